This design comes from an exercise in tuning for small area, a short achievable clock period and few clock cycles per item on the open sky130 flow, not from production work. At most, simulation tests tie the RTL to the original design; equivalence was not proved. Order is by start time. A run may have started before the one above it ended, and the first run may already hold edits. Some runs may be left out. An edit can pass the tests and still lose a function that they never use. No functional check of the RTL was part of runs 2 to 4 and 8 to 10.

**flow/design.v**
```verilog
module dsha256_ce (
    input  wire        clk,
    input  wire        rst_n,       
    input  wire        cmd_valid,
    output wire        cmd_ready,
    input  wire [15:0] cmd,
    output wire        rsp_valid,
    input  wire        rsp_ready,
    output wire        rsp_err,
    output wire [31:0] rsp_data
);
    localparam [1:0] PH_IDLE = 2'd0, PH_ABSORB = 2'd1, PH_DONE = 2'd2, PH_FAULT = 2'd3;
    localparam [3:0] CAUSE_ILLOP = 4'd1, CAUSE_ILLFLD = 4'd2, CAUSE_SEQ = 4'd3,
                     CAUSE_LENOVF = 4'd4;
    localparam [3:0] OP_NOP = 4'h0, OP_INIT = 4'h1, OP_PUSH = 4'h2, OP_FINAL = 4'h3,
                     OP_RDTAG = 4'h4, OP_RDSTAT = 4'h5, OP_RST = 4'hF;
    localparam [255:0] IV = {32'h6a09e667, 32'hbb67ae85, 32'h3c6ef372, 32'ha54ff53a,
                             32'h510e527f, 32'h9b05688c, 32'h1f83d9ab, 32'h5be0cd19};
    localparam [3:0] S_IDLE   = 4'd0,   
                     S_EXEC   = 4'd1,   
                     S_RSP    = 4'd2,   
                     S_PAD    = 4'd3,   
                     S_LOAD   = 4'd4,   
                     S_ROUND  = 4'd5,   
                     S_ADD    = 4'd6,   
                     S_LENBLK = 4'd7,   
                     S_PASS2  = 4'd8,   
                     S_TAG    = 4'd9;   
    localparam [1:0] CM_PUSH  = 2'd0,   
                     CM_PAD1  = 2'd1,   
                     CM_LAST1 = 2'd2,   
                     CM_PASS2 = 2'd3;   
    reg [1:0]   phase;
    reg [255:0] hs;        
    reg [511:0] blk;       
    reg [5:0]   cnt;
    reg [60:0]  len;
    reg [31:0]  tag;
    reg [3:0]   cause;
    reg [15:0]  fcmd;
    reg [3:0]   state;
    reg [15:0]  cmd_q;
    reg         rsp_err_q;
    reg [31:0]  rsp_data_q;
    reg [1:0]   cmode;
    reg [31:0]  va, vb, vc, vd, ve, vf, vg, vh;
    reg [511:0] w;         
    reg [5:0]   t;
    assign cmd_ready = rst_n & (state == S_IDLE);
    assign rsp_valid = rst_n & (state == S_RSP);
    assign rsp_err   = rsp_err_q;
    assign rsp_data  = rsp_data_q;
    function [31:0] rotr;
        input [31:0] x;
        input [4:0]  n;
        rotr = (x >> n) | (x << (6'd32 - {1'b0, n}));
    endfunction
    wire [31:0] bsig0 = rotr(va, 5'd2)  ^ rotr(va, 5'd13) ^ rotr(va, 5'd22);
    wire [31:0] bsig1 = rotr(ve, 5'd6)  ^ rotr(ve, 5'd11) ^ rotr(ve, 5'd25);
    wire [31:0] ch    = (ve & vf) ^ (~ve & vg);
    wire [31:0] maj   = (va & vb) ^ (va & vc) ^ (vb & vc);
    wire [31:0] w0    = w[511:480];
    wire [31:0] w1    = w[479:448];
    wire [31:0] w9    = w[223:192];
    wire [31:0] w14   = w[63:32];
    wire [31:0] ssig0 = rotr(w1, 5'd7)   ^ rotr(w1, 5'd18)  ^ (w1 >> 3);
    wire [31:0] ssig1 = rotr(w14, 5'd17) ^ rotr(w14, 5'd19) ^ (w14 >> 10);
    wire [31:0] w_new = ssig1 + w9 + ssig0 + w0;
    reg  [31:0] k;
    always @(*) begin
        case (t)
            6'd0:  k = 32'h428a2f98; 6'd1:  k = 32'h71374491; 6'd2:  k = 32'hb5c0fbcf; 6'd3:  k = 32'he9b5dba5;
            6'd4:  k = 32'h3956c25b; 6'd5:  k = 32'h59f111f1; 6'd6:  k = 32'h923f82a4; 6'd7:  k = 32'hab1c5ed5;
            6'd8:  k = 32'hd807aa98; 6'd9:  k = 32'h12835b01; 6'd10: k = 32'h243185be; 6'd11: k = 32'h550c7dc3;
            6'd12: k = 32'h72be5d74; 6'd13: k = 32'h80deb1fe; 6'd14: k = 32'h9bdc06a7; 6'd15: k = 32'hc19bf174;
            6'd16: k = 32'he49b69c1; 6'd17: k = 32'hefbe4786; 6'd18: k = 32'h0fc19dc6; 6'd19: k = 32'h240ca1cc;
            6'd20: k = 32'h2de92c6f; 6'd21: k = 32'h4a7484aa; 6'd22: k = 32'h5cb0a9dc; 6'd23: k = 32'h76f988da;
            6'd24: k = 32'h983e5152; 6'd25: k = 32'ha831c66d; 6'd26: k = 32'hb00327c8; 6'd27: k = 32'hbf597fc7;
            6'd28: k = 32'hc6e00bf3; 6'd29: k = 32'hd5a79147; 6'd30: k = 32'h06ca6351; 6'd31: k = 32'h14292967;
            6'd32: k = 32'h27b70a85; 6'd33: k = 32'h2e1b2138; 6'd34: k = 32'h4d2c6dfc; 6'd35: k = 32'h53380d13;
            6'd36: k = 32'h650a7354; 6'd37: k = 32'h766a0abb; 6'd38: k = 32'h81c2c92e; 6'd39: k = 32'h92722c85;
            6'd40: k = 32'ha2bfe8a1; 6'd41: k = 32'ha81a664b; 6'd42: k = 32'hc24b8b70; 6'd43: k = 32'hc76c51a3;
            6'd44: k = 32'hd192e819; 6'd45: k = 32'hd6990624; 6'd46: k = 32'hf40e3585; 6'd47: k = 32'h106aa070;
            6'd48: k = 32'h19a4c116; 6'd49: k = 32'h1e376c08; 6'd50: k = 32'h2748774c; 6'd51: k = 32'h34b0bcb5;
            6'd52: k = 32'h391c0cb3; 6'd53: k = 32'h4ed8aa4a; 6'd54: k = 32'h5b9cca4f; 6'd55: k = 32'h682e6ff3;
            6'd56: k = 32'h748f82ee; 6'd57: k = 32'h78a5636f; 6'd58: k = 32'h84c87814; 6'd59: k = 32'h8cc70208;
            6'd60: k = 32'h90befffa; 6'd61: k = 32'ha4506ceb; 6'd62: k = 32'hbef9a3f7; default: k = 32'hc67178f2;
        endcase
    end
    wire [31:0] t1 = vh + bsig1 + ch + k + w0;
    wire [31:0] t2 = bsig0 + maj;
    wire [3:0] op    = cmd_q[15:12];
    wire [3:0] rsvd  = cmd_q[11:8];
    wire [7:0] imm   = cmd_q[7:0];
    wire       illop = (op >= 4'h6) && (op <= 4'hE);
    wire       illfld = !illop && ((rsvd != 4'd0) || ((op != OP_PUSH) && (imm != 8'd0)));
    reg [511:0] padded;
    integer i;
    always @(*) begin
        padded = blk;
        for (i = 0; i < 64; i = i + 1) begin
            if (i == cnt)
                padded[511 - 8*i -: 8] = 8'h80;
            else if (i > cnt)
                padded[511 - 8*i -: 8] = 8'h00;
        end
        if (cnt < 6'd56)
            padded[63:0] = {len, 3'b000};
    end
    wire [255:0] base = (cmode == CM_PASS2) ? IV : hs;
    always @(posedge clk) begin
        if (!rst_n) begin
            state <= S_IDLE;
            phase <= PH_IDLE;
            hs    <= 256'd0;
            blk   <= 512'd0;
            cnt   <= 6'd0;
            len   <= 61'd0;
            tag   <= 32'd0;
            cause <= 4'd0;
            fcmd  <= 16'd0;
        end else begin
            case (state)
                S_IDLE: begin
                    if (cmd_valid) begin
                        cmd_q <= cmd;
                        state <= S_EXEC;
                    end
                end
                S_EXEC: begin
                    rsp_err_q  <= 1'b0;
                    rsp_data_q <= 32'd0;
                    state      <= S_RSP;
                    if (illop || illfld) begin
                        rsp_err_q <= 1'b1;
                        if (phase != PH_FAULT) begin
                            phase <= PH_FAULT;
                            cause <= illop ? CAUSE_ILLOP : CAUSE_ILLFLD;
                            fcmd  <= cmd_q;
                        end
                    end else begin
                        case (op)
                            OP_NOP: ;
                            OP_RDSTAT: rsp_data_q <= {fcmd, 8'h00, cause, 2'b00, phase};
                            OP_RST: begin
                                phase <= PH_IDLE;
                                hs    <= 256'd0;
                                blk   <= 512'd0;
                                cnt   <= 6'd0;
                                len   <= 61'd0;
                                tag   <= 32'd0;
                                cause <= 4'd0;
                                fcmd  <= 16'd0;
                            end
                            OP_INIT: begin
                                if (phase == PH_FAULT) begin
                                    rsp_err_q <= 1'b1;
                                end else begin
                                    hs    <= IV;
                                    cnt   <= 6'd0;
                                    len   <= 61'd0;
                                    tag   <= 32'd0;
                                    phase <= PH_ABSORB;
                                end
                            end
                            OP_PUSH: begin
                                if (phase != PH_ABSORB) begin
                                    rsp_err_q <= 1'b1;
                                    if (phase != PH_FAULT) begin
                                        phase <= PH_FAULT;
                                        cause <= CAUSE_SEQ;
                                        fcmd  <= cmd_q;
                                    end
                                end else if (&len) begin
                                    rsp_err_q <= 1'b1;
                                    phase     <= PH_FAULT;
                                    cause     <= CAUSE_LENOVF;
                                    fcmd      <= cmd_q;
                                end else begin
                                    blk[511 - 8*cnt -: 8] <= imm;
                                    len <= len + 61'd1;
                                    if (cnt == 6'd63) begin
                                        cnt   <= 6'd0;
                                        cmode <= CM_PUSH;
                                        state <= S_LOAD;
                                    end else begin
                                        cnt <= cnt + 6'd1;
                                    end
                                end
                            end
                            OP_FINAL: begin
                                if (phase != PH_ABSORB) begin
                                    rsp_err_q <= 1'b1;
                                    if (phase != PH_FAULT) begin
                                        phase <= PH_FAULT;
                                        cause <= CAUSE_SEQ;
                                        fcmd  <= cmd_q;
                                    end
                                end else begin
                                    state <= S_PAD;
                                end
                            end
                            OP_RDTAG: begin
                                if (phase != PH_DONE) begin
                                    rsp_err_q <= 1'b1;
                                    if (phase != PH_FAULT) begin
                                        phase <= PH_FAULT;
                                        cause <= CAUSE_SEQ;
                                        fcmd  <= cmd_q;
                                    end
                                end else begin
                                    rsp_data_q <= tag;
                                end
                            end
                            default: ;
                        endcase
                    end
                end
                S_PAD: begin
                    blk   <= padded;
                    cmode <= (cnt >= 6'd56) ? CM_PAD1 : CM_LAST1;
                    state <= S_LOAD;
                end
                S_LOAD: begin
                    {va, vb, vc, vd, ve, vf, vg, vh} <= base;
                    w     <= blk;
                    t     <= 6'd0;
                    state <= S_ROUND;
                end
                S_ROUND: begin
                    vh <= vg;
                    vg <= vf;
                    vf <= ve;
                    ve <= vd + t1;
                    vd <= vc;
                    vc <= vb;
                    vb <= va;
                    va <= t1 + t2;
                    w  <= {w[479:0], w_new};
                    t  <= t + 6'd1;
                    if (t == 6'd63)
                        state <= S_ADD;
                end
                S_ADD: begin
                    hs <= {base[255:224] + va, base[223:192] + vb,
                           base[191:160] + vc, base[159:128] + vd,
                           base[127:96]  + ve, base[95:64]   + vf,
                           base[63:32]   + vg, base[31:0]    + vh};
                    case (cmode)
                        CM_PUSH:  state <= S_RSP;
                        CM_PAD1:  state <= S_LENBLK;
                        CM_LAST1: state <= S_PASS2;
                        default:  state <= S_TAG;
                    endcase
                end
                S_LENBLK: begin
                    blk   <= {448'd0, len, 3'b000};
                    cmode <= CM_LAST1;
                    state <= S_LOAD;
                end
                S_PASS2: begin
                    blk   <= {hs, 8'h80, 232'd0, 16'h0100};
                    cmode <= CM_PASS2;
                    state <= S_LOAD;
                end
                S_TAG: begin
                    tag   <= {hs[231:224], hs[239:232], hs[247:240], hs[255:248]};
                    cnt   <= 6'd0;
                    phase <= PH_DONE;
                    state <= S_RSP;
                end
                S_RSP: begin
                    if (rsp_ready)
                        state <= S_IDLE;
                end
                default: state <= S_IDLE;
            endcase
        end
    end
endmodule
```
**flow/run.sh**
```bash
#!/bin/bash
# synth_recipe.tcl (not shown) runs the flow's synth.tcl, then flattens the netlist and writes it again
# the make line also repeats each setting of config.mk as NAME=value (left out here)
make -C /OpenROAD-flow-scripts/flow DESIGN_CONFIG=/design/flow/config.mk WORK_HOME=/design/flow/orfs CLKGATE_MAP_FILE= SYNTH_SCRIPT=/design/flow/synth_recipe.tcl finish
```
**flow/config.mk**
```make
export PLATFORM = sky130hd
export DESIGN_NAME = dsha256_ce
export DESIGN_NICKNAME = dsha256_ce
export VERILOG_FILES = /design/flow/design.v
export SDC_FILE = /design/flow/constraint.sdc
export NUM_CORES = 4
export LEC_CHECK = 0
export CAP_MARGIN = 20
export CORE_MARGIN = 2
export CORE_UTILIZATION = 40
export SLEW_MARGIN = 20
```
**flow/constraint.sdc**
```tcl
create_clock -name core_clock -period 10.0 [get_ports {clk}]
set_input_delay 2.0000 -clock core_clock [delete_from_list [all_inputs] [get_ports {clk}]]
set_output_delay 2.0000 -clock core_clock [all_outputs]
set_load 0.01 [all_outputs]
```
==> results of run 1 <==
==> metal layers <==
layer	vias up	GRT usage (%)	part of all wire, %
met5	-	0	0.021
met4	14	23.1	8.0
met3	1062	6.87	9.9
met2	5032	50.3	42
met1	43386	45.9	40
li1	38386	-	-
==> cell usage in the layout, fill, tap and decap left out, types with 49 or more instances in the layout <==
| cell type | instances |
|---|---|
| clkbuf_16 | 205 |
| buf_4 | 159 |
| o22ai_1 | 49 |
| o211ai_1 | 76 |
| and3_1 | 52 |
| and2_1 | 162 |
| nor2_1 | 609 |
| xor2_1 | 270 |
| dfxtp_1 | 924 |
| fa_1 | 195 |
| a22o_1 | 140 |
| ha_1 | 391 |
| nor3_1 | 91 |
| nor2b_1 | 54 |
| nand2_1 | 2296 |
| o21ai_0 | 839 |
| xnor2_1 | 373 |
| clkdlybuf4s50_1 | 53 |
| nand2b_1 | 192 |
| nand3_1 | 208 |
| edfxtp_1 | 825 |
| mux2_2 | 220 |
| a21oi_1 | 659 |
| clkbuf_1 | 50 |
| a21o_1 | 204 |
| inv_1 | 398 |
| a31oi_1 | 60 |
| a22oi_1 | 305 |
==> worst min path at each step <==
| stage | from | to | slack (ns) |
|---|---|---|---|
| after floorplan | blk[160]$_SDFFE_PN0P_ | blk[160]$_SDFFE_PN0P_ | 0.42 |
| after global placement | blk[160]$_SDFFE_PN0P_ | blk[160]$_SDFFE_PN0P_ | 0.43 |
| after detailed placement | blk[160]$_SDFFE_PN0P_ | blk[160]$_SDFFE_PN0P_ | 0.44 |
| after CTS | blk[160]$_SDFFE_PN0P_ | blk[160]$_SDFFE_PN0P_ | 0.45 |
| after global routing | blk[444]$_SDFFE_PN0P_ | blk[444]$_SDFFE_PN0P_ | 0.47 |
| final | tag[9]$_SDFFE_PN0P_ | tag[9]$_SDFFE_PN0P_ | 0.45 |
==> registers in the layout, indices dropped and copies added, names as in the netlist, 4 cells and up <==
register    cells
w             512
t               6
tag            32
blk           512
vh             32
vd             32
cmd_q          16
state           4
rsp_data_q     32
vb             32
len            61
vg             32
ve             32
cause           4
hs            256
vf             32
va             32
fcmd           16
k              32
vc             32
cnt             6
==> layout make-up <==
| cell class | instances | share of cell area, % |
|---|---|---|
| Inverter | 402 | 1.38 |
| Antenna cell | 18 | 0.0405 |
| Multi-Input combinational cell | 8255 | 47.9 |
| Clock inverter | 93 | 1.11 |
| Timing Repair Buffer | 224 | 1.77 |
| Clock buffer | 282 | 5.12 |
| Tap cell | 3330 | 3.75 |
| Sequential cell | 1750 | 39.0 |
==> worst min-delay path: stages (launching register included) <==
cell	delay [ns]
dfxtp_1	0.31
nand2_1	0.05
a21oi_1	0.05
==> per-stage QoR <==
step / setup WS, ns / cells / area (sq um)
3_5_place_dp: 1.09 / 13958 / 104000
5_1_grt: 0.493 / 14338 / 111000
2_1_floorplan: -5.79 / 11055 / 101000
3_3_place_gp: 1.04 / 13957 / 104000
6_report: 0.910 / 14354 / 111000
4_1_cts: 0.986 / 14333 / 111000
==> logic make-up (layout without fill, tap and decap cells) <==
logic type      after synthesis  after routing  share of synthesized area, %
simple gates               3900           3900                          16.8
flops                      1750           1750                          43.2
other cells                   0             18                             0
xor+xnor                    644            644                          5.64
mux                         248            248                          2.75
fa+ha+maj                   611            611                          9.03
compound gates             2852           2852                          18.4
buf+inv                    1050           1001                          4.13
==> results.py, run 1 <==
metrics = {
    "status": {
        "status": "timing/DRC/antenna clean",
    },
    "worst_setup_path": {
        "path_buf_inv": 5,
        "timing.rr.end": "va[31]$_DFFE_PP_",
        "rr_startpoint": "ve[13]$_DFFE_PP_",
        "crit_type": "reg2reg",
        "endpoint": "va[31]$_DFFE_PP_",
        "cp_max_fo": 6,
        "cp.arrival_ns": 9.64,
        "worstPathRequired_ns": 10.55,
        "rrSetupSlack_ns": 0.91,
        "crit_start": "ve[13]$_DFFE_PP_",
        "end_kind": "flip-flop",
        "critPathLaunchType": "flip-flop",
        "crit_family": "compound AO/OA/AOI/OAI gates",
        "cp.depth": 30,
        "crit_slowest_cell": "edfxtp_1",
        "cp_slowest_stage_delay_ns": 0.59,
        "worst_r2r_path_depth": 30,
    },
    "yosys": {
        "yosysMostFrequentCell": "nand2_1",
        "yosysUniqueCellTypes": 106,
        "yosysSeqAreaShare_pct": 43.2,
        "synthCells": 11055,
        "ys_top_cells_by_area": "edfxtp_1 (25%), dfxtp_1 (18%), nand2_1 (8.6%), ha_1 (4.9%), o21ai_0 (4.2%)",
        "synth_warnings": 1,
        "ys.flop_type": "dfxtp_1",
        "synth_edf_count": 825,
        "ys_ff_latch": 1750,
        "postSynthAreaPerCell_sq_um": 9.07,
        "synth_common_cells": "nand2_1 (2308), dfxtp_1 (925), o21ai_0 (847), edfxtp_1 (825), a21oi_1 (661)",
        "yosysTopAreaCellShare_pct": 24.7,
        "syn-num-nets": 11664,
        "synth-async-reset-ratio_pct": 0,
        "synthesis.area_sq_um": 100000,
        "synth_top_area_cell": "edfxtp_1",
    },
    "sta": {
        "finalHoldViolCount": 0,
        "min_period_ns": 9.09,
        "setup-tns-final_ns": 0,
        "setup_viol": 0,
        "rsz0062_at_grt": "no",
        "whs_ns": 0.448,
        "maxSlewHeadroom_pct": 15.7,
        "fmax_mhz": 110,
        "finClkSkew_ns": 0.104,
        "min_period_over_period_pct": 90.9,
        "worst_slew_pin_slew_ns": 1.26,
        "drv_slew": 0,
    },
    "global_route": {
        "grtUsageTotal_pct": 34.4,
        "antenna_found_initial": 35,
        "overflow": 0,
        "grt_max_degree": 187,
        "grt_pass1_wl_mm": 631,
        "grt_pass1_vias": 82419,
    },
    "floorplan": {
        "rows": 183,
        "coreArea_sq_um": 249000,
        "pin_count": 55,
        "die_w_um": 505,
        "dieArea_sq_um": 255000,
        "fp.dieH_um": 505,
        "start_util_pct": 40.3,
    },
    "routing": {
        "via_count": 87880,
        "via_per_inst": 6.12,
        "ant_nets": 0,
        "drtIter0Drc": 12171,
        "drt_first_pass_iters": 9,
        "drc": 0,
        "routedWlPerCell_um": 31.6,
        "finalWirelength_mm": 453,
    },
    "final_layout": {
        "fin_util_pct": 44.7,
        "fillers": 24122,
        "multi_input_area_sq_um": 53200,
        "final_layout_size_suffix_gt1_share_pct": 8.06,
        "final_nets": 11440,
        "seq_area_sq_um": 43300,
        "area_growth_pct": 10.8,
    },
    "worst_hold_path": {
        "hp-class": "reg2reg",
        "min_path_cells": 2,
    },
    "placement": {
        "portBuffers": 54,
        "hpwl_mm": 334,
        "place_congestion": 1.02,
    },
    "cts": {
        "cts_max_path_buffers": 3,
        "cts_made_buffers": 198,
        "clk_pin_slew_ns": 0.06,
        "cts_root_buf": "clkbuf_16",
        "numClockSinks": 1750,
        "insertion_delay_ns": 0.90,
        "htreeDepth": 4,
        "cts_setup_buffers": 0,
        "tritoncts": "done",
        "ctsResizeCount": 0,
        "holdBufCountCts": 0,
    },
    "run": {
        "max_cap_violations": 0,
    },
}
Testbench counts, summed over its fixed seeds: cycles 83,212, messages 193.
Power of run 1 is not shown: the default activity estimate is doubtful for this run.
==> run 2, diff against run 1 <==
==> flow/design.v (replaced) <==
module dsha256_ce (
    input  wire        clk,
    input  wire        rst_n,       
    input  wire        cmd_valid,
    output wire        cmd_ready,
    input  wire [15:0] cmd,
    output wire        rsp_valid,
    input  wire        rsp_ready,
    output wire        rsp_err,
    output wire [31:0] rsp_data
);
    localparam [1:0] PH_IDLE = 2'd0, PH_ABSORB = 2'd1, PH_DONE = 2'd2, PH_FAULT = 2'd3;
    localparam [2:0] SQ_IDLE = 3'd0,   
                     SQ_BLK  = 3'd1,   
                     SQ_F1   = 3'd2,   
                     SQ_F2   = 3'd3,   
                     SQ_P1   = 3'd4,   
                     SQ_P2   = 3'd5,   
                     SQ_TAG  = 3'd6;   
    function [31:0] rotr;
        input [31:0] x;
        input integer n;
        rotr = (x >> n) | (x << (32 - n));
    endfunction
    function [31:0] ivw;    
        input [2:0] i;
        case (i)
            3'd0: ivw = 32'h6a09e667; 3'd1: ivw = 32'hbb67ae85;
            3'd2: ivw = 32'h3c6ef372; 3'd3: ivw = 32'ha54ff53a;
            3'd4: ivw = 32'h510e527f; 3'd5: ivw = 32'h9b05688c;
            3'd6: ivw = 32'h1f83d9ab; default: ivw = 32'h5be0cd19;
        endcase
    endfunction
    reg [1:0]   phase;
    reg [2:0]   cause;
    reg [15:0]  fcmd;
    reg [60:0]  len;
    reg [31:0]  W [0:15];
    reg [31:0]  va, vb, vc, vd, ve, vf, vg, vh;
    reg [31:0]  h0, h1, h2, h3, h4, h5, h6, h7;
    reg [31:0]  kw;             
    reg         rsp_v, rsp_e, rsp_tag, rsp_stat;
    reg [2:0]   seq;
    reg         extra;          
    reg         kq;             
    reg [5:0]   j;
    reg         strm;           
    reg         p2m;            
    reg         rq;             
    reg         rl;             
    reg         ch_act;         
    reg [1:0]   ch_cnt;
    reg         ch_ivh, ch_ivv; 
    wire [5:0]  cnt = len[5:0];
    wire [1:0]  bj  = cnt[1:0];    
    wire busy   = (seq != SQ_IDLE) && (seq != SQ_TAG);
    wire can    = !busy && (!rsp_v || rsp_ready);
    assign cmd_ready = rst_n & can;
    assign rsp_valid = rst_n & rsp_v;
    assign rsp_err   = rsp_e;
    assign rsp_data  = rsp_tag  ? {h0[7:0], h0[15:8], h0[23:16], h0[31:24]} :
                       rsp_stat ? {fcmd, 8'h00, 1'b0, cause, 2'b00, phase} : 32'd0;
    wire acc = cmd_valid & can;
    wire [3:0] op    = cmd[15:12];
    wire       illop = (op >= 4'h6) && (op <= 4'hE);
    wire       illfld = !illop && ((cmd[11:8] != 4'd0) || ((op != 4'h2) && (cmd[7:0] != 8'd0)));
    wire       o_init = op == 4'h1, o_push = op == 4'h2, o_fin = op == 4'h3,
               o_rdtag = op == 4'h4, o_rdstat = op == 4'h5, o_rst = op == 4'hF;
    wire       seqerr = (o_init && phase == PH_FAULT) ||
                        ((o_push || o_fin) && phase != PH_ABSORB) ||
                        (o_rdtag && phase != PH_DONE);
    wire       lenovf = o_push && (&len);
    wire       rej    = illop || illfld || seqerr || lenovf;
    wire [2:0] cause_n = illop ? 3'd1 : illfld ? 3'd2 : seqerr ? 3'd3 : 3'd4;
    wire x_ok    = acc && !rej;
    wire x_init  = x_ok && o_init;
    wire x_push  = x_ok && o_push;
    wire x_fin   = x_ok && o_fin;
    wire x_rst   = x_ok && o_rst;
    wire [31:0] S0  = rotr(va, 2) ^ rotr(va, 13) ^ rotr(va, 22);
    wire [31:0] S1  = rotr(ve, 6) ^ rotr(ve, 11) ^ rotr(ve, 25);
    wire [31:0] chf = vg ^ (ve & (vf ^ vg));
    wire [31:0] maj = (va & vb) | (vc & (va | vb));
    wire [31:0] a_n = vh + kw + S1 + chf + S0 + maj;
    wire [31:0] e_n = vd + vh + kw + S1 + chf;
    wire [31:0] s0w = rotr(W[1], 7) ^ rotr(W[1], 18) ^ (W[1] >> 3);
    wire [31:0] s1w = rotr(W[14], 17) ^ rotr(W[14], 19) ^ (W[14] >> 10);
    wire [31:0] w_n = s1w + W[9] + s0w + W[0];
    wire        tagc  = (seq == SQ_TAG);
    wire [31:0] sum_a = (tagc ? 32'h6a09e667 : h3) + (tagc ? va : vd);
    wire [31:0] sum_e = h7 + vh;
    wire [31:0] iv_a  = ivw({1'b0, ~ch_cnt});       
    wire [31:0] iv_e  = ivw({1'b1, ~ch_cnt});       
    wire        ch_last = ch_act && (ch_cnt == 2'd3);
    wire        p2_go   = ch_last && (seq == SQ_P1);
    wire        kgo   = kq && (!ch_act || ch_last);
    wire        sgo   = kgo && strm;                  
    wire [6:0]  m     = p2m ? {1'b0, j} + 7'd8 : {1'b0, j} + 7'd1;    
    reg  [31:0] nword;
    always @(*) begin
        if (m[6])
            nword = 32'd0;
        else if (m[5:4] != 2'd0)
            nword = w_n;
        else if (p2m)
            nword = (m[3:0] == 4'd8)  ? 32'h80000000 :
                    (m[3:0] == 4'd15) ? 32'h00000100 : 32'd0;
        else if (!extra && m[3:0] == 4'd14)
            nword = len[60:29];
        else if (!extra && m[3:0] == 4'd15)
            nword = {len[28:0], 3'b000};
        else
            nword = 32'd0;
    end
    reg  [31:0] k;
    always @(*) begin
        case (j)
            6'd0:  k = 32'h428a2f98; 6'd1:  k = 32'h71374491; 6'd2:  k = 32'hb5c0fbcf; 6'd3:  k = 32'he9b5dba5;
            6'd4:  k = 32'h3956c25b; 6'd5:  k = 32'h59f111f1; 6'd6:  k = 32'h923f82a4; 6'd7:  k = 32'hab1c5ed5;
            6'd8:  k = 32'hd807aa98; 6'd9:  k = 32'h12835b01; 6'd10: k = 32'h243185be; 6'd11: k = 32'h550c7dc3;
            6'd12: k = 32'h72be5d74; 6'd13: k = 32'h80deb1fe; 6'd14: k = 32'h9bdc06a7; 6'd15: k = 32'hc19bf174;
            6'd16: k = 32'he49b69c1; 6'd17: k = 32'hefbe4786; 6'd18: k = 32'h0fc19dc6; 6'd19: k = 32'h240ca1cc;
            6'd20: k = 32'h2de92c6f; 6'd21: k = 32'h4a7484aa; 6'd22: k = 32'h5cb0a9dc; 6'd23: k = 32'h76f988da;
            6'd24: k = 32'h983e5152; 6'd25: k = 32'ha831c66d; 6'd26: k = 32'hb00327c8; 6'd27: k = 32'hbf597fc7;
            6'd28: k = 32'hc6e00bf3; 6'd29: k = 32'hd5a79147; 6'd30: k = 32'h06ca6351; 6'd31: k = 32'h14292967;
            6'd32: k = 32'h27b70a85; 6'd33: k = 32'h2e1b2138; 6'd34: k = 32'h4d2c6dfc; 6'd35: k = 32'h53380d13;
            6'd36: k = 32'h650a7354; 6'd37: k = 32'h766a0abb; 6'd38: k = 32'h81c2c92e; 6'd39: k = 32'h92722c85;
            6'd40: k = 32'ha2bfe8a1; 6'd41: k = 32'ha81a664b; 6'd42: k = 32'hc24b8b70; 6'd43: k = 32'hc76c51a3;
            6'd44: k = 32'hd192e819; 6'd45: k = 32'hd6990624; 6'd46: k = 32'hf40e3585; 6'd47: k = 32'h106aa070;
            6'd48: k = 32'h19a4c116; 6'd49: k = 32'h1e376c08; 6'd50: k = 32'h2748774c; 6'd51: k = 32'h34b0bcb5;
            6'd52: k = 32'h391c0cb3; 6'd53: k = 32'h4ed8aa4a; 6'd54: k = 32'h5b9cca4f; 6'd55: k = 32'h682e6ff3;
            6'd56: k = 32'h748f82ee; 6'd57: k = 32'h78a5636f; 6'd58: k = 32'h84c87814; 6'd59: k = 32'h8cc70208;
            6'd60: k = 32'h90befffa; 6'd61: k = 32'ha4506ceb; 6'd62: k = 32'hbef9a3f7; default: k = 32'hc67178f2;
        endcase
    end
    wire [31:0] ktap = p2m ? W[8] : W[15];
    reg [31:0] w15_n;
    always @(*) begin
        if (p2_go)
            w15_n = h6;                            
        else if (sgo)
            w15_n = nword;
        else if (x_push)
            w15_n = {W[15][23:0], cmd[7:0]};
        else
            case (bj)                              
                2'd0: w15_n = 32'h80000000;
                2'd1: w15_n = {W[15][7:0], 24'h800000};
                2'd2: w15_n = {W[15][15:0], 16'h8000};
                default: w15_n = {W[15][23:0], 8'h80};
            endcase
    end
    wire w15_en = p2_go || sgo || x_push || x_fin;
    integer i;
    always @(posedge clk) begin
        if (kgo) begin
            for (i = 0; i < 15; i = i + 1) W[i] <= W[i + 1];
        end
        if (w15_en) W[15] <= w15_n;
        if (p2_go) begin
            W[8]  <= sum_a; W[9]  <= h0; W[10] <= h1; W[11] <= h2;
            W[12] <= sum_e; W[13] <= h4; W[14] <= h5;
        end
        if (kgo) kw <= k + ktap;
        if (rq) begin
            va <= a_n; vb <= va; vc <= vb; vd <= vc;
            ve <= e_n; vf <= ve; vg <= vf; vh <= vg;
        end else if (ch_act) begin
            va <= ch_ivv ? iv_a : sum_a; vb <= va; vc <= vb; vd <= vc;
            ve <= ch_ivv ? iv_e : sum_e; vf <= ve; vg <= vf; vh <= vg;
        end
        if (ch_act) begin
            h0 <= ch_ivh ? iv_a : sum_a; h1 <= h0; h2 <= h1; h3 <= h2;
            h4 <= ch_ivh ? iv_e : sum_e; h5 <= h4; h6 <= h5; h7 <= h6;
        end
        if (tagc)
            h0 <= sum_a;
        if (!rst_n) begin
            phase  <= PH_IDLE;
            cause  <= 3'd0;
            fcmd   <= 16'd0;
            rsp_v  <= 1'b0;
            seq    <= SQ_IDLE;
            kq     <= 1'b0;
            rq     <= 1'b0;
            ch_act <= 1'b0;
        end else begin
            if (rsp_v && rsp_ready) rsp_v <= 1'b0;
            if (acc) begin
                rsp_v    <= 1'b1;
                rsp_e    <= rej;
                rsp_tag  <= !rej && o_rdtag;
                rsp_stat <= !rej && o_rdstat;
                if (rej) begin
                    if (phase != PH_FAULT) begin
                        phase <= PH_FAULT;
                        cause <= cause_n;
                        fcmd  <= cmd;
                    end
                end
            end
            if (x_rst) begin
                phase <= PH_IDLE;
                cause <= 3'd0;
                fcmd  <= 16'd0;
            end
            if (x_init) begin
                phase <= PH_ABSORB;
                len   <= 61'd0;
            end
            if (x_push) len <= len + 61'd1;
            if (ch_act) begin
                ch_cnt <= ch_cnt + 2'd1;
                if (ch_last) ch_act <= 1'b0;
            end
            if (kgo) begin
                rq <= 1'b1;
                rl <= (j == 6'd63);
                if (strm && j != 6'd63) begin
                    j <= j + 6'd1;
                end else begin
                    kq   <= 1'b0;
                    strm <= 1'b0;
                end
            end
            if (rq) begin
                rq <= kgo;
                if (rl) begin
                    ch_act <= 1'b1;
                    ch_cnt <= 2'd0;
                    ch_ivh <= 1'b0;
                    ch_ivv <= 1'b0;
                    case (seq)
                        SQ_BLK: seq <= SQ_IDLE;
                        SQ_F1: begin
                            if (extra) begin
                                seq   <= SQ_F2;
                                extra <= 1'b0;
                                kq    <= 1'b1;       
                                j     <= 6'd0;
                                strm  <= 1'b1;
                                p2m   <= 1'b0;
                            end else begin
                                seq    <= SQ_P1;
                                ch_ivv <= 1'b1;
                            end
                        end
                        SQ_F2: begin
                            seq    <= SQ_P1;
                            ch_ivv <= 1'b1;
                        end
                        default: begin    
                            seq    <= SQ_TAG;
                            ch_act <= 1'b0;
                        end
                    endcase
                end
            end
            if (p2_go) begin
                seq  <= SQ_P2;
                kq   <= 1'b1;
                j    <= 6'd0;
                strm <= 1'b1;
                p2m  <= 1'b1;
            end
            if (tagc) seq <= SQ_IDLE;
            if (x_push && bj == 2'd3) begin
                kq   <= 1'b1;
                j    <= {2'b00, cnt[5:2]};
                strm <= (cnt == 6'd63);
                p2m  <= 1'b0;
                if (cnt == 6'd63) seq <= SQ_BLK;
            end
            if (x_fin) begin
                phase <= PH_DONE;
                seq   <= SQ_F1;
                extra <= cnt >= 6'd56;
                kq    <= 1'b1;
                j     <= {2'b00, cnt[5:2]};
                strm  <= 1'b1;
                p2m   <= 1'b0;
            end
            if (x_init) begin
                kq     <= 1'b0;
                rq     <= 1'b0;
                ch_act <= 1'b1;
                ch_cnt <= 2'd0;
                ch_ivh <= 1'b1;
                ch_ivv <= 1'b1;
            end
        end
    end
endmodule
==> results.py, run 2 <==
metrics = {
    "floorplan": {
        "rows": 150,
        "pin_count": 55,
        "fp.dieH_um": 413,
        "start_util_pct": 40.1,
        "dieArea_sq_um": 171000,
        "die_w_um": 413,
        "coreArea_sq_um": 167000,
    },
    "global_route": {
        "overflow": 0,
        "grt_pass1_vias": 44618,
        "grtUsageTotal_pct": 27.1,
        "antenna_found_initial": 15,
        "grt_pass1_wl_mm": 329,
        "grt_max_degree": 179,
    },
    "final_layout": {
        "layout_common_cells": "edfxtp_1 (1134), nand2_1 (878), inv_1 (636)",
        "area_growth_pct": 10.6,
        "final_common_cell": "edfxtp_1",
        "stdcell_count": 8300,
        "largest_register_ffs": 512,
        "fillers": 15601,
        "max_flop_register": "W",
        "final_nets": 6512,
        "largest_registers": "W x512, len x61",
        "final_layout_size_suffix_gt1_share_pct": 6.36,
    },
    "status": {
        "status": "timing/DRC/antenna clean",
    },
    "yosys": {
        "ys_top_cells_by_area": "edfxtp_1 (51%), fa_1 (8.4%), nand2_1 (4.9%), xnor2_1 (4.3%), ha_1 (4.3%)",
        "synth-async-reset-ratio_pct": 0,
        "yosysSeqAreaShare_pct": 51.7,
        "syn-num-nets": 6530,
        "synth_top_area_cell": "edfxtp_1",
        "yosysUniqueCellTypes": 99,
        "synthCells": 6001,
        "synthesis.area_sq_um": 66900,
        "synth_common_cells": "edfxtp_1 (1134), nand2_1 (879), inv_1 (636), o21ai_0 (337), xnor2_1 (331)",
        "ys_ff_latch": 1162,
        "synth_edf_count": 1134,
        "synth_warnings": 2,
        "yosysMostFrequentCell": "edfxtp_1",
        "postSynthAreaPerCell_sq_um": 11.1,
        "ys.flop_type": "edfxtp_1",
        "yosysTopAreaCellShare_pct": 50.9,
    },
    "cts": {
        "ctsResizeCount": 0,
        "clk_pin_slew_ns": 0.06,
        "cts_root_buf": "clkbuf_16",
        "cts_made_buffers": 130,
        "numClockSinks": 1162,
        "cts_setup_buffers": 0,
        "cts_max_path_buffers": 3,
        "tritoncts": "done",
        "holdBufCountCts": 0,
        "htreeDepth": 4,
        "insertion_delay_ns": 0.78,
    },
    "sta": {
        "min_period_over_period_pct": 63.6,
        "whs_ns": 0.396,
        "setup_viol": 0,
        "min_period_ns": 6.36,
        "finalHoldViolCount": 0,
        "drv_slew": 0,
        "rsz0062_at_grt": "no",
        "setup-tns-final_ns": 0,
        "fmax_mhz": 157,
        "worst_slew_pin_slew_ns": 1.18,
        "finClkSkew_ns": 0.0530,
        "maxSlewHeadroom_pct": 20.5,
    },
    "routing": {
        "drtIter0Drc": 6196,
        "finalWirelength_mm": 232,
        "via_per_inst": 5.67,
        "via_count": 47020,
        "ant_nets": 0,
        "drt_first_pass_iters": 6,
        "routedWlPerCell_um": 28.0,
        "drc": 0,
    },
    "placement": {
        "hpwl_mm": 178,
        "portBuffers": 54,
        "place_congestion": 1.00,
        "dp_cells": 8055,
    },
    "worst_setup_path": {
        "cp_max_fo": 5,
        "critPathLaunchType": "flip-flop",
        "crit_type": "reg2reg",
        "cp.arrival_ns": 6.88,
        "end_kind": "flip-flop",
        "worstPathRequired_ns": 10.52,
    },
    "worst_hold_path": {
        "hp-class": "reg2reg",
    },
    "run": {
        "max_cap_violations": 0,
    },
}
[run 2: cell type report]
type | instances | area, sq um | area share, %
inverters | 641 | 2410 | 3.26
repair buffers | 112 | 1040 | 1.40
flip-flops and latches | 1162 | 34600 | 46.8
well taps | 2204 | 2760 | 3.73
diodes | 11 | 27.5 | 0.0372
multi-input cells | 3936 | 28900 | 39.1
clock inverters | 75 | 786 | 1.06
clock buffers | 159 | 3430 | 4.63
[run 2: through the flow]
step | utilization (%) | setup WS [ns] | cell area [sq um]
2_1_floorplan | - | 0.663 | 66900
3_3_place_gp | 41.8 | 3.61 | 69700
3_5_place_dp | 41.9 | 3.64 | 69800
4_1_cts | 44.4 | 3.67 | 74000
5_1_grt | 44.4 | 3.39 | 74000
6_report | 44.4 | 3.64 | 74000
[run 2: worst paths after layout]
kind                      startpoint            endpoint  slack, ns  cells after the start
hold reg to reg   W[4][16]$_DFFE_PP_  W[3][16]$_DFFE_PP_       0.40                      0
hold / removal    W[4][16]$_DFFE_PP_  W[3][16]$_DFFE_PP_       0.40                      0
setup reg to reg    ve[27]$_DFFE_PP_    va[30]$_DFFE_PP_       3.64                     22
setup / recovery    ve[27]$_DFFE_PP_    va[30]$_DFFE_PP_       3.64                     22
[run 2: cells by family (layout without fill, tap and decap cells)]
group                      count (synthesis)  count (layout)  synth area share [%]
adders and majority gates                513             513                  12.7
and+or+nand+nor                         1633            1633                  10.7
AOI/OAI and AO/OA                       1166            1166                  11.0
buffers and inverters                    903             987                  5.10
other                                      0              11                     0
muxes                                    154             154                  2.58
DFF                                     1162            1162                  51.7
xor gates and xnor gates                 470             470                  6.15
[run 2: critical path, stage by stage, from the launching register on]
cell and delay, ns:
edfxtp_1 0.52, xnor2_1 0.20, xnor2_1 0.38, inv_1 0.11, fa_1 0.50, inv_1 0.05
fa_1 0.48, inv_1 0.05, fa_1 0.47, inv_1 0.04, ha_1 0.22, fa_1 0.51
a211oi_2 0.28, o21ai_1 0.20, a41oi_1 0.33, a31oi_1 0.13, buf_4 0.18, o41ai_2 0.52
o31ai_1 0.19, o21ai_1 0.25, mux2i_1 0.21, o31ai_1 0.09, and2_1 0.20
[run 2: routing by layer]
layer / GRT usage (%) / part of all wire [%]
met1: 37.4 / 41
met2: 40.9 / 44
met3: 5.41 / 8.9
met4: 12.7 / 5.3
met5: 0 / 0.017
Power of run 2 is not shown: the default activity estimate is doubtful for this run.
==> run 3, diff against run 2 <==
--- a/flow/design.v
+++ b/flow/design.v
@@ -22,4 +22,8 @@
         input integer n;
         rotr = (x >> n) | (x << (32 - n));
+    endfunction
+    function [63:0] csa;    
+        input [31:0] x, y, z;
+        csa = {((x & y) | (x & z) | (y & z)) << 1, x ^ y ^ z};
     endfunction
     function [31:0] ivw;    
@@ -82,6 +86,10 @@
     wire [31:0] chf = vg ^ (ve & (vf ^ vg));
     wire [31:0] maj = (va & vb) | (vc & (va | vb));
-    wire [31:0] a_n = vh + kw + S1 + chf + S0 + maj;
-    wire [31:0] e_n = vd + vh + kw + S1 + chf;
+    wire [63:0] t1c = csa(kw, S1, chf);                   
+    wire [63:0] ec  = csa(t1c[31:0], t1c[63:32], vd);
+    wire [63:0] ac1 = csa(t1c[31:0], t1c[63:32], S0);
+    wire [63:0] ac  = csa(ac1[31:0], ac1[63:32], maj);
+    wire [31:0] a_n = ac[31:0] + ac[63:32];
+    wire [31:0] e_n = ec[31:0] + ec[63:32];
     wire [31:0] s0w = rotr(W[1], 7) ^ rotr(W[1], 18) ^ (W[1] >> 3);
     wire [31:0] s1w = rotr(W[14], 17) ^ rotr(W[14], 19) ^ (W[14] >> 10);
@@ -135,4 +143,5 @@
     end
     wire [31:0] ktap = p2m ? W[8] : W[15];
+    wire [31:0] hnxt = (rq || ch_act) ? vg : vh;          
     reg [31:0] w15_n;
     always @(*) begin
@@ -162,5 +171,5 @@
             W[12] <= sum_e; W[13] <= h4; W[14] <= h5;
         end
-        if (kgo) kw <= k + ktap;
+        if (kgo) kw <= k + ktap + hnxt;
         if (rq) begin
             va <= a_n; vb <= va; vc <= vb; vd <= vc;
--- a/flow/config.mk
+++ b/flow/config.mk
@@ -9,3 +9,4 @@
 export CORE_MARGIN = 2
 export CORE_UTILIZATION = 40
+export SETUP_SLACK_MARGIN = 4.5
 export SLEW_MARGIN = 20
==> results.py, run 3 <==
metrics = {
    "status": {
        "status": "timing/DRC/antenna clean",
    },
    "yosys": {
        "syn-num-nets": 6196,
        "yosysMostFrequentCell": "edfxtp_1",
        "synthesis.area_sq_um": 64700,
        "ys_ff_latch": 1162,
        "postSynthAreaPerCell_sq_um": 11.3,
        "synth_edf_count": 1134,
        "ys_top_cells_by_area": "edfxtp_1 (53%), fa_1 (6.8%), nand2_1 (5.3%), xnor2_1 (4.5%), ha_1 (4.4%)",
        "synth_top_area_cell": "edfxtp_1",
        "synth-async-reset-ratio_pct": 0,
        "yosysSeqAreaShare_pct": 53.5,
        "yosysUniqueCellTypes": 91,
        "synthCells": 5732,
        "yosysTopAreaCellShare_pct": 52.6,
        "synth_common_cells": "edfxtp_1 (1134), nand2_1 (919), inv_1 (456), o21ai_0 (365), xnor2_1 (331)",
        "synth_warnings": 2,
        "ys.flop_type": "edfxtp_1",
    },
    "final_layout": {
        "area_growth_pct": 13.3,
        "layout_common_cells": "edfxtp_1 (1134), nand2_1 (914), inv_1 (447)",
        "fillers": 14788,
        "largest_register_ffs": 512,
        "largest_registers": "W x512, len x61",
        "final_layout_size_suffix_gt1_share_pct": 9.26,
        "final_common_cell": "edfxtp_1",
        "max_flop_register": "W",
        "final_nets": 6271,
        "stdcell_count": 8072,
    },
    "floorplan": {
        "fp.dieH_um": 406,
        "dieArea_sq_um": 165000,
        "pin_count": 55,
        "start_util_pct": 40.3,
        "die_w_um": 406,
        "coreArea_sq_um": 161000,
        "rows": 147,
    },
    "placement": {
        "place_congestion": 0.996,
        "portBuffers": 54,
        "hpwl_mm": 172,
        "dp_cells": 7745,
        "place_ws_ns": 3.29,
    },
    "sta": {
        "whs_ns": 0.389,
        "finClkSkew_ns": 0.0568,
        "min_period_over_period_pct": 56.4,
        "fmax_mhz": 177,
        "setup_viol": 0,
        "setup-tns-final_ns": 0,
        "rsz0062_at_grt": "yes",
        "final.setup.worst_slack_ns": 4.36,
        "drv_slew": 0,
        "maxSlewHeadroom_pct": 18.7,
        "finalHoldViolCount": 0,
        "min_period_ns": 5.64,
        "worst_slew_pin_slew_ns": 1.21,
    },
    "routing": {
        "routedWlPerCell_um": 28.1,
        "drtIter0Drc": 5560,
        "via_per_inst": 5.58,
        "finalWirelength_mm": 227,
        "drc": 0,
        "drt_first_pass_iters": 6,
        "ant_nets": 0,
        "via_count": 45062,
    },
    "worst_setup_path": {
        "worstPathRequired_ns": 10.67,
        "cp.arrival_ns": 6.31,
        "critPathLaunchType": "flip-flop",
        "crit_type": "reg2reg",
        "cp_max_fo": 3,
        "end_kind": "flip-flop",
    },
    "global_route": {
        "antenna_found_initial": 11,
        "grt_pass1_wl_mm": 317,
        "grtUsageTotal_pct": 27.2,
        "grt_pass1_vias": 42808,
        "grt_max_degree": 175,
        "overflow": 0,
    },
    "run": {
        "max_cap_violations": 0,
    },
    "cts": {
        "holdBufCountCts": 0,
        "cts_root_buf": "clkbuf_16",
        "cts_made_buffers": 132,
        "cts_max_path_buffers": 3,
        "clk_pin_slew_ns": 0.06,
        "tritoncts": "done",
        "insertion_delay_ns": 0.80,
        "htreeDepth": 4,
        "numClockSinks": 1162,
    },
    "worst_hold_path": {
        "hp-class": "reg2reg",
    },
}
run 3: cell types whose count changed in the layout (fill, tap and decap cells not counted), moves of 13 or more:
cell	delta
inv_1	-189
nand3_1	-25
a211oi_1	-16
ha_1	-17
fa_1	-64
maj3_1	+27
xnor2_1	-20
mux2_2	-15
xnor2_2	+18
nand2_1	+36
buf_4	+70
a21oi_1	-21
o21ai_1	-13
run 3: critical path, cell delays in order (launching register included):
cell	delay, ns
edfxtp_1	0.43
xnor2_2	0.29
xnor2_2	0.17
fa_1	0.47
inv_2	0.10
fa_1	0.45
fa_1	0.53
inv_2	0.05
ha_4	0.16
inv_2	0.06
fa_2	0.24
nor2b_4	0.05
o31a_1	0.29
a221oi_4	0.30
o21ai_2	0.13
and3_4	0.20
o41a_4	0.38
a311oi_4	0.33
o22ai_2	0.12
mux2i_1	0.15
o31ai_2	0.42
o311a_1	0.23
run 3: metal layers:
layer	track usage (%)	share of wire (%)
met5	0	0.017
met3	5.42	8.1
met1	38.7	43
met4	12.6	5.3
met2	39.9	43
run 3: layout make-up:
| class | count | area (sq um) | area share [%] |
|---|---|---|---|
| Antenna cell | 5 | 12.5 | 0.0171 |
| Clock buffer | 161 | 3420 | 4.67 |
| Clock inverter | 73 | 907 | 1.24 |
| Inverter | 461 | 1760 | 2.40 |
| Multi-Input combinational cell | 3854 | 28100 | 38.3 |
| Sequential cell | 1162 | 34600 | 47.2 |
| Tap cell | 2160 | 2700 | 3.69 |
| Timing Repair Buffer | 196 | 1810 | 2.47 |
run 3: cell families after synthesis:
kind of cell	count (synthesis)	synth area share [%]
adders and majority gates	475	11.6
xor gates and xnor gates	485	6.57
and+or+nand+nor	1644	11.1
buffers and inverters	716	4.17
muxes	144	2.48
DFF	1162	53.5
AOI/OAI and AO/OA	1106	10.6
run 3: through the flow:
stage | area (sq um) | utilization, %
detailed placement | 67500 | 42.0
floorplan | 64700 | -
global placement | 67500 | 42.0
finish | 73300 | 45.6
global route | 73300 | 45.6
CTS | 72500 | 45.2
run 3: timing repair:
action | in CTS | in global routing
resized for setup | 98 | 87
gates cloned | 1 | 0
pin swaps | 26 | 39
setup buffers | 37 | 50
endpoints found under the setup margin | 39 | 43
run 3: path summary, 6_finish.rpt:
path                                   startpoint           endpoint  slack, ns  depth (start not counted)
worst max-delay path             ve[26]$_DFFE_PN_   va[31]$_DFFE_PN_       4.36                         21
worst min register to register  W[5][4]$_DFFE_PP_  W[4][4]$_DFFE_PP_       0.39                          0
worst max register to register   ve[26]$_DFFE_PN_   va[31]$_DFFE_PN_       4.36                         21
worst min-delay path            W[5][4]$_DFFE_PP_  W[4][4]$_DFFE_PP_       0.39                          0
Power of run 3 is not shown: the default activity estimate is doubtful for this run.
==> run 4, diff against run 3 <==
--- a/flow/config.mk
+++ b/flow/config.mk
@@ -9,4 +9,4 @@
 export CORE_MARGIN = 2
 export CORE_UTILIZATION = 40
-export SETUP_SLACK_MARGIN = 4.5
+export SETUP_SLACK_MARGIN = 5
 export SLEW_MARGIN = 20
==> results.py, run 4 <==
metrics = {
    "status": {
        "status": "timing/DRC/antenna clean",
    },
    "worst_setup_path": {
        "cp_max_fo": 5,
        "rr_startpoint": "ve[12]$_DFFE_PN_",
        "end_kind": "flip-flop",
        "cp.arrival_ns": 6.21,
        "rrSetupSlack_ns": 4.46,
        "crit_type": "reg2reg",
        "worstPathRequired_ns": 10.67,
        "timing.rr.end": "va[31]$_DFFE_PN_",
        "critPathLaunchType": "flip-flop",
        "worst_r2r_path_depth": 19,
    },
    "floorplan": {
        "pin_count": 55,
        "fp.dieH_um": 406,
        "die_w_um": 406,
        "coreArea_sq_um": 161000,
        "dieArea_sq_um": 165000,
        "rows": 147,
        "start_util_pct": 40.3,
    },
    "routing": {
        "finalWirelength_mm": 228,
        "drt_first_pass_iters": 8,
        "via_count": 46096,
        "dr_wl_met3_mm": 19.2,
        "drc": 0,
        "drtIter0Drc": 6079,
        "routedWlPerCell_um": 27.9,
        "ant_nets": 0,
        "wl_met1_mm": 97.6,
        "wl_met2_mm": 98.5,
        "via_per_inst": 5.64,
        "dr.max_layer_used": "met5",
    },
    "yosys": {
        "synth_common_cells": "edfxtp_1 (1134), nand2_1 (919), inv_1 (456), o21ai_0 (365), xnor2_1 (331)",
        "synth_edf_count": 1134,
        "ys_ff_latch": 1162,
        "synthesis.area_sq_um": 64700,
        "ys_top_cells_by_area": "edfxtp_1 (53%), fa_1 (6.8%), nand2_1 (5.3%), xnor2_1 (4.5%), ha_1 (4.4%)",
        "yosysSeqAreaShare_pct": 53.5,
        "yosysTopAreaCellShare_pct": 52.6,
        "synth-async-reset-ratio_pct": 0,
        "ys.flop_type": "edfxtp_1",
        "synth_top_area_cell": "edfxtp_1",
        "postSynthAreaPerCell_sq_um": 11.3,
        "synthCells": 5732,
        "yosysMostFrequentCell": "edfxtp_1",
        "yosysUniqueCellTypes": 91,
        "syn-num-nets": 6196,
        "synth_warnings": 2,
    },
    "placement": {
        "portBuffers": 54,
        "dp_cells": 7740,
        "dpl-instance-area_sq_um": 67500,
        "hpwl_mm": 169,
        "place_congestion": 1.01,
    },
    "sta": {
        "setup_viol": 0,
        "min_period_over_period_pct": 55.4,
        "finalHoldViolCount": 0,
        "worst_slew_pin_slew_ns": 1.22,
        "min_period_ns": 5.54,
        "fmax_mhz": 180,
        "setup-tns-final_ns": 0,
        "finClkSkew_ns": 0.0891,
        "drv_slew": 0,
        "maxSlewHeadroom_pct": 18.2,
        "rsz0062_at_grt": "yes",
    },
    "worst_hold_path": {
        "holdPathEnd": "W[1][30]$_DFFE_PP_",
        "min_from": "W[2][30]$_DFFE_PP_",
        "hp-class": "reg2reg",
        "min_path_cells": 0,
    },
    "cts": {
        "cts_made_buffers": 121,
        "clk_pin_slew_ns": 0.06,
        "insertion_delay_ns": 0.81,
        "numClockSinks": 1162,
        "cts_max_path_buffers": 3,
        "cts_root_buf": "clkbuf_16",
        "tritoncts": "done",
        "htreeDepth": 3,
        "holdBufCountCts": 0,
    },
    "final_layout": {
        "n_antenna_cell": 0,
        "largest_register_ffs": 512,
        "area_growth_pct": 16.8,
        "fin_util_pct": 47.0,
        "final_nets": 6369,
        "max_flop_register": "W",
        "largest_registers": "W x512, len x61",
        "final_common_cell": "edfxtp_1",
        "final_layout_size_suffix_gt1_share_pct": 14.3,
        "stdcell_count": 8169,
        "final_area_sq_um": 75500,
        "layout_common_cells": "edfxtp_1 (1134), nand2_1 (907), inv_1 (439)",
    },
    "global_route": {
        "grt_max_degree": 164,
        "grt_pass1_wl_mm": 318,
        "grt_pass1_vias": 42881,
        "antenna_found_initial": 14,
        "overflow": 0,
        "grtUsageTotal_pct": 27.2,
    },
    "run": {
        "max_cap_violations": 0,
    },
}
[run 4: cell counts after synthesis]
Identical to the previous run, type by type.
[run 4: layer usage]
layer | GRT usage (%) | vias up
met4 | 12.6 | 8
met2 | 39.8 | 2276
met5 | 0 | -
met3 | 4.25 | 402
met1 | 39.6 | 22970
li1 | - | 20440
[run 4: area by class of cell]
type,instances,area [sq um]
timing repair inverter,1,7.51
tap,2160,2700
clock buffer,145,3160
timing repair buffer,304,2790
sequential,1162,34600
fill,14512,85000
multi-input combinational,3854,29400
clock inverter,82,1060
inverter,461,1760
[run 4: kinds of logic (layout without fill, tap and decap cells)]
logic type	Yosys count	in the layout	synth area share, %
fa+ha+maj	475	475	11.6
mux	144	144	2.48
simple gates	1644	1644	11.1
compound gates	1106	1106	10.6
flops	1162	1162	53.5
xor+xnor	485	485	6.57
buf+inv	716	993	4.17
[run 4: through the flow]
stage | setup WS, ns | hold slack (ns)
CTS | 4.47 | 0.388
detailed placement | 3.47 | 0.405
global placement | 3.49 | 0.400
global route | 4.29 | 0.399
floorplan | 2.86 | 0.400
finish | 4.46 | 0.384
[run 4: worst max-delay path by stage]
stage	startpoint	to	slack, ns	cells past startpoint
3_5_place_dp	j[1]$_DFFE_PP_	kw[31]$_DFFE_PP_	3.47	24
3_3_place_gp	cmd[12]	p2m$_SDFFCE_PP0P_	3.49	11
6_report	ve[12]$_DFFE_PN_	va[31]$_DFFE_PN_	4.46	19
5_1_grt	ve[12]$_DFFE_PN_	va[31]$_DFFE_PN_	4.29	21
4_1_cts	ve[12]$_DFFE_PN_	va[31]$_DFFE_PN_	4.47	21
2_1_floorplan	ch_act$_SDFF_PN0_	W[10][0]$_DFFE_PP_	2.86	4
[run 4: worst max-delay path, stage by stage, from the launching register on]
cell      delay [ns]
edfxtp_1        0.47
xnor2_1         0.19
xnor2_1         0.32
fa_1            0.51
inv_2           0.13
fa_1            0.43
inv_1           0.08
fa_1            0.45
ha_4            0.29
a21o_1          0.16
a21o_1          0.20
a221oi_4        0.35
o21ai_2         0.12
and3_4          0.21
o41a_4          0.46
a311oi_4        0.25
o22ai_2         0.12
mux2i_2         0.18
o31ai_4         0.29
o311a_1         0.21
[run 4: repair_timing]
item	4_1_cts	5_1_grt
pin swaps	82	93
gates cloned	5	0
resized for setup	282	197
setup endpoints to repair	154	216
setup buffers	122	75
hold endpoints to repair	0	0
Power of run 4 is not shown: the default activity estimate is doubtful for this run.
==> run 5, diff against run 4 <==
--- a/flow/design.v
+++ b/flow/design.v
@@ -77,22 +77,26 @@
     wire       rej    = illop || illfld || seqerr || lenovf;
     wire [2:0] cause_n = illop ? 3'd1 : illfld ? 3'd2 : seqerr ? 3'd3 : 3'd4;
-    wire x_ok    = acc && !rej;
-    wire x_init  = x_ok && o_init;
-    wire x_push  = x_ok && o_push;
-    wire x_fin   = x_ok && o_fin;
-    wire x_rst   = x_ok && o_rst;
+    wire rsv0    = cmd[11:8] == 4'd0;
+    wire imm0    = cmd[7:0] == 8'd0;
+    wire x_init  = acc && o_init && rsv0 && imm0 && phase != PH_FAULT;
+    wire x_push  = acc && o_push && rsv0 && phase == PH_ABSORB && !(&len);
+    wire x_fin   = acc && o_fin && rsv0 && imm0 && phase == PH_ABSORB;
+    wire x_rst   = acc && o_rst && rsv0 && imm0;
     wire [31:0] S0  = rotr(va, 2) ^ rotr(va, 13) ^ rotr(va, 22);
     wire [31:0] S1  = rotr(ve, 6) ^ rotr(ve, 11) ^ rotr(ve, 25);
     wire [31:0] chf = vg ^ (ve & (vf ^ vg));
     wire [31:0] maj = (va & vb) | (vc & (va | vb));
-    wire [63:0] t1c = csa(kw, S1, chf);                   
-    wire [63:0] ec  = csa(t1c[31:0], t1c[63:32], vd);
-    wire [63:0] ac1 = csa(t1c[31:0], t1c[63:32], S0);
-    wire [63:0] ac  = csa(ac1[31:0], ac1[63:32], maj);
+    wire [63:0] ac1 = csa(kw, chf, maj);
+    wire [63:0] ac2 = csa(ac1[31:0], ac1[63:32], S1);
+    wire [63:0] ac  = csa(ac2[31:0], ac2[63:32], S0);
+    wire [63:0] ec1 = csa(kw, chf, vd);
+    wire [63:0] ec  = csa(ec1[31:0], ec1[63:32], S1);
     wire [31:0] a_n = ac[31:0] + ac[63:32];
     wire [31:0] e_n = ec[31:0] + ec[63:32];
     wire [31:0] s0w = rotr(W[1], 7) ^ rotr(W[1], 18) ^ (W[1] >> 3);
     wire [31:0] s1w = rotr(W[14], 17) ^ rotr(W[14], 19) ^ (W[14] >> 10);
-    wire [31:0] w_n = s1w + W[9] + s0w + W[0];
+    wire [63:0] wc1 = csa(W[9], W[0], s0w);
+    wire [63:0] wc  = csa(wc1[31:0], wc1[63:32], s1w);
+    wire [31:0] w_n = wc[31:0] + wc[63:32];
     wire        tagc  = (seq == SQ_TAG);
     wire [31:0] sum_a = (tagc ? 32'h6a09e667 : h3) + (tagc ? va : vd);
--- a/flow/config.mk
+++ b/flow/config.mk
@@ -9,4 +9,4 @@
 export CORE_MARGIN = 2
 export CORE_UTILIZATION = 40
-export SETUP_SLACK_MARGIN = 5
+export SETUP_SLACK_MARGIN = 4
 export SLEW_MARGIN = 20
==> results.py, run 5 <==
metrics = {
    "status": {
        "status": "timing/DRC/antenna clean",
    },
    "final_layout": {
        "largest_register_ffs": 512,
        "max_flop_register": "W",
        "final_area_sq_um": 73200,
        "layout_common_cells": "edfxtp_1 (1134), nand2_1 (860), inv_1 (364)",
        "final_layout_size_suffix_gt1_share_pct": 7.98,
        "final_common_cell": "edfxtp_1",
        "final_nets": 6196,
        "fin_util_pct": 45.0,
        "largest_registers": "W x512, len x61",
        "area_growth_pct": 11.6,
    },
    "sta": {
        "drv_slew": 0,
        "final.setup.worst_slack_ns": 4.21,
        "finClkSkew_ns": 0.0546,
        "fmax_mhz": 173,
        "min_period_ns": 5.79,
        "worst_slew_pin_slew_ns": 1.26,
        "rsz0062_at_grt": "yes",
        "setup_viol": 0,
        "finalHoldViolCount": 0,
        "setup-tns-final_ns": 0,
        "min_period_over_period_pct": 57.9,
        "maxSlewHeadroom_pct": 16.3,
    },
    "placement": {
        "portBuffers": 54,
        "place_ws_ns": 3.10,
        "hpwl_mm": 177,
        "place_congestion": 0.964,
        "dpl-instance-area_sq_um": 68400,
    },
    "global_route": {
        "grtUsageTotal_pct": 27.2,
        "grt_pass1_vias": 43181,
        "grt_max_degree": 172,
        "antenna_found_initial": 7,
        "overflow": 0,
        "grt_pass1_wl_mm": 325,
    },
    "cts": {
        "numClockSinks": 1162,
        "insertion_delay_ns": 0.79,
        "htreeDepth": 4,
        "cts_made_buffers": 130,
        "cts_max_path_buffers": 3,
        "cts_root_buf": "clkbuf_16",
        "clk_pin_slew_ns": 0.06,
        "tritoncts": "done",
    },
    "worst_setup_path": {
        "cp_slowest_stage_delay_ns": 0.51,
        "crit_type": "reg2reg",
        "path_buf_inv": 3,
        "end_kind": "flip-flop",
        "crit_chain": "buf_6 > clkinvlp_4 > buf_4 > ha_4 > nand2_1 > a21oi_2 > nor2_1 > a21oi_1 > o221ai_1 > nor2_1 > a21oi_1 > fa_1 > ha_1 > fa_1 > a21oi_2 > o21ai_1 > a22oi_2 > o22ai_4 > a2111oi_4 > nor4_1 > or4_1 > a21oi_1 > xnor2_1",
        "worst_r2r_path_depth": 23,
        "cp.arrival_ns": 6.29,
        "crit_slowest_cell": "or4_1",
        "crit_family": "compound AO/OA/AOI/OAI gates",
        "cp.depth": 23,
        "critPathLaunchType": "flip-flop",
        "crit_top_cell": "a21oi_1",
        "worstPathRequired_ns": 10.50,
        "cp_max_fo": 20,
    },
    "floorplan": {
        "start_util_pct": 40.3,
        "dieArea_sq_um": 167000,
        "fp.dieH_um": 409,
        "coreArea_sq_um": 163000,
        "rows": 148,
        "die_w_um": 409,
        "pin_count": 55,
    },
    "yosys": {
        "synthesis.area_sq_um": 65600,
        "synthCells": 5685,
        "syn-num-nets": 6181,
        "synth_edf_count": 1134,
        "synth_common_cells": "edfxtp_1 (1134), nand2_1 (864), inv_1 (369), o21ai_0 (327), a21oi_1 (314)",
        "ys_ff_latch": 1162,
        "ys_top_cells_by_area": "edfxtp_1 (52%), fa_1 (7.7%), nand2_1 (4.9%), ha_1 (4.3%), xnor2_1 (4.2%)",
        "yosysMostFrequentCell": "edfxtp_1",
        "postSynthAreaPerCell_sq_um": 11.5,
        "synth-async-reset-ratio_pct": 0,
        "synth_top_area_cell": "edfxtp_1",
        "yosysSeqAreaShare_pct": 52.8,
        "yosysUniqueCellTypes": 107,
        "ys.flop_type": "edfxtp_1",
        "synth_warnings": 2,
        "yosysTopAreaCellShare_pct": 51.9,
    },
    "routing": {
        "ant_nets": 0,
        "via_per_inst": 5.80,
        "finalWirelength_mm": 232,
        "routedWlPerCell_um": 29.1,
        "via_count": 46288,
        "drc": 0,
        "drtIter0Drc": 6971,
        "drt_first_pass_iters": 6,
    },
    "worst_hold_path": {
        "min_path_cells": 0,
        "hp-class": "reg2reg",
    },
    "run": {
        "max_cap_violations": 0,
    },
}
==> run 5: per-stage QoR <==
step | hold slack, ns | cells
final | 0.391 | 7978
after global routing | 0.413 | 7976
after CTS | 0.388 | 7954
after detailed placement | 0.405 | 7721
after global placement | 0.400 | 7720
after floorplan | 0.400 | 5685
==> run 5: layer usage <==
layer  vias to the layer above  track usage (%)  wire, um
met2                      2433             39.5     99500
met5                         -                0        27
met4                         4             9.31      8880
met3                       335             5.62     23800
li1                      20267                -         -
met1                     23249             40.4     99900
==> run 5: what timing repair did <==
| item | CTS | global route |
|---|---|---|
| endpoints found under the setup margin | 17 | 11 |
| hold buffers | 0 | 0 |
| gates cloned | 0 | 1 |
| gates resized for setup | 17 | 32 |
| setup buffers | 0 | 21 |
| pin swaps | 0 | 6 |
| hold endpoints to repair | 0 | 0 |
==> run 5: worst paths after layout <==
path | startpoint | to | slack [ns]
worst max-delay path | j[1]$_DFFE_PP_ | kw[31]$_DFFE_PP_ | 4.21
worst min-delay path | W[3][5]$_DFFE_PP_ | W[2][5]$_DFFE_PP_ | 0.39
worst max register to register | j[1]$_DFFE_PP_ | kw[31]$_DFFE_PP_ | 4.21
worst min register to register | W[3][5]$_DFFE_PP_ | W[2][5]$_DFFE_PP_ | 0.39
==> run 5: logic make-up (layout without fill, tap and decap cells) <==
family                     after synthesis  in the layout  synth area share, %
xor gates and xnor gates               469            469                 6.27
AOI/OAI and AO/OA                     1128           1128                 10.9
buffers and inverters                  621            737                 3.62
adders and majority gates              506            506                 12.4
other                                    0              2                    0
DFF                                   1162           1162                 52.8
and+or+nand+nor                       1616           1616                 10.9
muxes                                  183            183                 3.12
==> run 5: cell type report <==
| type | instances | area (sq um) |
|---|---|---|
| fillers | 14953 | 89600 |
| flip-flops and latches | 1162 | 34600 |
| multi-input cells | 3902 | 28800 |
| clock buffers | 159 | 3410 |
| well taps | 2175 | 2720 |
| inverters | 372 | 1430 |
| repair buffers | 132 | 1230 |
| clock inverters | 74 | 977 |
| diodes | 2 | 5.00 |
Testbench counts for the RTL of run 5, summed over its fixed seeds: cycles 49,215, messages 193.
Power of run 5 is not shown: the default activity estimate is doubtful for this run.
==> run 6, diff against run 5 <==
--- a/flow/config.mk
+++ b/flow/config.mk
@@ -9,4 +9,4 @@
 export CORE_MARGIN = 2
 export CORE_UTILIZATION = 40
-export SETUP_SLACK_MARGIN = 4
+export SETUP_SLACK_MARGIN = 5
 export SLEW_MARGIN = 20
==> results.py, run 6 <==
metrics = {
    "routing": {
        "ant_nets": 0,
        "drt_first_pass_iters": 8,
        "drc": 0,
        "via_count": 47050,
        "finalWirelength_mm": 237,
        "routedWlPerCell_um": 29.2,
        "via_per_inst": 5.79,
        "drtIter0Drc": 6284,
    },
    "placement": {
        "place_ws_ns": 3.13,
        "dp_cells": 7721,
        "portBuffers": 54,
        "hpwl_mm": 177,
        "place_congestion": 0.993,
    },
    "sta": {
        "finClkSkew_ns": 0.0748,
        "finalHoldViolCount": 0,
        "min_period_over_period_pct": 52.0,
        "rsz0062_at_grt": "yes",
        "final.setup.worst_slack_ns": 4.80,
        "worst_slew_pin_slew_ns": 1.24,
        "drv_slew": 0,
        "setup_viol": 0,
        "whs_ns": 0.394,
        "maxSlewHeadroom_pct": 16.6,
        "setup-tns-final_ns": 0,
        "min_period_ns": 5.20,
        "fmax_mhz": 192,
    },
    "floorplan": {
        "pin_count": 55,
        "fp.dieH_um": 409,
        "coreArea_sq_um": 163000,
        "die_w_um": 409,
        "dieArea_sq_um": 167000,
        "rows": 148,
        "start_util_pct": 40.3,
    },
    "final_layout": {
        "area_growth_pct": 15.6,
        "final_nets": 6344,
        "final_common_cell": "edfxtp_1",
        "stdcell_count": 8124,
        "seq_area_sq_um": 34600,
        "multi_input_area_sq_um": 29900,
        "fillers": 14708,
        "layout_common_cells": "edfxtp_1 (1134), nand2_1 (852), inv_1 (352)",
        "max_flop_register": "W",
        "largest_register_ffs": 512,
        "final_layout_size_suffix_gt1_share_pct": 13.4,
        "largest_registers": "W x512, len x61",
    },
    "status": {
        "status": "timing/DRC/antenna clean",
    },
    "global_route": {
        "grtUsageTotal_pct": 27.7,
        "grt_pass1_wl_mm": 331,
        "grt_max_degree": 188,
        "grt_pass1_vias": 44441,
        "overflow": 0,
        "antenna_found_initial": 8,
    },
    "cts": {
        "holdBufCountCts": 0,
        "insertion_delay_ns": 0.82,
        "clk_pin_slew_ns": 0.06,
        "cts_root_buf": "clkbuf_16",
        "numClockSinks": 1162,
        "cts_made_buffers": 132,
        "htreeDepth": 4,
        "tritoncts": "done",
        "cts_max_path_buffers": 3,
    },
    "yosys": {
        "synth_warnings": 2,
        "postSynthAreaPerCell_sq_um": 11.5,
        "yosysTopAreaCellShare_pct": 51.9,
        "yosysSeqAreaShare_pct": 52.8,
        "ys_top_cells_by_area": "edfxtp_1 (52%), fa_1 (7.7%), nand2_1 (4.9%), ha_1 (4.3%), xnor2_1 (4.2%)",
        "synth-async-reset-ratio_pct": 0,
        "synth_edf_count": 1134,
        "synth_top_area_cell": "edfxtp_1",
        "yosysUniqueCellTypes": 107,
        "ys_ff_latch": 1162,
        "synthesis.area_sq_um": 65600,
        "yosysMostFrequentCell": "edfxtp_1",
        "synth_common_cells": "edfxtp_1 (1134), nand2_1 (864), inv_1 (369), o21ai_0 (327), a21oi_1 (314)",
        "syn-num-nets": 6181,
        "ys.flop_type": "edfxtp_1",
        "synthCells": 5685,
    },
    "worst_setup_path": {
        "critPathLaunchType": "flip-flop",
        "crit_type": "reg2reg",
        "worstPathRequired_ns": 10.46,
        "rrSetupSlack_ns": 4.80,
        "end_kind": "flip-flop",
        "cp_max_fo": 3,
        "cp.arrival_ns": 5.66,
    },
    "worst_hold_path": {
        "hp-class": "reg2reg",
    },
    "run": {
        "max_cap_violations": 0,
    },
}
## run 6: critical path, stage by stage (launching register included)
cell and delay [ns]:
edfxtp_1 0.47, maj3_2 0.34, fa_1 0.51, inv_2 0.05, fa_1 0.47, inv_1 0.05
fa_1 0.48, ha_2 0.19, inv_2 0.04, fa_2 0.34, nand2b_4 0.17, a2111oi_4 0.37
o211ai_1 0.16, buf_4 0.18, a32oi_4 0.26, a21oi_4 0.12, o2111ai_2 0.23, a21oi_1 0.10
and3b_2 0.26, a311oi_2 0.05
## run 6: area by class of cell
class,instances,area share (%)
sequential,1162,45.7
multi-input combinational,3903,39.5
clock buffer,154,4.51
tap,2175,3.59
timing repair buffer,277,3.36
inverter,372,1.90
clock inverter,80,1.47
antenna,1,0.00330
## run 6: cell families after synthesis
logic type,Yosys count,synth area share (%)
simple gates,1616,10.9
mux,183,3.12
compound gates,1128,10.9
buf+inv,621,3.62
xor+xnor,469,6.27
fa+ha+maj,506,12.4
flops,1162,52.8
## run 6: worst paths after layout
check / cells after the start / endpoint / start
hold / removal: 0 / W[3][6]$_DFFE_PP_ / W[4][6]$_DFFE_PP_
setup reg to reg: 19 / va[31]$_DFFE_PN_ / va[1]$_DFFE_PN_
setup / recovery: 19 / va[31]$_DFFE_PN_ / va[1]$_DFFE_PN_
hold reg to reg: 0 / W[3][6]$_DFFE_PP_ / W[4][6]$_DFFE_PP_
## run 6: repair_timing
action	4_1_cts	5_1_grt
cloned	2	2
pin swaps	43	93
setup buffers	79	82
gates resized for setup	173	185
endpoints found under the setup margin	97	120
## run 6: layer usage
metal  track usage (%)  vias to the layer above  wire, um
met3              5.96                      359     23300
met1              40.4                    23774    102000
met4              9.56                        4      9170
li1                  -                    20528         -
met5                 0                        -        21
met2              40.8                     2385    103000
## run 6: through the flow
stage | instance area (sq um) | utilization [%]
3_3_place_gp | 68400 | 42.0
4_1_cts | 74300 | 45.6
5_1_grt | 75800 | 46.6
6_report | 75800 | 46.6
2_1_floorplan | 65600 | -
3_5_place_dp | 68400 | 42.0
Power of run 6 is not shown: the default activity estimate is doubtful for this run.
==> run 7, diff against run 6 <==
--- a/flow/config.mk
+++ b/flow/config.mk
@@ -9,4 +9,6 @@
 export CORE_MARGIN = 2
 export CORE_UTILIZATION = 40
+export CTS_BUF_LIST = sky130_fd_sc_hd__clkbuf_8
+export CTS_CLUSTER_SIZE = 30
 export SETUP_SLACK_MARGIN = 5
 export SLEW_MARGIN = 20
==> results.py, run 7 <==
metrics = {
    "final_layout": {
        "max_flop_register": "W",
        "final_layout_size_suffix_gt1_share_pct": 13.8,
        "layout_common_cells": "edfxtp_1 (1134), nand2_1 (847), inv_1 (420)",
        "final_nets": 6405,
        "final_common_cell": "edfxtp_1",
        "fillers": 14871,
        "area_growth_pct": 14.5,
        "largest_register_ffs": 512,
        "largest_registers": "W x512, len x61",
    },
    "sta": {
        "worst_slew_pin_slew_ns": 1.21,
        "setup_viol": 0,
        "drv_slew": 0,
        "maxSlewHeadroom_pct": 18.6,
        "setup-tns-final_ns": 0,
        "min_period_over_period_pct": 51.5,
        "fmax_mhz": 194,
        "finClkSkew_ns": 0.115,
        "finalHoldViolCount": 0,
        "rsz0062_at_grt": "yes",
        "min_period_ns": 5.15,
    },
    "yosys": {
        "synthCells": 5685,
        "synth_edf_count": 1134,
        "ys_ff_latch": 1162,
        "yosysUniqueCellTypes": 107,
        "yosysTopAreaCellShare_pct": 51.9,
        "synth_top_area_cell": "edfxtp_1",
        "ys_top_cells_by_area": "edfxtp_1 (52%), fa_1 (7.7%), nand2_1 (4.9%), ha_1 (4.3%), xnor2_1 (4.2%)",
        "yosysMostFrequentCell": "edfxtp_1",
        "synth_common_cells": "edfxtp_1 (1134), nand2_1 (864), inv_1 (369), o21ai_0 (327), a21oi_1 (314)",
        "synthesis.area_sq_um": 65600,
        "syn-num-nets": 6181,
        "synth-async-reset-ratio_pct": 0,
        "yosysSeqAreaShare_pct": 52.8,
        "synth_warnings": 2,
        "postSynthAreaPerCell_sq_um": 11.5,
        "ys.flop_type": "edfxtp_1",
    },
    "global_route": {
        "grt_pass1_wl_mm": 332,
        "globalRouteMet3Util_pct": 6.43,
        "overflow": 0,
        "use_met1_pct": 40.3,
        "top_usage_layer": "met2",
        "grt_max_degree": 188,
        "grt_pass1_vias": 45068,
        "grtUsageTotal_pct": 27.9,
        "use_met2_pct": 40.4,
        "antenna_found_initial": 17,
    },
    "routing": {
        "drc": 0,
        "routedWlPerCell_um": 28.8,
        "via_per_inst": 5.74,
        "finalWirelength_mm": 238,
        "drtIter0Drc": 6665,
        "via_count": 47427,
        "ant_nets": 0,
        "drt_first_pass_iters": 7,
    },
    "worst_setup_path": {
        "timing.rr.end": "va[31]$_DFFE_PN_",
        "crit_type": "reg2reg",
        "crit_start": "va[1]$_DFFE_PN_",
        "end_kind": "flip-flop",
        "worstPathRequired_ns": 10.66,
        "critPathLaunchType": "flip-flop",
        "rrSetupSlack_ns": 4.85,
        "worst_r2r_path_depth": 19,
        "cp.arrival_ns": 5.81,
        "cp_max_fo": 3,
        "rr_startpoint": "va[1]$_DFFE_PN_",
    },
    "worst_hold_path": {
        "hp-class": "reg2reg",
        "min_from": "W[6][13]$_DFFE_PP_",
        "holdPathEnd": "W[5][13]$_DFFE_PP_",
        "min_path_cells": 0,
    },
    "placement": {
        "portBuffers": 54,
        "place_congestion": 0.993,
        "hpwl_mm": 177,
    },
    "cts": {
        "tritoncts": "done",
        "numClockSinks": 1162,
        "insertion_delay_ns": 1.02,
        "cts_root_buf": "clkbuf_8",
        "cts_made_buffers": 194,
        "htreeDepth": 4,
        "clk_pin_slew_ns": 0.07,
        "cts_max_path_buffers": 3,
    },
    "floorplan": {
        "dieArea_sq_um": 167000,
        "coreArea_sq_um": 163000,
        "rows": 148,
        "die_w_um": 409,
        "pin_count": 55,
        "start_util_pct": 40.3,
        "fp.dieH_um": 409,
    },
    "status": {
        "status": "timing/DRC/antenna clean",
    },
    "run": {
        "max_cap_violations": 0,
    },
}
## run 7: cell counts after synthesis
Identical to the previous run, type by type.
## run 7: cell families (layout without fill, tap and decap cells)
kind of cell	after synthesis	after routing	share of synthesized area, %
simple gates	1616	1617	10.9
fa+ha+maj	506	506	12.4
xor+xnor	469	469	6.27
flops	1162	1162	52.8
buf+inv	621	1009	3.62
other cells	0	8	0
mux	183	183	3.12
compound gates	1128	1128	10.9
## run 7: through the flow
| stage | instance area, sq um | hold WS (ns) | cells | util [%] | setup slack [ns] |
|---|---|---|---|---|---|
| 2_1_floorplan | 65600 | 0.400 | 5685 | - | 2.90 |
| 3_3_place_gp | 68400 | 0.401 | 7721 | 42.0 | 3.24 |
| 3_5_place_dp | 68400 | 0.405 | 7721 | 42.0 | 3.13 |
| 4_1_cts | 73900 | 0.367 | 8181 | 45.4 | 4.75 |
| 5_1_grt | 75100 | 0.383 | 8254 | 46.2 | 4.69 |
| 6_report | 75100 | 0.390 | 8257 | 46.2 | 4.85 |
## run 7: final cells by class
cell class / count / area (sq um) / share of cell area [%]
diodes: 8 / 20.0 / 0.0266
clock buffers: 198 / 2730 / 3.63
clock inverters: 163 / 1170 / 1.56
flip-flops and latches: 1162 / 34600 / 46.1
inverters: 372 / 1460 / 1.94
multi-input cells: 3903 / 29800 / 39.7
well taps: 2175 / 2720 / 3.62
repair buffers: 276 / 2600 / 3.46
## run 7: how the worst max path moves through the flow
stage               slack [ns]  depth (start not counted)                 end
floorplan                 2.90                          4  W[10][0]$_DFFE_PP_
global placement          3.24                         22    kw[31]$_DFFE_PP_
detailed placement        3.13                         22    kw[31]$_DFFE_PP_
CTS                       4.75                         18    va[31]$_DFFE_PN_
global route              4.69                         21    kw[31]$_DFFE_PP_
finish                    4.85                         19    va[31]$_DFFE_PN_
## run 7: per-layer routing
| metal | share of wire, % | vias to the layer above |
|---|---|---|
| li1 | - | 20707 |
| met1 | 42 | 23646 |
| met2 | 43 | 2648 |
| met3 | 11 | 412 |
| met4 | 4.2 | 14 |
| met5 | 0.038 | - |
## run 7: what timing repair did
action	in CTS	in global routing
setup buffers	95	63
hold buffers	0	0
cloned	4	2
pin swaps	37	69
setup endpoints to repair	96	52
resized for setup	192	143
## run 7: critical path: stages (launching register included)
cell       delay, ns
edfxtp_1        0.48
maj3_2          0.34
fa_1            0.51
inv_2           0.05
fa_1            0.48
inv_1           0.05
fa_1            0.48
ha_2            0.19
inv_2           0.04
fa_2            0.34
nand2b_4        0.17
a2111oi_4       0.37
o211ai_1        0.16
buf_4           0.18
a32oi_4         0.23
a21oi_2         0.13
o2111ai_2       0.21
a21oi_1         0.09
and3b_2         0.26
a311oi_2        0.05
Power of run 7 is not shown: the default activity estimate is doubtful for this run.
==> run 8, diff against run 7 <==
--- a/flow/design.v
+++ b/flow/design.v
@@ -27,4 +27,33 @@
         csa = {((x & y) | (x & z) | (y & z)) << 1, x ^ y ^ z};
     endfunction
+    function [31:0] addbk;
+        input [31:0] x, y;
+        reg   [31:0] g, p, G, P;
+        integer q, d;
+        begin
+            g = x & y; p = x ^ y; G = g; P = p;
+            for (d = 1; d < 32; d = d * 2)
+                for (q = 2 * d - 1; q < 32; q = q + 2 * d) begin
+                    G[q] = G[q] | (P[q] & G[q - d]); P[q] = P[q] & P[q - d];
+                end
+            for (d = 8; d >= 1; d = d / 2)
+                for (q = 3 * d - 1; q < 32; q = q + 2 * d) begin
+                    G[q] = G[q] | (P[q] & G[q - d]); P[q] = P[q] & P[q - d];
+                end
+            addbk = p ^ {G[30:0], 1'b0};
+        end
+    endfunction
+    function [10:0] inc11;
+        input [10:0] x;
+        reg c;
+        integer q;
+        begin
+            c = 1'b1;
+            for (q = 0; q < 11; q = q + 1) begin
+                inc11[q] = x[q] ^ c;
+                c = c & x[q];
+            end
+        end
+    endfunction
     function [31:0] ivw;    
         input [2:0] i;
@@ -39,5 +68,6 @@
     reg [2:0]   cause;
     reg [15:0]  fcmd;
-    reg [60:0]  len;
+    reg [60:0]  len;            
+    reg [4:1]   lc;             
     reg [31:0]  W [0:15];
     reg [31:0]  va, vb, vc, vd, ve, vf, vg, vh;
@@ -74,5 +104,6 @@
                         ((o_push || o_fin) && phase != PH_ABSORB) ||
                         (o_rdtag && phase != PH_DONE);
-    wire       lenovf = o_push && (&len);
+    wire       lfull  = (&len) && (lc == 4'd0);
+    wire       lenovf = o_push && lfull;
     wire       rej    = illop || illfld || seqerr || lenovf;
     wire [2:0] cause_n = illop ? 3'd1 : illfld ? 3'd2 : seqerr ? 3'd3 : 3'd4;
@@ -80,5 +111,5 @@
     wire imm0    = cmd[7:0] == 8'd0;
     wire x_init  = acc && o_init && rsv0 && imm0 && phase != PH_FAULT;
-    wire x_push  = acc && o_push && rsv0 && phase == PH_ABSORB && !(&len);
+    wire x_push  = acc && o_push && rsv0 && phase == PH_ABSORB && !lfull;
     wire x_fin   = acc && o_fin && rsv0 && imm0 && phase == PH_ABSORB;
     wire x_rst   = acc && o_rst && rsv0 && imm0;
@@ -93,5 +124,5 @@
     wire [63:0] ec  = csa(ec1[31:0], ec1[63:32], S1);
     wire [31:0] a_n = ac[31:0] + ac[63:32];
-    wire [31:0] e_n = ec[31:0] + ec[63:32];
+    wire [31:0] e_n = addbk(ec[31:0], ec[63:32]);
     wire [31:0] s0w = rotr(W[1], 7) ^ rotr(W[1], 18) ^ (W[1] >> 3);
     wire [31:0] s1w = rotr(W[14], 17) ^ rotr(W[14], 19) ^ (W[14] >> 10);
@@ -100,6 +131,6 @@
     wire [31:0] w_n = wc[31:0] + wc[63:32];
     wire        tagc  = (seq == SQ_TAG);
-    wire [31:0] sum_a = (tagc ? 32'h6a09e667 : h3) + (tagc ? va : vd);
-    wire [31:0] sum_e = h7 + vh;
+    wire [31:0] sum_a = addbk(tagc ? 32'h6a09e667 : h3, tagc ? va : vd);
+    wire [31:0] sum_e = addbk(h7, vh);
     wire [31:0] iv_a  = ivw({1'b0, ~ch_cnt});       
     wire [31:0] iv_e  = ivw({1'b1, ~ch_cnt});       
@@ -218,9 +249,35 @@
                 fcmd  <= 16'd0;
             end
+            if (x_push) begin
+                len[5:0] <= len[5:0] + 6'd1;
+                if (&len[5:0]) begin
+                    len[16:6] <= inc11(len[16:6]);
+                    lc[1] <= &len[16:6];
+                end
+            end
+            if (lc[1]) begin
+                len[27:17] <= inc11(len[27:17]);
+                lc[1] <= 1'b0;
+                lc[2] <= &len[27:17];
+            end
+            if (lc[2]) begin
+                len[38:28] <= inc11(len[38:28]);
+                lc[2] <= 1'b0;
+                lc[3] <= &len[38:28];
+            end
+            if (lc[3]) begin
+                len[49:39] <= inc11(len[49:39]);
+                lc[3] <= 1'b0;
+                lc[4] <= &len[49:39];
+            end
+            if (lc[4]) begin
+                len[60:50] <= inc11(len[60:50]);
+                lc[4] <= 1'b0;
+            end
             if (x_init) begin
                 phase <= PH_ABSORB;
                 len   <= 61'd0;
+                lc    <= 4'd0;
             end
-            if (x_push) len <= len + 61'd1;
             if (ch_act) begin
                 ch_cnt <= ch_cnt + 2'd1;
--- a/flow/config.mk
+++ b/flow/config.mk
@@ -9,6 +9,4 @@
 export CORE_MARGIN = 2
 export CORE_UTILIZATION = 40
-export CTS_BUF_LIST = sky130_fd_sc_hd__clkbuf_8
-export CTS_CLUSTER_SIZE = 30
 export SETUP_SLACK_MARGIN = 5
 export SLEW_MARGIN = 20
==> results.py, run 8 <==
metrics = {
    "final_layout": {
        "final_area_sq_um": 74100,
        "fillers": 14499,
        "final_layout_size_suffix_gt1_share_pct": 12.4,
        "largest_registers": "W x512, len x61",
        "max_flop_register": "W",
        "layout_common_cells": "edfxtp_1 (1138), nand2_1 (921), xnor2_1 (290)",
        "final_nets": 6101,
        "seq_area_sq_um": 34700,
        "largest_register_ffs": 512,
        "final_common_cell": "edfxtp_1",
        "area_growth_pct": 15.3,
        "multi_input_area_sq_um": 28600,
    },
    "placement": {
        "portBuffers": 54,
        "dpl-instance-area_sq_um": 67000,
        "place_congestion": 0.949,
        "hpwl_mm": 167,
    },
    "yosys": {
        "synth_edf_count": 1138,
        "yosysMostFrequentCell": "edfxtp_1",
        "ys_ff_latch": 1166,
        "ys.flop_type": "edfxtp_1",
        "yosysSeqAreaShare_pct": 54.1,
        "synth_top_area_cell": "edfxtp_1",
        "synthCells": 5359,
        "syn-num-nets": 5940,
        "synth_warnings": 2,
        "synth_common_cells": "edfxtp_1 (1138), nand2_1 (928), xnor2_1 (297), fa_1 (294), o21ai_0 (281)",
        "ys_top_cells_by_area": "edfxtp_1 (53%), fa_1 (9.2%), nand2_1 (5.4%), ha_1 (5.2%), xnor2_1 (4.1%)",
        "yosysTopAreaCellShare_pct": 53.2,
        "synth-async-reset-ratio_pct": 0,
        "synthesis.area_sq_um": 64200,
        "postSynthAreaPerCell_sq_um": 12.0,
        "yosysUniqueCellTypes": 81,
    },
    "worst_setup_path": {
        "cp_slowest_stage_delay_ns": 0.67,
        "cp.arrival_ns": 5.61,
        "crit_top_cell": "ha_4",
        "crit_chain": "buf_12 > clkinvlp_4 > buf_6 > ha_4 > nor2_1 > nand2_1 > o21ai_0 > o311ai_1 > o21ai_1 > fa_1 > ha_4 > and3_1 > a221o_1 > a21oi_2 > o41ai_4 > a31o_2 > a311o_1 > a21o_1 > a21oi_1 > xnor2_1",
        "end_kind": "flip-flop",
        "path_buf_inv": 3,
        "worstPathRequired_ns": 10.51,
        "crit_slowest_cell": "fa_1",
        "cp_max_fo": 6,
        "critPathLaunchType": "flip-flop",
        "crit_family": "compound AO/OA/AOI/OAI gates",
        "crit_type": "reg2reg",
    },
    "routing": {
        "via_per_inst": 5.75,
        "wl_met2_mm": 97.1,
        "dr.max_layer_used": "met5",
        "wl_met1_mm": 96.7,
        "ant_nets": 0,
        "via_count": 44391,
        "drtIter0Drc": 6226,
        "drc": 0,
        "drt_first_pass_iters": 6,
        "routedWlPerCell_um": 29.3,
        "finalWirelength_mm": 226,
        "dr_wl_met3_mm": 23.1,
    },
    "global_route": {
        "overflow": 0,
        "grt_pass1_vias": 42180,
        "grt_max_degree": 196,
        "grt_pass1_wl_mm": 315,
        "antenna_found_initial": 12,
        "grtUsageTotal_pct": 27.3,
    },
    "cts": {
        "cts_max_path_buffers": 3,
        "numClockSinks": 1166,
        "insertion_delay_ns": 0.81,
        "cts_root_buf": "clkbuf_16",
        "cts_made_buffers": 133,
        "htreeDepth": 4,
        "tritoncts": "done",
        "holdBufCountCts": 0,
        "clk_pin_slew_ns": 0.06,
    },
    "floorplan": {
        "start_util_pct": 40.1,
        "dieArea_sq_um": 164000,
        "rows": 147,
        "coreArea_sq_um": 160000,
        "pin_count": 55,
        "fp.dieH_um": 405,
        "die_w_um": 405,
    },
    "sta": {
        "drv_slew": 0,
        "setup_viol": 0,
        "rsz0062_at_grt": "yes",
        "fmax_mhz": 196,
        "worst_slew_pin_slew_ns": 1.37,
        "finalHoldViolCount": 0,
        "min_period_ns": 5.10,
        "min_period_over_period_pct": 51.0,
        "setup-tns-final_ns": 0,
        "finClkSkew_ns": 0.0624,
        "maxSlewHeadroom_pct": 8.66,
    },
    "run": {
        "max_cap_violations": 0,
    },
    "worst_hold_path": {
        "hp-class": "reg2reg",
    },
    "status": {
        "status": "timing/DRC/antenna clean",
    },
}
run 8: changes by cell type after synthesis, sizes merged, moves of 26 or more:
cell and delta:
and2 +26, a21oi -38, clkbuf +27, nand3 -49, fa +43, xor2 -53, ha +42, inv -109
nor2 -44, nand2 +64, o21ai -50
run 8: cell families (layout without fill, tap and decap cells):
logic type	Yosys count	in the layout	synth area share [%]
adder cells (fa/ha/maj)	591	591	14.8
multiplexers	176	176	2.97
other	0	7	0
AO/OA/AOI/OAI	941	941	9.02
buffers and inverters	517	782	3.08
flip-flops	1166	1166	54.1
AND/OR/NAND/NOR	1569	1570	10.6
XOR/XNOR	399	399	5.44
run 8: worst paths after layout:
| check | from | slack, ns | cells after the start | to |
|---|---|---|---|---|
| min | W[2][12]$_DFFE_PP_ | 0.41 | 0 | W[1][12]$_DFFE_PP_ |
| max | j[1]$_DFFE_PP_ | 4.90 | 20 | kw[28]$_DFFE_PP_ |
| min reg2reg | W[2][12]$_DFFE_PP_ | 0.41 | 0 | W[1][12]$_DFFE_PP_ |
| max reg2reg | j[1]$_DFFE_PP_ | 4.90 | 20 | kw[28]$_DFFE_PP_ |
run 8: area by class of cell:
type,instances,area share [%]
antenna,7,0.0237
clock buffer,155,4.66
clock inverter,85,1.40
inverter,262,1.37
multi-input combinational,3677,38.6
sequential,1166,46.9
tap,2086,3.52
timing repair buffer,279,3.51
timing repair inverter,1,0.00676
run 8: metal layers:
layer	up-vias	GRT usage, %
li1	19294	-
met1	22397	39.5
met2	2312	39.7
met3	384	6.59
met4	4	9.78
met5	-	0
run 8: through the flow:
step	worst slack, ns	std cells	utilization [%]	hold slack [ns]
6_report	4.90	7718	46.3	0.410
5_1_grt	4.73	7712	46.3	0.419
4_1_cts	4.94	7638	45.7	0.406
3_5_place_dp	3.74	7301	41.8	0.405
3_3_place_gp	3.76	7300	41.8	0.400
2_1_floorplan	1.69	5359	-	0.400
run 8: timing repair:
action / in CTS / in global routing
cloned: 8 / 0
setup buffers: 89 / 72
endpoints found under the setup margin: 96 / 62
pin swaps: 60 / 54
gates resized for setup: 174 / 94
Power of run 8 is not shown: the default activity estimate is doubtful for this run.
==> run 9, diff against run 8 <==
--- a/flow/design.v
+++ b/flow/design.v
@@ -85,13 +85,16 @@
     reg         ch_act;         
     reg [1:0]   ch_cnt;
+    reg         ch_req;         
+    reg [1:0]   ph;             
     reg         ch_ivh, ch_ivv; 
     wire [5:0]  cnt = len[5:0];
     wire [1:0]  bj  = cnt[1:0];    
     wire busy   = (seq != SQ_IDLE) && (seq != SQ_TAG);
-    wire can    = !busy && (!rsp_v || rsp_ready);
+    wire kstall;                    
+    wire can    = !busy && !kstall && (!rsp_v || rsp_ready);
     assign cmd_ready = rst_n & can;
     assign rsp_valid = rst_n & rsp_v;
     assign rsp_err   = rsp_e;
-    assign rsp_data  = rsp_tag  ? {h0[7:0], h0[15:8], h0[23:16], h0[31:24]} :
+    assign rsp_data  = rsp_tag  ? {W[15][7:0], W[15][15:8], W[15][23:16], W[15][31:24]} :
                        rsp_stat ? {fcmd, 8'h00, 1'b0, cause, 2'b00, phase} : 32'd0;
     wire acc = cmd_valid & can;
@@ -135,7 +138,10 @@
     wire [31:0] iv_a  = ivw({1'b0, ~ch_cnt});       
     wire [31:0] iv_e  = ivw({1'b1, ~ch_cnt});       
+    wire [31:0] ih_a  = ivw({1'b0, ~ph});           
+    wire [31:0] ih_e  = ivw({1'b1, ~ph});
     wire        ch_last = ch_act && (ch_cnt == 2'd3);
     wire        p2_go   = ch_last && (seq == SQ_P1);
-    wire        kgo   = kq && (!ch_act || ch_last);
+    wire        kgo   = kq && !ch_req && (!ch_act || ch_last);
+    assign      kstall = kq && !kgo;
     wire        sgo   = kgo && strm;                  
     wire [6:0]  m     = p2m ? {1'b0, j} + 7'd8 : {1'b0, j} + 7'd1;    
@@ -181,5 +187,7 @@
     reg [31:0] w15_n;
     always @(*) begin
-        if (p2_go)
+        if (tagc)
+            w15_n = sum_a;                         
+        else if (p2_go)
             w15_n = h6;                            
         else if (sgo)
@@ -195,5 +203,5 @@
             endcase
     end
-    wire w15_en = p2_go || sgo || x_push || x_fin;
+    wire w15_en = tagc || p2_go || sgo || x_push || x_fin;
     integer i;
     always @(posedge clk) begin
@@ -214,10 +222,6 @@
             ve <= ch_ivv ? iv_e : sum_e; vf <= ve; vg <= vf; vh <= vg;
         end
-        if (ch_act) begin
-            h0 <= ch_ivh ? iv_a : sum_a; h1 <= h0; h2 <= h1; h3 <= h2;
-            h4 <= ch_ivh ? iv_e : sum_e; h5 <= h4; h6 <= h5; h7 <= h6;
-        end
-        if (tagc)
-            h0 <= sum_a;
+        h0 <= !ch_act ? h3 : ch_ivh ? ih_a : sum_a; h1 <= h0; h2 <= h1; h3 <= h2;
+        h4 <= !ch_act ? h7 : ch_ivh ? ih_e : sum_e; h5 <= h4; h6 <= h5; h7 <= h6;
         if (!rst_n) begin
             phase  <= PH_IDLE;
@@ -226,4 +230,6 @@
             rsp_v  <= 1'b0;
             seq    <= SQ_IDLE;
+            ph     <= 2'd0;
+            ch_req <= 1'b0;
             kq     <= 1'b0;
             rq     <= 1'b0;
@@ -280,8 +286,14 @@
                 lc    <= 4'd0;
             end
+            ph <= ph + 2'd1;
             if (ch_act) begin
                 ch_cnt <= ch_cnt + 2'd1;
                 if (ch_last) ch_act <= 1'b0;
             end
+            if (ch_req && ph == 2'd3) begin
+                ch_req <= 1'b0;
+                ch_act <= 1'b1;
+                ch_cnt <= 2'd0;
+            end
             if (kgo) begin
                 rq <= 1'b1;
@@ -297,6 +309,5 @@
                 rq <= kgo;
                 if (rl) begin
-                    ch_act <= 1'b1;
-                    ch_cnt <= 2'd0;
+                    ch_req <= 1'b1;
                     ch_ivh <= 1'b0;
                     ch_ivv <= 1'b0;
@@ -322,5 +333,5 @@
                         default: begin    
                             seq    <= SQ_TAG;
-                            ch_act <= 1'b0;
+                            ch_req <= 1'b0;
                         end
                     endcase
@@ -354,4 +365,5 @@
                 kq     <= 1'b0;
                 rq     <= 1'b0;
+                ch_req <= 1'b0;
                 ch_act <= 1'b1;
                 ch_cnt <= 2'd0;
==> results.py, run 9 <==
metrics = {
    "final_layout": {
        "max_flop_register": "W",
        "fillers": 14095,
        "layout_common_cells": "nand2_1 (912), edfxtp_1 (882), xnor2_1 (294)",
        "largest_register_ffs": 512,
        "multi_input_area_sq_um": 29600,
        "largest_registers": "W x512, len x61",
        "seq_area_sq_um": 32200,
        "final_nets": 6234,
        "final_area_sq_um": 72500,
        "final_layout_size_suffix_gt1_share_pct": 13.2,
        "area_growth_pct": 15.9,
        "final_common_cell": "nand2_1",
    },
    "routing": {
        "drtIter0Drc": 6397,
        "via_per_inst": 5.79,
        "via_count": 45247,
        "drt_first_pass_iters": 6,
        "finalWirelength_mm": 234,
        "ant_nets": 0,
        "drc": 0,
        "routedWlPerCell_um": 30.0,
    },
    "yosys": {
        "ys_ff_latch": 1169,
        "yosysUniqueCellTypes": 95,
        "synth_top_area_cell": "edfxtp_1",
        "yosysTopAreaCellShare_pct": 42.3,
        "synthesis.area_sq_um": 62600,
        "syn-num-nets": 6086,
        "synth_edf_count": 882,
        "postSynthAreaPerCell_sq_um": 11.4,
        "synth-async-reset-ratio_pct": 0,
        "ys.flop_type": "edfxtp_1",
        "yosysMostFrequentCell": "nand2_1",
        "synth_common_cells": "nand2_1 (922), edfxtp_1 (882), xnor2_1 (303), nor2_1 (302), fa_1 (294)",
        "ys_top_cells_by_area": "edfxtp_1 (42%), fa_1 (9.4%), dfxtp_1 (9.2%), nand2_1 (5.5%), ha_1 (5.5%)",
        "synth_warnings": 2,
        "synthCells": 5496,
        "yosysSeqAreaShare_pct": 51.5,
    },
    "worst_setup_path": {
        "crit_type": "reg2reg",
        "critPathLaunchType": "flip-flop",
        "crit_slowest_cell": "fa_1",
        "cp.depth": 21,
        "rrSetupSlack_ns": 4.62,
        "end_kind": "flip-flop",
        "cp_slowest_stage_delay_ns": 0.55,
        "crit_family": "compound AO/OA/AOI/OAI gates",
        "cp_max_fo": 3,
        "worstPathRequired_ns": 10.52,
        "timing.rr.end": "ve[31]$_DFFE_PN_",
        "rr_startpoint": "ve[2]$_DFFE_PN_",
        "path_buf_inv": 2,
        "worst_r2r_path_depth": 21,
        "cp.arrival_ns": 5.90,
        "crit_chain": "mux2_4 > fa_1 > inv_2 > fa_1 > inv_1 > ha_1 > a21o_1 > a21o_1 > a211oi_2 > o21ai_2 > nor2_4 > o21ai_4 > o21a_1 > o41a_1 > a21oi_2 > o21bai_1 > fa_2 > xnor2_2 > xnor2_2 > xnor2_1 > o21ai_1",
    },
    "run": {
        "max_cap_violations": 0,
    },
    "sta": {
        "fmax_mhz": 186,
        "drv_slew": 0,
        "maxSlewHeadroom_pct": 18.5,
        "worst_slew_pin_slew_ns": 1.22,
        "finalHoldViolCount": 0,
        "finClkSkew_ns": 0.0354,
        "min_period_over_period_pct": 53.8,
        "min_period_ns": 5.38,
        "rsz0062_at_grt": "yes",
        "setup_viol": 0,
    },
    "global_route": {
        "grtUsageTotal_pct": 28.8,
        "grt_max_degree": 184,
        "grt_pass1_vias": 42257,
        "globalRouteMet3Util_pct": 5.63,
        "top_usage_layer": "met2",
        "antenna_found_initial": 12,
        "grt_pass1_wl_mm": 323,
        "use_met2_pct": 44.0,
        "use_met1_pct": 40.1,
        "overflow": 0,
    },
    "cts": {
        "clk_pin_slew_ns": 0.07,
        "cts_made_buffers": 131,
        "cts_max_path_buffers": 3,
        "numClockSinks": 1169,
        "insertion_delay_ns": 0.80,
        "holdBufCountCts": 0,
        "tritoncts": "done",
        "cts_root_buf": "clkbuf_16",
        "htreeDepth": 4,
    },
    "floorplan": {
        "pin_count": 55,
        "rows": 145,
        "die_w_um": 400,
        "start_util_pct": 40.2,
        "fp.dieH_um": 400,
        "dieArea_sq_um": 160000,
        "coreArea_sq_um": 156000,
    },
    "placement": {
        "portBuffers": 54,
        "hpwl_mm": 171,
        "dpl-instance-area_sq_um": 65400,
        "place_congestion": 0.966,
    },
    "worst_hold_path": {
        "min_from": "h6[10]$_DFF_P_",
        "min_path_cells": 0,
        "hp-class": "reg2reg",
        "holdPathEnd": "h7[10]$_DFF_P_",
    },
    "status": {
        "status": "timing/DRC/antenna clean",
    },
}
run 9: per-layer routing:
metal | share of wire [%] | wire (um)
met5 | 0.035 | 83
met4 | 4.6 | 10800
met3 | 9.8 | 22900
met2 | 45 | 105000
met1 | 41 | 95600
run 9: what timing repair did:
item	4_1_cts	5_1_grt
setup buffers	68	71
gates resized for setup	188	172
pin swaps	51	88
endpoints found under the hold margin	0	0
setup endpoints to repair	337	197
gates cloned	6	9
run 9: worst max path at each step:
stage                    endpoint               startpoint
6_report         ve[31]$_DFFE_PN_          ve[2]$_DFFE_PN_
5_1_grt          ve[31]$_DFFE_PN_          ve[2]$_DFFE_PN_
4_1_cts          ve[31]$_DFFE_PN_          ve[2]$_DFFE_PN_
3_5_place_dp            cmd_ready                    rst_n
3_3_place_gp            cmd_ready                    rst_n
2_1_floorplan  W[10][0]$_DFFE_PP_  ch_cnt[0]$_SDFFCE_PP0P_
run 9: final cells by class:
cell class	count	area share [%]
flip-flops and latches	1169	44.4
inverters	292	1.58
diodes	4	0.0138
repair inverters	1	0.00690
multi-input cells	3778	40.7
clock buffers	181	5.09
clock inverters	59	0.978
well taps	2058	3.55
repair buffers	271	3.59
run 9: logic make-up after synthesis:
kind of cell,synth area share (%)
xor gates and xnor gates,5.50
and+or+nand+nor,11.0
muxes,2.93
AOI/OAI and AO/OA,10.3
DFF,51.5
buffers and inverters,3.39
adders and majority gates,15.4
run 9: stage by stage:
| step | setup TNS (ns) | utilization [%] | setup WS [ns] | hold WS, ns | std cells |
|---|---|---|---|---|---|
| finish | 0 | 46.6 | 4.62 | 0.338 | 7813 |
| global route | 0 | 46.5 | 4.46 | 0.350 | 7809 |
| CTS | 0 | 45.7 | 4.61 | 0.339 | 7729 |
| detailed placement | 0 | 42.0 | 3.05 | 0.335 | 7415 |
| global placement | 0 | 41.9 | 3.15 | 0.332 | 7415 |
| floorplan | -476.33 | - | -1.91 | 0.326 | 5496 |
Power of run 9 is not shown: the default activity estimate is doubtful for this run.
==> run 10, diff against run 9 <==
==> flow/design.v: back to that of run 8 <==
--- a/flow/config.mk
+++ b/flow/config.mk
@@ -8,5 +8,5 @@
 export CAP_MARGIN = 20
 export CORE_MARGIN = 2
-export CORE_UTILIZATION = 40
+export CORE_UTILIZATION = 55
 export SETUP_SLACK_MARGIN = 5
 export SLEW_MARGIN = 20
==> results.py, run 10 <==
metrics = {
    "yosys": {
        "synth_warnings": 2,
        "ys_ff_latch": 1166,
        "ys_top_cells_by_area": "edfxtp_1 (53%), fa_1 (9.2%), nand2_1 (5.4%), ha_1 (5.2%), xnor2_1 (4.1%)",
        "yosysSeqAreaShare_pct": 54.1,
        "synth_common_cells": "edfxtp_1 (1138), nand2_1 (928), xnor2_1 (297), fa_1 (294), o21ai_0 (281)",
        "postSynthAreaPerCell_sq_um": 12.0,
        "synthesis.area_sq_um": 64200,
        "synthCells": 5359,
        "yosysMostFrequentCell": "edfxtp_1",
        "yosysUniqueCellTypes": 81,
        "syn-num-nets": 5940,
        "synth_top_area_cell": "edfxtp_1",
        "ys.flop_type": "edfxtp_1",
        "synth-async-reset-ratio_pct": 0,
        "yosysTopAreaCellShare_pct": 53.2,
        "synth_edf_count": 1138,
    },
    "run": {
        "max_cap_violations": 0,
    },
    "cts": {
        "tritoncts": "done",
        "holdBufCountCts": 0,
        "cts_root_buf": "clkbuf_16",
        "clk_pin_slew_ns": 0.06,
        "numClockSinks": 1166,
        "insertion_delay_ns": 0.77,
        "cts_max_path_buffers": 3,
        "htreeDepth": 4,
        "cts_made_buffers": 130,
    },
    "final_layout": {
        "max_flop_register": "W",
        "area_growth_pct": 13.3,
        "final_layout_size_suffix_gt1_share_pct": 11.6,
        "stdcell_count": 7115,
        "final_common_cell": "edfxtp_1",
        "layout_common_cells": "edfxtp_1 (1138), nand2_1 (921), xnor2_1 (290)",
        "seq_area_sq_um": 34700,
        "final_nets": 6065,
        "largest_register_ffs": 512,
        "largest_registers": "W x512, len x61",
        "multi_input_area_sq_um": 28500,
        "fillers": 9196,
    },
    "worst_setup_path": {
        "worstPathRequired_ns": 10.49,
        "crit_slowest_cell": "fa_1",
        "crit_top_cell": "a21oi_1",
        "cp.arrival_ns": 5.62,
        "crit_chain": "buf_12 > clkinvlp_4 > ha_4 > buf_2 > buf_4 > nor2_1 > a21oi_1 > a21oi_1 > o22ai_1 > a21oi_1 > fa_1 > inv_1 > ha_1 > and3_1 > nor2b_1 > o2111ai_4 > a21oi_4 > o32ai_2 > o21a_1 > nor2b_2 > a31oi_1 > xnor2_1",
        "cp_slowest_stage_delay_ns": 0.51,
        "cp_max_fo": 8,
        "crit_type": "reg2reg",
        "critPathLaunchType": "flip-flop",
        "end_kind": "flip-flop",
    },
    "routing": {
        "drt_first_pass_iters": 8,
        "ant_nets": 0,
        "finalWirelength_mm": 223,
        "via_count": 44502,
        "routedWlPerCell_um": 31.4,
        "drc": 0,
        "drtIter0Drc": 6482,
        "via_per_inst": 6.25,
    },
    "global_route": {
        "antenna_found_initial": 11,
        "overflow": 0,
        "grtUsageTotal_pct": 37.1,
        "grt_max_degree": 197,
        "grt_pass1_wl_mm": 312,
        "grt_pass1_vias": 42246,
    },
    "sta": {
        "min_period_ns": 5.14,
        "rsz0062_at_grt": "yes",
        "fmax_mhz": 195,
        "whs_ns": 0.411,
        "finalHoldViolCount": 0,
        "setup-tns-final_ns": 0,
        "finClkSkew_ns": 0.0447,
        "min_period_over_period_pct": 51.4,
        "drv_slew": 0,
        "worst_slew_pin_slew_ns": 1.11,
        "maxSlewHeadroom_pct": 26.1,
        "setup_viol": 0,
    },
    "worst_hold_path": {
        "hp-class": "reg2reg",
    },
    "placement": {
        "portBuffers": 54,
        "hpwl_mm": 165,
        "place_congestion": 0.972,
        "dp_cells": 6742,
    },
    "floorplan": {
        "coreArea_sq_um": 116000,
        "die_w_um": 346,
        "dieArea_sq_um": 120000,
        "pin_count": 55,
        "fp.dieH_um": 346,
        "rows": 125,
        "start_util_pct": 55.3,
    },
    "status": {
        "status": "timing/DRC/antenna clean",
    },
}
run 10: layout make-up:
class | instances | area share (%)
well taps | 1524 | 2.62
inverters | 262 | 1.39
flip-flops and latches | 1166 | 47.8
diodes | 4 | 0.0138
clock inverters | 85 | 1.29
multi-input cells | 3677 | 39.1
repair buffers | 247 | 3.17
clock buffers | 150 | 4.60
run 10: cells by family after synthesis:
logic type / after synthesis / share of synthesized area, %
AO/OA/AOI/OAI: 941 / 9.02
multiplexers: 176 / 2.97
AND/OR/NAND/NOR: 1569 / 10.6
buffers and inverters: 517 / 3.08
adder cells (fa/ha/maj): 591 / 14.8
XOR/XNOR: 399 / 5.44
flip-flops: 1166 / 54.1
run 10: what timing repair did:
action                                  in CTS  in global routing
pin swaps                                   46                 72
resized for setup                          146                102
endpoints found under the setup margin      73                112
setup buffers                               74                 52
gates cloned                                 7                  0
run 10: critical path: cells and delay by family, from the launching register on:
kind	cells	cell delay [ns]
buf+inv	5	0.80
fa+ha+maj	3	1.25
simple gates	4	0.68
compound gates	9	1.61
flops	1	0.40
xor+xnor	1	0.14
run 10: routing by layer:
metal	part of all wire (%)	GRT usage [%]	vias to the layer above	wire, um
met1	40	53.3	22293	89900
met2	43	53.9	2588	96500
met3	12	9.42	413	25700
met5	0	0	-	0
met4	5.0	15.6	0	11100
li1	-	-	19208	-
run 10: final timing paths:
kind,startpoint,end,slack (ns),cells after the start
worst max-delay path,j[0]$_DFFE_PP_,kw[29]$_DFFE_PP_,4.86,22
worst min register to register,W[2][15]$_DFFE_PP_,W[1][15]$_DFFE_PP_,0.41,0
worst min-delay path,W[2][15]$_DFFE_PP_,W[1][15]$_DFFE_PP_,0.41,0
worst max register to register,j[0]$_DFFE_PP_,kw[29]$_DFFE_PP_,4.86,22
run 10: stage by stage:
step	cell area (sq um)	utilization, %	setup WS, ns
floorplan	64200	-	1.69
global placement	66200	57.1	3.81
detailed placement	66200	57.1	3.83
CTS	71900	61.9	4.84
global route	72700	62.7	4.68
finish	72700	62.7	4.86
Power of run 10 is not shown: the default activity estimate is doubtful for this run.
==> run 11, diff against run 10 <==
--- a/flow/design.v
+++ b/flow/design.v
@@ -16,6 +16,5 @@
                      SQ_F2   = 3'd3,   
                      SQ_P1   = 3'd4,   
-                     SQ_P2   = 3'd5,   
-                     SQ_TAG  = 3'd6;   
+                     SQ_P2   = 3'd5;   
     function [31:0] rotr;
         input [31:0] x;
@@ -44,4 +43,19 @@
         end
     endfunction
+    function [31:0] addsk;
+        input [31:0] x, y;
+        reg   [31:0] g, p, G, P;
+        integer q, d;
+        begin
+            g = x & y; p = x ^ y; G = g; P = p;
+            for (d = 1; d < 32; d = d * 2)
+                for (q = 0; q < 32; q = q + 1)
+                    if ((q / d) % 2 == 1) begin
+                        G[q] = G[q] | (P[q] & G[(q / d) * d - 1]);
+                        P[q] = P[q] & P[(q / d) * d - 1];
+                    end
+            addsk = p ^ {G[30:0], 1'b0};
+        end
+    endfunction
     function [10:0] inc11;
         input [10:0] x;
@@ -85,13 +99,16 @@
     reg         ch_act;         
     reg [1:0]   ch_cnt;
+    reg         ch_req;         
+    reg [1:0]   ph;             
     reg         ch_ivh, ch_ivv; 
     wire [5:0]  cnt = len[5:0];
     wire [1:0]  bj  = cnt[1:0];    
-    wire busy   = (seq != SQ_IDLE) && (seq != SQ_TAG);
-    wire can    = !busy && (!rsp_v || rsp_ready);
+    wire busy   = (seq != SQ_IDLE) && !(seq == SQ_P2 && rq && rl);
+    wire kstall;                    
+    wire can    = !busy && !kstall && (!rsp_v || rsp_ready);
     assign cmd_ready = rst_n & can;
     assign rsp_valid = rst_n & rsp_v;
     assign rsp_err   = rsp_e;
-    assign rsp_data  = rsp_tag  ? {h0[7:0], h0[15:8], h0[23:16], h0[31:24]} :
+    assign rsp_data  = rsp_tag  ? {va[7:0], va[15:8], va[23:16], va[31:24]} :
                        rsp_stat ? {fcmd, 8'h00, 1'b0, cause, 2'b00, phase} : 32'd0;
     wire acc = cmd_valid & can;
@@ -124,5 +141,5 @@
     wire [63:0] ec  = csa(ec1[31:0], ec1[63:32], S1);
     wire [31:0] a_n = ac[31:0] + ac[63:32];
-    wire [31:0] e_n = addbk(ec[31:0], ec[63:32]);
+    wire [31:0] e_n = addsk(ec[31:0], ec[63:32]);
     wire [31:0] s0w = rotr(W[1], 7) ^ rotr(W[1], 18) ^ (W[1] >> 3);
     wire [31:0] s1w = rotr(W[14], 17) ^ rotr(W[14], 19) ^ (W[14] >> 10);
@@ -130,12 +147,14 @@
     wire [63:0] wc  = csa(wc1[31:0], wc1[63:32], s1w);
     wire [31:0] w_n = wc[31:0] + wc[63:32];
-    wire        tagc  = (seq == SQ_TAG);
-    wire [31:0] sum_a = addbk(tagc ? 32'h6a09e667 : h3, tagc ? va : vd);
+    wire [31:0] sum_a = addbk(h3, vd);
     wire [31:0] sum_e = addbk(h7, vh);
     wire [31:0] iv_a  = ivw({1'b0, ~ch_cnt});       
     wire [31:0] iv_e  = ivw({1'b1, ~ch_cnt});       
+    wire [31:0] ih_a  = ivw({1'b0, ~ph});           
+    wire [31:0] ih_e  = ivw({1'b1, ~ph});
     wire        ch_last = ch_act && (ch_cnt == 2'd3);
     wire        p2_go   = ch_last && (seq == SQ_P1);
-    wire        kgo   = kq && (!ch_act || ch_last);
+    wire        kgo   = kq && !ch_req && (!ch_act || ch_last);
+    assign      kstall = kq && !kgo;
     wire        sgo   = kgo && strm;                  
     wire [6:0]  m     = p2m ? {1'b0, j} + 7'd8 : {1'b0, j} + 7'd1;    
@@ -156,27 +175,36 @@
             nword = 32'd0;
     end
-    reg  [31:0] k;
+    wire        j_f2  = rq && rl && seq == SQ_F1 && extra;
+    wire [5:0]  j_n   = (x_fin || (x_push && bj == 2'd3)) ? {2'b00, cnt[5:2]} :
+                        (p2_go || j_f2) ? 6'd0 :
+                        (kgo && strm && j != 6'd63) ? j + 6'd1 : j;
+    wire        p2m_n = (x_fin || (x_push && bj == 2'd3) || j_f2) ? 1'b0 :
+                        p2_go ? 1'b1 : p2m;
+    reg  [31:0] kn;       
     always @(*) begin
-        case (j)
-            6'd0:  k = 32'h428a2f98; 6'd1:  k = 32'h71374491; 6'd2:  k = 32'hb5c0fbcf; 6'd3:  k = 32'he9b5dba5;
-            6'd4:  k = 32'h3956c25b; 6'd5:  k = 32'h59f111f1; 6'd6:  k = 32'h923f82a4; 6'd7:  k = 32'hab1c5ed5;
-            6'd8:  k = 32'hd807aa98; 6'd9:  k = 32'h12835b01; 6'd10: k = 32'h243185be; 6'd11: k = 32'h550c7dc3;
-            6'd12: k = 32'h72be5d74; 6'd13: k = 32'h80deb1fe; 6'd14: k = 32'h9bdc06a7; 6'd15: k = 32'hc19bf174;
-            6'd16: k = 32'he49b69c1; 6'd17: k = 32'hefbe4786; 6'd18: k = 32'h0fc19dc6; 6'd19: k = 32'h240ca1cc;
-            6'd20: k = 32'h2de92c6f; 6'd21: k = 32'h4a7484aa; 6'd22: k = 32'h5cb0a9dc; 6'd23: k = 32'h76f988da;
-            6'd24: k = 32'h983e5152; 6'd25: k = 32'ha831c66d; 6'd26: k = 32'hb00327c8; 6'd27: k = 32'hbf597fc7;
-            6'd28: k = 32'hc6e00bf3; 6'd29: k = 32'hd5a79147; 6'd30: k = 32'h06ca6351; 6'd31: k = 32'h14292967;
-            6'd32: k = 32'h27b70a85; 6'd33: k = 32'h2e1b2138; 6'd34: k = 32'h4d2c6dfc; 6'd35: k = 32'h53380d13;
-            6'd36: k = 32'h650a7354; 6'd37: k = 32'h766a0abb; 6'd38: k = 32'h81c2c92e; 6'd39: k = 32'h92722c85;
-            6'd40: k = 32'ha2bfe8a1; 6'd41: k = 32'ha81a664b; 6'd42: k = 32'hc24b8b70; 6'd43: k = 32'hc76c51a3;
-            6'd44: k = 32'hd192e819; 6'd45: k = 32'hd6990624; 6'd46: k = 32'hf40e3585; 6'd47: k = 32'h106aa070;
-            6'd48: k = 32'h19a4c116; 6'd49: k = 32'h1e376c08; 6'd50: k = 32'h2748774c; 6'd51: k = 32'h34b0bcb5;
-            6'd52: k = 32'h391c0cb3; 6'd53: k = 32'h4ed8aa4a; 6'd54: k = 32'h5b9cca4f; 6'd55: k = 32'h682e6ff3;
-            6'd56: k = 32'h748f82ee; 6'd57: k = 32'h78a5636f; 6'd58: k = 32'h84c87814; 6'd59: k = 32'h8cc70208;
-            6'd60: k = 32'h90befffa; 6'd61: k = 32'ha4506ceb; 6'd62: k = 32'hbef9a3f7; default: k = 32'hc67178f2;
+        case (j_n)
+            6'd0:  kn = 32'h428a2f98; 6'd1:  kn = 32'h71374491; 6'd2:  kn = 32'hb5c0fbcf; 6'd3:  kn = 32'he9b5dba5;
+            6'd4:  kn = 32'h3956c25b; 6'd5:  kn = 32'h59f111f1; 6'd6:  kn = 32'h923f82a4; 6'd7:  kn = 32'hab1c5ed5;
+            6'd8:  kn = 32'hd807aa98; 6'd9:  kn = 32'h12835b01; 6'd10: kn = 32'h243185be; 6'd11: kn = 32'h550c7dc3;
+            6'd12: kn = 32'h72be5d74; 6'd13: kn = 32'h80deb1fe; 6'd14: kn = 32'h9bdc06a7; 6'd15: kn = 32'hc19bf174;
+            6'd16: kn = 32'he49b69c1; 6'd17: kn = 32'hefbe4786; 6'd18: kn = 32'h0fc19dc6; 6'd19: kn = 32'h240ca1cc;
+            6'd20: kn = 32'h2de92c6f; 6'd21: kn = 32'h4a7484aa; 6'd22: kn = 32'h5cb0a9dc; 6'd23: kn = 32'h76f988da;
+            6'd24: kn = 32'h983e5152; 6'd25: kn = 32'ha831c66d; 6'd26: kn = 32'hb00327c8; 6'd27: kn = 32'hbf597fc7;
+            6'd28: kn = 32'hc6e00bf3; 6'd29: kn = 32'hd5a79147; 6'd30: kn = 32'h06ca6351; 6'd31: kn = 32'h14292967;
+            6'd32: kn = 32'h27b70a85; 6'd33: kn = 32'h2e1b2138; 6'd34: kn = 32'h4d2c6dfc; 6'd35: kn = 32'h53380d13;
+            6'd36: kn = 32'h650a7354; 6'd37: kn = 32'h766a0abb; 6'd38: kn = 32'h81c2c92e; 6'd39: kn = 32'h92722c85;
+            6'd40: kn = 32'ha2bfe8a1; 6'd41: kn = 32'ha81a664b; 6'd42: kn = 32'hc24b8b70; 6'd43: kn = 32'hc76c51a3;
+            6'd44: kn = 32'hd192e819; 6'd45: kn = 32'hd6990624; 6'd46: kn = 32'hf40e3585; 6'd47: kn = 32'h106aa070;
+            6'd48: kn = 32'h19a4c116; 6'd49: kn = 32'h1e376c08; 6'd50: kn = 32'h2748774c; 6'd51: kn = 32'h34b0bcb5;
+            6'd52: kn = 32'h391c0cb3; 6'd53: kn = 32'h4ed8aa4a; 6'd54: kn = 32'h5b9cca4f; 6'd55: kn = 32'h682e6ff3;
+            6'd56: kn = 32'h748f82ee; 6'd57: kn = 32'h78a5636f; 6'd58: kn = 32'h84c87814; 6'd59: kn = 32'h8cc70208;
+            6'd60: kn = 32'h90befffa; 6'd61: kn = 32'ha4506ceb; 6'd62: kn = 32'hbef9a3f7;
+            default: kn = p2m_n ? 32'h307b5f59 : 32'hc67178f2;
         endcase
     end
+    reg  [31:0] k;
     wire [31:0] ktap = p2m ? W[8] : W[15];
     wire [31:0] hnxt = (rq || ch_act) ? vg : vh;          
+    wire [63:0] kwc  = csa(k, ktap, hnxt);
     reg [31:0] w15_n;
     always @(*) begin
@@ -206,5 +234,8 @@
             W[12] <= sum_e; W[13] <= h4; W[14] <= h5;
         end
-        if (kgo) kw <= k + ktap + hnxt;
+        kw <= addsk(kwc[31:0], kwc[63:32]);      
+        k  <= kn;
+        j  <= j_n;
+        p2m <= p2m_n;
         if (rq) begin
             va <= a_n; vb <= va; vc <= vb; vd <= vc;
@@ -214,10 +245,6 @@
             ve <= ch_ivv ? iv_e : sum_e; vf <= ve; vg <= vf; vh <= vg;
         end
-        if (ch_act) begin
-            h0 <= ch_ivh ? iv_a : sum_a; h1 <= h0; h2 <= h1; h3 <= h2;
-            h4 <= ch_ivh ? iv_e : sum_e; h5 <= h4; h6 <= h5; h7 <= h6;
-        end
-        if (tagc)
-            h0 <= sum_a;
+        h0 <= !ch_act ? h3 : ch_ivh ? ih_a : sum_a; h1 <= h0; h2 <= h1; h3 <= h2;
+        h4 <= !ch_act ? h7 : ch_ivh ? ih_e : sum_e; h5 <= h4; h6 <= h5; h7 <= h6;
         if (!rst_n) begin
             phase  <= PH_IDLE;
@@ -226,4 +253,6 @@
             rsp_v  <= 1'b0;
             seq    <= SQ_IDLE;
+            ph     <= 2'd0;
+            ch_req <= 1'b0;
             kq     <= 1'b0;
             rq     <= 1'b0;
@@ -280,13 +309,18 @@
                 lc    <= 4'd0;
             end
+            ph <= ph + 2'd1;
             if (ch_act) begin
                 ch_cnt <= ch_cnt + 2'd1;
                 if (ch_last) ch_act <= 1'b0;
             end
+            if (ch_req && ph == 2'd3) begin
+                ch_req <= 1'b0;
+                ch_act <= 1'b1;
+                ch_cnt <= 2'd0;
+            end
             if (kgo) begin
                 rq <= 1'b1;
                 rl <= (j == 6'd63);
                 if (strm && j != 6'd63) begin
-                    j <= j + 6'd1;
                 end else begin
                     kq   <= 1'b0;
@@ -297,5 +331,6 @@
                 rq <= kgo;
                 if (rl) begin
-                    ch_act <= 1'b1;
+                    ch_req <= ph != 2'd3;
+                    ch_act <= ph == 2'd3;
                     ch_cnt <= 2'd0;
                     ch_ivh <= 1'b0;
@@ -308,7 +343,5 @@
                                 extra <= 1'b0;
                                 kq    <= 1'b1;       
-                                j     <= 6'd0;
                                 strm  <= 1'b1;
-                                p2m   <= 1'b0;
                             end else begin
                                 seq    <= SQ_P1;
@@ -321,5 +354,6 @@
                         end
                         default: begin    
-                            seq    <= SQ_TAG;
+                            seq    <= SQ_IDLE;
+                            ch_req <= 1'b0;
                             ch_act <= 1'b0;
                         end
@@ -330,14 +364,9 @@
                 seq  <= SQ_P2;
                 kq   <= 1'b1;
-                j    <= 6'd0;
                 strm <= 1'b1;
-                p2m  <= 1'b1;
             end
-            if (tagc) seq <= SQ_IDLE;
             if (x_push && bj == 2'd3) begin
                 kq   <= 1'b1;
-                j    <= {2'b00, cnt[5:2]};
                 strm <= (cnt == 6'd63);
-                p2m  <= 1'b0;
                 if (cnt == 6'd63) seq <= SQ_BLK;
             end
@@ -347,11 +376,10 @@
                 extra <= cnt >= 6'd56;
                 kq    <= 1'b1;
-                j     <= {2'b00, cnt[5:2]};
                 strm  <= 1'b1;
-                p2m   <= 1'b0;
             end
             if (x_init) begin
                 kq     <= 1'b0;
                 rq     <= 1'b0;
+                ch_req <= 1'b0;
                 ch_act <= 1'b1;
                 ch_cnt <= 2'd0;
--- a/flow/config.mk
+++ b/flow/config.mk
@@ -8,5 +8,5 @@
 export CAP_MARGIN = 20
 export CORE_MARGIN = 2
-export CORE_UTILIZATION = 55
+export CORE_UTILIZATION = 40
 export SETUP_SLACK_MARGIN = 5
 export SLEW_MARGIN = 20
==> results.py, run 11 <==
metrics = {
    "floorplan": {
        "coreArea_sq_um": 157000,
        "pin_count": 55,
        "fp.dieH_um": 401,
        "start_util_pct": 40.4,
        "die_w_um": 401,
        "dieArea_sq_um": 161000,
        "rows": 145,
    },
    "routing": {
        "drt_first_pass_iters": 7,
        "ant_nets": 0,
        "drc": 0,
        "via_per_inst": 5.76,
        "finalWirelength_mm": 239,
        "routedWlPerCell_um": 29.8,
        "via_count": 46171,
        "drtIter0Drc": 5409,
    },
    "global_route": {
        "grt_pass1_vias": 44219,
        "grtUsageTotal_pct": 29.2,
        "grt_pass1_wl_mm": 335,
        "antenna_found_initial": 12,
        "overflow": 0,
        "grt_max_degree": 168,
    },
    "yosys": {
        "postSynthAreaPerCell_sq_um": 11.2,
        "synth_top_area_cell": "edfxtp_1",
        "synth_comb_area_leader": "adder cells",
        "yosysMostFrequentCell": "nand2_1",
        "ys.flop_type": "edfxtp_1",
        "synth_common_cells": "nand2_1 (885), edfxtp_1 (843), inv_1 (375), dfxtp_1 (358), nor2_1 (296)",
        "synthCells": 5642,
        "synth_warnings": 2,
        "yosysUniqueCellTypes": 93,
        "synthAdderAreaFrac_pct": 14.5,
        "ys_top_cells_by_area": "edfxtp_1 (40%), dfxtp_1 (11%), fa_1 (9.1%), nand2_1 (5.3%), ha_1 (4.9%)",
        "syn-num-nets": 6197,
        "synthSimpleGateAreaFrac_pct": 11.6,
        "synth_edf_count": 843,
        "synthXorXnorAreaFrac_pct": 5.49,
        "synth_compound_area_share_pct": 10.4,
        "yosysTopAreaCellShare_pct": 40.1,
        "synthesis.area_sq_um": 63200,
        "ys_ff_latch": 1201,
        "yosysSeqAreaShare_pct": 51.4,
        "synth_mux_area_share_pct": 2.83,
        "synth-async-reset-ratio_pct": 0,
    },
    "worst_setup_path": {
        "end_kind": "flip-flop",
        "crit_chain": "mux2_4 > fa_1 > inv_1 > fa_1 > inv_1 > fa_1 > ha_4 > a21oi_2 > nor2_1 > o21a_1 > or3_4 > a21oi_2 > o21ai_2 > a211o_1 > o31ai_4 > a2111oi_4 > or3_1 > a31o_2",
        "rrSetupSlack_ns": 4.88,
        "worstPathRequired_ns": 10.55,
        "crit_type": "reg2reg",
        "cp_max_fo": 5,
        "critPathLaunchType": "flip-flop",
        "crit_slowest_cell": "fa_1",
        "crit_top_cell": "fa_1",
        "cp.arrival_ns": 5.67,
        "cp_slowest_stage_delay_ns": 0.52,
    },
    "sta": {
        "drv_slew": 0,
        "setup-tns-final_ns": 0,
        "setup_viol": 0,
        "finClkSkew_ns": 0.0316,
        "maxSlewHeadroom_pct": 23.5,
        "finalHoldViolCount": 0,
        "min_period_ns": 5.12,
        "worst_slew_pin_slew_ns": 1.14,
        "whs_ns": 0.330,
        "rsz0062_at_grt": "yes",
        "fmax_mhz": 195,
        "min_period_over_period_pct": 51.2,
    },
    "placement": {
        "portBuffers": 54,
        "hpwl_mm": 180,
        "place_congestion": 0.981,
    },
    "final_layout": {
        "area_growth_pct": 16.5,
        "largest_register_ffs": 512,
        "largest_registers": "W x512, len x61",
        "final_nets": 6391,
        "final_layout_size_suffix_gt1_share_pct": 14.0,
        "layout_common_cells": "nand2_1 (876), edfxtp_1 (843), inv_1 (372)",
        "max_flop_register": "W",
        "final_common_cell": "nand2_1",
    },
    "cts": {
        "cts_root_buf": "clkbuf_16",
        "numClockSinks": 1201,
        "holdBufCountCts": 0,
        "cts_max_path_buffers": 3,
        "cts_made_buffers": 135,
        "htreeDepth": 4,
        "tritoncts": "done",
        "insertion_delay_ns": 0.80,
        "clk_pin_slew_ns": 0.06,
    },
    "status": {
        "status": "timing/DRC/antenna clean",
    },
    "run": {
        "max_cap_violations": 0,
    },
    "worst_hold_path": {
        "hp-class": "reg2reg",
    },
}
==> run 11: cell count changes in the layout (fill, tap and decap cells not counted), sizes merged, moves of 39 or more <==
cell,change
dfxtp,+330
nand2,-43
clkbuf,+39
o211ai,+49
nor2,+45
o22ai,+39
inv,+125
buf,+54
edfxtp,-295
nand3,+40
==> run 11: through the flow <==
stage | cells | util (%) | setup WS [ns] | area [sq um]
3_3_place_gp | 7602 | 42.3 | 1.74 | 66300
4_1_cts | 7962 | 46.4 | 4.79 | 72700
3_5_place_dp | 7602 | 42.3 | 1.74 | 66300
2_1_floorplan | 5642 | - | 3.23 | 63300
5_1_grt | 8005 | 47.0 | 4.72 | 73600
6_report | 8009 | 47.0 | 4.88 | 73600
==> run 11: final timing paths <==
kind	cells after the start	startpoint	endpoint
worst min-delay path	0	h4[20]$_DFF_P_	h5[20]$_DFF_P_
worst max-delay path	18	ve[18]$_DFFE_PN_	va[30]$_DFFE_PN_
worst min register to register	0	h4[20]$_DFF_P_	h5[20]$_DFF_P_
worst max register to register	18	ve[18]$_DFFE_PN_	va[30]$_DFFE_PN_
==> run 11: critical path: cells and delay by family (launching register included) <==
family / cells / cell delay [ns]
adders and majority gates: 4 / 1.74
muxes: 1 / 0.36
DFF: 1 / 0.43
AOI/OAI and AO/OA: 8 / 1.49
buffers and inverters: 2 / 0.12
and+or+nand+nor: 3 / 0.73
==> run 11: logic make-up (layout without fill, tap and decap cells) <==
group,after synthesis,after routing
other,0,5
flip-flops,1201,1201
AO/OA/AOI/OAI,1042,1042
buffers and inverters,625,928
multiplexers,167,167
XOR/XNOR,396,396
adder cells (fa/ha/maj),565,565
AND/OR/NAND/NOR,1646,1647
==> run 11: area by class of cell <==
type | count | area [sq um]
diodes | 5 | 12.5
clock buffers | 182 | 3740
clock inverters | 65 | 858
fillers | 14258 | 83000
inverters | 382 | 1460
multi-input cells | 3817 | 29800
flip-flops and latches | 1201 | 32500
well taps | 2058 | 2570
repair buffers | 298 | 2650
repair inverters | 1 | 8.76
==> run 11: per-layer routing <==
layer,share of wire [%],GRT usage (%),up-vias,routed length [um]
met5,0.0092,0,-,22
met2,43,43.1,2270,103000
met4,6.0,15.1,4,14400
li1,-,-,20216,-
met3,8.8,5.92,501,20900
met1,42,40.6,23180,100000
==> run 11: timing repair <==
action                                  CTS  global route
gates cloned                              2             0
endpoints found under the setup margin  108            61
setup buffers                           111            42
pin swaps                                76            55
gates resized for setup                 218           138
Testbench counts for the RTL of run 11, summed over its fixed seeds: cycles 49,432, messages 193.
Power of run 11 is not shown: the default activity estimate is doubtful for this run.
==> run 12, diff against run 11 <==
--- a/flow/config.mk
+++ b/flow/config.mk
@@ -8,5 +8,8 @@
 export CAP_MARGIN = 20
 export CORE_MARGIN = 2
-export CORE_UTILIZATION = 40
+export CORE_UTILIZATION = 55
+export CTS_BUF_LIST = sky130_fd_sc_hd__clkbuf_8
+export CTS_CLUSTER_DIAMETER = 80
+export CTS_CLUSTER_SIZE = 15
 export SETUP_SLACK_MARGIN = 5
 export SLEW_MARGIN = 20
==> results.py, run 12 <==
metrics = {
    "final_layout": {
        "largest_register_ffs": 512,
        "area_growth_pct": 11.3,
        "layout_common_cells": "nand2_1 (875), edfxtp_1 (843), inv_1 (420)",
        "final_common_cell": "nand2_1",
        "largest_registers": "W x512, len x61",
        "final_layout_size_suffix_gt1_share_pct": 13.1,
        "stdcell_count": 7414,
        "final_nets": 6382,
        "final_area_sq_um": 70300,
        "max_flop_register": "W",
    },
    "cts": {
        "htreeDepth": 3,
        "cts_max_path_buffers": 3,
        "clk_pin_slew_ns": 0.11,
        "tritoncts": "done",
        "cts_root_buf": "clkbuf_8",
        "holdBufCountCts": 0,
        "numClockSinks": 1201,
        "cts_made_buffers": 94,
        "insertion_delay_ns": 0.83,
    },
    "yosys": {
        "synthCells": 5642,
        "synthAdderAreaFrac_pct": 14.5,
        "ys.flop_type": "edfxtp_1",
        "synthSimpleGateAreaFrac_pct": 11.6,
        "yosysTopAreaCellShare_pct": 40.1,
        "synth_warnings": 2,
        "synth_comb_area_leader": "adder cells",
        "synthXorXnorAreaFrac_pct": 5.49,
        "ys_ff_latch": 1201,
        "synthesis.area_sq_um": 63200,
        "synth_top_area_cell": "edfxtp_1",
        "syn-num-nets": 6197,
        "yosysMostFrequentCell": "nand2_1",
        "synth_compound_area_share_pct": 10.4,
        "yosysSeqAreaShare_pct": 51.4,
        "yosysUniqueCellTypes": 93,
        "synth_mux_area_share_pct": 2.83,
        "synth-async-reset-ratio_pct": 0,
        "synth_edf_count": 843,
        "ys_top_cells_by_area": "edfxtp_1 (40%), dfxtp_1 (11%), fa_1 (9.1%), nand2_1 (5.3%), ha_1 (4.9%)",
        "synth_common_cells": "nand2_1 (885), edfxtp_1 (843), inv_1 (375), dfxtp_1 (358), nor2_1 (296)",
        "postSynthAreaPerCell_sq_um": 11.2,
    },
    "sta": {
        "worst_slew_pin_slew_ns": 1.13,
        "setup_viol": 0,
        "finalHoldViolCount": 0,
        "finClkSkew_ns": 0.0619,
        "setup-tns-final_ns": 0,
        "min_period_over_period_pct": 51.5,
        "min_period_ns": 5.15,
        "fmax_mhz": 194,
        "maxSlewHeadroom_pct": 24.1,
        "rsz0062_at_grt": "yes",
        "drv_slew": 0,
    },
    "routing": {
        "ant_nets": 0,
        "drt_first_pass_iters": 6,
        "finalWirelength_mm": 233,
        "via_count": 46393,
        "routedWlPerCell_um": 31.4,
        "drc": 0,
        "drtIter0Drc": 6662,
        "via_per_inst": 6.26,
    },
    "floorplan": {
        "fp.dieH_um": 343,
        "coreArea_sq_um": 114000,
        "dieArea_sq_um": 118000,
        "pin_count": 55,
        "rows": 124,
        "start_util_pct": 55.3,
        "die_w_um": 343,
    },
    "global_route": {
        "top_usage_layer": "met1",
        "grt_pass1_vias": 43658,
        "antenna_found_initial": 7,
        "use_met1_pct": 57.9,
        "globalRouteMet3Util_pct": 9.69,
        "grt_pass1_wl_mm": 325,
        "overflow": 0,
        "grtUsageTotal_pct": 39.3,
        "use_met2_pct": 55.9,
        "grt_max_degree": 209,
    },
    "worst_setup_path": {
        "cp.arrival_ns": 5.72,
        "worstPathRequired_ns": 10.57,
        "cp_max_fo": 2,
        "end_kind": "flip-flop",
        "critPathLaunchType": "flip-flop",
        "crit_type": "reg2reg",
    },
    "placement": {
        "hpwl_mm": 177,
        "place_congestion": 1.01,
        "dpl-instance-area_sq_um": 65600,
        "dp_cells": 7053,
        "portBuffers": 54,
    },
    "run": {
        "max_cap_violations": 0,
    },
    "status": {
        "status": "timing/DRC/antenna clean",
    },
    "worst_hold_path": {
        "hp-class": "reg2reg",
    },
}
## run 12: cell types whose count changed in the layout (fill, tap and decap cells not counted), sizes merged
cell	previous run	this run
bufinv	11	1
inv	388	441
clkdlybuf4s50	38	34
bufbuf	0	1
clkinv	45	7
diode	5	3
clkbuf	189	105
clkinvlp	4	5
dlygate4sd2	7	6
nor2	302	301
dlymetal6s2s	3	2
buf	243	280
## run 12: worst paths after layout
check	startpoint	to	slack, ns	cells after the start
worst max register to register	vc[7]$_DFFE_PN_	va[30]$_DFFE_PN_	4.85	17
worst min register to register	h1[4]$_DFF_P_	h2[4]$_DFF_P_	0.32	0
worst max-delay path	vc[7]$_DFFE_PN_	va[30]$_DFFE_PN_	4.85	17
worst min-delay path	h1[4]$_DFF_P_	h2[4]$_DFF_P_	0.32	0
## run 12: critical path: stages (launching register included)
cell	delay, ns
edfxtp_1	0.44
maj3_2	0.34
fa_1	0.51
inv_1	0.05
fa_1	0.52
inv_2	0.05
fa_2	0.45
ha_4	0.19
or3_4	0.39
a211oi_4	0.33
o311ai_4	0.17
nand2_2	0.11
o21ai_2	0.07
a211o_1	0.31
o31ai_4	0.27
a2111oi_4	0.13
or3_1	0.32
a31o_2	0.24
## run 12: stage by stage
stage,hold slack [ns],worst slack (ns),util (%)
after global placement,0.333,2.23,57.4
after CTS,0.308,4.81,60.8
after detailed placement,0.335,2.32,57.4
after floorplan,0.331,3.23,-
final,0.323,4.85,61.6
after global routing,0.330,4.74,61.6
## run 12: kinds of logic after synthesis
logic type	Yosys count
simple gates	1646
flops	1201
compound gates	1042
buf+inv	625
fa+ha+maj	565
xor+xnor	396
mux	167
## run 12: timing repair
action	4_1_cts	5_1_grt
gates cloned	3	2
setup buffers	131	54
gates resized for setup	273	125
endpoints found under the setup margin	150	63
hold endpoints to repair	0	0
pin swaps	93	93
## run 12: per-layer routing
| layer | vias up | part of all wire (%) |
|---|---|---|
| met5 | - | 0 |
| met4 | 0 | 4.7 |
| met3 | 415 | 12 |
| met2 | 2726 | 42 |
| met1 | 23142 | 42 |
| li1 | 20110 | - |
## run 12: area by class of cell
| type | instances | area [sq um] |
|---|---|---|
| antenna | 3 | 7.51 |
| clock buffer | 97 | 1340 |
| clock inverter | 71 | 374 |
| fill | 9165 | 43800 |
| inverter | 382 | 1490 |
| multi-input combinational | 3816 | 29800 |
| sequential | 1201 | 32500 |
| tap | 1512 | 1890 |
| timing repair buffer | 331 | 2960 |
| timing repair inverter | 1 | 6.26 |
Power of run 12 is not shown: the default activity estimate is doubtful for this run.
==> run 13, diff against run 12 <==
--- a/flow/design.v
+++ b/flow/design.v
@@ -181,7 +181,12 @@
     wire        p2m_n = (x_fin || (x_push && bj == 2'd3) || j_f2) ? 1'b0 :
                         p2_go ? 1'b1 : p2m;
+    wire        ksteady = kq && !kgo;
+    wire        kstep   = kgo && strm && j != 6'd63;
+    wire [5:0]  ki_n = ksteady ? j : kstep ? j + 6'd1 :
+                       (p2_go || j_f2) ? 6'd0 : {2'b00, cnt[5:2]};
+    wire        kp_n = (ksteady || kstep) ? p2m : p2_go;
     reg  [31:0] kn;       
     always @(*) begin
-        case (j_n)
+        case (ki_n)
             6'd0:  kn = 32'h428a2f98; 6'd1:  kn = 32'h71374491; 6'd2:  kn = 32'hb5c0fbcf; 6'd3:  kn = 32'he9b5dba5;
             6'd4:  kn = 32'h3956c25b; 6'd5:  kn = 32'h59f111f1; 6'd6:  kn = 32'h923f82a4; 6'd7:  kn = 32'hab1c5ed5;
@@ -200,5 +205,5 @@
             6'd56: kn = 32'h748f82ee; 6'd57: kn = 32'h78a5636f; 6'd58: kn = 32'h84c87814; 6'd59: kn = 32'h8cc70208;
             6'd60: kn = 32'h90befffa; 6'd61: kn = 32'ha4506ceb; 6'd62: kn = 32'hbef9a3f7;
-            default: kn = p2m_n ? 32'h307b5f59 : 32'hc67178f2;
+            default: kn = kp_n ? 32'h307b5f59 : 32'hc67178f2;
         endcase
     end
==> results.py, run 13 <==
metrics = {
    "status": {
        "status": "timing/DRC/antenna clean",
    },
    "yosys": {
        "syn-num-nets": 6014,
        "ys_top_cells_by_area": "edfxtp_1 (41%), dfxtp_1 (11%), fa_1 (9.2%), nand2_1 (5.7%), ha_1 (5.0%)",
        "synth_top_area_cell": "edfxtp_1",
        "synth-async-reset-ratio_pct": 0,
        "ys_ff_latch": 1201,
        "ys.flop_type": "edfxtp_1",
        "synth_common_cells": "nand2_1 (940), edfxtp_1 (847), dfxtp_1 (354), inv_1 (353), xnor2_1 (290)",
        "yosysMostFrequentCell": "nand2_1",
        "yosysSeqAreaShare_pct": 52.4,
        "synthesis.area_sq_um": 62100,
        "synthCells": 5459,
        "synth_warnings": 2,
        "yosysUniqueCellTypes": 98,
        "synth_edf_count": 847,
        "postSynthAreaPerCell_sq_um": 11.4,
        "yosysTopAreaCellShare_pct": 41.0,
    },
    "run": {
        "max_cap_violations": 0,
    },
    "floorplan": {
        "rows": 123,
        "pin_count": 55,
        "coreArea_sq_um": 112000,
        "fp.dieH_um": 340,
        "die_w_um": 340,
        "start_util_pct": 55.3,
        "dieArea_sq_um": 116000,
    },
    "global_route": {
        "overflow": 0,
        "grtUsageTotal_pct": 34.9,
        "grt_pass1_wl_mm": 288,
        "antenna_found_initial": 6,
        "grt_pass1_vias": 39868,
        "grt_max_degree": 180,
    },
    "sta": {
        "min_period_over_period_pct": 50.6,
        "maxSlewHeadroom_pct": 18.4,
        "drv_slew": 0,
        "min_period_ns": 5.06,
        "final.setup.worst_slack_ns": 4.94,
        "rsz0062_at_grt": "yes",
        "fmax_mhz": 198,
        "finalHoldViolCount": 0,
        "worst_slew_pin_slew_ns": 1.22,
        "finClkSkew_ns": 0.0754,
        "setup_viol": 0,
        "setup-tns-final_ns": 0,
    },
    "cts": {
        "tritoncts": "done",
        "cts_max_path_buffers": 3,
        "clk_pin_slew_ns": 0.11,
        "holdBufCountCts": 0,
        "cts_root_buf": "clkbuf_8",
        "cts_made_buffers": 93,
        "numClockSinks": 1201,
        "htreeDepth": 3,
        "insertion_delay_ns": 0.84,
    },
    "final_layout": {
        "final_common_cell": "nand2_1",
        "max_flop_register": "W",
        "largest_register_ffs": 512,
        "area_growth_pct": 7.50,
        "final_area_sq_um": 66700,
        "final_nets": 6041,
        "largest_registers": "W x512, len x61",
        "fillers": 9382,
        "fin_util_pct": 59.5,
        "layout_common_cells": "nand2_1 (938), edfxtp_1 (847), inv_1 (413)",
        "final_layout_size_suffix_gt1_share_pct": 8.48,
    },
    "routing": {
        "ant_nets": 0,
        "drc": 0,
        "routedWlPerCell_um": 28.6,
        "via_count": 42526,
        "drt_first_pass_iters": 6,
        "via_per_inst": 6.02,
        "drtIter0Drc": 5795,
        "finalWirelength_mm": 202,
    },
    "worst_setup_path": {
        "cp.arrival_ns": 5.61,
        "end_kind": "flip-flop",
        "cp_max_fo": 3,
        "worstPathRequired_ns": 10.55,
        "critPathLaunchType": "flip-flop",
        "crit_type": "reg2reg",
    },
    "placement": {
        "dpl-instance-area_sq_um": 64000,
        "place_ws_ns": 3.64,
        "portBuffers": 54,
        "place_congestion": 1.04,
        "hpwl_mm": 153,
    },
    "worst_hold_path": {
        "hp-class": "reg2reg",
    },
}
-- run 13: kinds of logic after synthesis --
group	count (synthesis)	synth area share, %
compound gates	1030	10.6
xor+xnor	400	5.64
simple gates	1554	10.8
buf+inv	594	3.82
fa+ha+maj	565	14.7
mux	115	2.03
flops	1201	52.4
-- run 13: worst max-delay path: stages (launching register included) --
cell      delay, ns
edfxtp_1       0.53
xnor2_2        0.22
xnor2_2        0.22
fa_1           0.47
fa_1           0.55
ha_2           0.19
inv_1          0.05
fa_2           0.34
and2b_2        0.25
o31ai_4        0.07
a21oi_2        0.23
nor3_2         0.07
nor2_2         0.15
a31oi_2        0.12
or4b_4         0.59
a31oi_4        0.18
a221o_1        0.24
xnor2_2        0.15
o221ai_1       0.14
-- run 13: timing repair --
item                                    4_1_cts  5_1_grt
setup buffers                                45       29
resized for setup                            41       59
pin swaps                                    15       49
endpoints found under the setup margin       25       75
-- run 13: path summary, 6_finish.rpt --
kind / end / startpoint / depth (start not counted) / slack (ns)
hold / removal: h1[14]$_DFF_P_ / h0[14]$_DFF_P_ / 0 / 0.32
setup reg to reg: W[15][29]$_DFFE_PP_ / W[1][19]$_DFFE_PP_ / 18 / 4.94
hold reg to reg: h1[14]$_DFF_P_ / h0[14]$_DFF_P_ / 0 / 0.32
setup / recovery: W[15][29]$_DFFE_PP_ / W[1][19]$_DFFE_PP_ / 18 / 4.94
-- run 13: final cells by class --
| class | count | area [sq um] | share of cell area, % |
|---|---|---|---|
| antenna | 1 | 2.50 | 0.00375 |
| clock buffer | 94 | 1290 | 1.94 |
| clock inverter | 80 | 479 | 0.718 |
| inverter | 355 | 1340 | 2.01 |
| multi-input combinational | 3664 | 27700 | 41.5 |
| sequential | 1201 | 32500 | 48.7 |
| tap | 1500 | 1880 | 2.81 |
| timing repair buffer | 171 | 1500 | 2.25 |
-- run 13: metrics by stage --
step                      cells  hold slack (ns)
after global placement     6816            0.333
after floorplan            5459            0.331
after detailed placement   6816            0.335
final                      7066            0.319
after global routing       7066            0.337
after CTS                  7035            0.319
-- run 13: layer usage --
metal | global-route usage, % | routed length, um
met2 | 50.0 | 85000
met1 | 51.2 | 86100
met4 | 17.6 | 12300
met3 | 6.01 | 18300
met5 | 0 | 26
Testbench counts for the RTL of run 13, summed over its fixed seeds: cycles 49,432, messages 193.
Power of run 13 is not shown: the default activity estimate is doubtful for this run.
==> run 14, diff against run 13 <==
--- a/flow/config.mk
+++ b/flow/config.mk
@@ -8,5 +8,5 @@
 export CAP_MARGIN = 20
 export CORE_MARGIN = 2
-export CORE_UTILIZATION = 55
+export CORE_UTILIZATION = 65
 export CTS_BUF_LIST = sky130_fd_sc_hd__clkbuf_8
 export CTS_CLUSTER_DIAMETER = 80
==> results.py, run 14 <==
metrics = {
    "placement": {
        "portBuffers": 54,
        "place_congestion": 1.05,
        "place_ws_ns": 3.78,
        "hpwl_mm": 147,
    },
    "global_route": {
        "grt_pass1_wl_mm": 280,
        "grtUsageTotal_pct": 39.7,
        "overflow": 0,
        "grt_max_degree": 204,
        "use_met1_pct": 56.4,
        "use_met2_pct": 56.6,
        "globalRouteMet3Util_pct": 8.87,
        "antenna_found_initial": 4,
        "grt_pass1_vias": 40892,
        "top_usage_layer": "met2",
    },
    "cts": {
        "htreeDepth": 3,
        "numClockSinks": 1201,
        "cts_max_path_buffers": 3,
        "insertion_delay_ns": 0.86,
        "cts_root_buf": "clkbuf_8",
        "cts_made_buffers": 92,
        "tritoncts": "done",
        "clk_pin_slew_ns": 0.10,
    },
    "floorplan": {
        "start_util_pct": 65.4,
        "dieArea_sq_um": 98000,
        "die_w_um": 313,
        "pin_count": 55,
        "rows": 113,
        "coreArea_sq_um": 94900,
        "fp.dieH_um": 313,
    },
    "final_layout": {
        "area_growth_pct": 6.84,
        "fillers": 6882,
        "seq_area_sq_um": 32500,
        "final_layout_size_suffix_gt1_share_pct": 8.45,
        "max_flop_register": "W",
        "largest_registers": "W x512, len x61",
        "largest_register_ffs": 512,
        "multi_input_area_sq_um": 27700,
        "layout_common_cells": "nand2_1 (939), edfxtp_1 (847), inv_1 (409)",
        "final_nets": 6048,
        "final_common_cell": "nand2_1",
    },
    "worst_setup_path": {
        "crit_type": "reg2reg",
        "end_kind": "flip-flop",
        "cp.arrival_ns": 5.56,
        "worstPathRequired_ns": 10.53,
        "cp_max_fo": 3,
        "critPathLaunchType": "flip-flop",
        "rr_startpoint": "vd[0]$_DFFE_PN_",
        "crit_start": "vd[0]$_DFFE_PN_",
    },
    "sta": {
        "worst_slew_pin_slew_ns": 1.14,
        "setup-tns-final_ns": 0,
        "final.setup.worst_slack_ns": 4.97,
        "maxSlewHeadroom_pct": 24.1,
        "finClkSkew_ns": 0.0730,
        "min_period_ns": 5.03,
        "rsz0062_at_grt": "yes",
        "drv_slew": 0,
        "finalHoldViolCount": 0,
        "setup_viol": 0,
        "min_period_over_period_pct": 50.3,
        "fmax_mhz": 199,
    },
    "yosys": {
        "yosysSeqAreaShare_pct": 52.4,
        "synthSimpleGateAreaFrac_pct": 10.8,
        "synth_edf_count": 847,
        "synth_warnings": 2,
        "synth-async-reset-ratio_pct": 0,
        "synthXorXnorAreaFrac_pct": 5.64,
        "synth_mux_area_share_pct": 2.03,
        "synth_common_cells": "nand2_1 (940), edfxtp_1 (847), dfxtp_1 (354), inv_1 (353), xnor2_1 (290)",
        "synth_comb_area_leader": "adder cells",
        "syn-num-nets": 6014,
        "ys_ff_latch": 1201,
        "synthCells": 5459,
        "postSynthAreaPerCell_sq_um": 11.4,
        "yosysMostFrequentCell": "nand2_1",
        "synthesis.area_sq_um": 62100,
        "synthAdderAreaFrac_pct": 14.7,
        "yosysTopAreaCellShare_pct": 41.0,
        "ys.flop_type": "edfxtp_1",
        "synth_compound_area_share_pct": 10.6,
        "synth_top_area_cell": "edfxtp_1",
        "yosysUniqueCellTypes": 98,
        "ys_top_cells_by_area": "edfxtp_1 (41%), dfxtp_1 (11%), fa_1 (9.2%), nand2_1 (5.7%), ha_1 (5.0%)",
    },
    "worst_hold_path": {
        "hp-class": "reg2reg",
        "min_from": "h4[11]$_DFF_P_",
    },
    "status": {
        "status": "timing/DRC/antenna clean",
    },
    "routing": {
        "drt_first_pass_iters": 7,
        "finalWirelength_mm": 195,
        "via_per_inst": 6.36,
        "via_count": 43453,
        "routedWlPerCell_um": 28.5,
        "drc": 0,
        "ant_nets": 0,
        "drtIter0Drc": 6302,
    },
    "run": {
        "max_cap_violations": 0,
    },
}
==> run 14: cell counts after synthesis <==
No cell type changed its count.
==> run 14: layout make-up <==
cell class / instances / area share, %
flip-flops and latches: 1201 / 49.0
multi-input cells: 3664 / 41.7
well taps: 1265 / 2.39
repair buffers: 178 / 2.28
inverters: 355 / 2.03
clock buffers: 92 / 1.91
clock inverters: 73 / 0.628
repair inverters: 1 / 0.00754
diodes: 2 / 0.00754
==> run 14: logic make-up after synthesis <==
kind of cell / after synthesis
AND/OR/NAND/NOR: 1554
flip-flops: 1201
AO/OA/AOI/OAI: 1030
buffers and inverters: 594
adder cells (fa/ha/maj): 565
XOR/XNOR: 400
multiplexers: 115
==> run 14: worst paths after layout <==
kind,end,slack (ns),cells after the start
worst max-delay path,va[31]$_DFFE_PN_,4.97,18
worst max register to register,va[31]$_DFFE_PN_,4.97,18
worst min register to register,h5[11]$_DFF_P_,0.34,0
worst min-delay path,h5[11]$_DFF_P_,0.34,0
==> run 14: repair_timing <==
action | CTS | global route
setup buffers | 47 | 33
pin swaps | 17 | 43
resized for setup | 45 | 51
hold buffers | 0 | 0
setup endpoints to repair | 76 | 70
endpoints found under the hold margin | 0 | 0
cloned | 0 | 1
==> run 14: per-stage QoR <==
| stage | utilization, % | instance area [sq um] | hold slack, ns | cells |
|---|---|---|---|---|
| floorplan | - | 62200 | 0.331 | 5459 |
| global placement | 67.1 | 63700 | 0.332 | 6582 |
| detailed placement | 67.1 | 63700 | 0.335 | 6583 |
| CTS | 69.4 | 65900 | 0.335 | 6795 |
| global route | 69.9 | 66300 | 0.346 | 6831 |
| finish | 69.9 | 66300 | 0.342 | 6831 |
==> run 14: routing by layer <==
metal  vias to the layer above  part of all wire [%]
met2                      2750                    42
met1                     21235                    39
met3                       461                    12
met4                         2                   7.3
met5                         -                0.0067
li1                      19005                     -
==> run 14: critical path, stage by stage (launching register included) <==
cell and delay [ns]:
edfxtp_1 0.49, ha_1 0.26, fa_1 0.41, a21o_1 0.19, a21o_1 0.20, a31o_2 0.29
a31o_2 0.28, a31oi_1 0.27, a31oi_1 0.23, nor4_2 0.20, nor2_1 0.11, a211o_1 0.29
a21o_1 0.18, a21o_1 0.18, fa_1 0.40, xnor2_2 0.31, o21ai_1 0.22, nand2_1 0.16
o21ai_1 0.07
Power of run 14 is not shown: the default activity estimate is doubtful for this run.
==> run 15, diff against run 14 <==
--- a/flow/config.mk
+++ b/flow/config.mk
@@ -10,6 +10,6 @@
 export CORE_UTILIZATION = 65
 export CTS_BUF_LIST = sky130_fd_sc_hd__clkbuf_8
-export CTS_CLUSTER_DIAMETER = 80
-export CTS_CLUSTER_SIZE = 15
+export CTS_CLUSTER_DIAMETER = 60
+export CTS_CLUSTER_SIZE = 12
 export SETUP_SLACK_MARGIN = 5
 export SLEW_MARGIN = 20
==> results.py, run 15 <==
metrics = {
    "status": {
        "status": "timing/DRC/antenna clean",
    },
    "final_layout": {
        "largest_register_ffs": 512,
        "fillers": 6809,
        "final_nets": 6081,
        "area_growth_pct": 7.94,
        "final_common_cell": "nand2_1",
        "largest_registers": "W x512, len x61",
        "final_layout_size_suffix_gt1_share_pct": 9.26,
        "max_flop_register": "W",
        "layout_common_cells": "nand2_1 (939), edfxtp_1 (847), inv_1 (422)",
    },
    "worst_setup_path": {
        "cp_slowest_stage_delay_ns": 0.51,
        "cp.arrival_ns": 5.57,
        "crit_type": "reg2reg",
        "critPathLaunchType": "flip-flop",
        "cp_max_fo": 3,
        "crit_slowest_cell": "edfxtp_1",
        "crit_top_cell": "a21o_1",
        "end_kind": "flip-flop",
        "worstPathRequired_ns": 10.57,
        "crit_chain": "ha_1 > fa_1 > a21o_1 > a21o_1 > a31o_2 > a31o_2 > a31oi_1 > a31oi_2 > nor4_2 > nor2_1 > a211o_1 > a21o_1 > a21o_1 > fa_1 > xnor2_2 > o21ai_1 > nand2_1 > o21ai_1",
    },
    "global_route": {
        "grt_max_degree": 204,
        "grtUsageTotal_pct": 39.9,
        "grt_pass1_wl_mm": 281,
        "antenna_found_initial": 3,
        "grt_pass1_vias": 41285,
        "overflow": 0,
    },
    "cts": {
        "numClockSinks": 1201,
        "clk_pin_slew_ns": 0.09,
        "cts_root_buf": "clkbuf_8",
        "holdBufCountCts": 0,
        "htreeDepth": 3,
        "cts_made_buffers": 118,
        "cts_max_path_buffers": 3,
        "insertion_delay_ns": 0.86,
        "tritoncts": "done",
    },
    "yosys": {
        "yosysUniqueCellTypes": 98,
        "syn-num-nets": 6014,
        "synth_warnings": 2,
        "yosysSeqAreaShare_pct": 52.4,
        "yosysMostFrequentCell": "nand2_1",
        "yosysTopAreaCellShare_pct": 41.0,
        "ys_ff_latch": 1201,
        "ys_top_cells_by_area": "edfxtp_1 (41%), dfxtp_1 (11%), fa_1 (9.2%), nand2_1 (5.7%), ha_1 (5.0%)",
        "synthesis.area_sq_um": 62100,
        "synth_edf_count": 847,
        "synthCells": 5459,
        "synth_common_cells": "nand2_1 (940), edfxtp_1 (847), dfxtp_1 (354), inv_1 (353), xnor2_1 (290)",
        "synth-async-reset-ratio_pct": 0,
        "ys.flop_type": "edfxtp_1",
        "synth_top_area_cell": "edfxtp_1",
        "postSynthAreaPerCell_sq_um": 11.4,
    },
    "run": {
        "max_cap_violations": 0,
    },
    "floorplan": {
        "die_w_um": 313,
        "rows": 113,
        "pin_count": 55,
        "start_util_pct": 65.4,
        "fp.dieH_um": 313,
        "coreArea_sq_um": 94900,
        "dieArea_sq_um": 98000,
    },
    "sta": {
        "finalHoldViolCount": 0,
        "setup_viol": 0,
        "finClkSkew_ns": 0.0516,
        "worst_slew_pin_slew_ns": 1.24,
        "min_period_ns": 5.00,
        "rsz0062_at_grt": "yes",
        "min_period_over_period_pct": 50.0,
        "fmax_mhz": 200,
        "maxSlewHeadroom_pct": 17.2,
        "setup-tns-final_ns": 0,
        "drv_slew": 0,
    },
    "worst_hold_path": {
        "hp-class": "reg2reg",
    },
    "placement": {
        "hpwl_mm": 147,
        "place_congestion": 1.05,
        "portBuffers": 54,
    },
    "routing": {
        "via_per_inst": 6.36,
        "drtIter0Drc": 6106,
        "drt_first_pass_iters": 6,
        "routedWlPerCell_um": 28.4,
        "finalWirelength_mm": 196,
        "ant_nets": 0,
        "drc": 0,
        "via_count": 43808,
    },
}
-- run 15: logic make-up after synthesis --
group | after synthesis | synth area share, %
AOI/OAI and AO/OA | 1030 | 10.6
xor gates and xnor gates | 400 | 5.64
adders and majority gates | 565 | 14.7
buffers and inverters | 594 | 3.82
DFF | 1201 | 52.4
muxes | 115 | 2.03
and+or+nand+nor | 1554 | 10.8
-- run 15: layer usage --
metal	up-vias	track usage, %	wire [um]
met5	-	0	13
met4	2	22.8	14000
met3	498	9.96	23500
met2	2830	56.9	82300
met1	21383	56.1	75700
li1	19095	-	-
-- run 15: worst paths after layout --
path | slack (ns) | cells past startpoint | start | to
max | 5.00 | 18 | vd[0]$_DFFE_PN_ | va[31]$_DFFE_PN_
min | 0.33 | 0 | h6[15]$_DFF_P_ | h7[15]$_DFF_P_
max reg2reg | 5.00 | 18 | vd[0]$_DFFE_PN_ | va[31]$_DFFE_PN_
min reg2reg | 0.33 | 0 | h6[15]$_DFF_P_ | h7[15]$_DFF_P_
-- run 15: layout make-up --
type / instances / area, sq um / area share [%]
tap: 1265 / 1580 / 2.36
clock buffer: 122 / 1680 / 2.51
timing repair inverter: 1 / 5.00 / 0.00747
inverter: 355 / 1340 / 2.01
sequential: 1201 / 32500 / 48.5
timing repair buffer: 185 / 1560 / 2.33
antenna: 3 / 7.51 / 0.0112
multi-input combinational: 3664 / 27700 / 41.3
clock inverter: 97 / 608 / 0.907
-- run 15: critical path, delay by kind of cell, from the launching register on --
family	cells	cell delay [ns]
AOI/OAI and AO/OA	11	2.40
adders and majority gates	3	1.07
DFF	1	0.51
and+or+nand+nor	3	0.46
xor gates and xnor gates	1	0.30
-- run 15: per-stage QoR --
step                utilization (%)  instance area (sq um)  worst slack (ns)  hold WS, ns  std cells
floorplan                         -                  62200              2.81        0.331       5459
global placement               67.1                  63700              3.78        0.332       6582
detailed placement             67.1                  63700              3.78        0.335       6583
CTS                            70.0                  66400              4.84        0.319       6845
global route                   70.6                  67000              4.81        0.323       6891
finish                         70.6                  67000              5.00        0.328       6893
-- run 15: timing repair --
| item | in CTS | in global routing |
|---|---|---|
| endpoints found under the setup margin | 73 | 70 |
| resized for setup | 39 | 61 |
| cloned | 0 | 1 |
| pin swaps | 13 | 37 |
| setup buffers | 43 | 44 |
Power of run 15 is not shown: the default activity estimate is doubtful for this run.

## afterwards: timing with drivers on the ports
Ports are ideal in the flow. The routed layouts listed here were re-timed in OpenROAD.
Step 1 (the two cells are an assumption about what drives the block):
set clk [get_ports {clk}]
set_driving_cell -lib_cell sky130_fd_sc_hd__clkbuf_16 $clk
set_driving_cell -lib_cell sky130_fd_sc_hd__buf_2 [delete_from_list [all_inputs] $clk]
Step 2, shift: input delay + t, output delay - t, t = (earliest + latest rising clock arrival at the registers) / 2. This alone moves slack from input paths to output paths.
Three values: no drivers, after step 1, after step 2; two values: the first two.
run | shift t [ns] | setup slack, ns | slew at the worst register clock pin (ns) | cell pins on the clock port's net
run 1 | 0.946 | 0.910 / 0.910 / 0.910 | 0.08 / 0.08 | 1
run 2 | 0.848 | 3.642 / 3.642 / 3.616 | 0.07 / 0.07 | 1
run 3 | 0.847 | 4.358 / 4.358 / 4.132 | 0.07 / 0.07 | 1
run 4 | 0.836 | 4.459 / 4.459 / 4.281 | 0.08 / 0.08 | 1
run 5 | 0.849 | 4.209 / 4.209 / 3.848 | 0.07 / 0.07 | 1
run 6 | 0.858 | 4.796 / 4.796 / 4.248 | 0.07 / 0.07 | 1
run 7 | 1.035 | 4.848 / 4.848 / 4.121 | 0.07 / 0.07 | 1
run 8 | 0.855 | 4.896 / 4.896 / 4.314 | 0.07 / 0.07 | 1
run 9 | 0.863 | 4.618 / 4.618 / 4.288 | 0.07 / 0.07 | 1
run 10 | 0.828 | 4.861 / 4.861 / 4.376 | 0.07 / 0.07 | 1
run 11 | 0.870 | 4.882 / 4.882 / 4.140 | 0.07 / 0.07 | 1
run 12 | 0.871 | 4.851 / 4.851 / 4.013 | 0.12 / 0.12 | 1
run 13 | 0.877 | 4.938 / 4.938 / 4.309 | 0.11 / 0.11 | 1
run 14 | 0.889 | 4.969 / 4.969 / 4.395 | 0.12 / 0.12 | 1
run 15 | 0.911 | 5.004 / 5.004 / 4.360 | 0.09 / 0.09 | 1
After both steps setup and hold are still met in every run listed. The setup slack of run 12, which loses most, moves by 0.000 ns with the drivers and by -0.838 ns with both steps.
